This is an optimization exercise on Yosys and OpenROAD, whose aim is small area, a short achievable clock period and few clock cycles per item, not a production implementation.
At most, simulation tests tie the RTL to the original design; equivalence was not proved.
Order is by start time. A run may have started before the one above it ended, and the first run may already hold edits.
The series may have gaps, and a smaller design here may also do less where the tests do not look.
Function not checked in runs 1 to 4 and 6 to 9: the RTL went through the layout flow alone.
Power figures rest on the tool's default switching activity, not on a simulated workload.

`flow/design.v`:
```
module kzg_chal (
    input  wire         clk,
    input  wire         rst,
    input  wire         in_valid,
    output wire         in_ready,
    input  wire [31:0]  in_data,
    output wire         out_valid,
    input  wire         out_ready,
    output reg          out_err,
    output reg  [11:0]  out_index,
    output wire [255:0] out_z
);
    localparam [255:0] R_MOD =
        256'h73eda753299d7d483339d80809a1d80553bda402fffe5bfeffffffff00000001;
    localparam [255:0] IV =
        256'h6a09e667bb67ae853c6ef372a54ff53a510e527f9b05688c1f83d9ab5be0cd19;
    localparam [31:0] LEN_BITS = 32'd1049216;  
    localparam [1:0] S_RUN = 2'd0, S_RED = 2'd1, S_OUT = 2'd2;
    reg  [1:0]  st;
    reg  [6:0]  c;           
    reg  [15:0] wcnt;        
    reg  [31:0] a, b, cc, d, e, f, g, h, p;
    reg  [31:0] w [0:15];    
    reg  [31:0] hs0, hs1, hs2, hs3, hs4, hs5, hs6, hs7;
    reg         chk;         
    reg         eq_run;
    reg  [1:0]  pass;        
    reg  [2:0]  rc;          
    reg         bor;
    reg         ge;
    integer     i;
    wire take = (st == S_OUT) && out_ready;
    wire init = rst || take;
    wire run  = (st == S_RUN);
    wire done   = wcnt[15] & wcnt[5];             
    wire slot   = run && !done && ((c == 7'd66) || (c <= 7'd14));
    wire pre    = (wcnt[15:3] == 13'd0);          
    wire padw   = wcnt[15] && (wcnt[4:0] >= 5'd20);  
    wire host   = !pre && !padw;
    assign in_ready = slot && host;
    wire adv = run && !(slot && host && !in_valid);
    reg [31:0] prefix_word;
    always @(*) begin
        case (wcnt[2:0])
            3'd0: prefix_word = 32'h4653424c;
            3'd1: prefix_word = 32'h4f425645;
            3'd2: prefix_word = 32'h52494659;
            3'd3: prefix_word = 32'h5f56315f;
            3'd7: prefix_word = 32'h00001000;
            default: prefix_word = 32'h00000000;
        endcase
    end
    wire [31:0] pad_word = (wcnt[4:0] == 5'd20) ? 32'h80000000 :
                           (wcnt[4:0] == 5'd31) ? LEN_BITS : 32'h0;
    wire [31:0] load_word = host ? in_data : pre ? prefix_word : pad_word;
    reg [31:0] k_t;
    always @(*) begin
        case (c[5:0])
            6'd0:  k_t = 32'h428a2f98; 6'd1:  k_t = 32'h71374491;
            6'd2:  k_t = 32'hb5c0fbcf; 6'd3:  k_t = 32'he9b5dba5;
            6'd4:  k_t = 32'h3956c25b; 6'd5:  k_t = 32'h59f111f1;
            6'd6:  k_t = 32'h923f82a4; 6'd7:  k_t = 32'hab1c5ed5;
            6'd8:  k_t = 32'hd807aa98; 6'd9:  k_t = 32'h12835b01;
            6'd10: k_t = 32'h243185be; 6'd11: k_t = 32'h550c7dc3;
            6'd12: k_t = 32'h72be5d74; 6'd13: k_t = 32'h80deb1fe;
            6'd14: k_t = 32'h9bdc06a7; 6'd15: k_t = 32'hc19bf174;
            6'd16: k_t = 32'he49b69c1; 6'd17: k_t = 32'hefbe4786;
            6'd18: k_t = 32'h0fc19dc6; 6'd19: k_t = 32'h240ca1cc;
            6'd20: k_t = 32'h2de92c6f; 6'd21: k_t = 32'h4a7484aa;
            6'd22: k_t = 32'h5cb0a9dc; 6'd23: k_t = 32'h76f988da;
            6'd24: k_t = 32'h983e5152; 6'd25: k_t = 32'ha831c66d;
            6'd26: k_t = 32'hb00327c8; 6'd27: k_t = 32'hbf597fc7;
            6'd28: k_t = 32'hc6e00bf3; 6'd29: k_t = 32'hd5a79147;
            6'd30: k_t = 32'h06ca6351; 6'd31: k_t = 32'h14292967;
            6'd32: k_t = 32'h27b70a85; 6'd33: k_t = 32'h2e1b2138;
            6'd34: k_t = 32'h4d2c6dfc; 6'd35: k_t = 32'h53380d13;
            6'd36: k_t = 32'h650a7354; 6'd37: k_t = 32'h766a0abb;
            6'd38: k_t = 32'h81c2c92e; 6'd39: k_t = 32'h92722c85;
            6'd40: k_t = 32'ha2bfe8a1; 6'd41: k_t = 32'ha81a664b;
            6'd42: k_t = 32'hc24b8b70; 6'd43: k_t = 32'hc76c51a3;
            6'd44: k_t = 32'hd192e819; 6'd45: k_t = 32'hd6990624;
            6'd46: k_t = 32'hf40e3585; 6'd47: k_t = 32'h106aa070;
            6'd48: k_t = 32'h19a4c116; 6'd49: k_t = 32'h1e376c08;
            6'd50: k_t = 32'h2748774c; 6'd51: k_t = 32'h34b0bcb5;
            6'd52: k_t = 32'h391c0cb3; 6'd53: k_t = 32'h4ed8aa4a;
            6'd54: k_t = 32'h5b9cca4f; 6'd55: k_t = 32'h682e6ff3;
            6'd56: k_t = 32'h748f82ee; 6'd57: k_t = 32'h78a5636f;
            6'd58: k_t = 32'h84c87814; 6'd59: k_t = 32'h8cc70208;
            6'd60: k_t = 32'h90befffa; 6'd61: k_t = 32'ha4506ceb;
            6'd62: k_t = 32'hbef9a3f7; default: k_t = 32'hc67178f2;
        endcase
    end
    wire rnd  = (c != 7'd0) && (c <= 7'd64);
    wire last = (c == 7'd64);
    wire ff   = !rnd;
    wire [31:0] bsig0 = {a[1:0], a[31:2]} ^ {a[12:0], a[31:13]} ^ {a[21:0], a[31:22]};
    wire [31:0] bsig1 = {e[5:0], e[31:6]} ^ {e[10:0], e[31:11]} ^ {e[24:0], e[31:25]};
    wire [31:0] ch    = (e & f) ^ (~e & g);
    wire [31:0] maj   = (a & b) ^ (a & cc) ^ (b & cc);
    wire [31:0] h0g   = last ? hs0 : 32'd0;
    wire [31:0] h4g   = last ? hs4 : 32'd0;
    wire [31:0] a_new = p + bsig1 + ch + bsig0 + maj + h0g;
    wire [31:0] e_new = d + p + bsig1 + ch + h4g;
    wire [31:0] p_new = g + k_t + w[15];
    wire [31:0] sum_a = hs3 + d;
    wire [31:0] sum_e = hs7 + h;
    wire [31:0] ssig0 = {w[1][6:0], w[1][31:7]} ^ {w[1][17:0], w[1][31:18]} ^ (w[1] >> 3);
    wire [31:0] ssig1 = {w[14][16:0], w[14][31:17]} ^ {w[14][18:0], w[14][31:19]} ^ (w[14] >> 10);
    wire [31:0] w_next = ssig1 + w[9] + ssig0 + w[0];
    reg [31:0] r_lo;         
    always @(*) begin
        case (rc)
            3'd0: r_lo = R_MOD[31:0];
            3'd1: r_lo = R_MOD[63:32];
            3'd2: r_lo = R_MOD[95:64];
            3'd3: r_lo = R_MOD[127:96];
            3'd4: r_lo = R_MOD[159:128];
            3'd5: r_lo = R_MOD[191:160];
            3'd6: r_lo = R_MOD[223:192];
            default: r_lo = R_MOD[255:224];
        endcase
    end
    wire        cmp_pass = !pass[0];
    wire [31:0] sub_op   = (cmp_pass || ge) ? r_lo : 32'd0;
    wire [32:0] red_diff = {1'b0, hs7} - {1'b0, sub_op} - {32'd0, bor};
    wire [31:0] red_word = cmp_pass ? hs7 : red_diff[31:0];
    wire [15:0] wm9     = wcnt - 16'd9;    
    wire [2:0]  cpos    = wm9[2:0];
    reg  [31:0] r_word;
    always @(*) begin
        case (cpos)
            3'd0: r_word = R_MOD[255:224];
            3'd1: r_word = R_MOD[223:192];
            3'd2: r_word = R_MOD[191:160];
            3'd3: r_word = R_MOD[159:128];
            3'd4: r_word = R_MOD[127:96];
            3'd5: r_word = R_MOD[95:64];
            3'd6: r_word = R_MOD[63:32];
            default: r_word = R_MOD[31:0];
        endcase
    end
    wire eq_before = (cpos == 3'd0) ? 1'b1 : eq_run;
    wire word_gt   = w[15] > r_word;
    wire word_eq   = w[15] == r_word;
    wire elem_bad  = eq_before && (word_gt || (word_eq && cpos == 3'd7));
    wire blob_load = slot && host && in_valid && (wcnt < 16'd32776);
    assign out_valid = (st == S_OUT);
    assign out_z = {hs0, hs1, hs2, hs3, hs4, hs5, hs6, hs7};
    always @(posedge clk) begin
        if (init) begin
            st    <= S_RUN;
            c     <= 7'd64;
            wcnt  <= 16'd0;
            a <= 32'd0; b <= 32'd0; cc <= 32'd0; d <= 32'd0;
            e <= 32'd0; f <= 32'd0; g <= 32'd0; h <= 32'd0;
            p <= 32'd0;
            hs0 <= IV[255:224]; hs1 <= IV[223:192];
            hs2 <= IV[191:160]; hs3 <= IV[159:128];
            hs4 <= IV[127:96];  hs5 <= IV[95:64];
            hs6 <= IV[63:32];   hs7 <= IV[31:0];
            pass <= 2'd0;
            rc   <= 3'd0;
            bor  <= 1'b0;
            ge   <= 1'b0;
        end else begin
            if (adv) begin
                c <= (c == 7'd66) ? 7'd0 : c + 7'd1;
                if (slot)
                    wcnt <= wcnt + 16'd1;
                if (rnd) begin
                    a <= a_new;
                    e <= e_new;
                end
                b  <= ff ? sum_a : a;
                cc <= b;
                d  <= cc;
                f  <= ff ? sum_e : e;
                g  <= f;
                h  <= g;
                p  <= p_new;
                for (i = 0; i < 15; i = i + 1)
                    w[i] <= w[i + 1];
                w[15] <= slot ? load_word : w_next;
                if (c == 7'd65) begin
                    hs0 <= a;
                    hs4 <= e;
                end
                if (ff) begin
                    hs1 <= sum_a; hs2 <= hs1; hs3 <= hs2;
                    hs5 <= sum_e; hs6 <= hs5; hs7 <= hs6;
                end
                if (c == 7'd0 && done)
                    st <= S_RED;
            end
            if (st == S_RED) begin
                hs0 <= red_word;
                hs1 <= hs0; hs2 <= hs1; hs3 <= hs2; hs4 <= hs3;
                hs5 <= hs4; hs6 <= hs5; hs7 <= hs6;
                rc  <= rc + 3'd1;
                bor <= (rc == 3'd7) ? 1'b0 : red_diff[32];
                if (rc == 3'd7) begin
                    pass <= pass + 2'd1;
                    if (cmp_pass)
                        ge <= !red_diff[32];
                    if (pass == 2'd3)
                        st <= S_OUT;
                end
            end
        end
    end
    always @(posedge clk) begin
        if (init) begin
            chk     <= 1'b0;
            out_err <= 1'b0;
        end else begin
            chk <= blob_load;
            if (chk) begin
                eq_run <= eq_before && word_eq;
                if (elem_bad && !out_err) begin
                    out_err   <= 1'b1;
                    out_index <= wm9[14:3];
                end
            end
        end
    end
endmodule
```
`flow/run.sh`:
```
#!/bin/bash
# synth_recipe.tcl (not shown) runs the flow's synth.tcl, then flattens the netlist and writes it again
# the make line also repeats each setting of config.mk as NAME=value (left out here)
make -C /OpenROAD-flow-scripts/flow DESIGN_CONFIG=/design/flow/config.mk WORK_HOME=/design/flow/orfs CLKGATE_MAP_FILE= SYNTH_SCRIPT=/design/flow/synth_recipe.tcl finish
```
`flow/config.mk`:
```
export PLATFORM = sky130hd
export DESIGN_NAME = kzg_chal
export DESIGN_NICKNAME = kzg_chal
export VERILOG_FILES = /design/flow/design.v
export SDC_FILE = /design/flow/constraint.sdc
export NUM_CORES = 4
export LEC_CHECK = 0
export CAP_MARGIN = 20
export CORE_MARGIN = 2
export CORE_UTILIZATION = 40
export SLEW_MARGIN = 20
```
`flow/constraint.sdc`:
```
create_clock -name core_clock -period 10.0 [get_ports {clk}]
set_input_delay 2.0000 -clock core_clock [delete_from_list [all_inputs] [get_ports {clk}]]
set_output_delay 2.0000 -clock core_clock [all_outputs]
set_load 0.01 [all_outputs]
```
==> reports/qor.csv, run 1 <==
stage,metric,value,unit
clock_tree,clk buf depth,3,
logic_synthesis,Synth Instances,6947,
finish,"Design Area, Final",75100,sq um
logic_synthesis,"Avg Cell Area, Syn",9.43,sq um
run_status,status,"complete, no violations",
worst_setup_path,Crit path max-delay family,adder cells,
clock_tree,CTS root buffer,clkbuf_16,
floorplanning,Starting Density,0.403,
worst_setup_path,Worst Path Max Fanout,31,
logic_synthesis,Synth Cell Area,65500,sq um
floorplanning,core area,163000,sq um
floorplanning,die area,167000,sq um
logic_synthesis,Main synth FF type,dfxtp_1,
worst_setup_path,CP Launch Type,flip-flop,
clock_tree,Hold Buf Count CTS,0,
worst_setup_path,WP data arrival,7530,ps
floorplanning,site row count,148,
drt,WL final,257,mm
placed_design,Final GP Congestion,1.04,
worst_setup_path,Crit Path Category,reg2reg,
worst_setup_path,Max stage delay on crit path,560,ps
logic_synthesis,post-synthesis xor/xnor area fraction,0.0628,
sta,Final Hold Fails,0,
drt,routed vias,53500,
global_route,GR Util met1,0.419,
worst_setup_path,Critical Path RT,10700,ps
logic_synthesis,largest family of logic cells by synthesized area,adder cells,
floorplanning,DIE HEIGHT,409,um
sta,RSZ-0062 raised after global routing,no,
min_path,Min-Delay Path Class,reg2reg,
finish,Syn-to-layout area delta,14.6,%
drt,Remaining DRCs,0,
sta,Tmin final,6830,ps
logic_synthesis,Post-synth EDFFs,525,
clock_tree,H-tree depth,4,
logic_synthesis,Seq cells post-synth,1135,
placed_design,Placed Area,70800,sq um
finish,share of layout cells above drive strength 1,0.0534,
global_route,busiest grt layer,met2,
logic_synthesis,yosys warns,2,
sta,period utilization,0.683,
drt,post-DR wirelength/cell,27.4,um
global_route,gr ovfl total,0,
finish,max reg flops,512,
placed_design,number of port buffers,306,
global_route,first-pass GRT wire length,365,mm
global_route,met3 usage,0.0680,
logic_synthesis,fraction of registers with async set/reset,0,
clock_tree,clock slew at reported path FFs,60,ps
drt,Pre-Repair DR Iteration Count,6,
floorplanning,Die Wd,409,um
clock_tree,post-CTS setup buffers,0,
sta,Setup Viol. Count Final,0,
sta,Slew headroom,0.286,
finish,final design utilization,0.462,
drt,drt first-iter violations,6510,
finish,# nets final,7775,
sta,clk_skew,41.2,ps
finish,Largest Register,w,
logic_synthesis,adder-cell share of the synthesized area,0.157,
clock_tree,CTS Buf Count,130,
floorplanning,io pins,307,
global_route,largest net degree at the start of global routing,181,
logic_synthesis,Synthesized Nets,7612,
clock_tree,PostCTS Resize Cnt,0,
clock_tree,CTS tree,done,
global_route,initial antenna violation count,11,
placed_design,DP HPWL,193,mm
logic_synthesis,simple-gate share of the synthesized area,0.136,
drt,number of vias per cell,5.70,
global_route,vias in the first global route,50300,
sta,"Slew Viols, Final",0,
clock_tree,CTS sink count,1135,
logic_synthesis,sequential area share after synthesis,0.427,
worst_setup_path,crit path buf inv count,5,
clock_tree,latest clock arrival within the worst-skew pair,810,ps
flow_run,Max Cap Viol,0,
logic_synthesis,Unique masters post-synth,100,
sta,worst slew pin tran,1070,ps
logic_synthesis,post-synthesis compound-gate area fraction,0.148,
worst_setup_path,Critical Path End Type,flip-flop,
drt,Detail Route Antenna Nets,0,
sta,f_max,146,MHz
global_route,total track usage,0.300,
logic_synthesis,post-synthesis mux area share,0.00804,
worst_setup_path,"Slowest-stage cell, CP",nor4_2,
global_route,met2 usage,0.433,
logic make-up after synthesis:
group           Yosys count
compound gates         1576
flops                  1135
simple gates           2058
fa+ha+maj               634
mux                      52
xor+xnor                468
buf+inv                1024
cells in the final DEF (no fill, tap or decap), types with 26 or more instances in the layout:
cell,count
nor2_1,356
dfxtp_1,609
a211oi_1,65
buf_4,107
o21a_1,32
o211ai_1,59
mux2i_1,47
a21oi_1,634
o21ai_0,282
nand4_1,26
clkbuf_1,26
clkbuf_16,131
a221oi_1,26
and3_1,58
nor2b_1,33
nand2_1,1087
inv_1,631
xnor2_1,341
and2_1,26
nor3_1,83
a31oi_1,77
nand3_1,241
ha_1,316
fa_1,313
nand2b_1,39
xor2_1,126
a21o_1,143
clkdlybuf4s50_1,306
edfxtp_1,525
layout make-up:
class / instances / area [sq um]
well taps: 2175 / 2720
repair buffers: 416 / 3930
diodes: 6 / 15.0
clock inverters: 62 / 806
inverters: 639 / 2420
clock buffers: 168 / 3530
flip-flops and latches: 1135 / 28000
fillers: 15500 / 87700
multi-input cells: 4788 / 33700
synthesized netlist by cell type, types with 34 or more instances:
cell	count	share of area
nand3_1	241	0.018
a21o_1	144	0.016
xor2_1	126	0.017
o21ai_0	282	0.022
edfxtp_1	525	0.24
nor3_1	85	0.0065
nand2b_1	41	0.0039
dfxtp_1	610	0.19
xnor2_1	341	0.046
a21oi_1	637	0.049
nor2b_1	34	0.0032
ha_1	316	0.060
nand2_1	1091	0.062
fa_1	313	0.096
and3_1	58	0.0055
buf_2	44	0.0034
mux2i_1	47	0.0072
a211oi_1	65	0.0074
clkbuf_1	307	0.018
inv_1	633	0.036
nor2_1	360	0.021
o211ai_1	59	0.0068
a31oi_1	77	0.0073
final timing paths:
path | startpoint | to | slack, ps | cells past startpoint
setup / recovery | c[3] | a[30] | 3170 | 25
hold / removal | w[4][3] | w[3][3] | 400 | 0
setup reg to reg | c[3] | a[30] | 3170 | 25
hold reg to reg | w[4][3] | w[3][3] | 400 | 0
metal layers:
layer,up-vias,wire length (um)
met2,2739,107000
met5,-,64
met3,541,25800
met4,10,15300
li1,24100,-
met1,26200,109000
stage by stage:
step / setup WS [ps] / cells / TNS (ps) / hold WS, ps
2_1_floorplan: -671 / 6947 / -343350 / 400
3_3_place_gp: 3240 / 9153 / 0 / 401
3_5_place_dp: 3210 / 9153 / 0 / 405
4_1_cts: 3200 / 9383 / 0 / 400
5_1_grt: 2760 / 9383 / 0 / 418
6_report: 3170 / 9389 / 0 / 404
Power of run 1 is not shown: the default activity estimate is doubtful for this run.
==> inputs of run 2 (changes only) <==
--- a/flow/design.v
+++ b/flow/design.v
@@ -29,13 +29,12 @@
     reg         bor;
     reg         ge;
+    reg         f_rnd, f_last, f_ff, f_cpy, f_slot;
+    reg         host, done;
     integer     i;
     wire take = (st == S_OUT) && out_ready;
     wire init = rst || take;
     wire run  = (st == S_RUN);
-    wire done   = wcnt[15] & wcnt[5];             
-    wire slot   = run && !done && ((c == 7'd66) || (c <= 7'd14));
+    wire slot   = run && !done && f_slot;
     wire pre    = (wcnt[15:3] == 13'd0);          
-    wire padw   = wcnt[15] && (wcnt[4:0] >= 5'd20);  
-    wire host   = !pre && !padw;
     assign in_ready = slot && host;
     wire adv = run && !(slot && host && !in_valid);
@@ -91,7 +90,50 @@
         endcase
     end
-    wire rnd  = (c != 7'd0) && (c <= 7'd64);
-    wire last = (c == 7'd64);
-    wire ff   = !rnd;
+    function [32:0] add_sk;      
+        input [31:0] x, y;
+        input        cin;
+        reg   [31:0] gg, pp;
+        integer l, i, j;
+        begin
+            gg = x & y;
+            pp = x ^ y;
+            gg[0] = gg[0] | (pp[0] & cin);
+            for (l = 0; l < 5; l = l + 1)
+                for (i = 0; i < 32; i = i + 1)
+                    if (((i >> l) & 1) == 1) begin
+                        j = ((i >> l) << l) - 1;
+                        gg[i] = gg[i] | (pp[i] & gg[j]);
+                        pp[i] = pp[i] & pp[j];
+                    end
+            add_sk = {gg[31], (x ^ y) ^ {gg[30:0], cin}};
+        end
+    endfunction
+    function [32:0] add_bk;      
+        input [31:0] x, y;
+        input        cin;
+        reg   [31:0] gg, pp;
+        integer l, i;
+        begin
+            gg = x & y;
+            pp = x ^ y;
+            gg[0] = gg[0] | (pp[0] & cin);
+            for (l = 0; l < 5; l = l + 1)
+                for (i = 0; i < 32; i = i + 1)
+                    if (((i + 1) % (2 << l)) == 0) begin
+                        gg[i] = gg[i] | (pp[i] & gg[i - (1 << l)]);
+                        pp[i] = pp[i] & pp[i - (1 << l)];
+                    end
+            for (l = 3; l >= 0; l = l - 1)
+                for (i = 0; i < 32; i = i + 1)
+                    if (((i + 1) % (2 << l)) == (1 << l) && (i + 1) > (1 << l)) begin
+                        gg[i] = gg[i] | (pp[i] & gg[i - (1 << l)]);
+                        pp[i] = pp[i] & pp[i - (1 << l)];
+                    end
+            add_bk = {gg[31], (x ^ y) ^ {gg[30:0], cin}};
+        end
+    endfunction
+    wire rnd  = f_rnd;
+    wire last = f_last;
+    wire ff   = f_ff;
     wire [31:0] bsig0 = {a[1:0], a[31:2]} ^ {a[12:0], a[31:13]} ^ {a[21:0], a[31:22]};
     wire [31:0] bsig1 = {e[5:0], e[31:6]} ^ {e[10:0], e[31:11]} ^ {e[24:0], e[31:25]};
@@ -100,12 +142,36 @@
     wire [31:0] h0g   = last ? hs0 : 32'd0;
     wire [31:0] h4g   = last ? hs4 : 32'd0;
-    wire [31:0] a_new = p + bsig1 + ch + bsig0 + maj + h0g;
-    wire [31:0] e_new = d + p + bsig1 + ch + h4g;
-    wire [31:0] p_new = g + k_t + w[15];
-    wire [31:0] sum_a = hs3 + d;
-    wire [31:0] sum_e = hs7 + h;
+    wire [31:0] s1 = p ^ h0g ^ ch;
+    wire [31:0] c1 = {(p[30:0] & h0g[30:0]) | (p[30:0] & ch[30:0]) | (h0g[30:0] & ch[30:0]), 1'b0};
+    wire [31:0] s2 = bsig0 ^ bsig1 ^ maj;
+    wire [31:0] c2 = {(bsig0[30:0] & bsig1[30:0]) | (bsig0[30:0] & maj[30:0]) | (bsig1[30:0] & maj[30:0]), 1'b0};
+    wire [31:0] s3 = s1 ^ c1 ^ s2;
+    wire [31:0] c3 = {(s1[30:0] & c1[30:0]) | (s1[30:0] & s2[30:0]) | (c1[30:0] & s2[30:0]), 1'b0};
+    wire [31:0] s4 = s3 ^ c3 ^ c2;
+    wire [31:0] c4 = {(s3[30:0] & c3[30:0]) | (s3[30:0] & c2[30:0]) | (c3[30:0] & c2[30:0]), 1'b0};
+    wire [32:0] a_add = add_sk(s4, c4, 1'b0);
+    wire [31:0] a_new = a_add[31:0];
+    wire [31:0] s5 = d ^ p ^ h4g;
+    wire [31:0] c5 = {(d[30:0] & p[30:0]) | (d[30:0] & h4g[30:0]) | (p[30:0] & h4g[30:0]), 1'b0};
+    wire [31:0] s6 = s5 ^ c5 ^ ch;
+    wire [31:0] c6 = {(s5[30:0] & c5[30:0]) | (s5[30:0] & ch[30:0]) | (c5[30:0] & ch[30:0]), 1'b0};
+    wire [31:0] s7 = s6 ^ c6 ^ bsig1;
+    wire [31:0] c7 = {(s6[30:0] & c6[30:0]) | (s6[30:0] & bsig1[30:0]) | (c6[30:0] & bsig1[30:0]), 1'b0};
+    wire [32:0] e_add = add_sk(s7, c7, 1'b0);
+    wire [31:0] e_new = e_add[31:0];
+    wire [31:0] s8 = g ^ k_t ^ w[15];
+    wire [31:0] c8 = {(g[30:0] & k_t[30:0]) | (g[30:0] & w[15][30:0]) | (k_t[30:0] & w[15][30:0]), 1'b0};
+    wire [32:0] p_add = add_bk(s8, c8, 1'b0);
+    wire [31:0] p_new = p_add[31:0];
+    wire [32:0] a_ff  = add_bk(hs3, d, 1'b0);
+    wire [31:0] sum_a = a_ff[31:0];
     wire [31:0] ssig0 = {w[1][6:0], w[1][31:7]} ^ {w[1][17:0], w[1][31:18]} ^ (w[1] >> 3);
     wire [31:0] ssig1 = {w[14][16:0], w[14][31:17]} ^ {w[14][18:0], w[14][31:19]} ^ (w[14] >> 10);
-    wire [31:0] w_next = ssig1 + w[9] + ssig0 + w[0];
+    wire [31:0] s9  = w[0] ^ w[9] ^ ssig0;
+    wire [31:0] c9  = {(w[0][30:0] & w[9][30:0]) | (w[0][30:0] & ssig0[30:0]) | (w[9][30:0] & ssig0[30:0]), 1'b0};
+    wire [31:0] s10 = s9 ^ c9 ^ ssig1;
+    wire [31:0] c10 = {(s9[30:0] & c9[30:0]) | (s9[30:0] & ssig1[30:0]) | (c9[30:0] & ssig1[30:0]), 1'b0};
+    wire [32:0] w_add  = add_sk(s10, c10, 1'b0);
+    wire [31:0] w_next = w_add[31:0];
     reg [31:0] r_lo;         
     always @(*) begin
@@ -121,8 +187,13 @@
         endcase
     end
+    wire        red      = (st == S_RED);
     wire        cmp_pass = !pass[0];
     wire [31:0] sub_op   = (cmp_pass || ge) ? r_lo : 32'd0;
-    wire [32:0] red_diff = {1'b0, hs7} - {1'b0, sub_op} - {32'd0, bor};
-    wire [31:0] red_word = cmp_pass ? hs7 : red_diff[31:0];
+    wire [31:0] e_op     = red ? ~sub_op : h;
+    wire        e_cin    = red && !bor;
+    wire [32:0] e_sum    = add_bk(hs7, e_op, e_cin);
+    wire [31:0] sum_e    = e_sum[31:0];
+    wire        red_bor  = !e_sum[32];
+    wire [31:0] red_word = cmp_pass ? hs7 : sum_e;
     wire [15:0] wm9     = wcnt - 16'd9;    
     wire [2:0]  cpos    = wm9[2:0];
@@ -152,4 +223,7 @@
             c     <= 7'd64;
             wcnt  <= 16'd0;
+            f_rnd <= 1'b1; f_last <= 1'b1; f_ff <= 1'b0;
+            f_cpy <= 1'b0; f_slot <= 1'b0;
+            host  <= 1'b0; done <= 1'b0;
             a <= 32'd0; b <= 32'd0; cc <= 32'd0; d <= 32'd0;
             e <= 32'd0; f <= 32'd0; g <= 32'd0; h <= 32'd0;
@@ -166,6 +240,14 @@
             if (adv) begin
                 c <= (c == 7'd66) ? 7'd0 : c + 7'd1;
-                if (slot)
+                f_rnd  <= (c <= 7'd63);
+                f_last <= (c == 7'd63);
+                f_ff   <= (c >= 7'd64);
+                f_cpy  <= (c == 7'd64);
+                f_slot <= (c >= 7'd65) || (c <= 7'd13);
+                if (slot) begin
                     wcnt <= wcnt + 16'd1;
+                    host <= (wcnt >= 16'd7) && (wcnt < 16'd32787);
+                    done <= (wcnt == 16'd32799);
+                end
                 if (rnd) begin
                     a <= a_new;
@@ -182,5 +264,5 @@
                     w[i] <= w[i + 1];
                 w[15] <= slot ? load_word : w_next;
-                if (c == 7'd65) begin
+                if (f_cpy) begin
                     hs0 <= a;
                     hs4 <= e;
@@ -198,9 +280,9 @@
                 hs5 <= hs4; hs6 <= hs5; hs7 <= hs6;
                 rc  <= rc + 3'd1;
-                bor <= (rc == 3'd7) ? 1'b0 : red_diff[32];
+                bor <= (rc == 3'd7) ? 1'b0 : red_bor;
                 if (rc == 3'd7) begin
                     pass <= pass + 2'd1;
                     if (cmp_pass)
-                        ge <= !red_diff[32];
+                        ge <= !red_bor;
                     if (pass == 2'd3)
                         st <= S_OUT;
--- a/flow/config.mk
+++ b/flow/config.mk
@@ -8,4 +8,6 @@
 export CAP_MARGIN = 20
 export CORE_MARGIN = 2
-export CORE_UTILIZATION = 40
+export CORE_UTILIZATION = 55
+export PLACE_DENSITY = 0.7
+export SETUP_SLACK_MARGIN = 4.5
 export SLEW_MARGIN = 20
==> reports/qor.csv, run 2 <==
stage,metric,value,unit
min_path,Hold Startpoint,w[13][26],
logic_synthesis,fraction of registers with async set/reset,0,
finish,share of layout cells above drive strength 1,0.0597,
min_path,Worst Hold Depth,0,
sta,Tmin final,5390,ps
worst_setup_path,reg2reg end,e[26],
floorplanning,Starting Density,0.556,
worst_setup_path,launching point of the worst reg2reg path,f_last,
worst_setup_path,Critical Path RT,10640,ps
floorplanning,Die Wd,341,um
clock_tree,CTS tree,done,
placed_design,Final GP Congestion,1.00,
global_route,vias in the first global route,46400,
finish,most frequent cells in the layout,"nand2_1 (1,048), dfxtp_1 (581), a21oi_1 (561)",
floorplanning,die area,117000,sq um
sta,Final Hold Fails,0,
global_route,gr ovfl total,0,
worst_setup_path,CP Launch Type,flip-flop,
global_route,largest net degree at the start of global routing,208,
drt,post-DR wirelength/cell,28.3,um
logic_synthesis,post-synthesis xor/xnor area fraction,0.0552,
logic_synthesis,leading area contributor after synthesis,edfxtp_1,
global_route,total track usage,0.385,
global_route,initial antenna violation count,10,
min_path,Min-Delay Path Class,reg2reg,
clock_tree,CTS sink count,1142,
finish,footprint of the multi-input gates,31300,sq um
clock_tree,H-tree depth,3,
drt,Pre-Repair DR Iteration Count,6,
clock_tree,clock slew at reported path FFs,60,ps
logic_synthesis,yosys warns,2,
finish,"Design Area, Final",71200,sq um
finish,Register Area,28200,sq um
clock_tree,CTS Buf Count,119,
logic_synthesis,Post-synth EDFFs,525,
finish,Syn-to-layout area delta,13.8,%
clock_tree,latest clock arrival within the worst-skew pair,760,ps
clock_tree,clk buf depth,3,
logic_synthesis,Synth Cell Area,62600,sq um
power,Max VDD drop,0.394,mV
placed_design,Placed Area,66900,sq um
sta,RSZ-0062 raised after global routing,yes,
floorplanning,core area,113000,sq um
logic_synthesis,post-synthesis mux area share,0.0146,
logic_synthesis,Synthesized Nets,6988,
finish,# nets final,7119,
sta,Slew headroom,0.249,
finish,fillcell total,9251,
logic_synthesis,Post-synth top cells,"nand2_1 (1,050), dfxtp_1 (617), a21oi_1 (567)",
power,total design power,26.8,mW
finish,max reg flops,512,
placed_design,DP HPWL,166,mm
logic_synthesis,Main synth FF type,dfxtp_1,
logic_synthesis,simple-gate share of the synthesized area,0.127,
logic_synthesis,Unique masters post-synth,94,
worst_setup_path,WP data arrival,6020,ps
min_path,hold endpoint,w[12][26],
sta,period utilization,0.539,
sta,setup TNS,0,ps
clock_tree,CTS root buffer,clkbuf_16,
sta,"Slew Viols, Final",0,
placed_design,number of port buffers,306,
drt,number of vias per cell,6.15,
sta,worst slew pin tran,1120,ps
logic_synthesis,largest family of logic cells by synthesized area,adder cells,
sta,Setup Viol. Count Final,0,
drt,routed vias,49600,
worst_setup_path,reg2reg path depth,17,
floorplanning,site row count,123,
global_route,first-pass GRT wire length,326,mm
worst_setup_path,Worst Path Max Fanout,65,
sta,Setup WS post-layout,4610,ps
drt,Remaining DRCs,0,
placed_design,pre-CTS setup slack,3380,ps
worst_setup_path,Crit Path Category,reg2reg,
finish,"most common cell after layout, fill and taps aside",nand2_1,
logic_synthesis,Synth Instances,6335,
logic_synthesis,Yosys top cell area share,0.252,
floorplanning,io pins,307,
drt,drt first-iter violations,6325,
run_status,status,"complete, no violations",
sta,clk_skew,62.9,ps
clock_tree,Hold Buf Count CTS,0,
logic_synthesis,"Avg Cell Area, Syn",9.88,sq um
finish,Largest Register,w,
power,Power Density,376,nW/um^2
worst_setup_path,Critical Path End Type,flip-flop,
logic_synthesis,post-synthesis compound-gate area fraction,0.133,
sta,f_max,186,MHz
drt,Detail Route Antenna Nets,0,
drt,WL final,228,mm
logic_synthesis,sequential area share after synthesis,0.449,
logic_synthesis,most numerous cell in the Yosys netlist,nand2_1,
worst_setup_path,R2R setup slack,4610,ps
logic_synthesis,dominant cells by area after synthesis,"edfxtp_1 (25%), dfxtp_1 (20%), fa_1 (12%)",
power,Leakage,29.1,nW
logic_synthesis,adder-cell share of the synthesized area,0.167,
flow_run,Max Cap Viol,0,
floorplanning,DIE HEIGHT,341,um
finish,final design utilization,0.632,
logic_synthesis,Seq cells post-synth,1142,
==> run 2: layer usage <==
metal	track usage	wire length, um	vias up
li1	-	-	21700
met1	0.544	91900	24300
met2	0.557	96900	2968
met3	0.0948	26500	574
met4	0.184	13000	4
met5	0	71	-
==> run 2: timing repair <==
action	CTS	global route
endpoints found under the setup margin	40	62
setup buffers	0	6
gates cloned	4	1
pin swaps	0	0
resized for setup	20	48
hold endpoints to repair	0	0
==> run 2: worst max path at each step <==
stage               startpoint  endpoint  slack [ps]  cells after the start
floorplan            out_ready   w[0][0]        -630                      5
global placement      in_valid    k_t[1]        3390                     12
detailed placement    in_valid    k_t[1]        3380                     12
CTS                      st[0]   hs0[22]        4410                     21
global route             e[12]     a[17]        4400                     23
finish                  f_last     e[26]        4610                     17
==> run 2: layout make-up <==
cell class              instances  area share
multi-input cells            4297       0.440
flip-flops and latches       1142       0.395
repair buffers                397      0.0541
clock buffers                 162      0.0461
inverters                     509      0.0269
well taps                    1500      0.0263
clock inverters                60      0.0111
diodes                          4    0.000141
==> run 2: cells by family (layout without fill, tap and decap cells) <==
group | count (synthesis) | after routing
and+or+nand+nor | 1844 | 1848
DFF | 1142 | 1142
AOI/OAI and AO/OA | 1347 | 1347
buffers and inverters | 900 | 1128
xor gates and xnor gates | 394 | 394
other | 0 | 4
adders and majority gates | 618 | 618
muxes | 90 | 90
==> run 2: critical path, stage by stage, from the launching register on <==
cell and delay (ps):
dfxtp_1 320, clkbuf_8 370, and2_1 270, fa_1 430, inv_1 80, fa_1 420, fa_1 500, inv_1 70
ha_1 290, a21o_1 160, a21oi_1 310, a21oi_2 180, o2111ai_1 450, a21oi_2 190, o21ai_1 330, a21boi_0 230
or4b_1 500, nand3_1 70
==> run 2: report_power, final <==
group | leakage (nW) | switching (mW) | internal (mW)
logic | 17.0 | 8.66 | 6.41
registers | 10.2 | 1.29 | 5.77
clock network | 1.95 | 2.00 | 2.65
total | 29.1 | 12.0 | 14.8
==> run 2: metrics by stage <==
| stage | hold slack [ps] | std cells |
|---|---|---|
| after floorplan | 400 | 6335 |
| after global placement | 400 | 7833 |
| after detailed placement | 405 | 7834 |
| after CTS | 407 | 8060 |
| after global routing | 415 | 8068 |
| final | 404 | 8071 |
==> inputs of run 3 (changes only) <==
--- a/flow/config.mk
+++ b/flow/config.mk
@@ -10,4 +10,3 @@
 export CORE_UTILIZATION = 55
 export PLACE_DENSITY = 0.7
-export SETUP_SLACK_MARGIN = 4.5
 export SLEW_MARGIN = 20
==> reports/qor.csv, run 3 <==
stage,metric,value,unit
worst_setup_path,CP Launch Type,flip-flop,
floorplanning,die area,117000,sq um
clock_tree,CTS root buffer,clkbuf_16,
drt,number of vias per cell,6.12,
floorplanning,io pins,307,
sta,f_max,168,MHz
worst_setup_path,Critical Path End Type,flip-flop,
sta,Final Hold Fails,0,
drt,Detail Route Antenna Nets,0,
clock_tree,clock slew at reported path FFs,60,ps
logic_synthesis,Seq cells post-synth,1142,
worst_setup_path,WP data arrival,6610,ps
run_status,status,"complete, no violations",
placed_design,Final GP Congestion,1.00,
logic_synthesis,dominant cells by area after synthesis,"edfxtp_1 (25%), dfxtp_1 (20%), fa_1 (12%)",
logic_synthesis,Post-synth top cells,"nand2_1 (1,050), dfxtp_1 (617), a21oi_1 (567)",
finish,most frequent cells in the layout,"nand2_1 (1,048), dfxtp_1 (615), a21oi_1 (564)",
floorplanning,core area,113000,sq um
sta,period utilization,0.596,
sta,clk_skew,61.1,ps
logic_synthesis,Synth Instances,6335,
logic_synthesis,Unique masters post-synth,94,
logic_synthesis,leading area contributor after synthesis,edfxtp_1,
finish,Largest Register,w,
sta,"Slew Viols, Final",0,
drt,drt first-iter violations,5989,
sta,setup TNS,0,ps
flow_run,Max Cap Viol,0,
clock_tree,post-CTS setup buffers,0,
logic_synthesis,"Avg Cell Area, Syn",9.88,sq um
finish,"most common cell after layout, fill and taps aside",nand2_1,
placed_design,placed cell count,7834,
drt,routed vias,49300,
finish,fillcell total,9269,
sta,Tmin final,5960,ps
worst_setup_path,Critical Path RT,10650,ps
logic_synthesis,Synth Cell Area,62600,sq um
finish,final design utilization,0.630,
sta,Setup Viol. Count Final,0,
clock_tree,CTS Buf Count,119,
floorplanning,Starting Density,0.556,
sta,worst slew pin tran,1150,ps
floorplanning,site row count,123,
finish,max reg flops,512,
logic_synthesis,fraction of registers with async set/reset,0,
global_route,first-pass GRT wire length,325,mm
drt,Pre-Repair DR Iteration Count,6,
clock_tree,CTS tree,done,
finish,footprint of the multi-input gates,31200,sq um
finish,Syn-to-layout area delta,13.3,%
global_route,vias in the first global route,46300,
floorplanning,Die Wd,341,um
sta,RSZ-0062 raised after global routing,no,
logic_synthesis,Yosys top cell area share,0.252,
worst_setup_path,Worst Path Max Fanout,24,
finish,# nets final,7108,
clock_tree,PostCTS Resize Cnt,0,
clock_tree,CTS sink count,1142,
logic_synthesis,Main synth FF type,dfxtp_1,
placed_design,DP HPWL,166,mm
logic_synthesis,Post-synth EDFFs,525,
drt,post-DR wirelength/cell,28.1,um
power,Leakage,29.0,nW
global_route,total track usage,0.384,
clock_tree,clk buf depth,3,
global_route,gr ovfl total,0,
logic_synthesis,yosys warns,2,
worst_setup_path,Crit Path Category,reg2reg,
global_route,initial antenna violation count,7,
min_path,Min-Delay Path Class,reg2reg,
logic_synthesis,Synthesized Nets,6988,
drt,WL final,227,mm
sta,Slew headroom,0.228,
logic_synthesis,sequential area share after synthesis,0.449,
power,Max VDD drop,0.394,mV
clock_tree,Hold Buf Count CTS,0,
clock_tree,latest clock arrival within the worst-skew pair,770,ps
power,Power Density,376,nW/um^2
clock_tree,H-tree depth,3,
drt,Remaining DRCs,0,
floorplanning,DIE HEIGHT,341,um
finish,final cell count without fillers,8059,
placed_design,number of port buffers,306,
global_route,largest net degree at the start of global routing,208,
finish,Register Area,28100,sq um
finish,share of layout cells above drive strength 1,0.0497,
logic_synthesis,most numerous cell in the Yosys netlist,nand2_1,
power,total design power,26.6,mW
[run 3: per-layer routing]
layer	GRT usage	wire (um)
met4	0.180	12300
met1	0.542	92300
met3	0.0945	25500
met2	0.556	96500
met5	0	71
[run 3: worst paths after layout]
check | startpoint | end | slack (ps) | cells past startpoint
max | st[0] | hs0[22] | 4040 | 21
max reg2reg | st[0] | hs0[22] | 4040 | 21
min | w[13][26] | w[12][26] | 400 | 0
min reg2reg | w[13][26] | w[12][26] | 400 | 0
[run 3: cell families after synthesis]
| family | share of synthesized area |
|---|---|
| xor+xnor | 0.0552 |
| simple gates | 0.127 |
| flops | 0.449 |
| mux | 0.0146 |
| fa+ha+maj | 0.167 |
| buf+inv | 0.0548 |
| compound gates | 0.133 |
[run 3: critical path: stages (launching register included)]
cell and delay, ps:
dfxtp_1 540, nor2b_4 570, o21ai_0 170, buf_4 230, nor3_1 490, a21o_1 210, a21oi_1 100, o21ai_0 140
fa_1 260, nor2b_1 60, o21a_1 170, o21ai_0 270, a21oi_1 140, o21ai_1 380, o21bai_1 160, a21o_1 190
a21oi_1 240, o21ba_2 200, fa_1 470, a211oi_1 580, a211oi_1 110, nor3_1 190
[run 3: where the power goes]
group	switching, mW	internal, mW
combinational	8.60	6.36
sequential	1.28	5.76
clock	2.00	2.65
[run 3: through the flow]
| step | hold slack (ps) | setup WS (ps) | instance area (sq um) |
|---|---|---|---|
| after floorplan | 400 | -630 | 62700 |
| after CTS | 407 | 4130 | 70900 |
| after detailed placement | 405 | 3380 | 66900 |
| after global placement | 400 | 3390 | 66900 |
| after global routing | 415 | 3780 | 70900 |
| final | 402 | 4040 | 70900 |
[run 3: final cells by class]
cell class                 count  share of cell area
antenna                        3            0.000106
clock buffer                 162              0.0462
timing repair buffer         390              0.0529
multi-input combinational   4293               0.440
sequential                  1142               0.396
inverter                     509              0.0269
clock inverter                60              0.0111
tap                         1500              0.0265
==> inputs of run 4 (changes only) <==
--- a/flow/design.v
+++ b/flow/design.v
@@ -31,4 +31,5 @@
     reg         f_rnd, f_last, f_ff, f_cpy, f_slot;
     reg         host, done;
+    reg         first;       
     integer     i;
     wire take = (st == S_OUT) && out_ready;
@@ -53,39 +54,41 @@
                            (wcnt[4:0] == 5'd31) ? LEN_BITS : 32'h0;
     wire [31:0] load_word = host ? in_data : pre ? prefix_word : pad_word;
-    reg [31:0] k_t;
+    reg  [31:0] k_t;
+    reg  [31:0] k_nx;
+    wire [5:0]  k_idx = (c == 7'd66) ? 6'd0 : c[5:0] + 6'd1;
     always @(*) begin
-        case (c[5:0])
-            6'd0:  k_t = 32'h428a2f98; 6'd1:  k_t = 32'h71374491;
-            6'd2:  k_t = 32'hb5c0fbcf; 6'd3:  k_t = 32'he9b5dba5;
-            6'd4:  k_t = 32'h3956c25b; 6'd5:  k_t = 32'h59f111f1;
-            6'd6:  k_t = 32'h923f82a4; 6'd7:  k_t = 32'hab1c5ed5;
-            6'd8:  k_t = 32'hd807aa98; 6'd9:  k_t = 32'h12835b01;
-            6'd10: k_t = 32'h243185be; 6'd11: k_t = 32'h550c7dc3;
-            6'd12: k_t = 32'h72be5d74; 6'd13: k_t = 32'h80deb1fe;
-            6'd14: k_t = 32'h9bdc06a7; 6'd15: k_t = 32'hc19bf174;
-            6'd16: k_t = 32'he49b69c1; 6'd17: k_t = 32'hefbe4786;
-            6'd18: k_t = 32'h0fc19dc6; 6'd19: k_t = 32'h240ca1cc;
-            6'd20: k_t = 32'h2de92c6f; 6'd21: k_t = 32'h4a7484aa;
-            6'd22: k_t = 32'h5cb0a9dc; 6'd23: k_t = 32'h76f988da;
-            6'd24: k_t = 32'h983e5152; 6'd25: k_t = 32'ha831c66d;
-            6'd26: k_t = 32'hb00327c8; 6'd27: k_t = 32'hbf597fc7;
-            6'd28: k_t = 32'hc6e00bf3; 6'd29: k_t = 32'hd5a79147;
-            6'd30: k_t = 32'h06ca6351; 6'd31: k_t = 32'h14292967;
-            6'd32: k_t = 32'h27b70a85; 6'd33: k_t = 32'h2e1b2138;
-            6'd34: k_t = 32'h4d2c6dfc; 6'd35: k_t = 32'h53380d13;
-            6'd36: k_t = 32'h650a7354; 6'd37: k_t = 32'h766a0abb;
-            6'd38: k_t = 32'h81c2c92e; 6'd39: k_t = 32'h92722c85;
-            6'd40: k_t = 32'ha2bfe8a1; 6'd41: k_t = 32'ha81a664b;
-            6'd42: k_t = 32'hc24b8b70; 6'd43: k_t = 32'hc76c51a3;
-            6'd44: k_t = 32'hd192e819; 6'd45: k_t = 32'hd6990624;
-            6'd46: k_t = 32'hf40e3585; 6'd47: k_t = 32'h106aa070;
-            6'd48: k_t = 32'h19a4c116; 6'd49: k_t = 32'h1e376c08;
-            6'd50: k_t = 32'h2748774c; 6'd51: k_t = 32'h34b0bcb5;
-            6'd52: k_t = 32'h391c0cb3; 6'd53: k_t = 32'h4ed8aa4a;
-            6'd54: k_t = 32'h5b9cca4f; 6'd55: k_t = 32'h682e6ff3;
-            6'd56: k_t = 32'h748f82ee; 6'd57: k_t = 32'h78a5636f;
-            6'd58: k_t = 32'h84c87814; 6'd59: k_t = 32'h8cc70208;
-            6'd60: k_t = 32'h90befffa; 6'd61: k_t = 32'ha4506ceb;
-            6'd62: k_t = 32'hbef9a3f7; default: k_t = 32'hc67178f2;
+        case (k_idx)
+            6'd0:  k_nx = 32'h428a2f98; 6'd1:  k_nx = 32'h71374491;
+            6'd2:  k_nx = 32'hb5c0fbcf; 6'd3:  k_nx = 32'he9b5dba5;
+            6'd4:  k_nx = 32'h3956c25b; 6'd5:  k_nx = 32'h59f111f1;
+            6'd6:  k_nx = 32'h923f82a4; 6'd7:  k_nx = 32'hab1c5ed5;
+            6'd8:  k_nx = 32'hd807aa98; 6'd9:  k_nx = 32'h12835b01;
+            6'd10: k_nx = 32'h243185be; 6'd11: k_nx = 32'h550c7dc3;
+            6'd12: k_nx = 32'h72be5d74; 6'd13: k_nx = 32'h80deb1fe;
+            6'd14: k_nx = 32'h9bdc06a7; 6'd15: k_nx = 32'hc19bf174;
+            6'd16: k_nx = 32'he49b69c1; 6'd17: k_nx = 32'hefbe4786;
+            6'd18: k_nx = 32'h0fc19dc6; 6'd19: k_nx = 32'h240ca1cc;
+            6'd20: k_nx = 32'h2de92c6f; 6'd21: k_nx = 32'h4a7484aa;
+            6'd22: k_nx = 32'h5cb0a9dc; 6'd23: k_nx = 32'h76f988da;
+            6'd24: k_nx = 32'h983e5152; 6'd25: k_nx = 32'ha831c66d;
+            6'd26: k_nx = 32'hb00327c8; 6'd27: k_nx = 32'hbf597fc7;
+            6'd28: k_nx = 32'hc6e00bf3; 6'd29: k_nx = 32'hd5a79147;
+            6'd30: k_nx = 32'h06ca6351; 6'd31: k_nx = 32'h14292967;
+            6'd32: k_nx = 32'h27b70a85; 6'd33: k_nx = 32'h2e1b2138;
+            6'd34: k_nx = 32'h4d2c6dfc; 6'd35: k_nx = 32'h53380d13;
+            6'd36: k_nx = 32'h650a7354; 6'd37: k_nx = 32'h766a0abb;
+            6'd38: k_nx = 32'h81c2c92e; 6'd39: k_nx = 32'h92722c85;
+            6'd40: k_nx = 32'ha2bfe8a1; 6'd41: k_nx = 32'ha81a664b;
+            6'd42: k_nx = 32'hc24b8b70; 6'd43: k_nx = 32'hc76c51a3;
+            6'd44: k_nx = 32'hd192e819; 6'd45: k_nx = 32'hd6990624;
+            6'd46: k_nx = 32'hf40e3585; 6'd47: k_nx = 32'h106aa070;
+            6'd48: k_nx = 32'h19a4c116; 6'd49: k_nx = 32'h1e376c08;
+            6'd50: k_nx = 32'h2748774c; 6'd51: k_nx = 32'h34b0bcb5;
+            6'd52: k_nx = 32'h391c0cb3; 6'd53: k_nx = 32'h4ed8aa4a;
+            6'd54: k_nx = 32'h5b9cca4f; 6'd55: k_nx = 32'h682e6ff3;
+            6'd56: k_nx = 32'h748f82ee; 6'd57: k_nx = 32'h78a5636f;
+            6'd58: k_nx = 32'h84c87814; 6'd59: k_nx = 32'h8cc70208;
+            6'd60: k_nx = 32'h90befffa; 6'd61: k_nx = 32'ha4506ceb;
+            6'd62: k_nx = 32'hbef9a3f7; default: k_nx = 32'hc67178f2;
         endcase
     end
@@ -142,20 +145,18 @@
     wire [31:0] h0g   = last ? hs0 : 32'd0;
     wire [31:0] h4g   = last ? hs4 : 32'd0;
-    wire [31:0] s1 = p ^ h0g ^ ch;
-    wire [31:0] c1 = {(p[30:0] & h0g[30:0]) | (p[30:0] & ch[30:0]) | (h0g[30:0] & ch[30:0]), 1'b0};
-    wire [31:0] s2 = bsig0 ^ bsig1 ^ maj;
-    wire [31:0] c2 = {(bsig0[30:0] & bsig1[30:0]) | (bsig0[30:0] & maj[30:0]) | (bsig1[30:0] & maj[30:0]), 1'b0};
-    wire [31:0] s3 = s1 ^ c1 ^ s2;
-    wire [31:0] c3 = {(s1[30:0] & c1[30:0]) | (s1[30:0] & s2[30:0]) | (c1[30:0] & s2[30:0]), 1'b0};
-    wire [31:0] s4 = s3 ^ c3 ^ c2;
-    wire [31:0] c4 = {(s3[30:0] & c3[30:0]) | (s3[30:0] & c2[30:0]) | (c3[30:0] & c2[30:0]), 1'b0};
+    wire [31:0] xs  = p ^ ch ^ bsig1;
+    wire [31:0] xc  = {(p[30:0] & ch[30:0]) | (p[30:0] & bsig1[30:0]) | (ch[30:0] & bsig1[30:0]), 1'b0};
+    wire [31:0] ys  = bsig0 ^ maj ^ h0g;
+    wire [31:0] yc  = {(bsig0[30:0] & maj[30:0]) | (bsig0[30:0] & h0g[30:0]) | (maj[30:0] & h0g[30:0]), 1'b0};
+    wire [31:0] s3  = xs ^ xc ^ ys;
+    wire [31:0] c3  = {(xs[30:0] & xc[30:0]) | (xs[30:0] & ys[30:0]) | (xc[30:0] & ys[30:0]), 1'b0};
+    wire [31:0] s4  = s3 ^ c3 ^ yc;
+    wire [31:0] c4  = {(s3[30:0] & c3[30:0]) | (s3[30:0] & yc[30:0]) | (c3[30:0] & yc[30:0]), 1'b0};
     wire [32:0] a_add = add_sk(s4, c4, 1'b0);
     wire [31:0] a_new = a_add[31:0];
-    wire [31:0] s5 = d ^ p ^ h4g;
-    wire [31:0] c5 = {(d[30:0] & p[30:0]) | (d[30:0] & h4g[30:0]) | (p[30:0] & h4g[30:0]), 1'b0};
-    wire [31:0] s6 = s5 ^ c5 ^ ch;
-    wire [31:0] c6 = {(s5[30:0] & c5[30:0]) | (s5[30:0] & ch[30:0]) | (c5[30:0] & ch[30:0]), 1'b0};
-    wire [31:0] s7 = s6 ^ c6 ^ bsig1;
-    wire [31:0] c7 = {(s6[30:0] & c6[30:0]) | (s6[30:0] & bsig1[30:0]) | (c6[30:0] & bsig1[30:0]), 1'b0};
+    wire [31:0] s6  = d ^ h4g ^ xs;
+    wire [31:0] c6  = {(d[30:0] & h4g[30:0]) | (d[30:0] & xs[30:0]) | (h4g[30:0] & xs[30:0]), 1'b0};
+    wire [31:0] s7  = s6 ^ c6 ^ xc;
+    wire [31:0] c7  = {(s6[30:0] & c6[30:0]) | (s6[30:0] & xc[30:0]) | (c6[30:0] & xc[30:0]), 1'b0};
     wire [32:0] e_add = add_sk(s7, c7, 1'b0);
     wire [31:0] e_new = e_add[31:0];
@@ -164,5 +165,15 @@
     wire [32:0] p_add = add_bk(s8, c8, 1'b0);
     wire [31:0] p_new = p_add[31:0];
-    wire [32:0] a_ff  = add_bk(hs3, d, 1'b0);
+    reg  [31:0] iv_a, iv_e;
+    always @(*) begin
+        case (c[1:0])
+            2'd1:    begin iv_a = IV[159:128]; iv_e = IV[31:0];  end  
+            2'd2:    begin iv_a = IV[191:160]; iv_e = IV[63:32]; end  
+            default: begin iv_a = IV[223:192]; iv_e = IV[95:64]; end  
+        endcase
+    end
+    wire [31:0] a_op1 = first ? iv_a : hs3;
+    wire [31:0] a_op2 = first ? 32'd0 : d;
+    wire [32:0] a_ff  = add_sk(a_op1, a_op2, 1'b0);
     wire [31:0] sum_a = a_ff[31:0];
     wire [31:0] ssig0 = {w[1][6:0], w[1][31:7]} ^ {w[1][17:0], w[1][31:18]} ^ (w[1] >> 3);
@@ -190,7 +201,8 @@
     wire        cmp_pass = !pass[0];
     wire [31:0] sub_op   = (cmp_pass || ge) ? r_lo : 32'd0;
-    wire [31:0] e_op     = red ? ~sub_op : h;
+    wire [31:0] e_op1    = first ? iv_e : hs7;
+    wire [31:0] e_op     = red ? ~sub_op : first ? 32'd0 : h;
     wire        e_cin    = red && !bor;
-    wire [32:0] e_sum    = add_bk(hs7, e_op, e_cin);
+    wire [32:0] e_sum    = add_sk(e_op1, e_op, e_cin);
     wire [31:0] sum_e    = e_sum[31:0];
     wire        red_bor  = !e_sum[32];
@@ -221,16 +233,12 @@
         if (init) begin
             st    <= S_RUN;
-            c     <= 7'd64;
+            c     <= 7'd65;
             wcnt  <= 16'd0;
-            f_rnd <= 1'b1; f_last <= 1'b1; f_ff <= 1'b0;
-            f_cpy <= 1'b0; f_slot <= 1'b0;
+            first <= 1'b1;
+            f_rnd <= 1'b0; f_last <= 1'b0; f_ff <= 1'b1;
+            f_cpy <= 1'b1; f_slot <= 1'b0;
             host  <= 1'b0; done <= 1'b0;
-            a <= 32'd0; b <= 32'd0; cc <= 32'd0; d <= 32'd0;
-            e <= 32'd0; f <= 32'd0; g <= 32'd0; h <= 32'd0;
-            p <= 32'd0;
-            hs0 <= IV[255:224]; hs1 <= IV[223:192];
-            hs2 <= IV[191:160]; hs3 <= IV[159:128];
-            hs4 <= IV[127:96];  hs5 <= IV[95:64];
-            hs6 <= IV[63:32];   hs7 <= IV[31:0];
+            a <= IV[255:224];
+            e <= IV[127:96];
             pass <= 2'd0;
             rc   <= 3'd0;
@@ -240,4 +248,5 @@
             if (adv) begin
                 c <= (c == 7'd66) ? 7'd0 : c + 7'd1;
+                k_t <= k_nx;
                 f_rnd  <= (c <= 7'd63);
                 f_last <= (c == 7'd63);
@@ -272,6 +281,9 @@
                     hs5 <= sum_e; hs6 <= hs5; hs7 <= hs6;
                 end
-                if (c == 7'd0 && done)
-                    st <= S_RED;
+                if (c == 7'd0) begin
+                    first <= 1'b0;
+                    if (done)
+                        st <= S_RED;
+                end
             end
             if (st == S_RED) begin
--- a/flow/config.mk
+++ b/flow/config.mk
@@ -10,3 +10,4 @@
 export CORE_UTILIZATION = 55
 export PLACE_DENSITY = 0.7
+export SETUP_SLACK_MARGIN = 5
 export SLEW_MARGIN = 20
==> reports/qor.csv, run 4 <==
stage,metric,value,unit
logic_synthesis,Post-synth top cells,"edfxtp_1 (1,037), nand2_1 (521), inv_1 (460)",
logic_synthesis,leading area contributor after synthesis,edfxtp_1,
floorplanning,core area,110000,sq um
sta,f_max,192,MHz
logic_synthesis,Unique masters post-synth,76,
clock_tree,Hold Buf Count CTS,0,
logic_synthesis,Post-synth EDFFs,1037,
worst_setup_path,CP Launch Type,flip-flop,
placed_design,Final GP Congestion,0.985,
placed_design,DP HPWL,132,mm
worst_setup_path,Worst Path Max Fanout,2,
finish,most frequent cells in the layout,"edfxtp_1 (1,037), nand2_1 (516), inv_1 (457)",
sta,Hold Slack,339,ps
logic_synthesis,Synth Cell Area,61000,sq um
drt,Pre-Repair DR Iteration Count,7,
logic_synthesis,dominant cells by area after synthesis,"edfxtp_1 (51%), fa_1 (10%), ha_1 (5.1%)",
finish,Largest Register,w,
worst_setup_path,Critical Path RT,10600,ps
clock_tree,CTS sink count,1143,
clock_tree,latest clock arrival within the worst-skew pair,770,ps
logic_synthesis,"Avg Cell Area, Syn",12.2,sq um
worst_setup_path,Critical Path End Type,flip-flop,
placed_design,Placed Area,65600,sq um
flow_run,Max Cap Viol,0,
finish,Syn-to-layout area delta,16.4,%
placed_design,number of port buffers,306,
logic_synthesis,Seq cells post-synth,1143,
clock_tree,CTS root buffer,clkbuf_16,
floorplanning,io pins,307,
floorplanning,site row count,122,
finish,# nets final,5888,
finish,max reg flops,512,
sta,Tmin final,5210,ps
clock_tree,H-tree depth,3,
global_route,total track usage,0.321,
drt,routed vias,41100,
sta,period utilization,0.521,
floorplanning,Starting Density,0.553,
worst_setup_path,Crit Path Category,reg2reg,
global_route,gr ovfl total,0,
logic_synthesis,yosys warns,2,
logic_synthesis,Main synth FF type,edfxtp_1,
drt,post-DR wirelength/cell,26.6,um
global_route,vias in the first global route,39100,
global_route,first-pass GRT wire length,264,mm
worst_setup_path,WP data arrival,5810,ps
floorplanning,DIE HEIGHT,337,um
drt,Detail Route Antenna Nets,0,
finish,"Design Area, Final",71100,sq um
sta,clk_skew,91.0,ps
global_route,largest net degree at the start of global routing,182,
drt,drt first-iter violations,5079,
logic_synthesis,fraction of registers with async set/reset,0,
run_status,status,"complete, no violations",
sta,Setup Viol. Count Final,0,
clock_tree,clock slew at reported path FFs,60,ps
finish,"most common cell after layout, fill and taps aside",edfxtp_1,
logic_synthesis,most numerous cell in the Yosys netlist,edfxtp_1,
drt,Remaining DRCs,0,
clock_tree,clk buf depth,3,
global_route,initial antenna violation count,9,
finish,share of layout cells above drive strength 1,0.104,
drt,WL final,183,mm
clock_tree,CTS Buf Count,118,
logic_synthesis,Yosys top cell area share,0.510,
sta,Final Hold Fails,0,
min_path,Min-Delay Path Class,reg2reg,
sta,Slew headroom,0.237,
logic_synthesis,Synth Instances,5014,
logic_synthesis,sequential area share after synthesis,0.545,
floorplanning,die area,114000,sq um
sta,worst slew pin tran,1140,ps
sta,"Slew Viols, Final",0,
sta,RSZ-0062 raised after global routing,yes,
floorplanning,Die Wd,337,um
logic_synthesis,Synthesized Nets,5611,
drt,number of vias per cell,5.97,
clock_tree,CTS tree,done,
==> run 4: cell types whose count changed after synthesis, moves of 53 or more <==
cell / delta
nand2_1: -529
a211oi_1: -90
and2_1: -53
nand3_1: -113
o21ai_0: +54
edfxtp_1: +512
nor2_1: -73
a21oi_1: -266
clkbuf_1: -107
dfxtp_1: -511
==> run 4: metrics by stage <==
| stage | setup slack [ps] | TNS, ps | instances | utilization |
|---|---|---|---|---|
| 2_1_floorplan | -7380 | -4849620 | 5014 | - |
| 3_3_place_gp | 4410 | 0 | 6607 | 0.595 |
| 3_5_place_dp | 4230 | 0 | 6607 | 0.595 |
| 4_1_cts | 4860 | 0 | 6852 | 0.638 |
| 5_1_grt | 4740 | 0 | 6881 | 0.644 |
| 6_report | 4790 | 0 | 6884 | 0.644 |
==> run 4: per-layer routing <==
metal / global-route usage / part of all wire / vias up
li1: - / - / 18100
met1: 0.460 / 0.41 / 20400
met2: 0.477 / 0.44 / 2192
met3: 0.0767 / 0.11 / 400
met4: 0.124 / 0.045 / 8
met5: 0 / 0.00033 / -
==> run 4: path summary, 6_finish.rpt <==
check	from	endpoint	slack, ps	cells after the start
worst min register to register	w[13][31]	w[12][31]	340	0
worst max register to register	e[27]	a[26]	4790	18
worst max-delay path	e[27]	a[26]	4790	18
worst min-delay path	w[13][31]	w[12][31]	340	0
==> run 4: cell type report <==
class	instances	area, sq um
Fill cell	8370	39300
Sequential cell	1143	33400
Multi-Input combinational cell	3153	25900
Timing Repair Buffer	412	4020
Clock buffer	151	3210
Tap cell	1488	1860
Inverter	463	1750
Clock inverter	71	921
Antenna cell	3	7.51
==> run 4: critical path: stages, from the launching register on <==
cell and delay, ps:
dfxtp_4 390, xor2_4 200, xnor2_2 150, fa_1 630
fa_1 460, fa_1 500, inv_1 40, ha_2 160
fa_2 350, a211o_1 330, nand2_2 80, o211a_4 200
a21oi_4 80, o221a_4 300, a221o_1 380, a21oi_2 210
nor2b_2 80, o311a_1 290, a32o_1 210
==> run 4: logic make-up (layout without fill, tap and decap cells) <==
group,count (synthesis),after routing,synth area share
flip-flops,1143,1143,0.545
other,0,3,0
adder cells (fa/ha/maj),574,574,0.156
buffers and inverters,718,1097,0.0443
multiplexers,119,119,0.0206
AND/OR/NAND/NOR,1085,1085,0.0779
XOR/XNOR,423,423,0.0607
AO/OA/AOI/OAI,952,952,0.0960
==> run 4: timing repair <==
action | 4_1_cts | 5_1_grt
setup buffers | 21 | 29
endpoints found under the hold margin | 0 | 0
setup endpoints to repair | 130 | 102
gates cloned | 2 | 0
gates resized for setup | 129 | 90
pin swaps | 35 | 54
Power of run 4 is not shown: the default activity estimate is doubtful for this run.
==> inputs of run 5 (changes only) <==
--- a/flow/design.v
+++ b/flow/design.v
@@ -29,15 +29,22 @@
     reg         bor;
     reg         ge;
-    reg         f_rnd, f_last, f_ff, f_cpy, f_slot;
+    reg         f_rnd, f_last, f_last_e, f_ff, f_cpy, f_slot;
     reg         host, done;
+    reg         rdy;         
+    reg         ov;          
     reg         first;       
     integer     i;
-    wire take = (st == S_OUT) && out_ready;
+    wire take = ov && out_ready;
     wire init = rst || take;
     wire run  = (st == S_RUN);
     wire slot   = run && !done && f_slot;
     wire pre    = (wcnt[15:3] == 13'd0);          
-    assign in_ready = slot && host;
-    wire adv = run && !(slot && host && !in_valid);
+    wire accept = slot && host;           
+    assign in_ready = rdy;                
+    wire adv = run && !(accept && !in_valid);
+    wire f_slot_n = adv ? ((c >= 7'd65) || (c <= 7'd13)) : f_slot;
+    wire host_n   = (slot && adv) ? ((wcnt >= 16'd7) && (wcnt < 16'd32787)) : host;
+    wire done_n   = (slot && adv) ? (wcnt == 16'd32799) : done;
+    wire run_n    = run && !(adv && c == 7'd0 && done);
     reg [31:0] prefix_word;
     always @(*) begin
@@ -144,5 +151,5 @@
     wire [31:0] maj   = (a & b) ^ (a & cc) ^ (b & cc);
     wire [31:0] h0g   = last ? hs0 : 32'd0;
-    wire [31:0] h4g   = last ? hs4 : 32'd0;
+    wire [31:0] h4g   = f_last_e ? hs4 : 32'd0;
     wire [31:0] xs  = p ^ ch ^ bsig1;
     wire [31:0] xc  = {(p[30:0] & ch[30:0]) | (p[30:0] & bsig1[30:0]) | (ch[30:0] & bsig1[30:0]), 1'b0};
@@ -228,5 +235,5 @@
     wire elem_bad  = eq_before && (word_gt || (word_eq && cpos == 3'd7));
     wire blob_load = slot && host && in_valid && (wcnt < 16'd32776);
-    assign out_valid = (st == S_OUT);
+    assign out_valid = ov;
     assign out_z = {hs0, hs1, hs2, hs3, hs4, hs5, hs6, hs7};
     always @(posedge clk) begin
@@ -236,7 +243,8 @@
             wcnt  <= 16'd0;
             first <= 1'b1;
-            f_rnd <= 1'b0; f_last <= 1'b0; f_ff <= 1'b1;
+            f_rnd <= 1'b0; f_last <= 1'b0; f_last_e <= 1'b0; f_ff <= 1'b1;
             f_cpy <= 1'b1; f_slot <= 1'b0;
             host  <= 1'b0; done <= 1'b0;
+            rdy   <= 1'b0; ov <= 1'b0;
             a <= IV[255:224];
             e <= IV[127:96];
@@ -246,4 +254,5 @@
             ge   <= 1'b0;
         end else begin
+            rdy <= run_n && f_slot_n && host_n && !done_n;
             if (adv) begin
                 c <= (c == 7'd66) ? 7'd0 : c + 7'd1;
@@ -251,4 +260,5 @@
                 f_rnd  <= (c <= 7'd63);
                 f_last <= (c == 7'd63);
+                f_last_e <= (c[5:0] == 6'd63) && !c[6];
                 f_ff   <= (c >= 7'd64);
                 f_cpy  <= (c == 7'd64);
@@ -297,6 +307,8 @@
                     if (cmp_pass)
                         ge <= !red_bor;
-                    if (pass == 2'd3)
+                    if (pass == 2'd3) begin
                         st <= S_OUT;
+                        ov <= 1'b1;
+                    end
                 end
             end
==> reports/qor.csv, run 5 <==
stage,metric,value,unit
logic_synthesis,Post-synth top cells,"edfxtp_1 (1,037), nand2_1 (506), inv_1 (454)",
worst_setup_path,R2R setup slack,4930,ps
finish,# nets final,5936,
drt,Detail Route Antenna Nets,0,
clock_tree,clock slew at reported path FFs,70,ps
floorplanning,die area,114000,sq um
worst_setup_path,WP data arrival,5650,ps
min_path,hold endpoint,w[9][31],
drt,number of vias per cell,6.09,
floorplanning,DIE HEIGHT,338,um
logic_synthesis,Yosys top cell area share,0.507,
floorplanning,Die Wd,338,um
global_route,initial antenna violation count,7,
finish,"most common cell after layout, fill and taps aside",edfxtp_1,
global_route,first-pass GRT wire length,278,mm
drt,routed vias,42300,
finish,max reg flops,512,
sta,Tmin final,5070,ps
sta,f_max,197,MHz
drt,post-DR wirelength/cell,27.8,um
worst_setup_path,CP Launch Type,flip-flop,
logic_synthesis,sequential area share after synthesis,0.543,
logic_synthesis,Synth Instances,5074,
logic_synthesis,most numerous cell in the Yosys netlist,edfxtp_1,
sta,RSZ-0062 raised after global routing,yes,
logic_synthesis,leading area contributor after synthesis,edfxtp_1,
worst_setup_path,reg2reg path depth,18,
logic_synthesis,dominant cells by area after synthesis,"edfxtp_1 (51%), fa_1 (10%), ha_1 (5.0%)",
finish,fillcell total,8470,
worst_setup_path,Critical Path End Type,flip-flop,
clock_tree,H-tree depth,3,
min_path,Min-Delay Path Class,reg2reg,
logic_synthesis,Synth Cell Area,61400,sq um
finish,most frequent cells in the layout,"edfxtp_1 (1,037), nand2_1 (503), inv_1 (452)",
clock_tree,CTS sink count,1146,
flow_run,Max Cap Viol,0,
worst_setup_path,Crit Path Category,reg2reg,
clock_tree,CTS root buffer,clkbuf_16,
finish,Largest Register,w,
global_route,largest net degree at the start of global routing,188,
drt,Remaining DRCs,0,
sta,"Slew Viols, Final",0,
drt,Pre-Repair DR Iteration Count,6,
clock_tree,latest clock arrival within the worst-skew pair,770,ps
sta,clk_skew,99.8,ps
global_route,total track usage,0.332,
sta,Slew headroom,0.188,
global_route,vias in the first global route,40600,
clock_tree,clk buf depth,3,
sta,Hold Slack,325,ps
finish,Register Area,33400,sq um
logic_synthesis,yosys warns,2,
global_route,gr ovfl total,0,
floorplanning,site row count,122,
sta,setup TNS,0,ps
placed_design,Final GP Congestion,0.976,
logic_synthesis,Seq cells post-synth,1146,
floorplanning,Starting Density,0.555,
placed_design,number of port buffers,306,
clock_tree,CTS tree,done,
logic_synthesis,Unique masters post-synth,77,
finish,Syn-to-layout area delta,16.2,%
run_status,status,"complete, no violations",
clock_tree,Hold Buf Count CTS,0,
logic_synthesis,fraction of registers with async set/reset,0,
min_path,Worst Hold Depth,0,
worst_setup_path,launching point of the worst reg2reg path,e[27],
drt,drt first-iter violations,5174,
finish,footprint of the multi-input gates,26100,sq um
worst_setup_path,Critical Path RT,10590,ps
drt,WL final,193,mm
clock_tree,CTS Buf Count,121,
logic_synthesis,Main synth FF type,edfxtp_1,
sta,Setup Viol. Count Final,0,
worst_setup_path,Worst Path Max Fanout,4,
sta,worst slew pin tran,1210,ps
min_path,Hold Startpoint,w[10][31],
finish,share of layout cells above drive strength 1,0.0967,
worst_setup_path,reg2reg end,a[25],
logic_synthesis,Synthesized Nets,5670,
placed_design,DP HPWL,139,mm
floorplanning,core area,111000,sq um
floorplanning,io pins,307,
logic_synthesis,Post-synth EDFFs,1037,
sta,period utilization,0.507,
sta,Final Hold Fails,0,
logic_synthesis,"Avg Cell Area, Syn",12.1,sq um
==> run 5: cell count changes after synthesis, moves of 8 or more <==
cell,before,now
a211oi_1,27,47
o22ai_1,16,7
o31ai_1,9,27
o211ai_1,56,38
nor2_1,260,285
nor3_1,53,67
nand2_1,521,506
o21ai_0,250,281
xnor2_1,252,223
xor2_1,171,181
nand3_1,60,52
a221oi_1,10,19
mux2_2,54,45
==> run 5: through the flow <==
stage / area [sq um] / std cells / util / setup WS (ps)
2_1_floorplan: 61400 / 5074 / - / -4340
3_3_place_gp: 66000 / 6667 / 0.596 / 3840
3_5_place_dp: 66000 / 6668 / 0.596 / 3640
4_1_cts: 70800 / 6911 / 0.640 / 5000
5_1_grt: 71300 / 6937 / 0.645 / 4880
6_report: 71300 / 6938 / 0.645 / 4930
==> run 5: worst max-delay path by stage <==
| stage | from | cells past startpoint | end | slack, ps |
|---|---|---|---|---|
| after global routing | e[27] | 18 | a[23] | 4880 |
| after global placement | c[0] | 14 | hs0[29] | 3840 |
| after detailed placement | c[0] | 14 | hs0[29] | 3640 |
| after floorplan | rst | 5 | b[0] | -4340 |
| after CTS | e[13] | 17 | a[25] | 5000 |
| final | e[27] | 18 | a[25] | 4930 |
==> run 5: worst max-delay path: stages, from the launching register on <==
cell and delay, ps:
dfxtp_4 380, xor2_2 190, xnor2_2 250, fa_2 530, fa_1 510, fa_1 510
inv_2 50, ha_4 160, fa_2 390, a211oi_4 320, o21bai_4 130, a311oi_4 350
buf_4 200, a21o_4 170, a21oi_2 70, nand2b_4 180, a211o_1 300, a21oi_2 130
o21ai_1 80
==> run 5: what timing repair did <==
item	in CTS	in global routing
hold endpoints to repair	0	0
pin swaps	11	38
setup endpoints to repair	196	105
resized for setup	132	80
setup buffers	11	24
cloned	1	1
==> run 5: kinds of logic after synthesis <==
logic type               synth area share
flip-flops                          0.543
multiplexers                       0.0186
buffers and inverters              0.0440
AND/OR/NAND/NOR                    0.0809
adder cells (fa/ha/maj)             0.155
AO/OA/AOI/OAI                       0.101
XOR/XNOR                           0.0576
==> run 5: final cells by class <==
class,instances,share of cell area
clock buffers,148,0.0442
multi-input cells,3213,0.366
well taps,1488,0.0261
diodes,2,0.0000702
repair buffers,399,0.0550
flip-flops and latches,1146,0.469
inverters,459,0.0243
clock inverters,83,0.0155
==> run 5: metal layers <==
| metal | GRT usage | share of wire |
|---|---|---|
| met2 | 0.492 | 0.44 |
| met4 | 0.118 | 0.041 |
| met1 | 0.484 | 0.41 |
| met3 | 0.0724 | 0.11 |
| met5 | 0 | 0.00012 |
Testbench counts for the RTL of run 5, summed over its fixed seeds: cycles 1,648,632, items 12.
Power of run 5 is not shown: the default activity estimate is doubtful for this run.
==> inputs of run 6 (changes only) <==
--- a/flow/design.v
+++ b/flow/design.v
@@ -31,5 +31,8 @@
     reg         f_rnd, f_last, f_last_e, f_ff, f_cpy, f_slot;
     reg         host, done;
-    reg         rdy;         
+    reg  [31:0] ib;          
+    reg         ibv;         
+    reg         padph;       
+    reg         lasth;       
     reg         ov;          
     reg         first;       
@@ -40,11 +43,8 @@
     wire slot   = run && !done && f_slot;
     wire pre    = (wcnt[15:3] == 13'd0);          
-    wire accept = slot && host;           
-    assign in_ready = rdy;                
-    wire adv = run && !(accept && !in_valid);
-    wire f_slot_n = adv ? ((c >= 7'd65) || (c <= 7'd13)) : f_slot;
-    wire host_n   = (slot && adv) ? ((wcnt >= 16'd7) && (wcnt < 16'd32787)) : host;
-    wire done_n   = (slot && adv) ? (wcnt == 16'd32799) : done;
-    wire run_n    = run && !(adv && c == 7'd0 && done);
+    wire take_ib = slot && host;                  
+    assign in_ready = run && !padph && (!ibv || (take_ib && !lasth));
+    wire acc = in_valid && in_ready;
+    wire adv = run && !(take_ib && !ibv);
     reg [31:0] prefix_word;
     always @(*) begin
@@ -60,5 +60,5 @@
     wire [31:0] pad_word = (wcnt[4:0] == 5'd20) ? 32'h80000000 :
                            (wcnt[4:0] == 5'd31) ? LEN_BITS : 32'h0;
-    wire [31:0] load_word = host ? in_data : pre ? prefix_word : pad_word;
+    wire [31:0] load_word = host ? ib : pre ? prefix_word : pad_word;
     reg  [31:0] k_t;
     reg  [31:0] k_nx;
@@ -160,5 +160,5 @@
     wire [31:0] s4  = s3 ^ c3 ^ yc;
     wire [31:0] c4  = {(s3[30:0] & c3[30:0]) | (s3[30:0] & yc[30:0]) | (c3[30:0] & yc[30:0]), 1'b0};
-    wire [32:0] a_add = add_sk(s4, c4, 1'b0);
+    wire [32:0] a_add = {1'b0, s4 + c4};
     wire [31:0] a_new = a_add[31:0];
     wire [31:0] s6  = d ^ h4g ^ xs;
@@ -166,5 +166,5 @@
     wire [31:0] s7  = s6 ^ c6 ^ xc;
     wire [31:0] c7  = {(s6[30:0] & c6[30:0]) | (s6[30:0] & xc[30:0]) | (c6[30:0] & xc[30:0]), 1'b0};
-    wire [32:0] e_add = add_sk(s7, c7, 1'b0);
+    wire [32:0] e_add = {1'b0, s7 + c7};
     wire [31:0] e_new = e_add[31:0];
     wire [31:0] s8 = g ^ k_t ^ w[15];
@@ -234,5 +234,5 @@
     wire word_eq   = w[15] == r_word;
     wire elem_bad  = eq_before && (word_gt || (word_eq && cpos == 3'd7));
-    wire blob_load = slot && host && in_valid && (wcnt < 16'd32776);
+    wire blob_load = take_ib && ibv && (wcnt < 16'd32776);
     assign out_valid = ov;
     assign out_z = {hs0, hs1, hs2, hs3, hs4, hs5, hs6, hs7};
@@ -246,5 +246,7 @@
             f_cpy <= 1'b1; f_slot <= 1'b0;
             host  <= 1'b0; done <= 1'b0;
-            rdy   <= 1'b0; ov <= 1'b0;
+            ov    <= 1'b0;
+            ibv   <= 1'b0;
+            padph <= 1'b0; lasth <= 1'b0;
             a <= IV[255:224];
             e <= IV[127:96];
@@ -254,5 +256,10 @@
             ge   <= 1'b0;
         end else begin
-            rdy <= run_n && f_slot_n && host_n && !done_n;
+            if (acc)
+                ib <= in_data;
+            if (acc)
+                ibv <= 1'b1;
+            else if (take_ib && adv)
+                ibv <= 1'b0;
             if (adv) begin
                 c <= (c == 7'd66) ? 7'd0 : c + 7'd1;
@@ -268,4 +275,6 @@
                     host <= (wcnt >= 16'd7) && (wcnt < 16'd32787);
                     done <= (wcnt == 16'd32799);
+                    padph <= (wcnt >= 16'd32787);
+                    lasth <= (wcnt == 16'd32786);
                 end
                 if (rnd) begin
==> reports/qor.csv, run 6 <==
stage,metric,value,unit
run_status,status,"complete, no violations",
worst_setup_path,R2R setup slack,4980,ps
placed_design,Final GP Congestion,1.00,
sta,RSZ-0062 raised after global routing,yes,
logic_synthesis,sequential area share after synthesis,0.542,
drt,Remaining DRCs,0,
finish,share of layout cells above drive strength 1,0.101,
floorplanning,die area,118000,sq um
sta,Tmin final,5020,ps
finish,# nets final,6095,
logic_synthesis,Yosys top cell area share,0.507,
clock_tree,clk buf depth,3,
sta,period utilization,0.502,
drt,routed vias,43200,
clock_tree,clock slew at reported path FFs,70,ps
drt,WL final,193,mm
finish,max reg flops,512,
floorplanning,site row count,124,
logic_synthesis,Synthesized Nets,5832,
worst_setup_path,Critical Path End Type,flip-flop,
finish,Syn-to-layout area delta,15.7,%
logic_synthesis,Seq cells post-synth,1180,
placed_design,Placed Area,67900,sq um
logic_synthesis,Main synth FF type,edfxtp_1,
finish,"Design Area, Final",73300,sq um
floorplanning,DIE HEIGHT,343,um
global_route,met3 usage,0.0579,
logic_synthesis,Post-synth top cells,"edfxtp_1 (1,069), nand2_1 (493), inv_1 (472)",
sta,worst slew pin tran,1160,ps
logic_synthesis,leading area contributor after synthesis,edfxtp_1,
clock_tree,CTS root buffer,clkbuf_16,
logic_synthesis,fraction of registers with async set/reset,0,
finish,Ant. Diodes,0,
floorplanning,core area,114000,sq um
sta,Setup Viol. Count Final,0,
drt,number of vias per cell,6.07,
clock_tree,CTS tree,done,
logic_synthesis,yosys warns,2,
finish,"most common cell after layout, fill and taps aside",edfxtp_1,
global_route,vias in the first global route,41300,
worst_setup_path,Critical Path RT,10610,ps
drt,Pre-Repair DR Iteration Count,7,
drt,post-DR wirelength/cell,27.1,um
global_route,first-pass GRT wire length,277,mm
worst_setup_path,Crit Path Category,reg2reg,
logic_synthesis,Post-synth EDFFs,1069,
floorplanning,Starting Density,0.554,
clock_tree,CTS Buf Count,120,
global_route,largest net degree at the start of global routing,197,
logic_synthesis,Synth Instances,5242,
clock_tree,Hold Buf Count CTS,0,
placed_design,DP HPWL,140,mm
worst_setup_path,CP Launch Type,flip-flop,
logic_synthesis,"Avg Cell Area, Syn",12.1,sq um
sta,Slew headroom,0.228,
logic_synthesis,most numerous cell in the Yosys netlist,edfxtp_1,
logic_synthesis,Synth Cell Area,63300,sq um
sta,f_max,199,MHz
worst_setup_path,Worst Path Max Fanout,6,
global_route,busiest grt layer,met2,
flow_run,Max Cap Viol,0,
min_path,Min-Delay Path Class,reg2reg,
global_route,met2 usage,0.478,
clock_tree,H-tree depth,3,
drt,drt first-iter violations,5776,
sta,Final Hold Fails,0,
global_route,initial antenna violation count,2,
global_route,gr ovfl total,0,
placed_design,number of port buffers,306,
sta,"Slew Viols, Final",0,
floorplanning,Die Wd,343,um
sta,clk_skew,77.1,ps
global_route,total track usage,0.322,
floorplanning,io pins,307,
global_route,GR Util met1,0.477,
clock_tree,latest clock arrival within the worst-skew pair,750,ps
logic_synthesis,Unique masters post-synth,103,
logic_synthesis,dominant cells by area after synthesis,"edfxtp_1 (51%), fa_1 (9.7%), ha_1 (4.9%)",
finish,Largest Register,w,
drt,Detail Route Antenna Nets,0,
worst_setup_path,WP data arrival,5630,ps
clock_tree,CTS sink count,1180,
finish,most frequent cells in the layout,"edfxtp_1 (1,069), nand2_1 (488), inv_1 (469)",
[run 6: cell types whose count changed after synthesis, sizes merged, moves of 18 or more]
cell | previous run | this run
a21oi | 296 | 330
buf | 29 | 56
clkbuf | 227 | 204
edfxtp | 1037 | 1069
inv | 454 | 475
nor2 | 285 | 324
xnor2 | 223 | 241
[run 6: through the flow]
stage                      util  std cells  TNS (ps)  setup WS [ps]  hold slack [ps]
after detailed placement  0.594       6858         0           4180              405
after global placement    0.594       6858         0           4010              400
after global routing      0.641       7118         0           4830              384
after CTS                 0.634       7087         0           4940              371
final                     0.641       7118         0           4980              395
after floorplan               -       5242  -3468380          -4220              400
[run 6: kinds of logic (layout without fill, tap and decap cells)]
| kind of cell | count (synthesis) | count (layout) | synth area share |
|---|---|---|---|
| simple gates | 1176 | 1176 | 0.0837 |
| compound gates | 1041 | 1041 | 0.102 |
| fa+ha+maj | 565 | 565 | 0.148 |
| buf+inv | 737 | 1101 | 0.0447 |
| xor+xnor | 424 | 424 | 0.0589 |
| flops | 1180 | 1180 | 0.542 |
| mux | 119 | 119 | 0.0202 |
[run 6: final timing paths]
check,to,from,depth (start not counted)
setup / recovery,a[30],a[25],17
hold / removal,w[9][31],w[10][31],0
setup reg to reg,a[30],a[25],17
hold reg to reg,w[9][31],w[10][31],0
[run 6: cell type report]
type	count	area, sq um
clock inverters	78	1000
flip-flops and latches	1180	34500
repair buffers	401	4020
well taps	1512	1890
inverters	477	1800
clock buffers	145	3160
fillers	8796	40900
multi-input cells	3325	26900
[run 6: per-layer routing]
layer  vias up  wire length (um)
met1     21400             78300
li1      18900                 -
met3       393             21100
met5         -                26
met4         4              8380
met2      2540             84900
[run 6: worst max-delay path, stage by stage (launching register included)]
cell and delay (ps):
dfxtp_2 420, buf_8 190, xor2_1 180, xnor2_1 100, fa_1 490, inv_1 70, fa_1 460, fa_1 500
ha_1 360, a21oi_2 160, o211ai_1 170, a211o_1 380, o21ai_4 220, a31oi_4 140, a311o_1 440, a21oi_2 210
nor4b_2 70, a211o_1 300
[run 6: repair_timing]
| action | in CTS | in global routing |
|---|---|---|
| gates cloned | 2 | 2 |
| gates resized for setup | 85 | 134 |
| pin swaps | 4 | 24 |
| setup endpoints to repair | 138 | 98 |
| setup buffers | 4 | 29 |
Power of run 6 is not shown: the default activity estimate is doubtful for this run.
==> inputs of run 7 (changes only) <==
--- a/flow/config.mk
+++ b/flow/config.mk
@@ -8,6 +8,9 @@
 export CAP_MARGIN = 20
 export CORE_MARGIN = 2
-export CORE_UTILIZATION = 55
-export PLACE_DENSITY = 0.7
+export CORE_UTILIZATION = 65
+export CTS_BUF_LIST = sky130_fd_sc_hd__clkbuf_16
+export CTS_CLUSTER_DIAMETER = 60
+export CTS_CLUSTER_SIZE = 20
+export PLACE_DENSITY = 0.75
 export SETUP_SLACK_MARGIN = 5
 export SLEW_MARGIN = 20
==> reports/qor.csv, run 7 <==
stage,metric,value,unit
clock_tree,H-tree depth,3,
worst_setup_path,Critical Path RT,10650,ps
worst_setup_path,Crit path max-delay family,adder cells,
sta,RSZ-0062 raised after global routing,yes,
floorplanning,site row count,114,
logic_synthesis,Synth Cell Area,63300,sq um
floorplanning,core area,96600,sq um
worst_setup_path,Critical Path Stages,18,
logic_synthesis,Unique masters post-synth,103,
logic_synthesis,Synth Instances,5242,
drt,drt first-iter violations,6821,
worst_setup_path,crit path buf inv count,3,
worst_setup_path,CP most frequent cell,fa_1,
global_route,vias in the first global route,42700,
finish,final design utilization,0.743,
clock_tree,CTS root buffer,clkbuf_16,
worst_setup_path,Setup crit start,e[1],
logic_synthesis,Seq cells post-synth,1180,
run_status,status,"complete, no violations",
logic_synthesis,fraction of registers with async set/reset,0,
logic_synthesis,leading area contributor after synthesis,edfxtp_1,
placed_design,number of port buffers,306,
finish,"Design Area, Final",71800,sq um
placed_design,pre-CTS setup slack,4090,ps
worst_setup_path,launching point of the worst reg2reg path,e[1],
floorplanning,DIE HEIGHT,316,um
logic_synthesis,"Avg Cell Area, Syn",12.1,sq um
worst_setup_path,reg2reg path depth,18,
logic_synthesis,Post-synth top cells,"edfxtp_1 (1,069), nand2_1 (493), inv_1 (472)",
min_path,Worst Hold Depth,0,
logic_synthesis,dominant cells by area after synthesis,"edfxtp_1 (51%), fa_1 (9.7%), ha_1 (4.9%)",
drt,number of vias per cell,6.51,
sta,Slew headroom,0.246,
drt,routed vias,44400,
min_path,Hold Startpoint,w[12][9],
sta,Setup WS post-layout,4970,ps
sta,Final Hold Fails,0,
logic_synthesis,Synthesized Nets,5832,
clock_tree,clock slew at reported path FFs,80,ps
drt,Remaining DRCs,0,
logic_synthesis,Yosys top cell area share,0.507,
worst_setup_path,Critical Path End Type,flip-flop,
floorplanning,io pins,307,
flow_run,Max Cap Viol,0,
finish,most frequent cells in the layout,"edfxtp_1 (1,069), nand2_1 (489), inv_1 (474)",
logic_synthesis,sequential area share after synthesis,0.542,
global_route,first-pass GRT wire length,283,mm
logic_synthesis,yosys warns,2,
sta,Setup Viol. Count Final,0,
placed_design,DP HPWL,141,mm
drt,post-DR wirelength/cell,28.9,um
sta,period utilization,0.503,
sta,f_max,199,MHz
drt,WL final,197,mm
worst_setup_path,CP Launch Type,flip-flop,
worst_setup_path,WP data arrival,5680,ps
logic_synthesis,most numerous cell in the Yosys netlist,edfxtp_1,
clock_tree,clk buf depth,3,
finish,max reg flops,512,
global_route,total track usage,0.391,
placed_design,Final GP Congestion,0.993,
finish,fillcell total,6177,
finish,# nets final,6063,
clock_tree,CTS tree,done,
global_route,largest net degree at the start of global routing,199,
global_route,gr ovfl total,0,
clock_tree,latest clock arrival within the worst-skew pair,740,ps
finish,share of layout cells above drive strength 1,0.0930,
clock_tree,CTS sink count,1180,
worst_setup_path,Max stage delay on crit path,550,ps
floorplanning,Starting Density,0.655,
sta,Tmin final,5030,ps
worst_setup_path,Crit Path Category,reg2reg,
sta,clk_skew,63.2,ps
sta,worst slew pin tran,1130,ps
sta,"Slew Viols, Final",0,
finish,Syn-to-layout area delta,13.4,%
logic_synthesis,Post-synth EDFFs,1069,
finish,"most common cell after layout, fill and taps aside",edfxtp_1,
worst_setup_path,Worst Path Max Fanout,7,
drt,Detail Route Antenna Nets,0,
logic_synthesis,Main synth FF type,edfxtp_1,
floorplanning,die area,99900,sq um
global_route,initial antenna violation count,7,
clock_tree,CTS Buf Count,92,
placed_design,Placed Area,67500,sq um
finish,Largest Register,w,
floorplanning,Die Wd,316,um
worst_setup_path,critical-path cell list,mux2i_4 > fa_1 > fa_1 > fa_1 > inv_1 > ha_2 > inv_1 > fa_1 > nor2b_2 > o31a_1 > o21ai_1 > buf_4 > o21ai_1 > a21o_1 > a21o_1 > a31oi_1 > or4_1 > nand3_1,
drt,Pre-Repair DR Iteration Count,6,
min_path,Min-Delay Path Class,reg2reg,
worst_setup_path,"Slowest-stage cell, CP",fa_1,
-- run 7: cell counts after synthesis --
No cell type changed its count.
-- run 7: metrics by stage --
stage          instances  TNS (ps)  hold slack (ps)
2_1_floorplan       5242  -3468380              400
4_1_cts             6778         0              404
3_5_place_dp        6617         0              405
3_3_place_gp        6617         0              400
6_report            6815         0              413
5_1_grt             6812         0              422
-- run 7: worst reg2reg max path: stages, from the launching register on --
cell,delay (ps)
dfxtp_4,470
mux2i_4,410
fa_1,550
fa_1,440
fa_1,490
inv_1,70
ha_2,190
inv_1,70
fa_1,450
nor2b_2,210
o31a_1,230
o21ai_1,90
buf_4,170
o21ai_1,200
a21o_1,160
a21o_1,160
a31oi_1,110
or4_1,410
nand3_1,80
-- run 7: layout make-up --
cell class              instances  area, sq um  share of cell area
well taps                    1276         1600              0.0222
clock buffers                  92         2300              0.0321
flip-flops and latches       1180        34500               0.480
repair buffers                397         3870              0.0540
clock inverters                65          827              0.0115
multi-input cells            3325        26900               0.375
diodes                          3         7.51            0.000105
inverters                     477         1800              0.0250
-- run 7: cell families (layout without fill, tap and decap cells) --
logic type      count (synthesis)  after routing  synth area share
mux                           119            119            0.0202
xor+xnor                      424            424            0.0589
compound gates               1041           1041             0.102
other cells                     0              3                 0
buf+inv                       737           1031            0.0447
fa+ha+maj                     565            565             0.148
simple gates                 1176           1176            0.0837
flops                        1180           1180             0.542
-- run 7: worst paths after layout --
kind | end | slack (ps)
worst max-delay path | e[16] | 4970
worst min register to register | w[11][9] | 410
worst max register to register | e[16] | 4970
worst min-delay path | w[11][9] | 410
-- run 7: metal layers --
metal	vias up	wire, um	global-route usage
li1	18800	-	-
met1	21800	73100	0.541
met2	3145	87600	0.585
met3	634	24500	0.0966
met4	6	11700	0.190
met5	-	38	0
-- run 7: what timing repair did --
action                     CTS  global route
gates cloned                 0             1
hold buffers                 0             0
resized for setup           93           110
setup buffers                4            33
pin swaps                    3            21
setup endpoints to repair  149            88
Power of run 7 is not shown: the default activity estimate is doubtful for this run.
==> inputs of run 8 (changes only) <==
--- a/flow/design.v
+++ b/flow/design.v
@@ -152,20 +152,24 @@
     wire [31:0] h0g   = last ? hs0 : 32'd0;
     wire [31:0] h4g   = f_last_e ? hs4 : 32'd0;
-    wire [31:0] xs  = p ^ ch ^ bsig1;
+    wire [31:0] e6  = {e[5:0], e[31:6]};
+    wire [31:0] e11 = {e[10:0], e[31:11]};
+    wire [31:0] e25 = {e[24:0], e[31:25]};
+    wire [31:0] a2  = {a[1:0], a[31:2]};
+    wire [31:0] a13 = {a[12:0], a[31:13]};
+    wire [31:0] a22 = {a[21:0], a[31:22]};
+    wire [31:0] xs  = (p ^ e6) ^ (ch ^ e11) ^ e25;
     wire [31:0] xc  = {(p[30:0] & ch[30:0]) | (p[30:0] & bsig1[30:0]) | (ch[30:0] & bsig1[30:0]), 1'b0};
-    wire [31:0] ys  = bsig0 ^ maj ^ h0g;
+    wire [31:0] ys  = (a2 ^ maj) ^ (a13 ^ h0g) ^ a22;
     wire [31:0] yc  = {(bsig0[30:0] & maj[30:0]) | (bsig0[30:0] & h0g[30:0]) | (maj[30:0] & h0g[30:0]), 1'b0};
-    wire [31:0] s3  = xs ^ xc ^ ys;
+    wire [31:0] s3  = (p ^ e6) ^ (ch ^ e11) ^ (e25 ^ xc) ^ ys;
     wire [31:0] c3  = {(xs[30:0] & xc[30:0]) | (xs[30:0] & ys[30:0]) | (xc[30:0] & ys[30:0]), 1'b0};
     wire [31:0] s4  = s3 ^ c3 ^ yc;
     wire [31:0] c4  = {(s3[30:0] & c3[30:0]) | (s3[30:0] & yc[30:0]) | (c3[30:0] & yc[30:0]), 1'b0};
-    wire [32:0] a_add = {1'b0, s4 + c4};
-    wire [31:0] a_new = a_add[31:0];
-    wire [31:0] s6  = d ^ h4g ^ xs;
+    wire [31:0] a_new = s4 + c4;
+    wire [31:0] s6  = (d ^ h4g) ^ (p ^ e6) ^ (ch ^ e11) ^ e25;
     wire [31:0] c6  = {(d[30:0] & h4g[30:0]) | (d[30:0] & xs[30:0]) | (h4g[30:0] & xs[30:0]), 1'b0};
     wire [31:0] s7  = s6 ^ c6 ^ xc;
     wire [31:0] c7  = {(s6[30:0] & c6[30:0]) | (s6[30:0] & xc[30:0]) | (c6[30:0] & xc[30:0]), 1'b0};
-    wire [32:0] e_add = {1'b0, s7 + c7};
-    wire [31:0] e_new = e_add[31:0];
+    wire [31:0] e_new = s7 + c7;
     wire [31:0] s8 = g ^ k_t ^ w[15];
     wire [31:0] c8 = {(g[30:0] & k_t[30:0]) | (g[30:0] & w[15][30:0]) | (k_t[30:0] & w[15][30:0]), 1'b0};
@@ -182,6 +186,5 @@
     wire [31:0] a_op1 = first ? iv_a : hs3;
     wire [31:0] a_op2 = first ? 32'd0 : d;
-    wire [32:0] a_ff  = add_sk(a_op1, a_op2, 1'b0);
-    wire [31:0] sum_a = a_ff[31:0];
+    wire [31:0] sum_a = a_op1 + a_op2;
     wire [31:0] ssig0 = {w[1][6:0], w[1][31:7]} ^ {w[1][17:0], w[1][31:18]} ^ (w[1] >> 3);
     wire [31:0] ssig1 = {w[14][16:0], w[14][31:17]} ^ {w[14][18:0], w[14][31:19]} ^ (w[14] >> 10);
@@ -192,27 +195,30 @@
     wire [32:0] w_add  = add_sk(s10, c10, 1'b0);
     wire [31:0] w_next = w_add[31:0];
-    reg [31:0] r_lo;         
-    always @(*) begin
-        case (rc)
-            3'd0: r_lo = R_MOD[31:0];
-            3'd1: r_lo = R_MOD[63:32];
-            3'd2: r_lo = R_MOD[95:64];
-            3'd3: r_lo = R_MOD[127:96];
-            3'd4: r_lo = R_MOD[159:128];
-            3'd5: r_lo = R_MOD[191:160];
-            3'd6: r_lo = R_MOD[223:192];
-            default: r_lo = R_MOD[255:224];
-        endcase
-    end
     wire        red      = (st == S_RED);
     wire        cmp_pass = !pass[0];
-    wire [31:0] sub_op   = (cmp_pass || ge) ? r_lo : 32'd0;
     wire [31:0] e_op1    = first ? iv_e : hs7;
-    wire [31:0] e_op     = red ? ~sub_op : first ? 32'd0 : h;
+    wire [31:0] e_op2    = first ? 32'd0 : h;
     wire        e_cin    = red && !bor;
-    wire [32:0] e_sum    = add_sk(e_op1, e_op, e_cin);
-    wire [31:0] sum_e    = e_sum[31:0];
-    wire        red_bor  = !e_sum[32];
+    wire [33:0] e_sum    = {1'b0, e_op1, e_cin} + {1'b0, e_op2, e_cin};
+    wire [31:0] sum_e    = e_sum[32:1];
+    wire        red_bor  = !e_sum[33];
     wire [31:0] red_word = cmp_pass ? hs7 : sum_e;
+    wire [2:0]  rc_n     = rc + 3'd1;
+    wire [1:0]  pass_n   = (rc == 3'd7) ? pass + 2'd1 : pass;
+    wire        ge_n     = (rc == 3'd7 && cmp_pass) ? !red_bor : ge;
+    reg  [31:0] r_lo_n;
+    always @(*) begin
+        case (rc_n)
+            3'd0: r_lo_n = R_MOD[31:0];
+            3'd1: r_lo_n = R_MOD[63:32];
+            3'd2: r_lo_n = R_MOD[95:64];
+            3'd3: r_lo_n = R_MOD[127:96];
+            3'd4: r_lo_n = R_MOD[159:128];
+            3'd5: r_lo_n = R_MOD[191:160];
+            3'd6: r_lo_n = R_MOD[223:192];
+            default: r_lo_n = R_MOD[255:224];
+        endcase
+    end
+    wire [31:0] h_red    = (!pass_n[0] || ge_n) ? ~r_lo_n : 32'hffffffff;
     wire [15:0] wm9     = wcnt - 16'd9;    
     wire [2:0]  cpos    = wm9[2:0];
@@ -287,5 +293,5 @@
                 f  <= ff ? sum_e : e;
                 g  <= f;
-                h  <= g;
+                h  <= (c == 7'd0 && done) ? ~R_MOD[31:0] : g;
                 p  <= p_new;
                 for (i = 0; i < 15; i = i + 1)
@@ -307,4 +313,5 @@
             end
             if (st == S_RED) begin
+                h   <= h_red;
                 hs0 <= red_word;
                 hs1 <= hs0; hs2 <= hs1; hs3 <= hs2; hs4 <= hs3;
==> reports/qor.csv, run 8 <==
stage,metric,value,unit
sta,f_max,202,MHz
worst_setup_path,critical-path cell list,nor2_4 > nand2_8 > or3_1 > a2111oi_2 > clkdlybuf4s50_1,
clock_tree,CTS Buf Count,93,
logic_synthesis,fraction of registers with async set/reset,0,
clock_tree,CTS root buffer,clkbuf_16,
run_status,status,"complete, no violations",
global_route,initial antenna violation count,10,
worst_setup_path,Crit Path Category,reg2out,
flow_run,Max Cap Viol,0,
worst_setup_path,Max stage delay on crit path,620,ps
sta,RSZ-0062 raised after global routing,no,
drt,Pre-Repair DR Iteration Count,6,
worst_setup_path,Critical Path End Type,output port,
finish,share of layout cells above drive strength 1,0.0864,
logic_synthesis,Seq cells post-synth,1180,
sta,clk_skew,72.3,ps
finish,Largest Register,w,
clock_tree,CTS tree,done,
sta,"Slew Viols, Final",0,
logic_synthesis,Unique masters post-synth,93,
sta,Setup WS post-layout,5050,ps
drt,routed vias,46500,
logic_synthesis,dominant cells by area after synthesis,"edfxtp_1 (50%), ha_1 (5.5%), xnor2_1 (5.5%)",
finish,"most common cell after layout, fill and taps aside",edfxtp_1,
sta,Setup Viol. Count Final,0,
worst_setup_path,CP Launch Type,flip-flop,
sta,Hold Slack,413,ps
clock_tree,clock slew at reported path FFs,80,ps
placed_design,DP HPWL,145,mm
drt,Remaining DRCs,0,
clock_tree,latest clock arrival within the worst-skew pair,740,ps
worst_setup_path,crit path buf inv count,1,
worst_setup_path,launching point of the worst reg2reg path,a[13],
floorplanning,io pins,307,
sta,period utilization,0.495,
worst_setup_path,reg2reg end,a[30],
floorplanning,core area,98600,sq um
clock_tree,H-tree depth,3,
floorplanning,site row count,115,
logic_synthesis,leading area contributor after synthesis,edfxtp_1,
placed_design,Final GP Congestion,1.03,
finish,# nets final,6333,
clock_tree,clk buf depth,3,
sta,Final Hold Fails,0,
logic_synthesis,Synthesized Nets,6116,
global_route,vias in the first global route,44200,
floorplanning,die area,102000,sq um
global_route,total track usage,0.385,
finish,most frequent cells in the layout,"edfxtp_1 (1,069), nand2_1 (585), inv_1 (377)",
logic_synthesis,yosys warns,2,
min_path,Min-Delay Path Class,reg2reg,
global_route,first-pass GRT wire length,290,mm
placed_design,placed cell count,6999,
global_route,gr ovfl total,0,
sta,Tmin final,4950,ps
clock_tree,CTS sink count,1180,
sta,Slew headroom,0.220,
worst_setup_path,Critical Path RT,8000,ps
min_path,hold endpoint,w[12][3],
logic_synthesis,Synth Instances,5618,
finish,final cell count without fillers,7202,
worst_setup_path,Crit path max-delay family,simple AND/OR/NAND/NOR gates,
logic_synthesis,most numerous cell in the Yosys netlist,edfxtp_1,
sta,worst slew pin tran,1170,ps
worst_setup_path,reg2reg path depth,19,
worst_setup_path,"Slowest-stage cell, CP",clkdlybuf4s50_1,
logic_synthesis,"Avg Cell Area, Syn",11.5,sq um
drt,post-DR wirelength/cell,27.6,um
floorplanning,DIE HEIGHT,320,um
min_path,Worst Hold Depth,0,
floorplanning,Die Wd,320,um
drt,number of vias per cell,6.46,
logic_synthesis,sequential area share after synthesis,0.530,
min_path,Hold Startpoint,w[13][3],
finish,max reg flops,512,
placed_design,pre-CTS setup slack,4380,ps
worst_setup_path,WP data arrival,2950,ps
logic_synthesis,Yosys top cell area share,0.495,
drt,Detail Route Antenna Nets,0,
logic_synthesis,Synth Cell Area,64800,sq um
drt,drt first-iter violations,6538,
logic_synthesis,Post-synth EDFFs,1069,
finish,final design utilization,0.744,
floorplanning,Starting Density,0.658,
global_route,largest net degree at the start of global routing,195,
clock_tree,Hold Buf Count CTS,0,
worst_setup_path,R2R setup slack,5070,ps
placed_design,number of port buffers,306,
drt,WL final,199,mm
worst_setup_path,Worst Path Max Fanout,20,
logic_synthesis,Main synth FF type,edfxtp_1,
finish,Syn-to-layout area delta,13.1,%
logic_synthesis,Post-synth top cells,"edfxtp_1 (1,069), nand2_1 (591), xnor2_1 (410)",
-- run 8: repair_timing --
item                       4_1_cts  5_1_grt
resized for setup               74      114
setup endpoints to repair       97      116
setup buffers                   10       18
pin swaps                        4       21
-- run 8: worst max path at each step --
| stage | cells past startpoint | start | endpoint |
|---|---|---|---|
| 2_1_floorplan | 4 | rst | b[0] |
| 3_3_place_gp | 15 | c[1] | hs5[25] |
| 3_5_place_dp | 17 | a[23] | a[30] |
| 4_1_cts | 5 | done | in_ready |
| 5_1_grt | 18 | e[8] | a[23] |
| 6_report | 5 | st[1] | in_ready |
-- run 8: layout make-up --
type	instances	area, sq um
multi-input combinational	3788	28900
clock inverter	69	783
timing repair buffer	395	3820
clock buffer	94	2350
inverter	377	1420
tap	1287	1610
fill	6434	25200
sequential	1180	34400
antenna	12	30.0
-- run 8: per-layer routing --
layer / wire length, um / global-route usage / up-vias
li1: - / - / 20300
met1: 77300 / 0.545 / 22700
met2: 88600 / 0.586 / 2944
met3: 24300 / 0.0899 / 535
met4: 8760 / 0.141 / 8
met5: 53 / 0 / -
-- run 8: logic make-up (layout without fill, tap and decap cells) --
group | Yosys count | count (layout) | synth area share
fa+ha+maj | 553 | 553 | 0.124
mux | 111 | 111 | 0.0184
flops | 1180 | 1180 | 0.530
buf+inv | 650 | 935 | 0.0379
simple gates | 1347 | 1347 | 0.0938
compound gates | 1134 | 1134 | 0.110
other cells | 0 | 12 | 0
xor+xnor | 643 | 643 | 0.0871
-- run 8: metrics by stage --
stage          area (sq um)  TNS [ps]
3_3_place_gp          69100         0
6_report              73300         0
4_1_cts               72600         0
3_5_place_dp          69100         0
2_1_floorplan         64800  -2980080
5_1_grt               73300         0
-- run 8: worst reg2reg max path: stages (launching register included) --
cell and delay [ps]:
dfxtp_1 650, xor2_1 200, xnor2_1 410, xnor3_1 400, ha_1 200, inv_1 80, fa_1 160, inv_1 40
ha_1 220, fa_2 430, a211o_1 280, o211ai_1 170, a21oi_2 150, a21oi_4 260, o221ai_4 190, a41oi_2 300
a21oi_1 160, a31oi_1 220, xor2_1 180, o21ai_0 100
Power of run 8 is not shown: the default activity estimate is doubtful for this run.
==> inputs of run 9 (changes only) <==
--- a/flow/design.v
+++ b/flow/design.v
@@ -31,8 +31,5 @@
     reg         f_rnd, f_last, f_last_e, f_ff, f_cpy, f_slot;
     reg         host, done;
-    reg  [31:0] ib;          
-    reg         ibv;         
-    reg         padph;       
-    reg         lasth;       
+    reg         rdy;         
     reg         ov;          
     reg         first;       
@@ -43,8 +40,11 @@
     wire slot   = run && !done && f_slot;
     wire pre    = (wcnt[15:3] == 13'd0);          
-    wire take_ib = slot && host;                  
-    assign in_ready = run && !padph && (!ibv || (take_ib && !lasth));
-    wire acc = in_valid && in_ready;
-    wire adv = run && !(take_ib && !ibv);
+    wire accept = slot && host;           
+    assign in_ready = rdy;                
+    wire adv = run && !(accept && !in_valid);
+    wire f_slot_n = adv ? ((c >= 7'd65) || (c <= 7'd13)) : f_slot;
+    wire host_n   = (slot && adv) ? ((wcnt >= 16'd7) && (wcnt < 16'd32787)) : host;
+    wire done_n   = (slot && adv) ? (wcnt == 16'd32799) : done;
+    wire run_n    = run && !(adv && c == 7'd0 && done);
     reg [31:0] prefix_word;
     always @(*) begin
@@ -60,43 +60,24 @@
     wire [31:0] pad_word = (wcnt[4:0] == 5'd20) ? 32'h80000000 :
                            (wcnt[4:0] == 5'd31) ? LEN_BITS : 32'h0;
-    wire [31:0] load_word = host ? ib : pre ? prefix_word : pad_word;
+    wire [31:0] load_word = host ? in_data : pre ? prefix_word : pad_word;
     reg  [31:0] k_t;
-    reg  [31:0] k_nx;
     wire [5:0]  k_idx = (c == 7'd66) ? 6'd0 : c[5:0] + 6'd1;
+    localparam [2047:0] K_TAB = {    
+        32'hc67178f2, 32'hbef9a3f7, 32'ha4506ceb, 32'h90befffa, 32'h8cc70208, 32'h84c87814, 32'h78a5636f, 32'h748f82ee,
+        32'h682e6ff3, 32'h5b9cca4f, 32'h4ed8aa4a, 32'h391c0cb3, 32'h34b0bcb5, 32'h2748774c, 32'h1e376c08, 32'h19a4c116,
+        32'h106aa070, 32'hf40e3585, 32'hd6990624, 32'hd192e819, 32'hc76c51a3, 32'hc24b8b70, 32'ha81a664b, 32'ha2bfe8a1,
+        32'h92722c85, 32'h81c2c92e, 32'h766a0abb, 32'h650a7354, 32'h53380d13, 32'h4d2c6dfc, 32'h2e1b2138, 32'h27b70a85,
+        32'h14292967, 32'h06ca6351, 32'hd5a79147, 32'hc6e00bf3, 32'hbf597fc7, 32'hb00327c8, 32'ha831c66d, 32'h983e5152,
+        32'h76f988da, 32'h5cb0a9dc, 32'h4a7484aa, 32'h2de92c6f, 32'h240ca1cc, 32'h0fc19dc6, 32'hefbe4786, 32'he49b69c1,
+        32'hc19bf174, 32'h9bdc06a7, 32'h80deb1fe, 32'h72be5d74, 32'h550c7dc3, 32'h243185be, 32'h12835b01, 32'hd807aa98,
+        32'hab1c5ed5, 32'h923f82a4, 32'h59f111f1, 32'h3956c25b, 32'he9b5dba5, 32'hb5c0fbcf, 32'h71374491, 32'h428a2f98
+    };
+    wire [63:0] k_oh = 64'd1 << k_idx;
+    reg  [31:0] k_nx;
+    integer     ki;
     always @(*) begin
-        case (k_idx)
-            6'd0:  k_nx = 32'h428a2f98; 6'd1:  k_nx = 32'h71374491;
-            6'd2:  k_nx = 32'hb5c0fbcf; 6'd3:  k_nx = 32'he9b5dba5;
-            6'd4:  k_nx = 32'h3956c25b; 6'd5:  k_nx = 32'h59f111f1;
-            6'd6:  k_nx = 32'h923f82a4; 6'd7:  k_nx = 32'hab1c5ed5;
-            6'd8:  k_nx = 32'hd807aa98; 6'd9:  k_nx = 32'h12835b01;
-            6'd10: k_nx = 32'h243185be; 6'd11: k_nx = 32'h550c7dc3;
-            6'd12: k_nx = 32'h72be5d74; 6'd13: k_nx = 32'h80deb1fe;
-            6'd14: k_nx = 32'h9bdc06a7; 6'd15: k_nx = 32'hc19bf174;
-            6'd16: k_nx = 32'he49b69c1; 6'd17: k_nx = 32'hefbe4786;
-            6'd18: k_nx = 32'h0fc19dc6; 6'd19: k_nx = 32'h240ca1cc;
-            6'd20: k_nx = 32'h2de92c6f; 6'd21: k_nx = 32'h4a7484aa;
-            6'd22: k_nx = 32'h5cb0a9dc; 6'd23: k_nx = 32'h76f988da;
-            6'd24: k_nx = 32'h983e5152; 6'd25: k_nx = 32'ha831c66d;
-            6'd26: k_nx = 32'hb00327c8; 6'd27: k_nx = 32'hbf597fc7;
-            6'd28: k_nx = 32'hc6e00bf3; 6'd29: k_nx = 32'hd5a79147;
-            6'd30: k_nx = 32'h06ca6351; 6'd31: k_nx = 32'h14292967;
-            6'd32: k_nx = 32'h27b70a85; 6'd33: k_nx = 32'h2e1b2138;
-            6'd34: k_nx = 32'h4d2c6dfc; 6'd35: k_nx = 32'h53380d13;
-            6'd36: k_nx = 32'h650a7354; 6'd37: k_nx = 32'h766a0abb;
-            6'd38: k_nx = 32'h81c2c92e; 6'd39: k_nx = 32'h92722c85;
-            6'd40: k_nx = 32'ha2bfe8a1; 6'd41: k_nx = 32'ha81a664b;
-            6'd42: k_nx = 32'hc24b8b70; 6'd43: k_nx = 32'hc76c51a3;
-            6'd44: k_nx = 32'hd192e819; 6'd45: k_nx = 32'hd6990624;
-            6'd46: k_nx = 32'hf40e3585; 6'd47: k_nx = 32'h106aa070;
-            6'd48: k_nx = 32'h19a4c116; 6'd49: k_nx = 32'h1e376c08;
-            6'd50: k_nx = 32'h2748774c; 6'd51: k_nx = 32'h34b0bcb5;
-            6'd52: k_nx = 32'h391c0cb3; 6'd53: k_nx = 32'h4ed8aa4a;
-            6'd54: k_nx = 32'h5b9cca4f; 6'd55: k_nx = 32'h682e6ff3;
-            6'd56: k_nx = 32'h748f82ee; 6'd57: k_nx = 32'h78a5636f;
-            6'd58: k_nx = 32'h84c87814; 6'd59: k_nx = 32'h8cc70208;
-            6'd60: k_nx = 32'h90befffa; 6'd61: k_nx = 32'ha4506ceb;
-            6'd62: k_nx = 32'hbef9a3f7; default: k_nx = 32'hc67178f2;
-        endcase
+        k_nx = 32'd0;
+        for (ki = 0; ki < 64; ki = ki + 1)
+            k_nx = k_nx | ({32{k_oh[ki]}} & K_TAB[ki*32 +: 32]);
     end
     function [32:0] add_sk;      
@@ -166,10 +147,12 @@
     wire [31:0] s4  = s3 ^ c3 ^ yc;
     wire [31:0] c4  = {(s3[30:0] & c3[30:0]) | (s3[30:0] & yc[30:0]) | (c3[30:0] & yc[30:0]), 1'b0};
-    wire [31:0] a_new = s4 + c4;
+    wire [32:0] a_add = add_sk(s4, c4, 1'b0);
+    wire [31:0] a_new = a_add[31:0];
     wire [31:0] s6  = (d ^ h4g) ^ (p ^ e6) ^ (ch ^ e11) ^ e25;
     wire [31:0] c6  = {(d[30:0] & h4g[30:0]) | (d[30:0] & xs[30:0]) | (h4g[30:0] & xs[30:0]), 1'b0};
     wire [31:0] s7  = s6 ^ c6 ^ xc;
     wire [31:0] c7  = {(s6[30:0] & c6[30:0]) | (s6[30:0] & xc[30:0]) | (c6[30:0] & xc[30:0]), 1'b0};
-    wire [31:0] e_new = s7 + c7;
+    wire [32:0] e_add = add_sk(s7, c7, 1'b0);
+    wire [31:0] e_new = e_add[31:0];
     wire [31:0] s8 = g ^ k_t ^ w[15];
     wire [31:0] c8 = {(g[30:0] & k_t[30:0]) | (g[30:0] & w[15][30:0]) | (k_t[30:0] & w[15][30:0]), 1'b0};
@@ -186,5 +169,6 @@
     wire [31:0] a_op1 = first ? iv_a : hs3;
     wire [31:0] a_op2 = first ? 32'd0 : d;
-    wire [31:0] sum_a = a_op1 + a_op2;
+    wire [32:0] a_ff  = add_sk(a_op1, a_op2, 1'b0);
+    wire [31:0] sum_a = a_ff[31:0];
     wire [31:0] ssig0 = {w[1][6:0], w[1][31:7]} ^ {w[1][17:0], w[1][31:18]} ^ (w[1] >> 3);
     wire [31:0] ssig1 = {w[14][16:0], w[14][31:17]} ^ {w[14][18:0], w[14][31:19]} ^ (w[14] >> 10);
@@ -195,30 +179,27 @@
     wire [32:0] w_add  = add_sk(s10, c10, 1'b0);
     wire [31:0] w_next = w_add[31:0];
+    reg [31:0] r_lo;         
+    always @(*) begin
+        case (rc)
+            3'd0: r_lo = R_MOD[31:0];
+            3'd1: r_lo = R_MOD[63:32];
+            3'd2: r_lo = R_MOD[95:64];
+            3'd3: r_lo = R_MOD[127:96];
+            3'd4: r_lo = R_MOD[159:128];
+            3'd5: r_lo = R_MOD[191:160];
+            3'd6: r_lo = R_MOD[223:192];
+            default: r_lo = R_MOD[255:224];
+        endcase
+    end
     wire        red      = (st == S_RED);
     wire        cmp_pass = !pass[0];
+    wire [31:0] sub_op   = (cmp_pass || ge) ? r_lo : 32'd0;
     wire [31:0] e_op1    = first ? iv_e : hs7;
-    wire [31:0] e_op2    = first ? 32'd0 : h;
+    wire [31:0] e_op     = red ? ~sub_op : first ? 32'd0 : h;
     wire        e_cin    = red && !bor;
-    wire [33:0] e_sum    = {1'b0, e_op1, e_cin} + {1'b0, e_op2, e_cin};
-    wire [31:0] sum_e    = e_sum[32:1];
-    wire        red_bor  = !e_sum[33];
+    wire [32:0] e_sum    = add_sk(e_op1, e_op, e_cin);
+    wire [31:0] sum_e    = e_sum[31:0];
+    wire        red_bor  = !e_sum[32];
     wire [31:0] red_word = cmp_pass ? hs7 : sum_e;
-    wire [2:0]  rc_n     = rc + 3'd1;
-    wire [1:0]  pass_n   = (rc == 3'd7) ? pass + 2'd1 : pass;
-    wire        ge_n     = (rc == 3'd7 && cmp_pass) ? !red_bor : ge;
-    reg  [31:0] r_lo_n;
-    always @(*) begin
-        case (rc_n)
-            3'd0: r_lo_n = R_MOD[31:0];
-            3'd1: r_lo_n = R_MOD[63:32];
-            3'd2: r_lo_n = R_MOD[95:64];
-            3'd3: r_lo_n = R_MOD[127:96];
-            3'd4: r_lo_n = R_MOD[159:128];
-            3'd5: r_lo_n = R_MOD[191:160];
-            3'd6: r_lo_n = R_MOD[223:192];
-            default: r_lo_n = R_MOD[255:224];
-        endcase
-    end
-    wire [31:0] h_red    = (!pass_n[0] || ge_n) ? ~r_lo_n : 32'hffffffff;
     wire [15:0] wm9     = wcnt - 16'd9;    
     wire [2:0]  cpos    = wm9[2:0];
@@ -240,5 +221,5 @@
     wire word_eq   = w[15] == r_word;
     wire elem_bad  = eq_before && (word_gt || (word_eq && cpos == 3'd7));
-    wire blob_load = take_ib && ibv && (wcnt < 16'd32776);
+    wire blob_load = slot && host && in_valid && (wcnt < 16'd32776);
     assign out_valid = ov;
     assign out_z = {hs0, hs1, hs2, hs3, hs4, hs5, hs6, hs7};
@@ -252,7 +233,5 @@
             f_cpy <= 1'b1; f_slot <= 1'b0;
             host  <= 1'b0; done <= 1'b0;
-            ov    <= 1'b0;
-            ibv   <= 1'b0;
-            padph <= 1'b0; lasth <= 1'b0;
+            rdy   <= 1'b0; ov <= 1'b0;
             a <= IV[255:224];
             e <= IV[127:96];
@@ -262,10 +241,5 @@
             ge   <= 1'b0;
         end else begin
-            if (acc)
-                ib <= in_data;
-            if (acc)
-                ibv <= 1'b1;
-            else if (take_ib && adv)
-                ibv <= 1'b0;
+            rdy <= run_n && f_slot_n && host_n && !done_n;
             if (adv) begin
                 c <= (c == 7'd66) ? 7'd0 : c + 7'd1;
@@ -281,6 +255,4 @@
                     host <= (wcnt >= 16'd7) && (wcnt < 16'd32787);
                     done <= (wcnt == 16'd32799);
-                    padph <= (wcnt >= 16'd32787);
-                    lasth <= (wcnt == 16'd32786);
                 end
                 if (rnd) begin
@@ -293,5 +265,5 @@
                 f  <= ff ? sum_e : e;
                 g  <= f;
-                h  <= (c == 7'd0 && done) ? ~R_MOD[31:0] : g;
+                h  <= g;
                 p  <= p_new;
                 for (i = 0; i < 15; i = i + 1)
@@ -313,5 +285,4 @@
             end
             if (st == S_RED) begin
-                h   <= h_red;
                 hs0 <= red_word;
                 hs1 <= hs0; hs2 <= hs1; hs3 <= hs2; hs4 <= hs3;
==> reports/qor.csv, run 9 <==
stage,metric,value,unit
run_status,status,"complete, no violations",
worst_setup_path,Worst Path Max Fanout,4,
floorplanning,site row count,113,
finish,Largest Register,w,
logic_synthesis,Synth Instances,5339,
sta,worst slew pin tran,1110,ps
global_route,first-pass GRT wire length,295,mm
logic_synthesis,yosys warns,2,
logic_synthesis,most numerous cell in the Yosys netlist,edfxtp_1,
global_route,gr ovfl total,0,
floorplanning,Die Wd,314,um
logic_synthesis,sequential area share after synthesis,0.535,
finish,fillcell total,6134,
global_route,vias in the first global route,44100,
worst_setup_path,critical-path cell list,xor2_1 > xnor2_2 > fa_1 > fa_1 > inv_1 > ha_1 > a211o_1 > a2111oi_2 > o21a_1 > o31ai_2 > o2111ai_2 > nand3b_1 > a21oi_1 > xor2_1 > a21oi_1,
global_route,initial antenna violation count,9,
logic_synthesis,dominant cells by area after synthesis,"edfxtp_1 (50%), fa_1 (6.1%), xnor2_1 (5.4%)",
finish,# nets final,6076,
clock_tree,clk buf depth,3,
sta,"Slew Viols, Final",0,
placed_design,DP HPWL,148,mm
floorplanning,io pins,307,
logic_synthesis,Synthesized Nets,5831,
flow_run,Max Cap Viol,0,
global_route,total track usage,0.414,
worst_setup_path,Critical Path End Type,flip-flop,
sta,Setup Viol. Count Final,0,
drt,number of vias per cell,6.58,
global_route,largest net degree at the start of global routing,164,
worst_setup_path,Critical Path Stages,15,
worst_setup_path,"Slowest-stage cell, CP",fa_1,
drt,drt first-iter violations,6637,
worst_setup_path,WP data arrival,5610,ps
clock_tree,clock slew at reported path FFs,80,ps
floorplanning,DIE HEIGHT,314,um
sta,RSZ-0062 raised after global routing,yes,
clock_tree,Hold Buf Count CTS,0,
worst_setup_path,Critical Path RT,10440,ps
logic_synthesis,Synth Cell Area,62300,sq um
worst_setup_path,Crit Path Category,reg2reg,
drt,Pre-Repair DR Iteration Count,9,
logic_synthesis,Post-synth EDFFs,1037,
sta,Slew headroom,0.259,
finish,max reg flops,512,
worst_setup_path,crit path buf inv count,1,
finish,"most common cell after layout, fill and taps aside",edfxtp_1,
drt,post-DR wirelength/cell,29.9,um
drt,WL final,207,mm
finish,share of layout cells above drive strength 1,0.0781,
clock_tree,latest clock arrival within the worst-skew pair,720,ps
worst_setup_path,Max stage delay on crit path,560,ps
sta,setup TNS,0,ps
clock_tree,H-tree depth,3,
min_path,Min-Delay Path Class,reg2reg,
logic_synthesis,fraction of registers with async set/reset,0,
sta,f_max,193,MHz
worst_setup_path,CP Launch Type,flip-flop,
worst_setup_path,reg2reg path depth,15,
logic_synthesis,Main synth FF type,edfxtp_1,
floorplanning,die area,98400,sq um
floorplanning,core area,95000,sq um
clock_tree,CTS Buf Count,90,
worst_setup_path,Crit path max-delay family,compound AO/OA/AOI/OAI gates,
clock_tree,CTS root buffer,clkbuf_16,
drt,Detail Route Antenna Nets,0,
logic_synthesis,Unique masters post-synth,84,
drt,routed vias,45500,
logic_synthesis,"Avg Cell Area, Syn",11.7,sq um
sta,period utilization,0.517,
floorplanning,Starting Density,0.656,
drt,Remaining DRCs,0,
sta,clk_skew,51.8,ps
logic_synthesis,Post-synth top cells,"edfxtp_1 (1,037), nand2_1 (527), xnor2_1 (381)",
finish,Syn-to-layout area delta,12.9,%
clock_tree,CTS sink count,1146,
sta,Tmin final,5170,ps
logic_synthesis,Yosys top cell area share,0.500,
logic_synthesis,leading area contributor after synthesis,edfxtp_1,
logic_synthesis,Seq cells post-synth,1146,
placed_design,Final GP Congestion,1.02,
finish,most frequent cells in the layout,"edfxtp_1 (1,037), nand2_1 (524), inv_1 (376)",
placed_design,number of port buffers,306,
clock_tree,CTS tree,done,
min_path,Worst Hold Depth,0,
sta,Final Hold Fails,0,
-- run 9: cell types whose count changed after synthesis, sizes merged, moves of 21 or more --
cell    change
nor2b      -33
edfxtp     -32
o21a       -52
ha         -21
clkbuf     -35
nor2       +31
xnor2      -26
nand3      +21
and3       -22
nand2      -59
a21o       -41
-- run 9: final timing paths --
kind	end	slack, ps	startpoint
worst max-delay path	w[15][30]	4830	w[1][9]
worst min register to register	w[9][20]	390	w[10][20]
worst min-delay path	w[9][20]	390	w[10][20]
worst max register to register	w[15][30]	4830	w[1][9]
-- run 9: cell type report --
class,count,area [sq um],share of cell area
clock buffers,90,2250,0.0320
well taps,1265,1580,0.0225
repair buffers,399,3860,0.0549
diodes,1,2.50,0.0000355
inverters,372,1400,0.0199
multi-input cells,3575,27100,0.385
clock inverters,68,818,0.0116
flip-flops and latches,1146,33400,0.474
-- run 9: cell families after synthesis --
family,count (synthesis),synth area share
XOR/XNOR,635,0.0898
multiplexers,115,0.0196
buffers and inverters,618,0.0391
AO/OA/AOI/OAI,957,0.0912
adder cells (fa/ha/maj),546,0.129
AND/OR/NAND/NOR,1322,0.0969
flip-flops,1146,0.535
-- run 9: what timing repair did --
item | in CTS | in global routing
gates resized for setup | 47 | 68
pin swaps | 0 | 13
setup buffers | 5 | 17
endpoints found under the hold margin | 0 | 0
setup endpoints to repair | 146 | 117
gates cloned | 0 | 0
-- run 9: routing by layer --
| layer | GRT usage | vias to the layer above | part of all wire |
|---|---|---|---|
| met5 | 0 | - | 0.00046 |
| met4 | 0.212 | 10 | 0.065 |
| met3 | 0.106 | 754 | 0.13 |
| met2 | 0.642 | 3404 | 0.45 |
| met1 | 0.544 | 22100 | 0.36 |
| li1 | - | 19300 | - |
-- run 9: through the flow --
step	setup WS (ps)	hold slack [ps]	cells	instance area (sq um)	util
2_1_floorplan	-4240	400	5339	62400	-
3_3_place_gp	4150	400	6735	66600	0.701
3_5_place_dp	3910	405	6735	66600	0.701
4_1_cts	5000	399	6898	70000	0.736
5_1_grt	4770	419	6916	70400	0.741
6_report	4830	394	6916	70400	0.741
Power of run 9 is not shown: the default activity estimate is doubtful for this run.
==> inputs of run 10 (changes only) <==
==> flow/design.v: back to that of run 5 <==
==> reports/qor.csv, run 10 <==
stage,metric,value,unit
worst_setup_path,CP most frequent cell,fa_1,
logic_synthesis,yosys warns,2,
drt,number of vias per cell,6.50,
logic_synthesis,Main synth FF type,edfxtp_1,
drt,post-DR wirelength/cell,29.5,um
global_route,vias in the first global route,41800,
logic_synthesis,Synth Instances,5074,
worst_setup_path,Max stage delay on crit path,490,ps
worst_setup_path,Critical Path End Type,flip-flop,
logic_synthesis,dominant cells by area after synthesis,"edfxtp_1 (51%), fa_1 (10%), ha_1 (5.0%)",
min_path,Min-Delay Path Class,reg2reg,
sta,"Slew Viols, Final",0,
finish,Largest Register,w,
drt,routed vias,43100,
worst_setup_path,Critical Path RT,10590,ps
clock_tree,clk buf depth,3,
drt,Detail Route Antenna Nets,0,
logic_synthesis,Synthesized Nets,5670,
finish,final cell count without fillers,6630,
floorplanning,site row count,112,
clock_tree,CTS root buffer,clkbuf_16,
drt,Remaining DRCs,0,
worst_setup_path,launching point of the worst reg2reg path,e[27],
logic_synthesis,Unique masters post-synth,77,
logic_synthesis,most numerous cell in the Yosys netlist,edfxtp_1,
clock_tree,CTS Buf Count,89,
floorplanning,io pins,307,
logic_synthesis,Synth Cell Area,61400,sq um
floorplanning,core area,93500,sq um
worst_setup_path,Worst Path Max Fanout,4,
clock_tree,CTS sink count,1146,
logic_synthesis,fraction of registers with async set/reset,0,
flow_run,Max Cap Viol,0,
global_route,total track usage,0.399,
worst_setup_path,R2R setup slack,4990,ps
clock_tree,CTS tree,done,
run_status,status,"complete, no violations",
clock_tree,latest clock arrival within the worst-skew pair,730,ps
worst_setup_path,critical-path cell list,xor2_4 > xnor2_2 > fa_1 > buf_4 > fa_1 > fa_1 > inv_1 > ha_4 > fa_2 > a211oi_2 > o21bai_2 > a311oi_2 > buf_4 > a21o_4 > nand3b_1 > a21o_1 > a21o_1 > xor2_1 > a22o_1,
global_route,largest net degree at the start of global routing,182,
global_route,initial antenna violation count,3,
worst_setup_path,CP Launch Type,flip-flop,
sta,Hold Slack,400,ps
placed_design,placed cell count,6445,
placed_design,DP HPWL,139,mm
placed_design,Final GP Congestion,1.02,
sta,period utilization,0.501,
floorplanning,Die Wd,311,um
sta,f_max,200,MHz
sta,Slew headroom,0.216,
logic_synthesis,Seq cells post-synth,1146,
worst_setup_path,WP data arrival,5600,ps
drt,drt first-iter violations,6474,
logic_synthesis,sequential area share after synthesis,0.543,
logic_synthesis,Yosys top cell area share,0.507,
finish,"most common cell after layout, fill and taps aside",edfxtp_1,
logic_synthesis,"Avg Cell Area, Syn",12.1,sq um
sta,Final Hold Fails,0,
logic_synthesis,Post-synth top cells,"edfxtp_1 (1,037), nand2_1 (506), inv_1 (454)",
drt,WL final,195,mm
finish,most frequent cells in the layout,"edfxtp_1 (1,037), nand2_1 (504), inv_1 (463)",
finish,max reg flops,512,
global_route,gr ovfl total,0,
worst_setup_path,"Slowest-stage cell, CP",fa_1,
finish,# nets final,5900,
worst_setup_path,reg2reg end,a[23],
finish,Syn-to-layout area delta,13.6,%
placed_design,number of port buffers,306,
floorplanning,Starting Density,0.657,
sta,worst slew pin tran,1160,ps
floorplanning,DIE HEIGHT,311,um
finish,share of layout cells above drive strength 1,0.0893,
drt,Pre-Repair DR Iteration Count,6,
min_path,hold endpoint,w[6][9],
clock_tree,clock slew at reported path FFs,80,ps
sta,Tmin final,5010,ps
min_path,Hold Startpoint,w[7][9],
clock_tree,H-tree depth,3,
floorplanning,die area,96900,sq um
worst_setup_path,Crit Path Category,reg2reg,
sta,clk_skew,47.6,ps
logic_synthesis,Post-synth EDFFs,1037,
logic_synthesis,leading area contributor after synthesis,edfxtp_1,
global_route,first-pass GRT wire length,281,mm
sta,Setup Viol. Count Final,0,
sta,RSZ-0062 raised after global routing,yes,
worst_setup_path,reg2reg path depth,19,
min_path,Worst Hold Depth,0,
==> run 10: changes by cell type after synthesis, moves of 21 or more <==
cell / change
fa_1: +123
nand2_1: -21
maj3_1: -76
xor2_1: -70
inv_1: +86
clkbuf_1: +32
nor2_1: -65
nor2b_1: -35
xnor2_1: -158
a21o_1: +61
nand3_1: -28
==> run 10: metrics by stage <==
| stage | setup slack, ps | cell area [sq um] | utilization | TNS [ps] |
|---|---|---|---|---|
| 4_1_cts | 5010 | 69200 | 0.740 | 0 |
| 3_5_place_dp | 3880 | 65700 | 0.703 | 0 |
| 2_1_floorplan | -4340 | 61400 | - | -3590110 |
| 3_3_place_gp | 4130 | 65700 | 0.703 | 0 |
| 6_report | 4990 | 69700 | 0.746 | 0 |
| 5_1_grt | 4910 | 69700 | 0.746 | 0 |
==> run 10: routing by layer <==
| metal | vias to the layer above | wire, um | track usage |
|---|---|---|---|
| li1 | 18200 | - | - |
| met1 | 21200 | 72300 | 0.545 |
| met2 | 3087 | 88200 | 0.606 |
| met3 | 588 | 24000 | 0.103 |
| met4 | 0 | 10900 | 0.183 |
| met5 | - | 0 | 0 |
==> run 10: what timing repair did <==
| action | in CTS | in global routing |
|---|---|---|
| hold endpoints to repair | 0 | 0 |
| gates resized for setup | 99 | 104 |
| setup buffers | 11 | 10 |
| cloned | 0 | 1 |
| setup endpoints to repair | 141 | 110 |
| pin swaps | 7 | 28 |
| hold buffers | 0 | 0 |
==> run 10: cell type report <==
cell class / instances / area [sq um]
flip-flops and latches: 1146 / 33400
multi-input cells: 3213 / 26100
fillers: 6006 / 23700
repair buffers: 395 / 3840
clock buffers: 90 / 2250
inverters: 459 / 1730
well taps: 1254 / 1570
clock inverters: 71 / 766
diodes: 2 / 5.00
==> run 10: logic make-up after synthesis <==
| family | after synthesis | synth area share |
|---|---|---|
| AND/OR/NAND/NOR | 1121 | 0.0809 |
| flip-flops | 1146 | 0.543 |
| XOR/XNOR | 404 | 0.0576 |
| buffers and inverters | 715 | 0.0440 |
| AO/OA/AOI/OAI | 1007 | 0.101 |
| multiplexers | 107 | 0.0186 |
| adder cells (fa/ha/maj) | 574 | 0.155 |
==> run 10: how the worst max path moves through the flow <==
stage	start	endpoint	slack [ps]	cells past startpoint
3_3_place_gp	st[0]	hs0[26]	4130	18
2_1_floorplan	rst	b[0]	-4340	5
3_5_place_dp	st[0]	hs0[26]	3880	18
5_1_grt	e[13]	a[23]	4910	19
6_report	e[27]	a[23]	4990	19
4_1_cts	rc[0]	hs0[17]	5010	18
==> run 10: worst max-delay path, delay by kind of cell (launching register included) <==
family | cells | cell delay, ps
AO/OA/AOI/OAI | 7 | 1470
XOR/XNOR | 3 | 490
adder cells (fa/ha/maj) | 5 | 1970
buffers and inverters | 3 | 420
flip-flops | 1 | 420
AND/OR/NAND/NOR | 1 | 130
Testbench counts for the RTL of run 10, summed over its fixed seeds: cycles 1,648,632, items 12.
Power of run 10 is not shown: the default activity estimate is doubtful for this run.
==> inputs of run 11 (changes only) <==
--- a/flow/design.v
+++ b/flow/design.v
@@ -62,41 +62,22 @@
     wire [31:0] load_word = host ? in_data : pre ? prefix_word : pad_word;
     reg  [31:0] k_t;
-    reg  [31:0] k_nx;
     wire [5:0]  k_idx = (c == 7'd66) ? 6'd0 : c[5:0] + 6'd1;
+    localparam [2047:0] K_TAB = {    
+        32'hc67178f2, 32'hbef9a3f7, 32'ha4506ceb, 32'h90befffa, 32'h8cc70208, 32'h84c87814, 32'h78a5636f, 32'h748f82ee,
+        32'h682e6ff3, 32'h5b9cca4f, 32'h4ed8aa4a, 32'h391c0cb3, 32'h34b0bcb5, 32'h2748774c, 32'h1e376c08, 32'h19a4c116,
+        32'h106aa070, 32'hf40e3585, 32'hd6990624, 32'hd192e819, 32'hc76c51a3, 32'hc24b8b70, 32'ha81a664b, 32'ha2bfe8a1,
+        32'h92722c85, 32'h81c2c92e, 32'h766a0abb, 32'h650a7354, 32'h53380d13, 32'h4d2c6dfc, 32'h2e1b2138, 32'h27b70a85,
+        32'h14292967, 32'h06ca6351, 32'hd5a79147, 32'hc6e00bf3, 32'hbf597fc7, 32'hb00327c8, 32'ha831c66d, 32'h983e5152,
+        32'h76f988da, 32'h5cb0a9dc, 32'h4a7484aa, 32'h2de92c6f, 32'h240ca1cc, 32'h0fc19dc6, 32'hefbe4786, 32'he49b69c1,
+        32'hc19bf174, 32'h9bdc06a7, 32'h80deb1fe, 32'h72be5d74, 32'h550c7dc3, 32'h243185be, 32'h12835b01, 32'hd807aa98,
+        32'hab1c5ed5, 32'h923f82a4, 32'h59f111f1, 32'h3956c25b, 32'he9b5dba5, 32'hb5c0fbcf, 32'h71374491, 32'h428a2f98
+    };
+    wire [63:0] k_oh = 64'd1 << k_idx;
+    reg  [31:0] k_nx;
+    integer     ki;
     always @(*) begin
-        case (k_idx)
-            6'd0:  k_nx = 32'h428a2f98; 6'd1:  k_nx = 32'h71374491;
-            6'd2:  k_nx = 32'hb5c0fbcf; 6'd3:  k_nx = 32'he9b5dba5;
-            6'd4:  k_nx = 32'h3956c25b; 6'd5:  k_nx = 32'h59f111f1;
-            6'd6:  k_nx = 32'h923f82a4; 6'd7:  k_nx = 32'hab1c5ed5;
-            6'd8:  k_nx = 32'hd807aa98; 6'd9:  k_nx = 32'h12835b01;
-            6'd10: k_nx = 32'h243185be; 6'd11: k_nx = 32'h550c7dc3;
-            6'd12: k_nx = 32'h72be5d74; 6'd13: k_nx = 32'h80deb1fe;
-            6'd14: k_nx = 32'h9bdc06a7; 6'd15: k_nx = 32'hc19bf174;
-            6'd16: k_nx = 32'he49b69c1; 6'd17: k_nx = 32'hefbe4786;
-            6'd18: k_nx = 32'h0fc19dc6; 6'd19: k_nx = 32'h240ca1cc;
-            6'd20: k_nx = 32'h2de92c6f; 6'd21: k_nx = 32'h4a7484aa;
-            6'd22: k_nx = 32'h5cb0a9dc; 6'd23: k_nx = 32'h76f988da;
-            6'd24: k_nx = 32'h983e5152; 6'd25: k_nx = 32'ha831c66d;
-            6'd26: k_nx = 32'hb00327c8; 6'd27: k_nx = 32'hbf597fc7;
-            6'd28: k_nx = 32'hc6e00bf3; 6'd29: k_nx = 32'hd5a79147;
-            6'd30: k_nx = 32'h06ca6351; 6'd31: k_nx = 32'h14292967;
-            6'd32: k_nx = 32'h27b70a85; 6'd33: k_nx = 32'h2e1b2138;
-            6'd34: k_nx = 32'h4d2c6dfc; 6'd35: k_nx = 32'h53380d13;
-            6'd36: k_nx = 32'h650a7354; 6'd37: k_nx = 32'h766a0abb;
-            6'd38: k_nx = 32'h81c2c92e; 6'd39: k_nx = 32'h92722c85;
-            6'd40: k_nx = 32'ha2bfe8a1; 6'd41: k_nx = 32'ha81a664b;
-            6'd42: k_nx = 32'hc24b8b70; 6'd43: k_nx = 32'hc76c51a3;
-            6'd44: k_nx = 32'hd192e819; 6'd45: k_nx = 32'hd6990624;
-            6'd46: k_nx = 32'hf40e3585; 6'd47: k_nx = 32'h106aa070;
-            6'd48: k_nx = 32'h19a4c116; 6'd49: k_nx = 32'h1e376c08;
-            6'd50: k_nx = 32'h2748774c; 6'd51: k_nx = 32'h34b0bcb5;
-            6'd52: k_nx = 32'h391c0cb3; 6'd53: k_nx = 32'h4ed8aa4a;
-            6'd54: k_nx = 32'h5b9cca4f; 6'd55: k_nx = 32'h682e6ff3;
-            6'd56: k_nx = 32'h748f82ee; 6'd57: k_nx = 32'h78a5636f;
-            6'd58: k_nx = 32'h84c87814; 6'd59: k_nx = 32'h8cc70208;
-            6'd60: k_nx = 32'h90befffa; 6'd61: k_nx = 32'ha4506ceb;
-            6'd62: k_nx = 32'hbef9a3f7; default: k_nx = 32'hc67178f2;
-        endcase
+        k_nx = 32'd0;
+        for (ki = 0; ki < 64; ki = ki + 1)
+            k_nx = k_nx | ({32{k_oh[ki]}} & K_TAB[ki*32 +: 32]);
     end
     function [32:0] add_sk;      
@@ -152,9 +133,15 @@
     wire [31:0] h0g   = last ? hs0 : 32'd0;
     wire [31:0] h4g   = f_last_e ? hs4 : 32'd0;
-    wire [31:0] xs  = p ^ ch ^ bsig1;
+    wire [31:0] e6  = {e[5:0], e[31:6]};
+    wire [31:0] e11 = {e[10:0], e[31:11]};
+    wire [31:0] e25 = {e[24:0], e[31:25]};
+    wire [31:0] a2  = {a[1:0], a[31:2]};
+    wire [31:0] a13 = {a[12:0], a[31:13]};
+    wire [31:0] a22 = {a[21:0], a[31:22]};
+    wire [31:0] xs  = (p ^ e6) ^ (ch ^ e11) ^ e25;
     wire [31:0] xc  = {(p[30:0] & ch[30:0]) | (p[30:0] & bsig1[30:0]) | (ch[30:0] & bsig1[30:0]), 1'b0};
-    wire [31:0] ys  = bsig0 ^ maj ^ h0g;
+    wire [31:0] ys  = (a2 ^ maj) ^ (a13 ^ h0g) ^ a22;
     wire [31:0] yc  = {(bsig0[30:0] & maj[30:0]) | (bsig0[30:0] & h0g[30:0]) | (maj[30:0] & h0g[30:0]), 1'b0};
-    wire [31:0] s3  = xs ^ xc ^ ys;
+    wire [31:0] s3  = (p ^ e6) ^ (ch ^ e11) ^ (e25 ^ xc) ^ ys;
     wire [31:0] c3  = {(xs[30:0] & xc[30:0]) | (xs[30:0] & ys[30:0]) | (xc[30:0] & ys[30:0]), 1'b0};
     wire [31:0] s4  = s3 ^ c3 ^ yc;
@@ -162,5 +149,5 @@
     wire [32:0] a_add = add_sk(s4, c4, 1'b0);
     wire [31:0] a_new = a_add[31:0];
-    wire [31:0] s6  = d ^ h4g ^ xs;
+    wire [31:0] s6  = (d ^ h4g) ^ (p ^ e6) ^ (ch ^ e11) ^ e25;
     wire [31:0] c6  = {(d[30:0] & h4g[30:0]) | (d[30:0] & xs[30:0]) | (h4g[30:0] & xs[30:0]), 1'b0};
     wire [31:0] s7  = s6 ^ c6 ^ xc;
@@ -186,5 +173,5 @@
     wire [31:0] ssig0 = {w[1][6:0], w[1][31:7]} ^ {w[1][17:0], w[1][31:18]} ^ (w[1] >> 3);
     wire [31:0] ssig1 = {w[14][16:0], w[14][31:17]} ^ {w[14][18:0], w[14][31:19]} ^ (w[14] >> 10);
-    wire [31:0] s9  = w[0] ^ w[9] ^ ssig0;
+    wire [31:0] s9  = (w[0] ^ {w[1][6:0], w[1][31:7]}) ^ (w[9] ^ {w[1][17:0], w[1][31:18]}) ^ (w[1] >> 3);
     wire [31:0] c9  = {(w[0][30:0] & w[9][30:0]) | (w[0][30:0] & ssig0[30:0]) | (w[9][30:0] & ssig0[30:0]), 1'b0};
     wire [31:0] s10 = s9 ^ c9 ^ ssig1;
==> reports/qor.csv, run 11 <==
stage,metric,value,unit
run_status,status,"complete, no violations",
logic_synthesis,Post-synth top cells,"edfxtp_1 (1,037), nand2_1 (577), xnor2_1 (435)",
worst_setup_path,crit path buf inv count,2,
logic_synthesis,Synth Instances,5383,
finish,Register Area,33400,sq um
global_route,largest net degree at the start of global routing,173,
floorplanning,DIE HEIGHT,313,um
floorplanning,Die Wd,313,um
worst_setup_path,Crit path max-delay family,compound AO/OA/AOI/OAI gates,
logic_synthesis,leading area contributor after synthesis,edfxtp_1,
logic_synthesis,Unique masters post-synth,89,
finish,share of layout cells above drive strength 1,0.0860,
global_route,first-pass GRT wire length,286,mm
logic_synthesis,fraction of registers with async set/reset,0,
logic_synthesis,Yosys top cell area share,0.501,
drt,Detail Route Antenna Nets,0,
sta,period utilization,0.497,
sta,Tmin final,4970,ps
clock_tree,CTS Buf Count,88,
drt,WL final,202,mm
floorplanning,core area,94900,sq um
worst_setup_path,CP most frequent cell,xnor2_1,
clock_tree,CTS sink count,1146,
finish,"most common cell after layout, fill and taps aside",edfxtp_1,
sta,Setup Viol. Count Final,0,
floorplanning,Starting Density,0.655,
logic_synthesis,"Avg Cell Area, Syn",11.5,sq um
worst_setup_path,CP Launch Type,flip-flop,
worst_setup_path,Setup crit start,a[7],
worst_setup_path,Max stage delay on crit path,520,ps
sta,Slew headroom,0.243,
clock_tree,CTS root buffer,clkbuf_16,
sta,RSZ-0062 raised after global routing,no,
clock_tree,H-tree depth,3,
logic_synthesis,dominant cells by area after synthesis,"edfxtp_1 (50%), xnor2_1 (6.1%), ha_1 (5.4%)",
worst_setup_path,Critical Path End Type,flip-flop,
floorplanning,io pins,307,
drt,Remaining DRCs,0,
finish,final cell count without fillers,6941,
sta,Final Hold Fails,0,
finish,# nets final,6075,
logic_synthesis,Post-synth EDFFs,1037,
logic_synthesis,Main synth FF type,edfxtp_1,
drt,post-DR wirelength/cell,29.1,um
placed_design,placed cell count,6758,
min_path,Min-Delay Path Class,reg2reg,
worst_setup_path,"Slowest-stage cell, CP",dfxtp_1,
logic_synthesis,Synthesized Nets,5844,
clock_tree,clock slew at reported path FFs,80,ps
global_route,gr ovfl total,0,
min_path,Hold Startpoint,w[11][23],
floorplanning,die area,98000,sq um
logic_synthesis,sequential area share after synthesis,0.537,
worst_setup_path,Worst Path Max Fanout,7,
sta,f_max,201,MHz
global_route,vias in the first global route,43400,
clock_tree,clk buf depth,3,
worst_setup_path,Critical Path RT,10600,ps
drt,routed vias,45700,
drt,Pre-Repair DR Iteration Count,6,
placed_design,number of port buffers,306,
logic_synthesis,Synth Cell Area,62100,sq um
logic_synthesis,most numerous cell in the Yosys netlist,edfxtp_1,
floorplanning,site row count,113,
global_route,total track usage,0.400,
sta,worst slew pin tran,1130,ps
finish,Syn-to-layout area delta,13.6,%
clock_tree,CTS tree,done,
worst_setup_path,critical-path cell list,maj3_1 > xor2_1 > xnor2_1 > xnor2_1 > xnor2_1 > fa_1 > inv_1 > ha_1 > nor2b_1 > a311o_2 > o311ai_4 > a31oi_1 > buf_4 > a21o_1 > o21a_1 > or3_4 > a21oi_2,
clock_tree,Hold Buf Count CTS,0,
logic_synthesis,yosys warns,2,
drt,number of vias per cell,6.59,
sta,clk_skew,40.5,ps
placed_design,DP HPWL,144,mm
finish,most frequent cells in the layout,"edfxtp_1 (1,037), nand2_1 (574), xnor2_1 (396)",
finish,max reg flops,512,
worst_setup_path,launching point of the worst reg2reg path,a[7],
finish,Largest Register,w,
clock_tree,latest clock arrival within the worst-skew pair,710,ps
logic_synthesis,Seq cells post-synth,1146,
worst_setup_path,R2R setup slack,5030,ps
flow_run,Max Cap Viol,0,
worst_setup_path,WP data arrival,5570,ps
drt,drt first-iter violations,7082,
worst_setup_path,Crit Path Category,reg2reg,
global_route,initial antenna violation count,6,
finish,footprint of the multi-input gates,27500,sq um
placed_design,Final GP Congestion,1.02,
sta,"Slew Viols, Final",0,
finish,fillcell total,6074,
## run 11: changes by cell type after synthesis, moves of 25 or more
cell / delta
o21ai_1: +32
nand3_1: +25
inv_1: -145
fa_1: -154
nor2_1: +94
maj3_1: +76
a21o_1: -57
xor2_1: +76
xnor2_1: +212
nor2b_1: +31
nand2_1: +71
## run 11: cells by family (layout without fill, tap and decap cells)
family,after synthesis,after routing,synth area share
AO/OA/AOI/OAI,978,978,0.0943
other,0,2,0
flip-flops,1146,1146,0.537
AND/OR/NAND/NOR,1369,1369,0.0980
adder cells (fa/ha/maj),515,515,0.119
buffers and inverters,567,858,0.0344
XOR/XNOR,692,692,0.0976
multiplexers,116,116,0.0197
## run 11: metal layers
layer,vias to the layer above,global-route usage,part of all wire
li1,19400,-,-
met1,22300,0.551,0.37
met2,3354,0.605,0.44
met3,652,0.0934,0.13
met4,10,0.190,0.059
met5,-,0,0.00036
## run 11: repair_timing
action,CTS,global route
setup buffers,3,22
endpoints found under the hold margin,0,0
gates resized for setup,66,136
pin swaps,4,27
gates cloned,2,2
setup endpoints to repair,120,94
## run 11: through the flow
step | util | hold slack (ps) | area [sq um] | setup slack [ps] | setup TNS [ps]
6_report | 0.744 | 401 | 70500 | 5030 | 0
5_1_grt | 0.744 | 412 | 70500 | 4940 | 0
4_1_cts | 0.734 | 399 | 69700 | 4950 | 0
3_5_place_dp | 0.700 | 405 | 66400 | 4330 | 0
3_3_place_gp | 0.700 | 400 | 66400 | 4420 | 0
2_1_floorplan | - | 400 | 62100 | -4320 | -3560550
## run 11: area by class of cell
type,count,area share
timing repair buffer,394,0.0561
tap,1265,0.0224
sequential,1146,0.474
inverter,314,0.0168
antenna,2,0.0000710
clock buffer,89,0.0316
multi-input combinational,3670,0.390
clock inverter,61,0.00947
## run 11: final timing paths
kind               end  cells past startpoint
max              a[26]                     17
min          w[10][23]                      0
max reg2reg      a[26]                     17
min reg2reg  w[10][23]                      0
Testbench counts for the RTL of run 11, summed over its fixed seeds: cycles 1,648,632, items 12.
Power of run 11 is not shown: the default activity estimate is doubtful for this run.
==> inputs of run 12 (changes only) <==
==> flow/design.v: back to that of run 5 <==
--- a/flow/config.mk
+++ b/flow/config.mk
@@ -8,9 +8,9 @@
 export CAP_MARGIN = 20
 export CORE_MARGIN = 2
-export CORE_UTILIZATION = 65
+export CORE_UTILIZATION = 75
 export CTS_BUF_LIST = sky130_fd_sc_hd__clkbuf_16
 export CTS_CLUSTER_DIAMETER = 60
-export CTS_CLUSTER_SIZE = 20
-export PLACE_DENSITY = 0.75
+export CTS_CLUSTER_SIZE = 25
+export PLACE_DENSITY = 0.82
 export SETUP_SLACK_MARGIN = 5
 export SLEW_MARGIN = 20
==> reports/qor.csv, run 12 <==
stage,metric,value,unit
run_status,status,aborted with a tool error,
run_status,Exit stage,global routing,
run_status,First Err,[ERROR GRT-0232] Routing congestion too high. Check the congestion heatmap in the GUI.,
logic_synthesis,Unique masters post-synth,77,
logic_synthesis,sequential area share after synthesis,0.543,
global_route,largest net degree at the start of global routing,197,
global_route,initial antenna violation count,33,
logic_synthesis,Synth Instances,5074,
clock_tree,CTS root buffer,clkbuf_16,
placed_design,number of port buffers,306,
sta,WEP type,register input,
floorplanning,Starting Density,0.760,
placed_design,Final GP Congestion,1.02,
logic_synthesis,Main synth FF type,edfxtp_1,
floorplanning,io pins,307,
logic_synthesis,Post-synth EDFFs,1037,
placed_design,DP HPWL,148,mm
floorplanning,DIE HEIGHT,290,um
clock_tree,CTS sink count,1146,
placed_design,Placed Area,65400,sq um
logic_synthesis,"Avg Cell Area, Syn",12.1,sq um
logic_synthesis,Synthesized Nets,5670,
logic_synthesis,Yosys top cell area share,0.507,
sta,worst setup endpoint GRT,a[23]$_SDFFE_PN0P_/D,
clock_tree,clk buf depth,3,
logic_synthesis,Synth Cell Area,61400,sq um
logic_synthesis,yosys warns,2,
global_route,total track usage,0.672,
logic_synthesis,fraction of registers with async set/reset,0,
logic_synthesis,Seq cells post-synth,1146,
clock_tree,CTS Buf Count,80,
logic_synthesis,most numerous cell in the Yosys netlist,edfxtp_1,
clock_tree,H-tree depth,3,
logic_synthesis,dominant cells by area after synthesis,"edfxtp_1 (51%), fa_1 (10%), ha_1 (5.0%)",
global_route,gr ovfl total,38,
logic_synthesis,Post-synth top cells,"edfxtp_1 (1,037), nand2_1 (506), inv_1 (454)",
floorplanning,site row count,104,
clock_tree,Hold Buf Count CTS,0,
logic_synthesis,leading area contributor after synthesis,edfxtp_1,
floorplanning,Die Wd,290,um
[run 12: worst max-delay path by stage]
stage,to,depth (start not counted),from,slack [ps]
2_1_floorplan,b[0],5,rst,-4340
3_3_place_gp,hs0[17],15,c[0],4260
3_5_place_dp,hs0[17],19,st[0],3820
4_1_cts,e[31],16,e[25],5000
[run 12: repair_timing]
action	4_1_cts
setup buffers	12
resized for setup	162
cloned	2
endpoints found under the setup margin	201
pin swaps	14
[run 12: metal layers]
layer	global-route usage	overflow
met4	0.589	14
met2	0.837	21
met1	0.710	2
met5	0.284	0
met3	0.506	1
[run 12: cells by family after synthesis]
| group | count (synthesis) | share of synthesized area |
|---|---|---|
| flip-flops | 1146 | 0.543 |
| XOR/XNOR | 404 | 0.0576 |
| buffers and inverters | 715 | 0.0440 |
| multiplexers | 107 | 0.0186 |
| AO/OA/AOI/OAI | 1007 | 0.101 |
| adder cells (fa/ha/maj) | 574 | 0.155 |
| AND/OR/NAND/NOR | 1121 | 0.0809 |
[run 12: stage by stage]
stage | setup slack, ps | std cells | hold slack (ps) | utilization | TNS [ps]
floorplan | -4340 | 5074 | 400 | - | -3590110
global placement | 4260 | 6241 | 400 | 0.810 | 0
detailed placement | 3820 | 6241 | 405 | 0.810 | 0
CTS | 5000 | 6399 | 386 | 0.855 | 0
Testbench counts for the RTL of run 12, summed over its fixed seeds: cycles 1,648,632, items 12.
==> inputs of run 13 (changes only) <==
--- a/flow/config.mk
+++ b/flow/config.mk
@@ -6,11 +6,12 @@
 export NUM_CORES = 4
 export LEC_CHECK = 0
+export ABC_AREA = 1
 export CAP_MARGIN = 20
 export CORE_MARGIN = 2
-export CORE_UTILIZATION = 75
+export CORE_UTILIZATION = 65
 export CTS_BUF_LIST = sky130_fd_sc_hd__clkbuf_16
 export CTS_CLUSTER_DIAMETER = 60
-export CTS_CLUSTER_SIZE = 25
-export PLACE_DENSITY = 0.82
+export CTS_CLUSTER_SIZE = 20
+export PLACE_DENSITY = 0.75
 export SETUP_SLACK_MARGIN = 5
 export SLEW_MARGIN = 20
==> reports/qor.csv, run 13 <==
stage,metric,value,unit
drt,routed wl met2,89.8,mm
run_status,status,"complete, no violations",
global_route,gr ovfl total,0,
worst_setup_path,Crit Path Category,reg2reg,
global_route,largest net degree at the start of global routing,169,
placed_design,placed cell count,7376,
drt,Detail Route Antenna Nets,0,
drt,routed vias,47100,
clock_tree,latest clock arrival within the worst-skew pair,720,ps
sta,"Slew Viols, Final",0,
floorplanning,DIE HEIGHT,315,um
sta,clk_skew,47.8,ps
floorplanning,Die Wd,315,um
finish,# nets final,6799,
clock_tree,clk buf depth,3,
finish,fillcell total,6480,
worst_setup_path,CP Launch Type,flip-flop,
clock_tree,CTS sink count,1146,
finish,footprint of the multi-input gates,25700,sq um
logic_synthesis,Main synth FF type,edfxtp_1,
worst_setup_path,Worst Path Max Fanout,14,
logic_synthesis,Post-synth EDFFs,1037,
global_route,total track usage,0.409,
drt,drt first-iter violations,7293,
placed_design,Placed Area,67100,sq um
clock_tree,H-tree depth,3,
finish,max reg flops,512,
drt,Pre-Repair DR Iteration Count,8,
sta,worst slew pin tran,1220,ps
sta,Slew headroom,0.185,
placed_design,Final GP Congestion,1.01,
logic_synthesis,Yosys top cell area share,0.496,
sta,Tmin final,4990,ps
global_route,first-pass GRT wire length,294,mm
placed_design,number of port buffers,306,
sta,Final Hold Fails,0,
floorplanning,io pins,307,
min_path,Worst Hold Depth,0,
worst_setup_path,Critical Path RT,10560,ps
finish,share of layout cells above drive strength 1,0.0512,
drt,Met3 Wirelength,27.8,mm
sta,Setup Viol. Count Final,0,
global_route,vias in the first global route,45500,
floorplanning,site row count,114,
clock_tree,clock slew at reported path FFs,120,ps
drt,Max Used Layer,met5,
worst_setup_path,reg2reg path depth,18,
logic_synthesis,Post-synth top cells,"nand2_1 (1,234), edfxtp_1 (1,037), inv_1 (848)",
sta,setup TNS,0,ps
floorplanning,core area,96300,sq um
finish,Syn-to-layout area delta,12.5,%
finish,most frequent cells in the layout,"nand2_1 (1,227), edfxtp_1 (1,037), inv_1 (849)",
min_path,hold endpoint,w[7][4],
drt,met1 WL,72.8,mm
logic_synthesis,Unique masters post-synth,55,
logic_synthesis,"Avg Cell Area, Syn",10.5,sq um
logic_synthesis,Synthesized Nets,6563,
flow_run,Max Cap Viol,0,
global_route,initial antenna violation count,7,
worst_setup_path,WP data arrival,5550,ps
worst_setup_path,R2R setup slack,5010,ps
logic_synthesis,most numerous cell in the Yosys netlist,nand2_1,
logic_synthesis,leading area contributor after synthesis,edfxtp_1,
finish,"most common cell after layout, fill and taps aside",nand2_1,
logic_synthesis,Synth Instances,5967,
finish,final cell count without fillers,7550,
logic_synthesis,Synth Cell Area,62800,sq um
clock_tree,CTS Buf Count,94,
worst_setup_path,launching point of the worst reg2reg path,e[11],
logic_synthesis,yosys warns,2,
finish,Largest Register,w,
clock_tree,CTS tree,done,
sta,period utilization,0.499,
drt,post-DR wirelength/cell,26.9,um
min_path,Hold Startpoint,w[8][4],
clock_tree,CTS root buffer,clkbuf_16,
placed_design,DP HPWL,147,mm
floorplanning,die area,99200,sq um
worst_setup_path,Critical Path End Type,flip-flop,
logic_synthesis,Seq cells post-synth,1146,
drt,Remaining DRCs,0,
drt,WL final,203,mm
logic_synthesis,fraction of registers with async set/reset,0,
sta,f_max,201,MHz
drt,number of vias per cell,6.24,
finish,Register Area,33400,sq um
finish,"Design Area, Final",70700,sq um
min_path,Min-Delay Path Class,reg2reg,
sta,RSZ-0062 raised after global routing,yes,
floorplanning,Starting Density,0.653,
logic_synthesis,sequential area share after synthesis,0.530,
logic_synthesis,dominant cells by area after synthesis,"edfxtp_1 (50%), fa_1 (10%), nand2_1 (7.4%)",
worst_setup_path,reg2reg end,e[16],
-- run 13: cell count changes after synthesis, moves of 31 or more --
cell	before	now
clkbuf_1	227	169
nand3_1	52	362
inv_1	454	848
mux2i_1	61	30
a21o_1	109	24
nand2_1	506	1234
a211oi_1	47	4
mux2_2	45	0
a21oi_1	296	332
xnor2_1	223	153
-- run 13: how the worst max path moves through the flow --
stage,to,slack (ps),from,depth (start not counted)
floorplan,hs1[0],-9030,in_valid,6
global placement,hs0[17],4000,st[0],20
detailed placement,w[1][15],3920,in_valid,7
CTS,e[16],5000,e[8],17
global route,a[17],4910,e[25],18
finish,e[16],5010,e[11],18
-- run 13: cell families after synthesis --
family | synth area share
XOR/XNOR | 0.0453
AO/OA/AOI/OAI | 0.0723
flip-flops | 0.530
AND/OR/NAND/NOR | 0.131
multiplexers | 0.00478
adder cells (fa/ha/maj) | 0.151
buffers and inverters | 0.0652
-- run 13: layer usage --
metal	GRT usage	vias up
met1	0.556	22500
li1	-	20300
met5	0	-
met4	0.196	2
met2	0.617	3553
met3	0.109	761
-- run 13: metrics by stage --
step                      hold WS (ps)   util  setup slack [ps]
after CTS                          401  0.732              5000
after global placement             400  0.697              4000
after detailed placement           405  0.697              3920
after floorplan                    400      -             -9030
final                              400  0.734              5010
after global routing               399  0.734              4910
-- run 13: worst max-delay path, stage by stage, from the launching register on --
cell and delay, ps:
dfxtp_1 400, xnor2_1 380, xor2_1 250, fa_1 630, inv_1 110, fa_1 450
fa_1 470, ha_1 230, inv_1 80, fa_1 230, inv_1 80, nand3_1 100
nand2_2 120, a21oi_4 280, o21ai_2 120, buf_6 170, fa_1 490, o21ai_0 170
a21oi_1 60
-- run 13: layout make-up --
class / count / share of cell area
Sequential cell: 1146 / 0.472
Multi-Input combinational cell: 3748 / 0.363
Timing Repair Buffer: 353 / 0.0499
Inverter: 860 / 0.0461
Clock buffer: 97 / 0.0343
Tap cell: 1276 / 0.0226
Clock inverter: 67 / 0.0116
Antenna cell: 3 / 0.000106
-- run 13: what timing repair did --
item,4_1_cts,5_1_grt
pin swaps,2,5
cloned,2,1
setup buffers,1,3
endpoints found under the setup margin,664,147
resized for setup,24,54
hold buffers,0,0
Power of run 13 is not shown: the default activity estimate is doubtful for this run.
==> inputs of run 14 (changes only) <==
==> flow/flow/run.sh (new file) <==
#!/bin/bash
# The standard layout (standard.sh, standard synthesis and every
# ORFS step unchanged), except that buffer_ports puts a plain
# sky130_fd_sc_hd__buf_1 on every input and output port instead of the
# delay buffer it picks by default. make's full output goes to flow.log;
# ORFS keeps each tool's own log under orfs/logs/.
set -euo pipefail
export BUFFER_PORTS_ARGS="-buffer_cell sky130_fd_sc_hd__buf_1"
bash standard.sh > flow.log 2>&1
==> flow/standard.sh (new file) <==
#!/bin/bash
# synth_recipe.tcl (not shown) runs the flow's synth.tcl, then flattens the netlist and writes it again
# the make line also repeats each setting of config.mk as NAME=value (left out here)
make -C /OpenROAD-flow-scripts/flow DESIGN_CONFIG=/design/flow/config.mk WORK_HOME=/design/flow/orfs CLKGATE_MAP_FILE= SYNTH_SCRIPT=/design/flow/synth_recipe.tcl "${@:-finish}"
--- a/flow/config.mk
+++ b/flow/config.mk
@@ -6,5 +6,4 @@
 export NUM_CORES = 4
 export LEC_CHECK = 0
-export ABC_AREA = 1
 export CAP_MARGIN = 20
 export CORE_MARGIN = 2
removed: flow/run.sh
==> reports/qor.csv, run 14 <==
stage,metric,value,unit
run_status,status,"complete, no violations",
logic_synthesis,Yosys top cell area share,0.507,
floorplanning,core area,93500,sq um
clock_tree,clock slew at reported path FFs,80,ps
logic_synthesis,post-synthesis compound-gate area fraction,0.101,
worst_setup_path,CP Launch Type,flip-flop,
finish,Register Area,33400,sq um
sta,Hold Slack,392,ps
min_path,Worst Hold Depth,0,
finish,fillcell total,6262,
worst_setup_path,"Slowest-stage cell, CP",fa_1,
logic_synthesis,Synth Instances,5074,
worst_setup_path,Critical Path End Type,flip-flop,
finish,most frequent cells in the layout,"edfxtp_1 (1,037), nand2_1 (504), inv_1 (460)",
worst_setup_path,R2R setup slack,5040,ps
floorplanning,Die Wd,311,um
logic_synthesis,Seq cells post-synth,1146,
drt,Detail Route Antenna Nets,0,
drt,routed vias,43000,
logic_synthesis,yosys warns,2,
logic_synthesis,dominant cells by area after synthesis,"edfxtp_1 (51%), fa_1 (10%), ha_1 (5.0%)",
drt,Remaining DRCs,0,
worst_setup_path,Worst Path Max Fanout,4,
logic_synthesis,simple-gate share of the synthesized area,0.0809,
global_route,gr ovfl total,0,
clock_tree,latest clock arrival within the worst-skew pair,720,ps
sta,Tmin final,4960,ps
logic_synthesis,sequential area share after synthesis,0.543,
placed_design,pre-CTS setup slack,3840,ps
floorplanning,die area,96900,sq um
sta,f_max,202,MHz
global_route,initial antenna violation count,3,
sta,worst slew pin tran,1120,ps
global_route,vias in the first global route,41200,
finish,# nets final,5912,
worst_setup_path,WP data arrival,5550,ps
logic_synthesis,Post-synth EDFFs,1037,
logic_synthesis,largest family of logic cells by synthesized area,adder cells,
clock_tree,CTS tree,done,
logic_synthesis,Unique masters post-synth,77,
finish,share of layout cells above drive strength 1,0.0901,
clock_tree,clk buf depth,3,
worst_setup_path,Max stage delay on crit path,510,ps
finish,footprint of the multi-input gates,26100,sq um
logic_synthesis,most numerous cell in the Yosys netlist,edfxtp_1,
sta,Setup Viol. Count Final,0,
floorplanning,Starting Density,0.657,
placed_design,Final GP Congestion,1.01,
finish,"most common cell after layout, fill and taps aside",edfxtp_1,
clock_tree,CTS Buf Count,90,
finish,Largest Register,w,
flow_run,Max Cap Viol,0,
sta,Slew headroom,0.251,
min_path,Min-Delay Path Class,reg2reg,
global_route,first-pass GRT wire length,277,mm
sta,clk_skew,55.5,ps
drt,post-DR wirelength/cell,28.9,um
placed_design,placed cell count,6440,
min_path,Hold Startpoint,w[11][17],
clock_tree,CTS sink count,1146,
finish,final design utilization,0.727,
placed_design,DP HPWL,138,mm
floorplanning,site row count,112,
drt,number of vias per cell,6.48,
sta,period utilization,0.496,
sta,Setup WS post-layout,5040,ps
logic_synthesis,adder-cell share of the synthesized area,0.155,
sta,RSZ-0062 raised after global routing,yes,
logic_synthesis,post-synthesis mux area share,0.0186,
logic_synthesis,fraction of registers with async set/reset,0,
worst_setup_path,reg2reg path depth,18,
sta,"Slew Viols, Final",0,
floorplanning,DIE HEIGHT,311,um
worst_setup_path,Crit Path Category,reg2reg,
logic_synthesis,Main synth FF type,edfxtp_1,
min_path,hold endpoint,w[10][17],
logic_synthesis,post-synthesis xor/xnor area fraction,0.0576,
drt,Pre-Repair DR Iteration Count,8,
drt,drt first-iter violations,6083,
worst_setup_path,launching point of the worst reg2reg path,e[27],
worst_setup_path,critical-path cell list,xor2_4 > xnor2_2 > fa_2 > fa_1 > fa_1 > inv_2 > ha_4 > fa_2 > a211oi_4 > o21bai_4 > a311oi_2 > buf_4 > a21o_4 > a21oi_1 > nand2b_4 > a31oi_2 > mux2i_1 > nand3_1,
placed_design,number of port buffers,306,
finish,max reg flops,512,
clock_tree,H-tree depth,3,
sta,Final Hold Fails,0,
global_route,total track usage,0.393,
finish,final cell count without fillers,6643,
worst_setup_path,Critical Path RT,10600,ps
clock_tree,CTS root buffer,clkbuf_16,
finish,Syn-to-layout area delta,10.7,%
global_route,largest net degree at the start of global routing,202,
floorplanning,io pins,307,
worst_setup_path,reg2reg end,a[26],
logic_synthesis,leading area contributor after synthesis,edfxtp_1,
drt,WL final,192,mm
logic_synthesis,Synth Cell Area,61400,sq um
logic_synthesis,Synthesized Nets,5670,
logic_synthesis,Post-synth top cells,"edfxtp_1 (1,037), nand2_1 (506), inv_1 (454)",
logic_synthesis,"Avg Cell Area, Syn",12.1,sq um
-- run 14: cell types whose count changed after synthesis, moves of 31 or more --
| cell | delta |
|---|---|
| nand3_1 | -310 |
| inv_1 | -394 |
| clkbuf_1 | +58 |
| a21oi_1 | -36 |
| xnor2_1 | +70 |
| nand2_1 | -728 |
| a211oi_1 | +43 |
| mux2i_1 | +31 |
| mux2_2 | +45 |
| a21o_1 | +85 |
-- run 14: stage by stage --
| stage | TNS [ps] | instance area (sq um) |
|---|---|---|
| after floorplan | -3590110 | 61400 |
| after global placement | 0 | 63800 |
| after detailed placement | 0 | 63800 |
| after CTS | 0 | 67200 |
| after global routing | 0 | 67900 |
| final | 0 | 67900 |
-- run 14: how the worst max path moves through the flow --
stage                     endpoint  cells past startpoint  slack (ps)   from
after floorplan               b[0]                      5       -4340    rst
after CTS                    a[25]                     17        5000  a[17]
after global placement       e[31]                     18        4010  e[27]
after detailed placement     e[31]                     18        3840  e[27]
after global routing         a[25]                     18        4860  e[27]
final                        a[26]                     18        5040  e[27]
-- run 14: critical path, delay by kind of cell (launching register included) --
kind	cells	cell delay (ps)
adder cells (fa/ha/maj)	5	2070
AO/OA/AOI/OAI	6	1300
flip-flops	1	420
XOR/XNOR	2	360
buffers and inverters	2	250
AND/OR/NAND/NOR	2	250
multiplexers	1	200
-- run 14: area by class of cell --
type / count / area share
Clock buffer: 91 / 0.0335
Clock inverter: 70 / 0.0116
Sequential cell: 1146 / 0.492
Tap cell: 1254 / 0.0231
Timing Repair Buffer: 406 / 0.0296
Antenna cell: 4 / 0.000147
Inverter: 459 / 0.0254
Multi-Input combinational cell: 3213 / 0.384
-- run 14: what timing repair did --
action                     in CTS  in global routing
setup endpoints to repair     180                117
setup buffers                  11                 27
cloned                          0                  0
pin swaps                      12                 20
hold buffers                    0                  0
resized for setup              91                115
-- run 14: cells by family (layout without fill, tap and decap cells) --
| logic type | Yosys count | in the layout |
|---|---|---|
| adder cells (fa/ha/maj) | 574 | 574 |
| flip-flops | 1146 | 1146 |
| XOR/XNOR | 404 | 404 |
| buffers and inverters | 715 | 1026 |
| other | 0 | 4 |
| multiplexers | 107 | 107 |
| AO/OA/AOI/OAI | 1007 | 1007 |
| AND/OR/NAND/NOR | 1121 | 1121 |
-- run 14: layer usage --
layer  part of all wire  wire length [um]  global-route usage
met1               0.37             71600               0.551
met2               0.44             85100               0.588
met3               0.13             24900              0.0980
met4              0.054             10300               0.175
met5                  0                 0                   0
Power of run 14 is not shown: the default activity estimate is doubtful for this run.
==> inputs of run 15 (changes only) <==
==> flow/design.v: back to that of run 11 <==
==> reports/qor.csv, run 15 <==
stage,metric,value,unit
run_status,status,"complete, no violations",
finish,"most common cell after layout, fill and taps aside",edfxtp_1,
logic_synthesis,Post-synth top cells,"edfxtp_1 (1,037), nand2_1 (577), xnor2_1 (435)",
floorplanning,site row count,113,
finish,max reg flops,512,
logic_synthesis,Main synth FF type,edfxtp_1,
worst_setup_path,Crit Path Category,reg2reg,
drt,routed vias,45200,
sta,Slew headroom,0.239,
global_route,vias in the first global route,43100,
logic_synthesis,"Avg Cell Area, Syn",11.5,sq um
worst_setup_path,Critical Path End Type,flip-flop,
clock_tree,clk buf depth,3,
worst_setup_path,Setup crit start,f_last_e,
drt,Remaining DRCs,0,
logic_synthesis,Unique masters post-synth,89,
floorplanning,Die Wd,313,um
drt,WL final,198,mm
drt,drt first-iter violations,6709,
logic_synthesis,Synth Instances,5383,
sta,Tmin final,5020,ps
flow_run,Max Cap Viol,0,
clock_tree,CTS tree,done,
sta,RSZ-0062 raised after global routing,no,
worst_setup_path,CP Launch Type,flip-flop,
logic_synthesis,Synth Cell Area,62100,sq um
placed_design,DP HPWL,144,mm
floorplanning,io pins,307,
sta,"Slew Viols, Final",0,
global_route,largest net degree at the start of global routing,174,
logic_synthesis,fraction of registers with async set/reset,0,
finish,share of layout cells above drive strength 1,0.0874,
sta,f_max,199,MHz
sta,worst slew pin tran,1140,ps
drt,Pre-Repair DR Iteration Count,8,
sta,Setup Viol. Count Final,0,
floorplanning,core area,94900,sq um
placed_design,Final GP Congestion,1.03,
drt,post-DR wirelength/cell,28.5,um
worst_setup_path,R2R setup slack,4980,ps
finish,most frequent cells in the layout,"edfxtp_1 (1,037), nand2_1 (574), xnor2_1 (398)",
sta,period utilization,0.502,
finish,# nets final,6086,
clock_tree,CTS Buf Count,88,
worst_setup_path,Critical Path RT,10540,ps
logic_synthesis,Yosys top cell area share,0.501,
worst_setup_path,reg2reg path depth,17,
global_route,total track usage,0.398,
clock_tree,CTS sink count,1146,
sta,clk_skew,47.7,ps
global_route,initial antenna violation count,13,
logic_synthesis,most numerous cell in the Yosys netlist,edfxtp_1,
floorplanning,Starting Density,0.655,
sta,Final Hold Fails,0,
global_route,gr ovfl total,0,
logic_synthesis,leading area contributor after synthesis,edfxtp_1,
floorplanning,die area,98000,sq um
logic_synthesis,Seq cells post-synth,1146,
min_path,Hold Startpoint,w[7][31],
clock_tree,CTS root buffer,clkbuf_16,
worst_setup_path,WP data arrival,5560,ps
floorplanning,DIE HEIGHT,313,um
clock_tree,clock slew at reported path FFs,80,ps
worst_setup_path,Worst Path Max Fanout,33,
drt,Detail Route Antenna Nets,0,
min_path,Min-Delay Path Class,reg2reg,
drt,number of vias per cell,6.49,
finish,Largest Register,w,
worst_setup_path,launching point of the worst reg2reg path,f_last_e,
logic_synthesis,dominant cells by area after synthesis,"edfxtp_1 (50%), xnor2_1 (6.1%), ha_1 (5.4%)",
worst_setup_path,CP endpoint,e[28],
logic_synthesis,Post-synth EDFFs,1037,
worst_setup_path,reg2reg end,e[28],
finish,Syn-to-layout area delta,10.5,%
logic_synthesis,Synthesized Nets,5844,
logic_synthesis,sequential area share after synthesis,0.537,
logic_synthesis,yosys warns,2,
placed_design,number of port buffers,306,
clock_tree,latest clock arrival within the worst-skew pair,720,ps
clock_tree,Hold Buf Count CTS,0,
sta,setup TNS,0,ps
clock_tree,H-tree depth,3,
global_route,first-pass GRT wire length,285,mm
[run 15: cell types whose count changed after synthesis, moves of 31 or more]
cell / before / now
inv_1: 454 / 309
o21ai_1: 2 / 34
maj3_1: 14 / 90
a21o_1: 109 / 52
nor2b_1: 29 / 60
nand2_1: 506 / 577
xor2_1: 181 / 257
nor2_1: 285 / 379
fa_1: 313 / 159
xnor2_1: 223 / 435
[run 15: per-layer routing]
metal  vias to the layer above  wire length, um  GRT usage
met4                         8            11000      0.182
met3                       614            26500      0.113
met2                      3229            86900      0.591
met1                     21900            74000      0.548
li1                      19500                -          -
met5                         -               83          0
[run 15: worst min-delay path by stage]
stage	slack, ps	cells after the start	end
global route	410	0	w[3][0]
detailed placement	400	0	w[10][1]
CTS	400	0	w[6][31]
finish	400	0	w[6][31]
global placement	400	0	w[7][1]
floorplan	400	0	w[10][0]
[run 15: what timing repair did]
item,4_1_cts,5_1_grt
endpoints found under the setup margin,113,77
setup buffers,9,29
endpoints found under the hold margin,0,0
resized for setup,63,136
pin swaps,4,32
cloned,0,1
[run 15: kinds of logic after synthesis]
family | share of synthesized area
muxes | 0.0197
buffers and inverters | 0.0344
adders and majority gates | 0.119
and+or+nand+nor | 0.0980
xor gates and xnor gates | 0.0976
AOI/OAI and AO/OA | 0.0943
DFF | 0.537
[run 15: final cells by class]
type | instances | area [sq um]
well taps | 1265 | 1580
clock inverters | 66 | 648
fillers | 6395 | 26300
diodes | 14 | 35.0
flip-flops and latches | 1146 | 33400
multi-input cells | 3670 | 27500
inverters | 314 | 1190
clock buffers | 88 | 2200
repair buffers | 405 | 2040
[run 15: critical path, cell delays in order (launching register included)]
cell	delay [ps]
dfxtp_1	330
buf_6	290
and2_1	270
ha_1	280
xnor2_1	170
fa_1	510
ha_1	130
inv_1	50
fa_1	470
nor2b_1	190
o31a_1	280
o211ai_1	160
a21bo_2	280
o21ai_4	330
a21oi_1	180
nor2_2	190
xnor2_1	110
o211ai_1	550
[run 15: metrics by stage]
step | cells | utilization | setup WS, ps | instance area, sq um | hold slack, ps
after CTS | 6924 | 0.714 | 4990 | 67700 | 397
after global placement | 6761 | 0.680 | 4250 | 64500 | 400
after floorplan | 5383 | - | -4320 | 62100 | 400
final | 6968 | 0.723 | 4980 | 68600 | 397
after detailed placement | 6761 | 0.680 | 4180 | 64500 | 405
after global routing | 6954 | 0.723 | 4940 | 68600 | 410
Testbench counts for the RTL of run 15, summed over its fixed seeds: cycles 1,648,632, items 12.
Power of run 15 is not shown: the default activity estimate is doubtful for this run.

-- separate check: timing with driven ports --
The results above use ideal ports. As a check the final layouts listed here were re-extracted and re-timed, cells and wires unchanged.
Step 1: set_driving_cell puts a clkbuf_16 on clk and a buf_2 on each other input, an assumption about the parent block.
Step 2 also shifts input and output timing later by t, the mid clock arrival at the registers, as if the neighbouring blocks saw the same clock.
a / b / c = ideal ports / drivers / drivers and shift; a / b = the first two.
| run | shift t [ns] | slack for setup (ns) | hold slack, ns | worst setup path after step 2 | pins driven straight from the clock port |
|---|---|---|---|---|---|
| run 1 | 0.859 | 3.171 / 3.171 / 3.171 | 0.404 / 0.404 / 0.404 | register to register | 1 |
| run 2 | 0.802 | 4.614 / 4.614 / 3.855 | 0.404 / 0.404 / 0.404 | input to register | 1 |
| run 3 | 0.811 | 4.044 / 4.044 / 3.280 | 0.402 / 0.402 / 0.402 | input to register | 1 |
| run 4 | 0.798 | 4.795 / 4.795 / 4.419 | 0.339 / 0.339 / 0.339 | input to register | 1 |
| run 5 | 0.794 | 4.935 / 4.935 / 4.480 | 0.325 / 0.325 / 0.325 | input to register | 1 |
| run 6 | 0.792 | 4.977 / 4.977 / 4.787 | 0.395 / 0.395 / 0.395 | input to register | 1 |
| run 7 | 0.781 | 4.971 / 4.971 / 4.479 | 0.413 / 0.413 / 0.413 | input to register | 1 |
| run 8 | 0.772 | 5.045 / 4.978 / 4.518 | 0.413 / 0.413 / 0.413 | input to register | 1 |
| run 9 | 0.766 | 4.831 / 4.831 / 4.457 | 0.394 / 0.394 / 0.394 | input to register | 1 |
| run 10 | 0.782 | 4.994 / 4.994 / 4.467 | 0.400 / 0.400 / 0.400 | input to register | 1 |
| run 11 | 0.755 | 5.027 / 5.027 / 4.957 | 0.401 / 0.401 / 0.401 | input to register | 1 |
| run 13 | 0.772 | 5.013 / 5.013 / 4.426 | 0.400 / 0.400 / 0.400 | input to register | 1 |
| run 14 | 0.769 | 5.042 / 5.042 / 4.589 | 0.392 / 0.392 / 0.392 | input to register | 1 |
| run 15 | 0.762 | 4.979 / 4.979 / 4.627 | 0.397 / 0.397 / 0.397 | input to register | 1 |
After both steps setup and hold are still met in every run listed. The setup slack of run 3, which loses most, moves by 0.000 ns with the drivers and by -0.764 ns with both steps.
